Source: an optimization exercise on an open RTL-to-GDS flow (aim: small area and a short achievable clock period). Production flows keep margins and buffers that such runs may drop. At most, simulation tests tie the RTL to the original design; equivalence was not proved. Order is by start time. A run may have started before the one above it ended, and the first run may already hold edits. The series may have gaps, and a smaller design here may also do less where the tests do not look. Function not checked in runs 1 to 8, 13 and 17: the RTL went through the layout flow alone. Power and IR drop assume default switching activity.

**design/flow/design.v**
```verilog
module zc_exponent #(
    parameter W = 32
) (
    input  wire [W-1:0]       bits,
    output wire signed [31:0] exp_out
);
    localparam M    = (W == 32) ? 23 : 52;
    localparam EW   = W - 1 - M;
    localparam BIAS = (1 << (EW - 1)) - 1;
    wire [W-2:0]  mag    = bits[W-2:0];
    wire [W-2:0]  infpat = {{EW{1'b1}}, {M{1'b0}}};
    wire [EW-1:0] raw    = mag[W-2:M];
    wire sentinel = (mag == 0) || (mag >= infpat);
    assign exp_out = sentinel ? 32'sd0 : ($signed({{(32-EW){1'b0}}, raw}) - BIAS);
endmodule
module zc_l2t (
    input  wire [7:0] idx,
    output reg  [2:0] val
);
    always @* begin
        casez (idx)
            8'b1???????: val = 3'd7;
            8'b01??????: val = 3'd6;
            8'b001?????: val = 3'd5;
            8'b0001????: val = 3'd4;
            8'b00001???: val = 3'd3;
            8'b000001??: val = 3'd2;
            8'b0000001?: val = 3'd1;
            default:     val = 3'd0;
        endcase
    end
endmodule
module zc_log2_32 (
    input  wire [31:0]        x,
    output wire signed [31:0] y
);
    reg  [7:0]  byte_sel;
    reg  [31:0] offset;
    wire [2:0]  tval;
    always @* begin
        if (x[31:16] != 0) begin
            if (x[31:24] != 0) begin
                byte_sel = x[31:24];
                offset   = 32'd24;
            end else begin
                byte_sel = x[23:16];
                offset   = 32'd16;
            end
        end else begin
            if (x[15:8] != 0) begin
                byte_sel = x[15:8];
                offset   = 32'd8;
            end else begin
                byte_sel = x[7:0];
                offset   = 32'd0;
            end
        end
    end
    zc_l2t u_l2t (.idx(byte_sel), .val(tval));
    assign y = $signed(offset + {29'd0, tval});
endmodule
module zc_log2_64 (
    input  wire [63:0]        x,
    output wire signed [31:0] y
);
    wire        hi_nz = (x[63:32] != 0);
    wire [31:0] half  = hi_nz ? x[63:32] : x[31:0];
    wire signed [31:0] y32;
    zc_log2_32 u_l32 (.x(half), .y(y32));
    assign y = hi_nz ? (y32 + 32'sd32) : y32;
endmodule
module zc_xormsb #(
    parameter W = 32
) (
    input  wire [W-1:0]       p,
    input  wire [W-1:0]       q,
    output reg  signed [31:0] y
);
    localparam M  = (W == 32) ? 23 : 52;
    localparam EW = W - 1 - M;
    wire [W-2:0] pm     = p[W-2:0];
    wire [W-2:0] qm     = q[W-2:0];
    wire [W-2:0] infpat = {{EW{1'b1}}, {M{1'b0}}};
    wire same_mag = (pm <= infpat) && (qm <= infpat) && (pm == qm);
    wire signed [31:0] pe, qe;
    zc_exponent #(.W(W)) u_pe (.bits(p), .exp_out(pe));
    zc_exponent #(.W(W)) u_qe (.bits(q), .exp_out(qe));
    wire [W-1:0] sigx = {{(W-M){1'b0}}, p[M-1:0] ^ q[M-1:0]};
    wire signed [31:0] lg;
    generate
        if (W == 32) begin : g_l32
            zc_log2_32 u_lg (.x(sigx), .y(lg));
        end else begin : g_l64
            zc_log2_64 u_lg (.x(sigx), .y(lg));
        end
    endgenerate
    always @* begin
        if (same_mag)
            y = 32'sh80000000;
        else if (pe != qe)
            y = (pe > qe) ? pe : qe;
        else if (sigx != 0)
            y = pe + lg - M;
        else
            y = pe;
    end
endmodule
module zc_fcmp #(
    parameter W = 32
) (
    input  wire [W-1:0] a,
    input  wire [W-1:0] b,
    output reg          lt,
    output wire         a_neg,
    output wire         b_neg
);
    localparam M  = (W == 32) ? 23 : 52;
    localparam EW = W - 1 - M;
    wire [W-2:0] am     = a[W-2:0];
    wire [W-2:0] bm     = b[W-2:0];
    wire [W-2:0] infpat = {{EW{1'b1}}, {M{1'b0}}};
    wire         a_nan  = am > infpat;
    wire         b_nan  = bm > infpat;
    wire         as     = a[W-1];
    wire         bs     = b[W-1];
    always @* begin
        if (a_nan || b_nan)
            lt = 1'b0;
        else if (am == 0 && bm == 0)
            lt = 1'b0;
        else if (as != bs)
            lt = as;
        else if (!as)
            lt = am < bm;
        else
            lt = am > bm;
    end
    assign a_neg = !a_nan && as && (am != 0);
    assign b_neg = !b_nan && bs && (bm != 0);
endmodule
module zc_less #(
    parameter W = 32,
    parameter D = 4
) (
    input  wire [D*64-1:0] p,
    input  wire [D*64-1:0] q,
    output reg             less
);
    wire [D-1:0]    lt;
    wire [D-1:0]    pneg;
    wire [D-1:0]    qneg;
    wire [D*32-1:0] xm;
    genvar g;
    generate
        for (g = 0; g < D; g = g + 1) begin : g_axis
            zc_fcmp #(.W(W)) u_cmp (
                .a    (p[g*64 +: W]),
                .b    (q[g*64 +: W]),
                .lt   (lt[g]),
                .a_neg(pneg[g]),
                .b_neg(qneg[g])
            );
            zc_xormsb #(.W(W)) u_xm (
                .p(p[g*64 +: W]),
                .q(q[g*64 +: W]),
                .y(xm[g*32 +: 32])
            );
        end
    endgenerate
    integer i;
    reg               decided;
    reg signed [31:0] x;
    reg signed [31:0] yi;
    reg [31:0]        k;
    always @* begin
        decided = 1'b0;
        yi      = 32'sd0;
        less    = 1'b0;
        x       = 32'sh80000000;
        k       = D - 1;
        for (i = D - 1; i >= 0; i = i - 1) begin
            if (!decided) begin
                if (pneg[i] != qneg[i]) begin
                    decided = 1'b1;
                    less    = lt[i];
                end else begin
                    yi = $signed(xm[i*32 +: 32]);
                    if (i == D - 1 || yi > x) begin
                        x = yi;
                        k = i;
                    end
                end
            end
        end
        if (!decided)
            less = lt[k];
    end
endmodule
module zorder_core #(
    parameter D = 4
) (
    input  wire            clk,
    input  wire [3:0]      cmd,
    input  wire [63:0]     a,
    input  wire [63:0]     b,
    input  wire [D*64-1:0] p,
    input  wire [D*64-1:0] q,
    output reg  [63:0]     res
);
    wire signed [31:0] exp_s, lg_s, xm_s;
    wire               less_s;
    zc_exponent #(.W(32)) u_exp_s (.bits(a[31:0]), .exp_out(exp_s));
    zc_log2_32            u_lg_s  (.x(a[31:0]), .y(lg_s));
    zc_xormsb   #(.W(32)) u_xm_s  (.p(a[31:0]), .q(b[31:0]), .y(xm_s));
    zc_less #(.W(32), .D(D)) u_less_s (.p(p), .q(q), .less(less_s));
    wire signed [31:0] exp_d, lg_d, xm_d;
    wire               less_d;
    zc_exponent #(.W(64)) u_exp_d (.bits(a), .exp_out(exp_d));
    zc_log2_64            u_lg_d  (.x(a), .y(lg_d));
    zc_xormsb   #(.W(64)) u_xm_d  (.p(a), .q(b), .y(xm_d));
    zc_less #(.W(64), .D(D)) u_less_d (.p(p), .q(q), .less(less_d));
    reg [63:0] result;
    always @* begin
        case (cmd)
            4'h0:    result = {32'd0, a[31:0]};
            4'h1:    result = {{32{exp_s[31]}}, exp_s};
            4'h2:    result = {41'd0, a[22:0]};
            4'h3:    result = {{32{lg_s[31]}}, lg_s};
            4'h4:    result = {{32{xm_s[31]}}, xm_s};
            4'h5:    result = {63'd0, less_s};
            4'h8:    result = a;
            4'h9:    result = {{32{exp_d[31]}}, exp_d};
            4'hA:    result = {12'd0, a[51:0]};
            4'hB:    result = {{32{lg_d[31]}}, lg_d};
            4'hC:    result = {{32{xm_d[31]}}, xm_d};
            4'hD:    result = {63'd0, less_d};
            default: result = 64'd0;    
        endcase
    end
    always @(posedge clk)
        res <= result;
endmodule
```
**design/flow/run.sh**
```bash
#!/bin/bash
# synth_recipe.tcl (not shown) runs the flow's synth.tcl, then flattens the netlist and writes it again
# the make line also repeats each setting of config.mk as NAME=value (left out here)
make -C /OpenROAD-flow-scripts/flow DESIGN_CONFIG=/design/flow/config.mk WORK_HOME=/design/flow/orfs CLKGATE_MAP_FILE= SYNTH_SCRIPT=/design/flow/synth_recipe.tcl finish
```
**design/flow/config.mk**
```make
export PLATFORM = sky130hd
export DESIGN_NAME = zorder_core
export DESIGN_NICKNAME = zorder_core
export VERILOG_FILES = /design/flow/design.v
export SDC_FILE = /design/flow/constraint.sdc
export NUM_CORES = 4
export LEC_CHECK = 0
export CAP_MARGIN = 20
export CORE_MARGIN = 2
export CORE_UTILIZATION = 35
export SLEW_MARGIN = 20
```
**design/flow/constraint.sdc**
```tcl
create_clock -name core_clock -period 16.0 [get_ports {clk}]
set_input_delay 3.2000 -clock core_clock [delete_from_list [all_inputs] [get_ports {clk}]]
set_output_delay 3.2000 -clock core_clock [all_outputs]
set_load 0.01 [all_outputs]
```
==> flow_summary.ini, run 1 <==
[placed_design]
dpl.cell_count = 7233
place.gp.congestion = 0.9921
port_buffers = 707
dp_hpwl_um = 128000

[synth]
synth_compound_area_frac = 0.2572
synth_area_leaders = ha_1 (24%), inv_1 (6.3%), a21oi_1 (5.9%)
synth_comb_area_leader = simple AND/OR/NAND/NOR gates
ys_ff_latch = 64
synth_seq_area_share = 0.03686
synth-simple-area-share = 0.2874
synth-edff-count = 0
synth_top_area_frac = 0.2433
synth_xor_area_frac = 0.06777
ys.flop_type = dfxtp_1
yosysWarningCount = 9
yosysTopAreaCell = ha_1
synth_most_common_cell = ha_1
syn_nets = 6554
synthCells = 5213
netlist_top_cells_count = ha_1 (676), inv_1 (586), nand2_1 (547)
synth.distinct_cells = 93
avgSynthCellArea_um2 = 6.669
synth-adder-area-share = 0.2548
async_flop_share = 0
synth_area_mm2 = 0.03476
synthMuxAreaShare = 0.01882

[sta]
max_clock_freq_mhz = 65.19
drv_slew = 0
fin_crit_ns = 15.34
timing.final.crit_share = 0.9587
hold_violations = 0
setup_violations = 0
worst_pin_slew_ns = 1.103
relSlewSlack = 0.2579

[worst_setup_path]
slowest_stage = clkdlybuf4s50_1
critPathMaxFanout = 12
cp_slowest_stage_delay_ns = 0.53
path_buf_inv = 14
worstSetupPathType = in -> reg
path_delay_family = compound AO/OA/AOI/OAI gates
startpoint_type = input port
cp_data_required_time_ns = 16.23
worstSetupEndpointType = flop
timing.critical_path.from = q[165]
worstPathArrival_ns = 15.57
path_common_cell = buf_4

[final_layout]
drive_gt1_frac = 0.05109
seq_area_mm2 = 0.001281
largest_register_ffs = 64
nFillCells = 10350
utilization = 0.4552
instances_no_fill = 7272
largest-register = res
area_growth_pct = 28.88
layout.nets = 7307
reg_top3 = res: 64 flops
multi_input_area_mm2 = 0.03110

[grt]
grt_max_degree = 35
grt_pass1_vias = 40080
antenna_found_initial = 23
overflow = 0
grt_usage = 0.2734
grt_pass1_wl_um = 225100

[power]
pwr-share-seq = 0.091
vdd_ir_drop_max_uv = 49.05
leakage_nw = 20.34
comb_power_share = 0.813
p_per_area_mw_per_mm2 = 43.55
power_frac_clock = 0.096
p_total_mw = 1.951
p_sw_frac = 0.4906
intPower_uw = 993.8
switchingPower_uw = 957.2

[job]
cap_violations = 0

[die]
dieHeight_um = 319.2
fp.coreArea_mm2 = 0.09842
initial_core_util = 0.3532
fp.dieW_um = 319.2
dieArea_mm2 = 0.1019
io_pins = 709
placementRows = 115

[clocking]
tritoncts = built
path_clk_slew_ns = 0.06
numCtsBuffers = 9
cts_buffer_depth = 2
cts.sinks = 64
htreeDepth = 3
cts_root_buf = clkbuf_16

[drt]
drt_pass1_iterations = 6
wl_per_cell_um = 20.10
drc = 0
vias_per_cell = 5.712
postRouteAntennaNets = 0
drt-initial-drc-count = 3107
routed-via-count = 41540
routed_wl_um = 146100

[hold_path]
min_from = a[19]
hold_path_depth = 2
hp-class = in -> reg
holdPathEnd = res[19]

[run_status]
outcome = finished clean
-- per-stage QoR --
stage | setup slack [ns] | hold slack (ns) | instance area, um2 | setup TNS (ns)
after floorplan | 1.013 | 3.306 | 34760 | 0
after global placement | -0.5433 | 3.906 | 44170 | -0.5433
after detailed placement | -0.5960 | 3.906 | 44180 | -0.5960
after CTS | 0.1328 | 3.533 | 44480 | 0
after global routing | -0.2212 | 3.595 | 44790 | -0.2212
final | 0.6607 | 3.554 | 44800 | 0
-- cell usage in the layout (no fill, tap or decap), types with 65 or more instances in the layout --
master,count
a211oi_1,104
a21o_1,106
a21oi_1,403
and3_1,69
buf_4,153
clkdlybuf4s50_1,707
ha_1,675
inv_1,584
nand2_1,545
nand3_1,214
nand4_1,128
nor2_1,396
nor3_1,117
nor4_1,149
o211ai_1,65
o21ai_0,327
xnor2_1,163
xor2_1,105
-- routing by layer --
metal	share of wire	GRT usage
met1	0.42	0.3374
met5	0.00085	0
met4	0.038	0.09801
met3	0.052	0.02985
met2	0.49	0.4873
-- cell families after synthesis --
family | after synthesis
buffers and inverters | 712
DFF | 64
AOI/OAI and AO/OA | 1412
xor gates and xnor gates | 269
muxes | 63
and+or+nand+nor | 1997
adders and majority gates | 696
-- cell type report --
class | count | area share
Antenna cell | 15 | 0.0008378
Clock buffer | 10 | 0.005334
Clock inverter | 5 | 0.0007540
Inverter | 590 | 0.04957
Multi-Input combinational cell | 4437 | 0.6941
Sequential cell | 64 | 0.02860
Tap cell | 1287 | 0.03594
Timing Repair Buffer | 864 | 0.1849
-- how the worst max path moves through the flow --
stage / to / slack [ns] / cells past startpoint
after floorplan: res[0] / 1.01 / 64
after global placement: res[0] / -0.54 / 68
after detailed placement: res[0] / -0.60 / 71
after CTS: res[0] / 0.13 / 72
after global routing: res[0] / -0.22 / 69
final: res[0] / 0.66 / 68
-- power by group through the flow --
stage / sequential, mW / combinational, mW / clock, mW
2_1_floorplan: 0.187 / 0.922 / 0
3_3_place_gp: 0.180 / 1.52 / 0
3_5_place_dp: 0.180 / 1.54 / 0
4_1_cts: 0.177 / 1.56 / 0.194
5_1_grt: 0.178 / 1.76 / 0.200
6_report: 0.177 / 1.59 / 0.188
-- repair_timing --
item	in CTS	in global routing
endpoints found under the setup margin	1	1
hold buffers	0	0
pin swaps	0	20
resized for setup	2	64
setup buffers	2	6
==> run 2, diff against run 1 <==
==> design/flow/design.v (replaced) <==
module zc_decode (
    input  wire        w,
    input  wire [63:0] x,
    output wire        sign,
    output wire [10:0] raw,       
    output wire [10:0] raw_eff,   
    output wire        nan,
    output wire        zero       
);
    wire e1_s = &x[30:23];
    wire e1_d = &x[62:52];
    wire e0_s = ~|x[30:23];
    wire e0_d = ~|x[62:52];
    wire s_lo = |x[22:0];
    wire s_hi = |x[51:23];
    wire allones = w ? e1_d : e1_s;
    wire ezero   = w ? e0_d : e0_s;
    wire sig_nz  = s_lo | (w & s_hi);
    assign sign = w ? x[63] : x[31];
    assign raw  = w ? x[62:52] : {3'b000, x[30:23]};
    assign nan  = allones & sig_nz;
    assign zero = ezero & ~sig_nz;
    wire sentinel = zero | allones;
    assign raw_eff = sentinel ? {1'b0, w, w, w, 7'h7F} : raw;
endmodule
module zc_lod64 (
    input  wire [63:0] x,
    output wire [5:0]  pos,
    output wire        nz
);
    wire [15:0] v4;
    wire [31:0] p4;
    genvar g;
    generate
        for (g = 0; g < 16; g = g + 1) begin : g4
            wire [3:0] n = x[4*g +: 4];
            assign v4[g]        = |n;
            assign p4[2*g +: 2] = n[3] ? 2'd3 : n[2] ? 2'd2 : n[1] ? 2'd1 : 2'd0;
        end
        wire [3:0] v16;
        wire [15:0] p16;
        for (g = 0; g < 4; g = g + 1) begin : g16
            wire [3:0] vv = v4[4*g +: 4];
            wire [7:0] pp = p4[8*g +: 8];
            assign v16[g] = |vv;
            assign p16[4*g +: 4] = vv[3] ? {2'd3, pp[7:6]} :
                                   vv[2] ? {2'd2, pp[5:4]} :
                                   vv[1] ? {2'd1, pp[3:2]} :
                                           {2'd0, pp[1:0]};
        end
        assign nz  = |v16;
        assign pos = v16[3] ? {2'd3, p16[15:12]} :
                     v16[2] ? {2'd2, p16[11:8]} :
                     v16[1] ? {2'd1, p16[7:4]} :
                              {2'd0, p16[3:0]};
    endgenerate
endmodule
module zc_pair (
    input  wire        w,
    input  wire [63:0] p,
    input  wire [63:0] q,
    output wire [11:0] key,
    output wire        same_mag,
    output wire [10:0] pre,       
    output wire        lt_same,   
    output wire        pneg,
    output wire        qneg,
    output wire        qnan
);
    wire        ps, qs, pnan, pz, qz;
    wire [10:0] praw, qraw, qre;
    zc_decode u_dp (.w(w), .x(p), .sign(ps), .raw(praw), .raw_eff(pre), .nan(pnan), .zero(pz));
    zc_decode u_dq (.w(w), .x(q), .sign(qs), .raw(qraw), .raw_eff(qre), .nan(qnan), .zero(qz));
    assign pneg = ~pnan & ps & ~pz;
    assign qneg = ~qnan & qs & ~qz;
    wire [63:0] x  = p ^ q;
    wire [62:0] mx = {x[62:31] & {32{w}}, x[30:0]};
    wire [62:0] pm = {p[62:31], p[30:0]};
    wire        mgt, meq;
    zc_magcmp #(.N(63)) u_cmp (.a(pm), .x(mx), .gt(mgt), .eq(meq));
    wire        mlt = ~mgt & ~meq;
    assign same_mag = ~pnan & ~qnan & meq;
    assign lt_same  = pneg ? mgt : (~pnan & ~qnan & mlt);
    wire        egt, eeq;
    zc_magcmp #(.N(11)) u_ecmp (.a(pre), .x(pre ^ qre), .gt(egt), .eq(eeq));
    wire [10:0] emax = egt ? pre : qre;
    wire [51:0] sx = {x[51:23] & {29{w}}, x[22:0]};
    wire [5:0]  lg;
    wire        sx_nz;
    zc_lod64 u_lod (.x({12'd0, sx}), .pos(lg), .nz(sx_nz));
    wire [5:0] t = (eeq & sx_nz) ? lg : (w ? 6'd52 : 6'd23);
    assign key = {1'b0, emax} + {6'd0, t};
endmodule
module zc_magcmp #(
    parameter N = 63
) (
    input  wire [N-1:0] a,
    input  wire [N-1:0] x,    
    output wire         gt,
    output wire         eq
);
    generate
        if (N == 1) begin : g_leaf
            assign gt = a[0] & x[0];
            assign eq = ~x[0];
        end else begin : g_node
            localparam L = N / 2;
            wire gh, eh, gl, el;
            zc_magcmp #(.N(N - L)) u_h (.a(a[N-1:L]), .x(x[N-1:L]), .gt(gh), .eq(eh));
            zc_magcmp #(.N(L))     u_l (.a(a[L-1:0]), .x(x[L-1:0]), .gt(gl), .eq(el));
            assign gt = gh | (eh & gl);
            assign eq = eh & el;
        end
    endgenerate
endmodule
module zc_less #(
    parameter D = 4
) (
    input  wire           w,
    input  wire [D*64-1:0] p,
    input  wire [D*64-1:0] q,
    output wire           less
);
    wire [D*13-1:0] k;
    wire [D-1:0]    lt, nd, ltx;
    genvar g;
    generate
        for (g = 0; g < D; g = g + 1) begin : g_axis
            wire [11:0] key;
            wire        sm, pn, qn, qnan;
            wire [10:0] pre_unused;
            zc_pair u_pair (
                .w(w), .p(p[g*64 +: 64]), .q(q[g*64 +: 64]),
                .key(key), .same_mag(sm), .pre(pre_unused), .lt_same(lt[g]),
                .pneg(pn), .qneg(qn), .qnan(qnan)
            );
            assign k[g*13 +: 13] = {~sm, key};
            assign nd[g]  = pn ^ qn;
            assign ltx[g] = pn & ~qnan;
        end
    endgenerate
    wire [12:0] k0 = k[12:0], k1 = k[25:13], k2 = k[38:26], k3 = k[51:39];
    wire c23 = k2 > k3;    
    wire c01 = k0 > k1;    
    wire [12:0] kh = c23 ? k2 : k3;
    wire [12:0] kl = c01 ? k0 : k1;
    wire        lh = c23 ? lt[2] : lt[3];
    wire        ll = c01 ? lt[0] : lt[1];
    wire        cl = kl > kh;
    wire        lsel = cl ? ll : lh;
    assign less = nd[3] ? ltx[3] :
                  nd[2] ? ltx[2] :
                  nd[1] ? ltx[1] :
                  nd[0] ? ltx[0] : lsel;
endmodule
module zorder_core #(
    parameter D = 4
) (
    input  wire            clk,
    input  wire [3:0]      cmd,
    input  wire [63:0]     a,
    input  wire [63:0]     b,
    input  wire [D*64-1:0] p,
    input  wire [D*64-1:0] q,
    output reg  [63:0]     res
);
    wire       w = cmd[3];
    wire [2:0] c = cmd[2:0];
    wire [11:0] key;
    wire        same_mag;
    wire [10:0] are;
    wire        u0, u1, u2, u3;
    zc_pair u_ab (
        .w(w), .p(a), .q(b), .key(key), .same_mag(same_mag), .pre(are),
        .lt_same(u0), .pneg(u1), .qneg(u2), .qnan(u3)
    );
    wire        isxm = c[2];
    wire [11:0] sv_in  = isxm ? key : {1'b0, are};
    wire [11:0] sv_off = w ? (isxm ? 12'd1075 : 12'd1023) : (isxm ? 12'd150 : 12'd127);
    wire [11:0] sv = sv_in - sv_off;
    wire        s  = sv[11];
    wire [5:0] lg;
    wire       lg_nz;
    zc_lod64 u_lg (.x({a[63:32] & {32{w}}, a[31:0]}), .pos(lg), .nz(lg_nz));
    wire less;
    zc_less #(.D(D)) u_less (.w(w), .p(p), .q(q), .less(less));
    reg [63:0] result;
    always @* begin
        case (c)
            3'd0:    result = {a[63:32] & {32{w}}, a[31:0]};
            3'd1:    result = {{52{s}}, sv};
            3'd2:    result = {12'd0, a[51:23] & {29{w}}, a[22:0]};
            3'd3:    result = {58'd0, lg};
            3'd4:    result = same_mag ? 64'hFFFFFFFF80000000 : {{52{s}}, sv};
            3'd5:    result = {63'd0, less};
            default: result = 64'd0;    
        endcase
    end
    always @(posedge clk)
        res <= result;
endmodule
==> run 2 against run 1 <==
Net effect: sequential cell count is the same; routed wire length shrank 25%; non-clock buffer count shrank 129; clock power grew 4%.
==> flow_summary.ini, run 2 <==
[run_status]
outcome = finished clean

[worst_setup_path]
path_buf_inv = 1
cp_slowest_stage_delay_ns = 0.78
worstSetupEndpointType = flop
startpoint_type = input port
slowest_stage = a2111oi_0
path_delay_family = compound AO/OA/AOI/OAI gates
worstSetupPathType = in -> reg
worstPathArrival_ns = 14.78
cp_data_required_time_ns = 16.18
critPathMaxFanout = 12

[synth]
synth-edff-count = 0
synth_top_area_frac = 0.1000
avgSynthCellArea_um2 = 6.613
syn_nets = 4255
synth_seq_area_share = 0.05658
synth_area_mm2 = 0.02264
synth.distinct_cells = 96
synth_area_leaders = ha_1 (10%), xnor2_1 (6.4%), xor2_1 (6.1%)
yosysTopAreaCell = ha_1
synth_most_common_cell = nand2_1
synthCells = 3424
yosysWarningCount = 1
ys_ff_latch = 64
ys.flop_type = dfxtp_1
netlist_top_cells_count = nand2_1 (354), inv_1 (307), nor2_1 (268)
async_flop_share = 0

[drt]
drc = 0
routed_wl_um = 109600
vias_per_cell = 5.804
drt_pass1_iterations = 6
drt-initial-drc-count = 2423
wl_per_cell_um = 22.21
routed-via-count = 28640
postRouteAntennaNets = 0

[power]
power_frac_clock = 0.120
leakage_nw = 12.50
vdd_ir_drop_max_uv = 44.67
intPower_uw = 858.9
pwr-share-seq = 0.115
p_total_mw = 1.631
switchingPower_uw = 772.1
p_per_area_mw_per_mm2 = 52.77
comb_power_share = 0.765
p_sw_frac = 0.4734

[hold_path]
hp-class = in -> reg
hold_path_depth = 3
holdPathEnd = res[48]
min_from = a[48]

[placed_design]
place.gp.congestion = 0.9954
port_buffers = 707
dpl_worst_slack_ns = 1.090
dp_hpwl_um = 94300
place_area_mm2 = 0.03060

[sta]
relSlewSlack = 0.2906
worst_pin_slew_ns = 1.064
finalSetupTns_ns = 0
rsz0062_at_grt = no
fin_crit_ns = 14.60
hold_violations = 0
whs_ns = 3.486
max_clock_freq_mhz = 68.50
setup_violations = 0
timing.final.crit_share = 0.9124
drv_slew = 0
fin_ws_ns = 1.401

[clocking]
postCtsSetupBuffers = 0
path_clk_slew_ns = 0.06
cts.sinks = 64
cts_buffer_depth = 2
cts_root_buf = clkbuf_16
numCtsBuffers = 9
tritoncts = built
cts_hold_buf = 0
ctsResizeCount = 0
htreeDepth = 3

[die]
fp.dieW_um = 258.4
dieArea_mm2 = 0.06675
fp.coreArea_mm2 = 0.06423
placementRows = 93
io_pins = 709
initial_core_util = 0.3525
dieHeight_um = 258.4

[grt]
antenna_found_initial = 12
grt_max_degree = 95
grt_pass1_vias = 27140
grt_pass1_wl_um = 163200
overflow = 0
grt_usage = 0.3101

[final_layout]
fin_area_mm2 = 0.03091
final_common_cell = clkdlybuf4s50_1
largest-register = res
largest_register_ffs = 64
area_growth_pct = 36.50
reg_top3 = res: 64 flops
layout.nets = 4897
drive_gt1_frac = 0.02432
final_cell_mix = clkdlybuf4s50_1 (706), nand2_1 (354), inv_1 (307), nor2_1 (267), a21oi_1 (226)

[job]
cap_violations = 0
run 2: cell families (layout without fill, tap and decap cells):
group           Yosys count  in the layout  share of synthesized area
buf+inv                 412           1058                    0.07122
other cells               0             10                          0
simple gates           1355           1355                     0.3027
fa+ha+maj               272            272                     0.1425
mux                      73             73                    0.03293
xor+xnor                324            324                     0.1253
flops                    64             64                    0.05658
compound gates          924            924                     0.2688
run 2: worst max path at each step:
stage,to,slack (ns),cells after the start,from
finish,res[0],1.40,42,q[45]
global placement,res[0],1.31,46,q[207]
global route,res[0],0.57,44,p[22]
floorplan,res[0],1.41,55,cmd[3]
CTS,res[0],1.44,46,q[207]
detailed placement,res[0],1.09,46,q[207]
run 2: power groups by stage:
stage	Clock, mW	Combinational, mW	Sequential (mW)
2_1_floorplan	0	0.706	0.202
3_3_place_gp	0	1.22	0.190
3_5_place_dp	0	1.23	0.190
4_1_cts	0.201	1.23	0.187
5_1_grt	0.206	1.36	0.189
6_report	0.196	1.25	0.187
run 2: per-layer routing:
layer | part of all wire | global-route usage | routed length (um) | vias up
met5 | 0.00022 | 0 | 24 | -
met4 | 0.025 | 0.08044 | 2793 | 4
met3 | 0.065 | 0.03511 | 7083 | 156
met2 | 0.47 | 0.5305 | 51640 | 1131
met1 | 0.44 | 0.4127 | 48080 | 13490
li1 | - | - | - | 13870
run 2: layout make-up:
class	instances	area, um2
Clock inverter	6	61.31
Sequential cell	64	1281
Antenna cell	10	25.02
Tap cell	855	1070
Clock buffer	9	225.2
Inverter	308	1159
Timing Repair Buffer	735	7317
Multi-Input combinational cell	2948	19770
Fill cell	6691	33320
run 2: through the flow:
step,utilization,cells
floorplan,-,3424
global placement,0.4763,4910
detailed placement,0.4763,4910
CTS,0.4808,4925
global route,0.4812,4934
finish,0.4812,4935
run 2: worst min-delay path, cell delays in order:
cell and delay (ns):
clkdlybuf4s50_1 0.46, nand2_1 0.08, nand2_1 0.04
==> run 3, diff against run 2 <==
==> design/flow/design.v (replaced) <==
module zc_decode (
    input  wire        w,
    input  wire [63:0] x,
    output wire        sign,
    output wire [10:0] raw,       
    output wire [10:0] re,        
    output wire        sent,      
    output wire        nan,
    output wire        zero,      
    output wire        ge_bias,   
    output wire        eq_bias    
);
    wire e1_s = &x[30:23];
    wire e1_d = &x[62:52];
    wire e0_s = ~|x[30:23];
    wire e0_d = ~|x[62:52];
    wire s_lo = |x[22:0];
    wire s_hi = |x[51:23];
    wire allones = w ? e1_d : e1_s;
    wire ezero   = w ? e0_d : e0_s;
    wire sig_nz  = s_lo | (w & s_hi);
    assign sign = w ? x[63] : x[31];
    assign raw  = w ? x[62:52] : {3'b000, x[30:23]};
    assign nan  = allones & sig_nz;
    assign zero = ezero & ~sig_nz;
    assign sent = zero | allones;
    wire lo1 = w ? &x[61:52] : &x[29:23];    
    wire top = w ? x[62] : x[30];
    assign ge_bias = top | lo1;
    assign eq_bias = ~top & lo1;
    assign re = sent ? {1'b0, w, w, w, 7'h7F} : raw;
endmodule
module zc_msb #(
    parameter N = 64,
    parameter P = (N <= 1) ? 1 : $clog2(N)
) (
    input  wire [N-1:0] x,
    input  wire [N-1:0] a,
    output wire         v,
    output wire         g,
    output wire [P-1:0] pos
);
    generate
        if (N == 1) begin : g_leaf
            assign v   = x[0];
            assign g   = x[0] & a[0];
            assign pos = 1'b0;
        end else if (N == 2) begin : g_two
            assign v   = x[1] | x[0];
            assign g   = x[1] ? a[1] : (x[0] & a[0]);
            assign pos = x[1];
        end else begin : g_node
            localparam L  = 1 << (P - 1);      
            localparam H  = N - L;             
            localparam PH = (H <= 1) ? 1 : $clog2(H);
            wire          vh, gh, vl, gl;
            wire [PH-1:0] ph;
            wire [P-2:0]  pl;
            zc_msb #(.N(H)) u_h (.x(x[N-1:L]), .a(a[N-1:L]), .v(vh), .g(gh), .pos(ph));
            zc_msb #(.N(L)) u_l (.x(x[L-1:0]), .a(a[L-1:0]), .v(vl), .g(gl), .pos(pl));
            wire [P-2:0] phx = ph;             
            assign v   = vh | vl;
            assign g   = vh ? gh : gl;
            assign pos = vh ? {1'b1, phx} : {1'b0, pl};
        end
    endgenerate
endmodule
module zc_log2_64 (
    input  wire [63:0] x,
    output wire [5:0]  y
);
    wire v, g;
    zc_msb #(.N(64)) u (.x(x), .a(64'd0), .v(v), .g(g), .pos(y));
endmodule
module zc_pair (
    input  wire        w,
    input  wire [63:0] p,
    input  wire [63:0] q,
    output wire [11:0] key,
    output wire        same_mag,
    output wire [10:0] pre,       
    output wire        lt_same,   
    output wire        pneg,
    output wire        qneg,
    output wire        qnan
);
    wire        ps, qs, pnan, pz, qz, psent, qsent, pge, peq, qge, qeq;
    wire [10:0] praw, qraw, qre;
    zc_decode u_dp (.w(w), .x(p), .sign(ps), .raw(praw), .re(pre), .sent(psent),
                    .nan(pnan), .zero(pz), .ge_bias(pge), .eq_bias(peq));
    zc_decode u_dq (.w(w), .x(q), .sign(qs), .raw(qraw), .re(qre), .sent(qsent),
                    .nan(qnan), .zero(qz), .ge_bias(qge), .eq_bias(qeq));
    assign pneg = ~pnan & ps & ~pz;
    assign qneg = ~qnan & qs & ~qz;
    wire [63:0] x = p ^ q;
    wire        vE, gE, vH, gH, vM, gM, vL, gL;
    wire [3:0]  pE;
    wire [4:0]  pH, pL;
    wire [2:0]  pM;
    wire        vE0, vH0;
    zc_msb #(.N(11)) u_e (.x(x[62:52]), .a(p[62:52]), .v(vE0), .g(gE), .pos(pE));
    zc_msb #(.N(21)) u_h (.x(x[51:31]), .a(p[51:31]), .v(vH0), .g(gH), .pos(pH));
    assign vE = vE0 & w;
    assign vH = vH0 & w;
    zc_msb #(.N(8))  u_m (.x(x[30:23]),           .a(p[30:23]), .v(vM), .g(gM), .pos(pM));
    zc_msb #(.N(23)) u_l (.x(x[22:0]),            .a(p[22:0]),  .v(vL), .g(gL), .pos(pL));
    wire meq = ~(vE | vH | vM | vL);
    wire mgt = vE ? gE : vH ? gH : vM ? gM : gL;
    wire mlt = ~mgt & ~meq;
    assign same_mag = ~pnan & ~qnan & meq;
    assign lt_same  = pneg ? mgt : (~pnan & ~qnan & mlt);
    wire rgt = w ? gE : gM;
    wire req = w ? ~vE : ~vM;
    wire egt = (psent & qsent) ? 1'b0 :
               psent           ? ~qge :
               qsent           ? (pge & ~peq) : rgt;
    wire eeq = (psent & qsent) ? 1'b1 :
               psent           ? qeq :
               qsent           ? peq : req;
    wire [10:0] emax = egt ? pre : qre;
    wire       sx_nz = vH | (w & vM) | vL;
    wire [5:0] lg = vH       ? ({1'b0, pH} + 6'd31) :
                    (w & vM) ? ({3'b000, pM} + 6'd23) : {1'b0, pL};
    wire [5:0] t = (eeq & sx_nz) ? lg : (w ? 6'd52 : 6'd23);
    zc_add #(.N(12)) u_add (.a({1'b0, emax}), .b({6'd0, t}), .ci(1'b0), .s(key));
endmodule
module zc_add #(
    parameter N = 12
) (
    input  wire [N-1:0] a,
    input  wire [N-1:0] b,
    input  wire         ci,
    output wire [N-1:0] s
);
    wire [N-1:0] p0 = a ^ b;
    wire [N-1:0] g0 = a & b;
    reg  [N-1:0] G, P;
    reg  [N-1:0] Gn, Pn;
    integer d, i;
    always @* begin
        G = g0;
        P = p0;
        G[0] = g0[0] | (p0[0] & ci);
        for (d = 1; d < N; d = d * 2) begin
            Gn = G;
            Pn = P;
            for (i = 0; i < N; i = i + 1)
                if ((i / d) % 2 == 1) begin
                    Gn[i] = G[i] | (P[i] & G[(i / d) * d - 1]);
                    Pn[i] = P[i] & P[(i / d) * d - 1];
                end
            G = Gn;
            P = Pn;
        end
    end
    wire [N-1:0] c = {G[N-2:0], ci};
    assign s = p0 ^ c;
endmodule
module zc_ucmp #(
    parameter N = 13
) (
    input  wire [N-1:0] a,
    input  wire [N-1:0] b,
    output wire         gt,
    output wire         eq
);
    wire v;
    wire [((N <= 1) ? 1 : $clog2(N))-1:0] pos;
    zc_msb #(.N(N)) u (.x(a ^ b), .a(a), .v(v), .g(gt), .pos(pos));
    assign eq = ~v;
endmodule
module zc_less (
    input  wire         w,
    input  wire [255:0] p,
    input  wire [255:0] q,
    output wire         less
);
    wire [51:0] k;
    wire [3:0]  lt, nd, ltx;
    genvar g;
    generate
        for (g = 0; g < 4; g = g + 1) begin : g_axis
            wire [11:0] key;
            wire        sm, pn, qn, qnan;
            wire [10:0] pre_unused;
            zc_pair u_pair (
                .w(w), .p(p[g*64 +: 64]), .q(q[g*64 +: 64]),
                .key(key), .same_mag(sm), .pre(pre_unused), .lt_same(lt[g]),
                .pneg(pn), .qneg(qn), .qnan(qnan)
            );
            assign k[g*13 +: 13] = {~sm, key};
            assign nd[g]  = pn ^ qn;
            assign ltx[g] = pn & ~qnan;
        end
    endgenerate
    wire gt10, eq10, gt20, eq20, gt30, eq30, gt21, eq21, gt31, eq31, gt32, eq32;
    zc_ucmp #(.N(13)) c10 (.a(k[25:13]), .b(k[12:0]),  .gt(gt10), .eq(eq10));
    zc_ucmp #(.N(13)) c20 (.a(k[38:26]), .b(k[12:0]),  .gt(gt20), .eq(eq20));
    zc_ucmp #(.N(13)) c30 (.a(k[51:39]), .b(k[12:0]),  .gt(gt30), .eq(eq30));
    zc_ucmp #(.N(13)) c21 (.a(k[38:26]), .b(k[25:13]), .gt(gt21), .eq(eq21));
    zc_ucmp #(.N(13)) c31 (.a(k[51:39]), .b(k[25:13]), .gt(gt31), .eq(eq31));
    zc_ucmp #(.N(13)) c32 (.a(k[51:39]), .b(k[38:26]), .gt(gt32), .eq(eq32));
    wire ge10 = gt10 | eq10, ge20 = gt20 | eq20, ge30 = gt30 | eq30;
    wire ge21 = gt21 | eq21, ge31 = gt31 | eq31, ge32 = gt32 | eq32;
    wire win3 = ge32 & ge31 & ge30;
    wire win2 = ~ge32 & ge21 & ge20;
    wire win1 = ~ge31 & ~ge21 & ge10;
    wire win0 = ~ge30 & ~ge20 & ~ge10;
    wire lsel = (win3 & lt[3]) | (win2 & lt[2]) | (win1 & lt[1]) | (win0 & lt[0]);
    assign less = nd[3] ? ltx[3] :
                  nd[2] ? ltx[2] :
                  nd[1] ? ltx[1] :
                  nd[0] ? ltx[0] : lsel;
endmodule
module zorder_core #(
    parameter D = 4
) (
    input  wire            clk,
    input  wire [3:0]      cmd,
    input  wire [63:0]     a,
    input  wire [63:0]     b,
    input  wire [D*64-1:0] p,
    input  wire [D*64-1:0] q,
    output reg  [63:0]     res
);
    wire       w = cmd[3];
    wire [2:0] c = cmd[2:0];
    wire [11:0] key;
    wire        same_mag;
    wire [10:0] are;
    wire        u0, u1, u2, u3;
    zc_pair u_ab (
        .w(w), .p(a), .q(b), .key(key), .same_mag(same_mag), .pre(are),
        .lt_same(u0), .pneg(u1), .qneg(u2), .qnan(u3)
    );
    wire        isxm = c[2];
    wire [11:0] sv_in  = isxm ? key : {1'b0, are};
    wire [11:0] sv_neg = w ? (isxm ? 12'hBCD : 12'hC01) : (isxm ? 12'hF6A : 12'hF81);
    wire [11:0] sv;
    zc_add #(.N(12)) u_sv (.a(sv_in), .b(sv_neg), .ci(1'b0), .s(sv));
    wire        s  = sv[11];
    wire [5:0] lg;
    zc_log2_64 u_lg (.x({a[63:32] & {32{w}}, a[31:0]}), .y(lg));
    wire less;
    zc_less u_less (.w(w), .p(p), .q(q), .less(less));
    reg [63:0] result;
    always @* begin
        case (c)
            3'd0:    result = {a[63:32] & {32{w}}, a[31:0]};
            3'd1:    result = {{52{s}}, sv};
            3'd2:    result = {12'd0, a[51:23] & {29{w}}, a[22:0]};
            3'd3:    result = {58'd0, lg};
            3'd4:    result = same_mag ? 64'hFFFFFFFF80000000 : {{52{s}}, sv};
            3'd5:    result = {63'd0, less};
            default: result = 64'd0;    
        endcase
    end
    always @(posedge clk)
        res <= result;
endmodule
==> run 3 against run 2 <==
Net effect: critical endpoint is now res[36]; die area is 4.0% lower; non-clock buffer count fell by 12; sequential power about the same; largest power group unchanged; global-route usage down 2.6 points; still clean; count of clock-buffer cells in the layout increased by 3; largest cell class unchanged; highest routed layer is now met4.
==> flow_summary.ini, run 3 <==
[sta]
hold_violations = 0
relSlewSlack = 0.2808
drv_slew = 0
whs_ns = 3.484
timing.final.crit_share = 0.7206
setup_violations = 0
fin_crit_ns = 11.53
worst_pin_slew_ns = 1.071
rsz0062_at_grt = no
finalSetupTns_ns = 0
max_clock_freq_mhz = 86.73

[power]
vdd_ir_drop_max_uv = 56.00
p_per_area_mw_per_mm2 = 52.75
leakage_nw = 12.42

[worst_setup_path]
worstPathArrival_ns = 11.82
worstSetupEndpointType = flop
worstSetupPathType = in -> reg
slowest_stage = nor4_1
startpoint_type = input port
cp_data_required_time_ns = 16.30
path_common_cell = a21o_1
cp_slowest_stage_delay_ns = 0.70
critPathMaxFanout = 25

[clocking]
cts_hold_buf = 0
cts_buffer_depth = 2
cts_root_buf = clkbuf_16
htreeDepth = 3
cts.sinks = 64
ctsResizeCount = 0
tritoncts = built
numCtsBuffers = 9
postCtsSetupBuffers = 0
path_clk_slew_ns = 0.05

[synth]
synth_most_common_cell = inv_1
synth.distinct_cells = 106
yosysTopAreaCell = ha_1
netlist_top_cells_count = inv_1 (354), nand2_1 (285), nor2_1 (228)
ys.flop_type = dfxtp_1
synth_area_mm2 = 0.02173
avgSynthCellArea_um2 = 6.847
async_flop_share = 0
synth_top_area_frac = 0.1209
ys_ff_latch = 64
syn_nets = 4046
synth_area_leaders = ha_1 (12%), xnor2_1 (6.9%), inv_1 (6.1%)
synthCells = 3173
synth_seq_area_share = 0.05897
synth-edff-count = 0
yosysWarningCount = 2

[grt]
grt_max_degree = 78
grt_usage = 0.2838
grt_pass1_wl_um = 144300
overflow = 0
antenna_found_initial = 6
grt_pass1_vias = 25270

[die]
fp.dieW_um = 253.2
initial_core_util = 0.3534
placementRows = 91
dieArea_mm2 = 0.06409
dieHeight_um = 253.2
io_pins = 709
fp.coreArea_mm2 = 0.06148

[drt]
drc = 0
vias_per_cell = 5.700
drt_pass1_iterations = 6
drt-initial-drc-count = 1713
postRouteAntennaNets = 0
routed-via-count = 26340
wl_per_cell_um = 20.68
routed_wl_um = 95540

[placed_design]
dp_hpwl_um = 82080
place.gp.congestion = 0.9531
port_buffers = 707

[final_layout]
layout.nets = 4693
reg_top3 = res: 64 flops
largest-register = res
largest_register_ffs = 64
drive_gt1_frac = 0.02772
area_growth_pct = 37.51
final_common_cell = clkdlybuf4s50_1
final_cell_mix = clkdlybuf4s50_1 (706), inv_1 (354), nand2_1 (285), nor2_1 (228), ha_1 (210)

[hold_path]
hp-class = in -> reg

[run_status]
outcome = finished clean

[job]
cap_violations = 0
run 3: per-stage QoR:
stage	utilization	cell area (um2)	cells	total power [mW]	setup WS, ns
floorplan	-	21730	3173	0.9014	5.592
global placement	0.4807	29560	4599	1.356	4.255
detailed placement	0.4807	29560	4599	1.360	4.258
CTS	0.4857	29860	4614	1.576	4.635
global route	0.4859	29870	4619	1.705	3.883
finish	0.4859	29880	4620	1.576	4.471
run 3: critical path: cells and delay by family:
| family | cells | cell delay [ns] |
|---|---|---|
| compound gates | 19 | 5.08 |
| simple gates | 5 | 1.39 |
| buf+inv | 3 | 1.00 |
| fa+ha+maj | 3 | 0.93 |
| xor+xnor | 1 | 0.19 |
run 3: path summary, 6_finish.rpt:
kind	start	endpoint	slack, ns	depth (start not counted)
max	a[35]	res[36]	4.47	31
min	cmd[3]	res[53]	3.48	2
run 3: report_power, final:
group          switching, mW  internal (mW)  total, mW
registers            0.00609          0.179      0.186
clock network         0.0772          0.132      0.209
logic                  0.624          0.558       1.18
total                  0.707          0.869       1.58
run 3: logic make-up after synthesis:
logic type      count (synthesis)  synth area share
flops                          64           0.05897
fa+ha+maj                     320            0.1801
simple gates                 1159            0.2724
xor+xnor                      236           0.09513
compound gates                849            0.2665
mux                           103           0.04872
buf+inv                       442           0.07820
run 3: final cells by class:
class | count | area [um2]
Clock buffer | 12 | 266.5
Tap cell | 790 | 988.4
Clock inverter | 3 | 40.04
Inverter | 355 | 1334
Timing Repair Buffer | 723 | 7201
Antenna cell | 6 | 15.01
Sequential cell | 64 | 1281
Multi-Input combinational cell | 2667 | 18750
Fill cell | 6300 | 31610
run 3: routing by layer:
| layer | global-route usage | up-vias | share of wire |
|---|---|---|---|
| met4 | 0.07371 | 0 | 0.024 |
| met2 | 0.5279 | 858 | 0.50 |
| met3 | 0.03197 | 113 | 0.054 |
| met1 | 0.3431 | 12330 | 0.42 |
| met5 | 0 | - | 0 |
| li1 | - | 13040 | - |
==> run 4, diff against run 3 <==
--- a/design/flow/config.mk
+++ b/design/flow/config.mk
@@ -9,3 +9,4 @@
 export CORE_MARGIN = 2
 export CORE_UTILIZATION = 35
+export SETUP_SLACK_MARGIN = 5
 export SLEW_MARGIN = 20
==> run 4 against run 3 <==
Net effect: first-iteration DRC count down 6.0%; synthesized cell count unchanged; still clean; clock power about the same; highest routed layer unchanged; fmax up 8.3%; combinational power about the same; final cell count about the same; routed wire length about the same; global-route usage about the same.
==> flow_summary.ini, run 4 <==
[run_status]
outcome = finished clean

[grt]
grt_max_degree = 78
grt_usage = 0.2837
overflow = 0
grt_pass1_wl_um = 144300
antenna_found_initial = 6
grt_pass1_vias = 25280

[synth]
avgSynthCellArea_um2 = 6.847
yosysTopAreaCell = ha_1
synth_xor_area_frac = 0.09513
synth_top_area_frac = 0.1209
ys_ff_latch = 64
synth_area_mm2 = 0.02173
synth-adder-area-share = 0.1801
syn_nets = 4046
synthCells = 3173
synth-edff-count = 0
synth_comb_area_leader = simple AND/OR/NAND/NOR gates
synth_compound_area_frac = 0.2665
synth-simple-area-share = 0.2724
synthMuxAreaShare = 0.04872
yosysWarningCount = 2
synth_area_leaders = ha_1 (12%), xnor2_1 (6.9%), inv_1 (6.1%)
ys.flop_type = dfxtp_1
synth.distinct_cells = 106
async_flop_share = 0
synth_seq_area_share = 0.05897
synth_most_common_cell = inv_1
netlist_top_cells_count = inv_1 (354), nand2_1 (285), nor2_1 (228)

[clocking]
cts_root_buf = clkbuf_16
numCtsBuffers = 9
cts_buffer_depth = 2
cts.sinks = 64
tritoncts = built
htreeDepth = 3
path_clk_slew_ns = 0.06

[placed_design]
port_buffers = 707
place_area_mm2 = 0.02956
place.gp.congestion = 0.9531
dp_hpwl_um = 82080
dpl_worst_slack_ns = 4.258
dpl.cell_count = 4599

[sta]
finalSetupTns_ns = 0
setup_violations = 0
timing.final.crit_share = 0.6652
relSlewSlack = 0.2861
fin_crit_ns = 10.64
max_clock_freq_mhz = 93.96
hold_violations = 0
fin_ws_ns = 5.358
drv_slew = 0
rsz0062_at_grt = no
worst_pin_slew_ns = 1.063

[final_layout]
largest_register_ffs = 64
drive_gt1_frac = 0.03033
largest-register = res
instances_no_fill = 4622
layout.nets = 4694
fin_area_mm2 = 0.02997
utilization = 0.4874
final_common_cell = clkdlybuf4s50_1
reg_top3 = res: 64 flops
area_growth_pct = 37.94
final_cell_mix = clkdlybuf4s50_1 (705), inv_1 (354), nand2_1 (285), nor2_1 (228), ha_1 (210)

[drt]
drt-initial-drc-count = 1610
routed_wl_um = 95600
postRouteAntennaNets = 0
vias_per_cell = 5.688
drt_pass1_iterations = 6
routed-via-count = 26290
drc = 0
wl_per_cell_um = 20.68

[die]
fp.dieW_um = 253.2
initial_core_util = 0.3534
placementRows = 91
io_pins = 709
dieArea_mm2 = 0.06409
dieHeight_um = 253.2
fp.coreArea_mm2 = 0.06148

[worst_setup_path]
cp_slowest_stage_delay_ns = 0.55
startpoint_type = input port
cp_data_required_time_ns = 16.23
worstSetupEndpointType = flop
worstPathArrival_ns = 10.87
path_common_cell = a21oi_1
worstSetupPathType = in -> reg
slowest_stage = fa_1
critPathMaxFanout = 77

[power]
leakage_nw = 12.45
vdd_ir_drop_max_uv = 55.88
p_per_area_mw_per_mm2 = 52.69

[job]
cap_violations = 0

[hold_path]
hp-class = in -> reg
-- run 4: cell counts after synthesis --
Identical to the previous run, type by type.
-- run 4: worst paths after layout --
check | start | end | depth (start not counted)
worst max-delay path | cmd[3] | res[0] | 30
worst min-delay path | a[25] | res[25] | 2
-- run 4: logic make-up after synthesis --
group	count (synthesis)
xor gates and xnor gates	236
muxes	103
buffers and inverters	442
AOI/OAI and AO/OA	849
adders and majority gates	320
DFF	64
and+or+nand+nor	1159
-- run 4: routing by layer --
layer | vias to the layer above | global-route usage | wire [um]
met5 | - | 0 | 0
met4 | 0 | 0.07540 | 2310
met3 | 118 | 0.03218 | 5210
met2 | 859 | 0.5269 | 47850
met1 | 12290 | 0.3427 | 40230
li1 | 13030 | - | -
-- run 4: layout make-up --
cell class	instances	area, um2
fillers	6300	31510
multi-input cells	2667	18810
repair buffers	724	7226
inverters	355	1338
flip-flops and latches	64	1281
well taps	790	988.4
clock buffers	12	266.5
clock inverters	3	40.04
diodes	7	17.52
-- run 4: power by group --
group	switching, mW	total, mW	internal, mW
registers	0.00608	0.186	0.179
logic	0.625	1.18	0.559
clock network	0.0772	0.209	0.132
-- run 4: through the flow --
stage                     total power [mW]  hold slack, ns
after detailed placement             1.360           3.851
after floorplan                     0.9014           3.309
after global placement               1.356           3.840
after CTS                            1.577           3.482
final                                1.579           3.347
after global routing                 1.708           3.343
-- run 4: what timing repair did --
item,in CTS,in global routing
gates resized for setup,4,14
hold buffers,0,0
setup buffers,0,1
hold endpoints to repair,0,0
pin swaps,0,1
setup endpoints to repair,22,54
-- run 4: critical path: cells and delay by family --
kind / cells / cell delay (ns)
AND/OR/NAND/NOR: 4 / 0.79
adder cells (fa/ha/maj): 6 / 2.09
AO/OA/AOI/OAI: 14 / 3.23
buffers and inverters: 5 / 1.29
multiplexers: 1 / 0.20
==> run 5, diff against run 4 <==
--- a/design/flow/design.v
+++ b/design/flow/design.v
@@ -170,12 +170,14 @@
     assign eq = ~v;
 endmodule
-module zc_less (
+module zc_less_axes (
     input  wire         w,
     input  wire [255:0] p,
     input  wire [255:0] q,
-    output wire         less
-);
-    wire [51:0] k;
-    wire [3:0]  lt, nd, ltx;
+    output wire [51:0]  k,       
+    output wire [3:0]   lt,      
+    output wire         dec,     
+    output wire         dval     
+);
+    wire [3:0] nd, ltx;
     genvar g;
     generate
@@ -194,4 +196,16 @@
         end
     endgenerate
+    assign dec  = |nd;
+    assign dval = nd[3] ? ltx[3] :
+                  nd[2] ? ltx[2] :
+                  nd[1] ? ltx[1] : ltx[0];
+endmodule
+module zc_less_pick (
+    input  wire [51:0] k,
+    input  wire [3:0]  lt,
+    input  wire        dec,
+    input  wire        dval,
+    output wire        less
+);
     wire gt10, eq10, gt20, eq20, gt30, eq30, gt21, eq21, gt31, eq31, gt32, eq32;
     zc_ucmp #(.N(13)) c10 (.a(k[25:13]), .b(k[12:0]),  .gt(gt10), .eq(eq10));
@@ -208,8 +222,5 @@
     wire win0 = ~ge30 & ~ge20 & ~ge10;
     wire lsel = (win3 & lt[3]) | (win2 & lt[2]) | (win1 & lt[1]) | (win0 & lt[0]);
-    assign less = nd[3] ? ltx[3] :
-                  nd[2] ? ltx[2] :
-                  nd[1] ? ltx[1] :
-                  nd[0] ? ltx[0] : lsel;
+    assign less = dec ? dval : lsel;
 endmodule
 module zorder_core #(
@@ -222,5 +233,5 @@
     input  wire [D*64-1:0] p,
     input  wire [D*64-1:0] q,
-    output reg  [63:0]     res
+    output wire [63:0]     res
 );
     wire       w = cmd[3];
@@ -242,6 +253,8 @@
     wire [5:0] lg;
     zc_log2_64 u_lg (.x({a[63:32] & {32{w}}, a[31:0]}), .y(lg));
-    wire less;
-    zc_less u_less (.w(w), .p(p), .q(q), .less(less));
+    wire [51:0] k;
+    wire [3:0]  lt;
+    wire        dec, dval;
+    zc_less_axes u_axes (.w(w), .p(p), .q(q), .k(k), .lt(lt), .dec(dec), .dval(dval));
     reg [63:0] result;
     always @* begin
@@ -252,9 +265,22 @@
             3'd3:    result = {58'd0, lg};
             3'd4:    result = same_mag ? 64'hFFFFFFFF80000000 : {{52{s}}, sv};
-            3'd5:    result = {63'd0, less};
             default: result = 64'd0;    
         endcase
     end
-    always @(posedge clk)
-        res <= result;
-endmodule
+    reg [63:0] r_res;
+    reg        r_isless;
+    reg [51:0] r_k;
+    reg [3:0]  r_lt;
+    reg        r_dec, r_dval;
+    always @(posedge clk) begin
+        r_res    <= result;
+        r_isless <= (c == 3'd5);
+        r_k      <= k;
+        r_lt     <= lt;
+        r_dec    <= dec;
+        r_dval   <= dval;
+    end
+    wire less;
+    zc_less_pick u_pick (.k(r_k), .lt(r_lt), .dec(r_dec), .dval(r_dval), .less(less));
+    assign res = {r_res[63:1], r_isless ? less : r_res[0]};
+endmodule
--- a/design/flow/config.mk
+++ b/design/flow/config.mk
@@ -9,4 +9,3 @@
 export CORE_MARGIN = 2
 export CORE_UTILIZATION = 35
-export SETUP_SLACK_MARGIN = 5
 export SLEW_MARGIN = 20
==> run 5 against run 4 <==
Net effect: sequential cell count rose by 59; cell area rose by 7.3%; clock power rose by 74%; sequential share of layout area rose by 3.4 points; setup slack got worse by 0.28 ns; utilization fell by 1.7 points; sequential power rose by 130%; highest routed layer is now met5; critical path type unchanged; critical endpoint is now r_res[54]; synthesized cell count rose by 7.7%; synthesized area rose by 11%; via count rose by 5.2%; critical path depth fell by 3.
==> flow_summary.ini, run 5 <==
[run_status]
outcome = finished clean

[worst_setup_path]
worstSetupEndpointType = flop
startpoint_type = input port
worstPathArrival_ns = 11.30
critPathMaxFanout = 33
worstSetupPathType = in -> reg
cp_data_required_time_ns = 16.38

[die]
placementRows = 96
fp.dieW_um = 266.1
dieArea_mm2 = 0.07079
dieHeight_um = 266.1
fp.coreArea_mm2 = 0.06835
io_pins = 709
initial_core_util = 0.3517

[synth]
synth.distinct_cells = 88
synth_area_mm2 = 0.02404
synth-edff-count = 0
synthMuxAreaShare = 0.04055
ys_ff_latch = 123
syn_nets = 4298
synth-simple-area-share = 0.2757
synth_comb_area_leader = simple AND/OR/NAND/NOR gates
synth_top_area_frac = 0.1135
synth_xor_area_frac = 0.08526
ys.flop_type = dfxtp_1
synth_compound_area_frac = 0.2441
synth_most_common_cell = inv_1
synthCells = 3417
async_flop_share = 0
synth_seq_area_share = 0.1024
synth_area_leaders = ha_1 (11%), dfxtp_1 (10%), inv_1 (5.8%)
avgSynthCellArea_um2 = 7.034
synth-adder-area-share = 0.1576
netlist_top_cells_count = inv_1 (374), nand2_1 (285), nor2_1 (243)
yosysTopAreaCell = ha_1
yosysWarningCount = 2

[final_layout]
final_common_cell = clkdlybuf4s50_1
final_cell_mix = clkdlybuf4s50_1 (706), inv_1 (374), nand2_1 (285), nor2_1 (243), ha_1 (218)
drive_gt1_frac = 0.03854
reg_top3 = r_res: 64 flops, r_k: 52 flops, r_lt: 4 flops
largest_register_ffs = 64
largest-register = r_res
nFillCells = 7032
utilization = 0.4706
area_growth_pct = 33.81
layout.nets = 4890

[clocking]
cts.sinks = 123
cts_buffer_depth = 2
cts_hold_buf = 0
ctsResizeCount = 0
path_clk_slew_ns = 0.06
postCtsSetupBuffers = 0
htreeDepth = 4
numCtsBuffers = 17
tritoncts = built
cts_root_buf = clkbuf_16

[grt]
grt_usage = 0.2656
grt_max_degree = 74
grt_pass1_vias = 26500
antenna_found_initial = 15
overflow = 0
grt_pass1_wl_um = 149100

[drt]
drt_pass1_iterations = 6
drt-initial-drc-count = 1872
vias_per_cell = 5.628
wl_per_cell_um = 19.98
postRouteAntennaNets = 0
drc = 0
routed-via-count = 27670
routed_wl_um = 98230

[sta]
whs_ns = 3.413
setup_violations = 0
rsz0062_at_grt = no
relSlewSlack = 0.2592
finalSetupTns_ns = 0
drv_slew = 0
hold_violations = 0
fin_crit_ns = 10.92
timing.final.crit_share = 0.6827
max_clock_freq_mhz = 91.55
worst_pin_slew_ns = 1.097

[power]
p_per_area_mw_per_mm2 = 61.27
vdd_ir_drop_max_uv = 50.21
p_total_mw = 1.971
leakage_nw = 13.16

[hold_path]
hp-class = in -> reg

[job]
cap_violations = 0

[placed_design]
place.gp.congestion = 0.9424
port_buffers = 707
dp_hpwl_um = 83770
==> run 5: cell count changes in the layout (fill, tap and decap cells not counted), sizes merged, moves of 10 or more <==
| cell | change |
|---|---|
| o21ai | -17 |
| nor2b | +24 |
| dfxtp | +59 |
| xnor2 | -10 |
| nand3 | +44 |
| a31oi | +22 |
| maj3 | -22 |
| nor2 | +15 |
| inv | +27 |
| a21o | -42 |
| nor4 | +11 |
| a211oi | +16 |
==> run 5: cells by family after synthesis <==
kind of cell	Yosys count
AO/OA/AOI/OAI	860
buffers and inverters	530
XOR/XNOR	234
multiplexers	95
flip-flops	123
AND/OR/NAND/NOR	1269
adder cells (fa/ha/maj)	306
==> run 5: layer usage <==
| layer | global-route usage | vias up | routed length (um) |
|---|---|---|---|
| li1 | - | 13750 | - |
| met1 | 0.3318 | 12930 | 42370 |
| met2 | 0.4684 | 841 | 47960 |
| met3 | 0.04122 | 138 | 5455 |
| met4 | 0.07759 | 6 | 2394 |
| met5 | 0 | - | 38 |
==> run 5: critical path, cell delays in order <==
cell,delay (ns)
clkdlybuf4s50_1,0.68
or4_1,0.63
or3_1,0.32
a2111o_1,0.47
o21a_1,0.44
nor3_1,0.68
nor2_1,0.40
nor2_1,0.19
a41oi_1,0.07
ha_1,0.27
fa_1,0.40
a21o_1,0.18
a21oi_1,0.23
o21bai_1,0.13
a21o_1,0.25
a21boi_0,0.17
a222oi_1,0.48
ha_1,0.26
o21a_1,0.14
nor2_1,0.04
inv_1,0.06
o41ai_2,0.10
o2111a_1,0.36
a221o_1,0.29
a2111o_1,0.40
buf_4,0.28
nand3_1,0.14
==> run 5: path summary, 6_finish.rpt <==
check	start	to	slack (ns)	cells after the start
worst max-delay path	a[30]	r_res[54]	5.08	27
worst min-delay path	cmd[3]	r_res[2]	3.41	4
==> run 5: layout make-up <==
cell class                 instances  area (um2)  area share
clock inverter                    14       107.6    0.003345
antenna                           12       30.03   0.0009336
tap                              882        1104     0.03431
timing repair buffer             728        7258      0.2257
sequential                       123        2462     0.07655
inverter                         375        1408     0.04376
multi-input combinational       2764       19360      0.6018
clock buffer                      18       439.2     0.01365
==> run 5: report_power, final <==
group / total (mW) / switching [mW] / leakage (nW) / internal, mW
Clock: 0.364 / 0.160 / 0.264 / 0.204
Combinational: 1.18 / 0.619 / 11.9 / 0.565
Sequential: 0.422 / 0.0513 / 1.02 / 0.371
==> run 5: stage by stage <==
stage,std cells,cell area (um2),worst slack (ns)
6_report,4916,32160,5.077
5_1_grt,4915,32160,4.570
4_1_cts,4904,32130,5.240
3_5_place_dp,4872,31580,4.809
3_3_place_gp,4871,31560,4.780
2_1_floorplan,3417,24040,6.410
==> run 6, diff against run 5 <==
--- a/design/flow/design.v
+++ b/design/flow/design.v
@@ -73,5 +73,7 @@
     zc_msb #(.N(64)) u (.x(x), .a(64'd0), .v(v), .g(g), .pos(y));
 endmodule
-module zc_pair (
+module zc_pair #(
+    parameter SCALAR = 0
+) (
     input  wire        w,
     input  wire [63:0] p,
@@ -122,6 +124,15 @@
     wire [5:0] lg = vH       ? ({1'b0, pH} + 6'd31) :
                     (w & vM) ? ({3'b000, pM} + 6'd23) : {1'b0, pL};
-    wire [5:0] t = (eeq & sx_nz) ? lg : (w ? 6'd52 : 6'd23);
-    zc_add #(.N(12)) u_add (.a({1'b0, emax}), .b({6'd0, t}), .ci(1'b0), .s(key));
+    wire [11:0] t;
+    generate
+        if (SCALAR) begin : g_scalar
+            wire [11:0] lgc;
+            zc_add #(.N(12)) u_lgc (.a({6'd0, lg}), .b(w ? 12'hBCD : 12'hF6A), .ci(1'b0), .s(lgc));
+            assign t = (eeq & sx_nz) ? lgc : (w ? 12'hC01 : 12'hF81);
+        end else begin : g_key
+            assign t = {6'd0, (eeq & sx_nz) ? lg : (w ? 6'd52 : 6'd23)};
+        end
+    endgenerate
+    zc_add #(.N(12)) u_add (.a({1'b0, emax}), .b(t), .ci(1'b0), .s(key));
 endmodule
 module zc_add #(
@@ -241,14 +252,12 @@
     wire [10:0] are;
     wire        u0, u1, u2, u3;
-    zc_pair u_ab (
+    zc_pair #(.SCALAR(1)) u_ab (
         .w(w), .p(a), .q(b), .key(key), .same_mag(same_mag), .pre(are),
         .lt_same(u0), .pneg(u1), .qneg(u2), .qnan(u3)
     );
-    wire        isxm = c[2];
-    wire [11:0] sv_in  = isxm ? key : {1'b0, are};
-    wire [11:0] sv_neg = w ? (isxm ? 12'hBCD : 12'hC01) : (isxm ? 12'hF6A : 12'hF81);
-    wire [11:0] sv;
-    zc_add #(.N(12)) u_sv (.a(sv_in), .b(sv_neg), .ci(1'b0), .s(sv));
-    wire        s  = sv[11];
+    wire [11:0] ev;
+    zc_add #(.N(12)) u_ev (.a({1'b0, are}), .b(w ? 12'hC01 : 12'hF81), .ci(1'b0), .s(ev));
+    wire        es = ev[11];
+    wire        ks = key[11];
     wire [5:0] lg;
     zc_log2_64 u_lg (.x({a[63:32] & {32{w}}, a[31:0]}), .y(lg));
@@ -261,8 +270,8 @@
         case (c)
             3'd0:    result = {a[63:32] & {32{w}}, a[31:0]};
-            3'd1:    result = {{52{s}}, sv};
+            3'd1:    result = {{52{es}}, ev};
             3'd2:    result = {12'd0, a[51:23] & {29{w}}, a[22:0]};
             3'd3:    result = {58'd0, lg};
-            3'd4:    result = same_mag ? 64'hFFFFFFFF80000000 : {{52{s}}, sv};
+            3'd4:    result = same_mag ? 64'hFFFFFFFF80000000 : {{52{ks}}, key};
             default: result = 64'd0;    
         endcase
==> design/flow/flow/run.sh (new file) <==
#!/bin/bash
# Standard layout, with the smallest plain buffer on every port.
set -euo pipefail
export BUFFER_PORTS_ARGS="-buffer_cell sky130_fd_sc_hd__buf_1"
bash standard.sh > standard_flow.log 2>&1
==> design/flow/standard.sh (new file) <==
#!/bin/bash
# synth_recipe.tcl (not shown) runs the flow's synth.tcl, then flattens the netlist and writes it again
# the make line also repeats each setting of config.mk as NAME=value (left out here)
make -C /OpenROAD-flow-scripts/flow DESIGN_CONFIG=/design/flow/config.mk WORK_HOME=/design/flow/orfs CLKGATE_MAP_FILE= SYNTH_SCRIPT=/design/flow/synth_recipe.tcl "${@:-finish}"
--- a/design/flow/config.mk
+++ b/design/flow/config.mk
@@ -9,3 +9,4 @@
 export CORE_MARGIN = 2
 export CORE_UTILIZATION = 35
+export SETUP_SLACK_MARGIN = 5
 export SLEW_MARGIN = 20
removed: design/flow/run.sh
==> run 6 against run 5 <==
Net effect: setup slack improved by 2.0 ns; final cell count decreased by 2.8%; global-route usage decreased by 1.1 points; still clean; via count decreased by 2.8%; total power decreased by 7.2%; sequential share of layout area increased by 1.4 points; combinational power decreased by 14%; routed wire length decreased by 5.8%.
==> flow_summary.ini, run 6 <==
[worst_setup_path]
worstPathArrival_ns = 9.34
cp_data_required_time_ns = 16.40
cp_slowest_stage_delay_ns = 0.61
path_buf_inv = 7
worstSetupEndpointType = flop
critPathMaxFanout = 61
path_cells = clkbuf_4 -> buf_4 -> inv_2 -> buf_4 -> nor2_1 -> a2111oi_0 -> a21oi_1 -> o21ai_0 -> fa_1 -> inv_1 -> fa_1 -> inv_1 -> nor2_1 -> ha_1 -> a21o_1 -> a21o_1 -> a21o_1 -> a21oi_1 -> o21a_1 -> o2111ai_1 -> o21bai_1 -> buf_4 -> a21o_1
path_common_cell = a21o_1
slowest_stage = inv_2
path_delay_family = compound AO/OA/AOI/OAI gates
worstSetupPathType = in -> reg
startpoint_type = input port

[drt]
drt_pass1_iterations = 6
postRouteAntennaNets = 0
vias_per_cell = 5.630
routed_wl_um = 92550
wl_per_cell_um = 19.38
drc = 0
routed-via-count = 26890
drt-initial-drc-count = 1798

[clocking]
cts.sinks = 123
numCtsBuffers = 17
cts_buffer_depth = 2
tritoncts = built
path_clk_slew_ns = 0.06
postCtsSetupBuffers = 0
ctsResizeCount = 0
cts_root_buf = clkbuf_16
htreeDepth = 4
cts_hold_buf = 0

[synth]
synth_area_mm2 = 0.02356
synth_compound_area_frac = 0.2332
yosysTopAreaCell = ha_1
synth_seq_area_share = 0.1045
netlist_top_cells_count = inv_1 (372), nand2_1 (303), ha_1 (219)
ys.flop_type = dfxtp_1
synth-simple-area-share = 0.2522
synth_xor_area_frac = 0.09442
synth_area_leaders = ha_1 (12%), dfxtp_1 (10%), xnor2_1 (6.4%)
synthCells = 3289
synth.distinct_cells = 95
synth-edff-count = 0
synth_top_area_frac = 0.1163
synth_most_common_cell = inv_1
synth-adder-area-share = 0.1664
syn_nets = 4172
ys_ff_latch = 123
avgSynthCellArea_um2 = 7.164
synthMuxAreaShare = 0.05422
synth_comb_area_leader = simple AND/OR/NAND/NOR gates
yosysWarningCount = 2
async_flop_share = 0

[die]
initial_core_util = 0.3521
fp.coreArea_mm2 = 0.06692
fp.dieW_um = 263.5
dieHeight_um = 263.5
io_pins = 709
placementRows = 95
dieArea_mm2 = 0.06941

[final_layout]
layout.nets = 4771
reg_top3 = r_res: 64 flops, r_k: 52 flops, r_lt: 4 flops
final_common_cell = buf_1
final_cell_mix = buf_1 (706), inv_1 (371), nand2_1 (303), ha_1 (219), nor2_1 (208)
instances_no_fill = 4776
area_growth_pct = 15.55
largest_register_ffs = 64
utilization = 0.4068
nFillCells = 7182
multi_input_area_mm2 = 0.01889
largest-register = r_res
seq_area_mm2 = 0.002462
drive_gt1_frac = 0.03820

[sta]
finalSetupTns_ns = 0
max_clock_freq_mhz = 111.8
drv_slew = 0
rsz0062_at_grt = no
relSlewSlack = 0.4032
fin_crit_ns = 8.945
timing.final.crit_share = 0.5591
hold_violations = 0
fin_ws_ns = 7.055
worst_pin_slew_ns = 0.8858
setup_violations = 0

[power]
vdd_ir_drop_max_uv = 58.00
p_per_area_mw_per_mm2 = 67.18
leakage_nw = 11.13
p_total_mw = 1.829

[placed_design]
dpl_worst_slack_ns = 6.665
dpl.cell_count = 4742
dp_hpwl_um = 79250
port_buffers = 707
place.gp.congestion = 0.9751

[grt]
grt_usage = 0.2547
grt_pass1_vias = 25410
grt_pass1_wl_um = 141800
grt_max_degree = 63
overflow = 0
antenna_found_initial = 4

[job]
cap_violations = 0

[hold_path]
hp-class = in -> reg

[run_status]
outcome = finished clean
==> run 6: final cells by class <==
| cell class | count | area share |
|---|---|---|
| tap | 873 | 0.04012 |
| inverter | 372 | 0.05129 |
| sequential | 123 | 0.09044 |
| antenna | 2 | 0.0001838 |
| multi-input combinational | 2647 | 0.6937 |
| timing repair buffer | 727 | 0.1031 |
| clock inverter | 14 | 0.005009 |
| clock buffer | 18 | 0.01613 |
==> run 6: path summary, 6_finish.rpt <==
| path | startpoint | to | slack [ns] | cells after the start |
|---|---|---|---|---|
| min | a[16] | r_res[16] | 3.06 | 2 |
| max | cmd[3] | r_res[26] | 7.05 | 23 |
==> run 6: cells by family after synthesis <==
| group | Yosys count |
|---|---|
| AND/OR/NAND/NOR | 1159 |
| AO/OA/AOI/OAI | 792 |
| buffers and inverters | 519 |
| adder cells (fa/ha/maj) | 318 |
| XOR/XNOR | 254 |
| multiplexers | 124 |
| flip-flops | 123 |
==> run 6: layer usage <==
metal | vias up | part of all wire | track usage
met5 | - | 0.00028 | 0
met4 | 4 | 0.028 | 0.07985
met2 | 984 | 0.49 | 0.4536
li1 | 13230 | - | -
met1 | 12510 | 0.43 | 0.3157
met3 | 161 | 0.055 | 0.03423
==> run 6: through the flow <==
stage / hold WS [ns] / cell area (um2)
after floorplan: 3.299 / 23560
after global placement: 3.528 / 26640
after detailed placement: 3.518 / 26640
after CTS: 3.030 / 27210
after global routing: 3.067 / 27230
final: 3.064 / 27230
==> run 6: where the power goes <==
part           internal (mW)  total (mW)  leakage [nW]  switching (mW)
registers              0.367       0.419          1.03          0.0524
clock network          0.221       0.394         0.273           0.173
logic                  0.428        1.02          9.83           0.589
==> run 7, diff against run 6 <==
==> design/flow/run.sh (new file) <==
#!/bin/bash
# synth_recipe.tcl (not shown) runs the flow's synth.tcl, then flattens the netlist and writes it again
# the make line also repeats each setting of config.mk as NAME=value (left out here)
make -C /OpenROAD-flow-scripts/flow DESIGN_CONFIG=/design/flow/config.mk WORK_HOME=/design/flow/orfs CLKGATE_MAP_FILE= SYNTH_SCRIPT=/design/flow/synth_recipe.tcl finish
removed: design/flow/flow/run.sh
removed: design/flow/standard.sh
==> run 7 against run 6 <==
Net effect: synthesized cell count unchanged; critical path depth down 1; via count decreased by 0.95%; utilization rose by 6.6 points; sequential cell count is the same; sequential share of layout area shrank 1.3 points; combinational power grew 12%; die area is the same; cell area rose by 16%; first-iteration DRC count increased by 4.1%; routed wire length increased by 3.6%; largest power group unchanged.
==> flow_summary.ini, run 7 <==
[clocking]
cts.sinks = 123
numCtsBuffers = 17
cts_hold_buf = 0
ctsResizeCount = 0
postCtsSetupBuffers = 0
htreeDepth = 4
tritoncts = built
path_clk_slew_ns = 0.06
cts_buffer_depth = 2
cts_root_buf = clkbuf_16

[synth]
synth_seq_area_share = 0.1045
synth_area_leaders = ha_1 (12%), dfxtp_1 (10%), xnor2_1 (6.4%)
synth_compound_area_frac = 0.2332
ys.flop_type = dfxtp_1
async_flop_share = 0
synth_most_common_cell = inv_1
yosysTopAreaCell = ha_1
synth-adder-area-share = 0.1664
synthCells = 3289
synth.distinct_cells = 95
syn_nets = 4172
synth-simple-area-share = 0.2522
synth_top_area_frac = 0.1163
ys_ff_latch = 123
synth-edff-count = 0
netlist_top_cells_count = inv_1 (372), nand2_1 (303), ha_1 (219)
synth_comb_area_leader = simple AND/OR/NAND/NOR gates
yosysWarningCount = 2
avgSynthCellArea_um2 = 7.164
synthMuxAreaShare = 0.05422
synth_area_mm2 = 0.02356
synth_xor_area_frac = 0.09442

[hold_path]
hold_path_depth = 3
min_from = a[38]
hp-class = in -> reg
holdPathEnd = r_res[38]

[sta]
max_clock_freq_mhz = 107.5
rsz0062_at_grt = no
hold_violations = 0
drv_slew = 0
worst_pin_slew_ns = 0.9331
finalSetupTns_ns = 0
fin_crit_ns = 9.307
timing.final.crit_share = 0.5817
relSlewSlack = 0.3726
fin_ws_ns = 6.693
setup_violations = 0

[final_layout]
drive_gt1_frac = 0.03721
fin_area_mm2 = 0.03165
final_common_cell = clkdlybuf4s50_1
layout.nets = 4767
utilization = 0.4730
num_antenna_cells = 0
largest_register_ffs = 64
instances_no_fill = 4770
final_cell_mix = clkdlybuf4s50_1 (706), inv_1 (371), nand2_1 (303), ha_1 (219), nor2_1 (208)
largest-register = r_res
reg_top3 = r_res: 64 flops, r_k: 52 flops, r_lt: 4 flops
nFillCells = 6841
area_growth_pct = 34.33

[worst_setup_path]
cp_data_required_time_ns = 16.39
startpoint_type = input port
worstPathArrival_ns = 9.69
cp_slowest_stage_delay_ns = 0.59
worstSetupPathType = in -> reg
slowest_stage = buf_4
critPathMaxFanout = 78
worstSetupEndpointType = flop
path_buf_inv = 5
path_delay_family = compound AO/OA/AOI/OAI gates
path_cells = clkbuf_8 -> buf_4 -> buf_4 -> nand4_1 -> nor3_1 -> o21a_1 -> a31oi_1 -> buf_4 -> mux2_2 -> a221o_1 -> or2_2 -> ha_1 -> fa_1 -> a21o_1 -> a21o_1 -> a21o_1 -> a21oi_1 -> o21a_1 -> o2111ai_1 -> o21bai_1 -> buf_4 -> a21o_1

[grt]
antenna_found_initial = 0
grt_pass1_wl_um = 147400
grt_pass1_vias = 25790
grt_max_degree = 79
overflow = 0
grt_usage = 0.2657

[placed_design]
place.gp.congestion = 0.9620
dpl_worst_slack_ns = 6.325
dp_hpwl_um = 81920
place_area_mm2 = 0.03103
dpl.cell_count = 4738
port_buffers = 707

[drt]
drc = 0
routed-via-count = 26630
vias_per_cell = 5.583
wl_per_cell_um = 20.11
routed_wl_um = 95910
drt_pass1_iterations = 5
drt-initial-drc-count = 1872
postRouteAntennaNets = 0

[power]
p_per_area_mw_per_mm2 = 62.13
leakage_nw = 13.04
vdd_ir_drop_max_uv = 56.31

[die]
fp.coreArea_mm2 = 0.06692
initial_core_util = 0.3521
fp.dieW_um = 263.5
placementRows = 95
io_pins = 709
dieArea_mm2 = 0.06941
dieHeight_um = 263.5

[job]
cap_violations = 0

[run_status]
outcome = finished clean
-- run 7: changes by cell type in the layout (fill, tap and decap cells not counted) --
| cell | delta |
|---|---|
| clkdlybuf4s50_1 | +706 |
| clkinvlp_4 | -1 |
| clkbuf_8 | +4 |
| clkbuf_4 | -1 |
| clkinv_2 | -1 |
| diode_2 | -2 |
| bufinv_16 | +1 |
| buf_4 | -4 |
| buf_1 | -706 |
| inv_8 | -2 |
-- run 7: stage by stage --
step / hold WS [ns] / power, mW
after floorplan: 3.299 / 1.110
after global placement: 3.904 / 1.548
after detailed placement: 3.901 / 1.553
after CTS: 3.414 / 1.976
after global routing: 3.453 / 2.127
final: 3.451 / 1.967
-- run 7: worst max path at each step --
stage | endpoint | slack, ns | cells after the start | startpoint
after floorplan | r_res[23] | 7.86 | 24 | a[42]
after global routing | r_res[13] | 6.29 | 22 | cmd[3]
after global placement | r_res[26] | 6.35 | 22 | cmd[3]
final | r_res[28] | 6.69 | 22 | cmd[3]
after detailed placement | r_res[26] | 6.32 | 22 | cmd[3]
after CTS | r_res[28] | 6.79 | 22 | cmd[3]
-- run 7: kinds of logic after synthesis --
| logic type | count (synthesis) |
|---|---|
| flip-flops | 123 |
| XOR/XNOR | 254 |
| adder cells (fa/ha/maj) | 318 |
| AO/OA/AOI/OAI | 792 |
| AND/OR/NAND/NOR | 1159 |
| multiplexers | 124 |
| buffers and inverters | 519 |
-- run 7: routing by layer --
| layer | up-vias | GRT usage | part of all wire |
|---|---|---|---|
| met2 | 930 | 0.4662 | 0.49 |
| met4 | 0 | 0.07012 | 0.023 |
| met1 | 12340 | 0.3397 | 0.44 |
| met5 | - | 0 | 0 |
| li1 | 13230 | - | - |
| met3 | 137 | 0.03564 | 0.054 |
-- run 7: power by group --
| group | internal [mW] | switching [mW] | total [mW] |
|---|---|---|---|
| combinational | 0.552 | 0.587 | 1.14 |
| sequential | 0.367 | 0.0518 | 0.419 |
| clock | 0.247 | 0.162 | 0.409 |
-- run 7: area by class of cell --
| class | count | area [um2] | share of cell area |
|---|---|---|---|
| multi-input combinational | 2647 | 18890 | 0.5967 |
| clock inverter | 11 | 131.4 | 0.004151 |
| inverter | 372 | 1396 | 0.04412 |
| clock buffer | 21 | 480.5 | 0.01518 |
| sequential | 123 | 2462 | 0.07780 |
| tap | 873 | 1092 | 0.03451 |
| timing repair buffer | 723 | 7201 | 0.2275 |
==> run 8, diff against run 7 <==
--- a/design/flow/design.v
+++ b/design/flow/design.v
@@ -79,5 +79,6 @@
     input  wire [63:0] p,
     input  wire [63:0] q,
-    output wire [11:0] key,
+    output wire [10:0] emax,
+    output wire [11:0] t,
     output wire        same_mag,
     output wire [10:0] pre,       
@@ -120,9 +121,14 @@
                psent           ? qeq :
                qsent           ? peq : req;
-    wire [10:0] emax = egt ? pre : qre;
+    wire        selp = egt & ~psent;
+    wire        selq = ~egt & ~qsent;
+    wire        selb = egt ? psent : qsent;
+    wire        spd = selp & w, sps = selp & ~w, sqd = selq & w, sqs = selq & ~w;
+    assign emax = ({11{spd}} & p[62:52]) | ({11{sqd}} & q[62:52]) |
+                       ({11{sps}} & {3'b000, p[30:23]}) | ({11{sqs}} & {3'b000, q[30:23]}) |
+                       ({11{selb}} & {1'b0, w, w, w, 7'h7F});
     wire       sx_nz = vH | (w & vM) | vL;
     wire [5:0] lg = vH       ? ({1'b0, pH} + 6'd31) :
                     (w & vM) ? ({3'b000, pM} + 6'd23) : {1'b0, pL};
-    wire [11:0] t;
     generate
         if (SCALAR) begin : g_scalar
@@ -134,5 +140,4 @@
         end
     endgenerate
-    zc_add #(.N(12)) u_add (.a({1'b0, emax}), .b(t), .ci(1'b0), .s(key));
 endmodule
 module zc_add #(
@@ -185,5 +190,5 @@
     input  wire [255:0] p,
     input  wire [255:0] q,
-    output wire [51:0]  k,       
+    output wire [71:0]  kt,      
     output wire [3:0]   lt,      
     output wire         dec,     
@@ -194,13 +199,13 @@
     generate
         for (g = 0; g < 4; g = g + 1) begin : g_axis
-            wire [11:0] key;
+            wire [10:0] emax, pre_unused;
+            wire [11:0] t;
             wire        sm, pn, qn, qnan;
-            wire [10:0] pre_unused;
             zc_pair u_pair (
                 .w(w), .p(p[g*64 +: 64]), .q(q[g*64 +: 64]),
-                .key(key), .same_mag(sm), .pre(pre_unused), .lt_same(lt[g]),
+                .emax(emax), .t(t), .same_mag(sm), .pre(pre_unused), .lt_same(lt[g]),
                 .pneg(pn), .qneg(qn), .qnan(qnan)
             );
-            assign k[g*13 +: 13] = {~sm, key};
+            assign kt[g*18 +: 18] = {~sm, t[5:0], emax};
             assign nd[g]  = pn ^ qn;
             assign ltx[g] = pn & ~qnan;
@@ -213,5 +218,5 @@
 endmodule
 module zc_less_pick (
-    input  wire [51:0] k,
+    input  wire [71:0] kt,
     input  wire [3:0]  lt,
     input  wire        dec,
@@ -219,4 +224,14 @@
     output wire        less
 );
+    wire [51:0] k;
+    genvar g;
+    generate
+        for (g = 0; g < 4; g = g + 1) begin : g_key
+            wire [11:0] key;
+            zc_add #(.N(12)) u_add (.a({1'b0, kt[g*18 +: 11]}), .b({6'd0, kt[g*18+11 +: 6]}),
+                                    .ci(1'b0), .s(key));
+            assign k[g*13 +: 13] = {kt[g*18+17], key};
+        end
+    endgenerate
     wire gt10, eq10, gt20, eq20, gt30, eq30, gt21, eq21, gt31, eq31, gt32, eq32;
     zc_ucmp #(.N(13)) c10 (.a(k[25:13]), .b(k[12:0]),  .gt(gt10), .eq(eq10));
@@ -248,48 +263,57 @@
     wire       w = cmd[3];
     wire [2:0] c = cmd[2:0];
-    wire [11:0] key;
+    wire [10:0] emax, are;
+    wire [11:0] t;
     wire        same_mag;
-    wire [10:0] are;
     wire        u0, u1, u2, u3;
     zc_pair #(.SCALAR(1)) u_ab (
-        .w(w), .p(a), .q(b), .key(key), .same_mag(same_mag), .pre(are),
+        .w(w), .p(a), .q(b), .emax(emax), .t(t), .same_mag(same_mag), .pre(are),
         .lt_same(u0), .pneg(u1), .qneg(u2), .qnan(u3)
     );
-    wire [11:0] ev;
-    zc_add #(.N(12)) u_ev (.a({1'b0, are}), .b(w ? 12'hC01 : 12'hF81), .ci(1'b0), .s(ev));
-    wire        es = ev[11];
-    wire        ks = key[11];
     wire [5:0] lg;
     zc_log2_64 u_lg (.x({a[63:32] & {32{w}}, a[31:0]}), .y(lg));
-    wire [51:0] k;
+    wire [71:0] kt;
     wire [3:0]  lt;
     wire        dec, dval;
-    zc_less_axes u_axes (.w(w), .p(p), .q(q), .k(k), .lt(lt), .dec(dec), .dval(dval));
+    zc_less_axes u_axes (.w(w), .p(p), .q(q), .kt(kt), .lt(lt), .dec(dec), .dval(dval));
     reg [63:0] result;
+    reg        sum;
     always @* begin
+        sum = 1'b0;
         case (c)
             3'd0:    result = {a[63:32] & {32{w}}, a[31:0]};
-            3'd1:    result = {{52{es}}, ev};
+            3'd1:    begin
+                         result = {41'd0, (w ? 12'hC01 : 12'hF81), are};
+                         sum    = 1'b1;
+                     end
             3'd2:    result = {12'd0, a[51:23] & {29{w}}, a[22:0]};
             3'd3:    result = {58'd0, lg};
-            3'd4:    result = same_mag ? 64'hFFFFFFFF80000000 : {{52{ks}}, key};
+            3'd4:    begin
+                         result = same_mag ? 64'hFFFFFFFF80000000 : {41'd0, t, emax};
+                         sum    = ~same_mag;
+                     end
             default: result = 64'd0;    
         endcase
     end
     reg [63:0] r_res;
+    reg        r_sum;
     reg        r_isless;
-    reg [51:0] r_k;
+    reg [71:0] r_kt;
     reg [3:0]  r_lt;
     reg        r_dec, r_dval;
     always @(posedge clk) begin
         r_res    <= result;
+        r_sum    <= sum;
         r_isless <= (c == 3'd5);
-        r_k      <= k;
+        r_kt     <= kt;
         r_lt     <= lt;
         r_dec    <= dec;
         r_dval   <= dval;
     end
+    wire [11:0] sv;
+    zc_add #(.N(12)) u_sv (.a({1'b0, r_res[10:0]}), .b(r_res[22:11]), .ci(1'b0), .s(sv));
     wire less;
-    zc_less_pick u_pick (.k(r_k), .lt(r_lt), .dec(r_dec), .dval(r_dval), .less(less));
-    assign res = {r_res[63:1], r_isless ? less : r_res[0]};
+    zc_less_pick u_pick (.kt(r_kt), .lt(r_lt), .dec(r_dec), .dval(r_dval), .less(less));
+    wire [63:0] rv = r_sum ? {{52{sv[11]}}, sv} : r_res;
+    assign res = {rv[63:1], r_isless ? less : rv[0]};
 endmodule
==> design/flow/flow/run.sh (new file) <==
#!/bin/bash
# Standard layout, with the smallest plain buffer on every port.
set -euo pipefail
export BUFFER_PORTS_ARGS="-buffer_cell sky130_fd_sc_hd__buf_1"
bash standard.sh > standard_flow.log 2>&1
==> design/flow/standard.sh (new file) <==
#!/bin/bash
# synth_recipe.tcl (not shown) runs the flow's synth.tcl, then flattens the netlist and writes it again
# the make line also repeats each setting of config.mk as NAME=value (left out here)
make -C /OpenROAD-flow-scripts/flow DESIGN_CONFIG=/design/flow/config.mk WORK_HOME=/design/flow/orfs CLKGATE_MAP_FILE= SYNTH_SCRIPT=/design/flow/synth_recipe.tcl "${@:-finish}"
removed: design/flow/run.sh
==> run 8 against run 7 <==
Net effect: still clean; non-clock buffer count down 5; fmax up 15%; clock power up 1%; setup slack better by 1.2 ns; synthesized cell count up 3.9%; routed wire length down 2.5%; utilization down 6.1 points; critical path depth down 3; critical path type is now reg -> out; largest cell class unchanged; largest power group unchanged; highest routed layer is now met5.
==> flow_summary.ini, run 8 <==
[run_status]
outcome = finished clean

[die]
placementRows = 96
fp.coreArea_mm2 = 0.06835
dieArea_mm2 = 0.07097
dieHeight_um = 266.4
fp.dieW_um = 266.4
io_pins = 709
initial_core_util = 0.3526

[hold_path]
hp-class = in -> reg

[grt]
grt_max_degree = 67
grt_pass1_vias = 26330
grt_usage = 0.2503
antenna_found_initial = 4
overflow = 0
grt_pass1_wl_um = 142800

[power]
p_per_area_mw_per_mm2 = 67.21
vdd_ir_drop_max_uv = 74.35
leakage_nw = 11.43

[synth]
synthCells = 3417
synth_area_leaders = dfxtp_1 (12%), ha_1 (11%), inv_1 (6.7%)
yosysTopAreaCell = dfxtp_1
synth.distinct_cells = 101
synth_most_common_cell = inv_1
async_flop_share = 0
synth-edff-count = 0
ys.flop_type = dfxtp_1
synth_area_mm2 = 0.02410
ys_ff_latch = 144
avgSynthCellArea_um2 = 7.053
yosysWarningCount = 2
syn_nets = 4293
netlist_top_cells_count = inv_1 (429), nand2_1 (293), nor2_1 (234)
synth_top_area_frac = 0.1196
synth_seq_area_share = 0.1196

[final_layout]
drive_gt1_frac = 0.03649
final_cell_mix = buf_1 (706), inv_1 (428), nand2_1 (293), nor2_1 (234), o21ai_0 (228)
area_growth_pct = 16.93
largest_register_ffs = 72
layout.nets = 4946
nFillCells = 7317
largest-register = r_kt
instances_no_fill = 4970
reg_top3 = r_kt: 72 flops, r_res: 64 flops, r_lt: 4 flops
final_common_cell = buf_1
utilization = 0.4123

[placed_design]
place.gp.congestion = 1.000
dpl.cell_count = 4933
port_buffers = 707
dp_hpwl_um = 78950

[clocking]
numCtsBuffers = 17
path_clk_slew_ns = 0.07
postCtsSetupBuffers = 0
cts_buffer_depth = 2
tritoncts = built
cts.sinks = 144
cts_hold_buf = 0
htreeDepth = 4
ctsResizeCount = 0
cts_root_buf = clkbuf_16

[worst_setup_path]
worstSetupPathType = reg -> out
critPathMaxFanout = 4
worstPathArrival_ns = 4.86
path_cells = ha_1 -> inv_1 -> fa_1 -> nand2b_1 -> a21o_1 -> a21oi_1 -> and2_1 -> nand3_1 -> xnor2_1 -> ha_1 -> nand2b_1 -> maj3_1 -> maj3_1 -> o31ai_1 -> nor2_1 -> nor3b_1 -> mux2_2 -> o21a_1 -> buf_1
slowest_stage = fa_1
path_delay_family = adder cells
worstSetupEndpointType = output pin
path_buf_inv = 2
cp_data_required_time_ns = 12.80
cp_slowest_stage_delay_ns = 0.39
startpoint_type = flop

[sta]
setup_violations = 0
timing.final.crit_share = 0.5039
finalSetupTns_ns = 0
drv_slew = 0
relSlewSlack = 0.3080
max_clock_freq_mhz = 124.0
worst_pin_slew_ns = 1.036
rsz0062_at_grt = no
hold_violations = 0
fin_crit_ns = 8.062

[job]
cap_violations = 0

[drt]
wl_per_cell_um = 18.81
drt_pass1_iterations = 8
drc = 0
routed-via-count = 27880
postRouteAntennaNets = 0
routed_wl_um = 93480
vias_per_cell = 5.610
drt-initial-drc-count = 2035
-- run 8: final cells by class --
| cell class | count | area (um2) | area share |
|---|---|---|---|
| antenna | 5 | 12.51 | 0.0004440 |
| inverter | 430 | 1614 | 0.05727 |
| sequential | 144 | 2884 | 0.1023 |
| tap | 882 | 1104 | 0.03916 |
| timing repair buffer | 718 | 2740 | 0.09723 |
| multi-input combinational | 2759 | 19230 | 0.6824 |
| clock inverter | 13 | 162.7 | 0.005772 |
| clock buffer | 19 | 432.9 | 0.01536 |
-- run 8: path summary, 6_finish.rpt --
check,start,to,slack [ns],depth (start not counted)
worst max-delay path,r_kt[65],res[0],7.94,19
worst min-delay path,a[32],r_res[32],3.08,2
-- run 8: kinds of logic (layout without fill, tap and decap cells) --
family,after synthesis,after routing,synth area share
AOI/OAI and AO/OA,927,927,0.2564
DFF,144,144,0.1196
adders and majority gates,316,316,0.1609
muxes,97,97,0.04247
other,0,5,0
xor gates and xnor gates,241,241,0.08758
and+or+nand+nor,1178,1178,0.2495
buffers and inverters,514,1180,0.08358
-- run 8: per-layer routing --
layer / vias to the layer above / share of wire / GRT usage
li1: 13780 / - / -
met4: 2 / 0.027 / 0.07880
met1: 12960 / 0.44 / 0.3236
met5: - / 0.00016 / 0
met3: 169 / 0.055 / 0.03211
met2: 978 / 0.48 / 0.4302
-- run 8: through the flow --
stage	total power, mW	hold WS [ns]	area (um2)	worst slack, ns
4_1_cts	1.897	3.042	28170	7.904
6_report	1.894	3.078	28180	7.938
3_5_place_dp	1.472	3.537	27570	8.135
5_1_grt	2.049	3.081	28180	7.646
2_1_floorplan	1.124	3.296	24100	9.155
3_3_place_gp	1.462	3.535	27570	8.143
-- run 8: report_power, final --
group	internal (mW)	switching, mW	total, mW
registers	0.390	0.0221	0.412
logic	0.428	0.639	1.07
clock network	0.245	0.169	0.415
total	1.06	0.831	1.89
==> run 9, diff against run 8 <==
--- a/design/flow/design.v
+++ b/design/flow/design.v
@@ -33,5 +33,5 @@
 module zc_msb #(
     parameter N = 64,
-    parameter P = (N <= 1) ? 1 : $clog2(N)
+    parameter P = ((N <= 2) ? 1 : (N <= 4) ? 2 : (N <= 8) ? 3 : (N <= 16) ? 4 : (N <= 32) ? 5 : (N <= 64) ? 6 : 7)
 ) (
     input  wire [N-1:0] x,
@@ -53,5 +53,5 @@
             localparam L  = 1 << (P - 1);      
             localparam H  = N - L;             
-            localparam PH = (H <= 1) ? 1 : $clog2(H);
+            localparam PH = ((H <= 2) ? 1 : (H <= 4) ? 2 : (H <= 8) ? 3 : (H <= 16) ? 4 : (H <= 32) ? 5 : (H <= 64) ? 6 : 7);
             wire          vh, gh, vl, gl;
             wire [PH-1:0] ph;
@@ -182,5 +182,5 @@
 );
     wire v;
-    wire [((N <= 1) ? 1 : $clog2(N))-1:0] pos;
+    wire [((N <= 2) ? 1 : (N <= 4) ? 2 : (N <= 8) ? 3 : (N <= 16) ? 4 : (N <= 32) ? 5 : (N <= 64) ? 6 : 7)-1:0] pos;
     zc_msb #(.N(N)) u (.x(a ^ b), .a(a), .v(v), .g(gt), .pos(pos));
     assign eq = ~v;
==> design/flow/flow/run.sh (replaced) <==
#!/bin/bash
# Standard layout, with three changes:
# - synthesis leaves adders to ABC instead of mapping them onto the
#   library's half/full-adder cells (ADDER_MAP_FILE empty);
# - the smallest plain buffer on every port;
# - timing repair aims for 10 ns of setup slack.
set -euo pipefail
export ADDER_MAP_FILE=
export BUFFER_PORTS_ARGS="-buffer_cell sky130_fd_sc_hd__buf_1"
export SETUP_SLACK_MARGIN=10
bash standard.sh > standard_flow.log 2>&1
--- a/design/flow/config.mk
+++ b/design/flow/config.mk
@@ -9,4 +9,3 @@
 export CORE_MARGIN = 2
 export CORE_UTILIZATION = 35
-export SETUP_SLACK_MARGIN = 5
 export SLEW_MARGIN = 20
==> run 9 against run 8 <==
Net effect: worst hold slack got worse by 0.071 ns; synthesized area down 6.5%; synthesized cell count down 3.2%; count of clock-buffer cells in the layout is the same; non-clock buffer count grew 52; combinational power shrank 9%; largest cell class unchanged; sequential power up 4.9%; total power fell by 3.7%; sequential cell count is the same; highest routed layer is now met4; via count is 0.97% lower; fmax is 9.3% higher.
==> flow_summary.ini, run 9 <==
[run_status]
outcome = finished clean

[sta]
timing.final.crit_share = 0.4610
fin_ws_ns = 8.624
setup_violations = 0
rsz0062_at_grt = yes
finalSetupTns_ns = 0
worst_pin_slew_ns = 1.073
fin_crit_ns = 7.376
hold_violations = 0
max_clock_freq_mhz = 135.6
relSlewSlack = 0.2849
drv_slew = 0

[die]
fp.dieW_um = 257.8
dieHeight_um = 257.8
initial_core_util = 0.3515
placementRows = 93
dieArea_mm2 = 0.06644
io_pins = 709
fp.coreArea_mm2 = 0.06412

[power]
leakage_nw = 10.76
p_per_area_mw_per_mm2 = 63.63
vdd_ir_drop_max_uv = 84.47
p_total_mw = 1.824

[clocking]
cts_buffer_depth = 2
htreeDepth = 4
cts_root_buf = clkbuf_16
cts.sinks = 144
numCtsBuffers = 17
tritoncts = built
cts_hold_buf = 0
path_clk_slew_ns = 0.06

[placed_design]
port_buffers = 707
dpl_worst_slack_ns = 8.520
place_area_mm2 = 0.02620
dp_hpwl_um = 75860
place.gp.congestion = 0.9849

[final_layout]
multi_input_area_mm2 = 0.01964
area_growth_pct = 27.15
largest_register_ffs = 72
utilization = 0.4470
reg_top3 = r_kt: 72 flops, r_res: 64 flops, r_lt: 4 flops
largest-register = r_kt
final_common_cell = buf_1
fin_area_mm2 = 0.02866
seq_area_mm2 = 0.002907
final_cell_mix = buf_1 (614), nor2_1 (297), inv_1 (269), nand2_1 (268), xnor2_1 (223)
layout.nets = 4649
drive_gt1_frac = 0.1192
nFillCells = 6702

[synth]
ys_ff_latch = 144
synth-simple-area-share = 0.2716
yosysTopAreaCell = dfxtp_1
netlist_top_cells_count = nor2_1 (303), nand2_1 (275), inv_1 (270)
synth_compound_area_frac = 0.2559
synth-edff-count = 0
synthMuxAreaShare = 0.04563
yosysWarningCount = 2
synth_area_leaders = dfxtp_1 (13%), xnor2_1 (9.5%), xor2_1 (6.8%)
syn_nets = 3953
avgSynthCellArea_um2 = 6.813
ys.flop_type = dfxtp_1
synth_area_mm2 = 0.02254
synth-adder-area-share = 0.07134
async_flop_share = 0
synth_seq_area_share = 0.1279
synth_top_area_frac = 0.1279
synth_xor_area_frac = 0.1650
synthCells = 3308
synth_comb_area_leader = simple AND/OR/NAND/NOR gates
synth.distinct_cells = 80
synth_most_common_cell = nor2_1

[grt]
grt_pass1_vias = 25660
grt_max_degree = 127
grt_usage = 0.2621
antenna_found_initial = 3
overflow = 0
grt_pass1_wl_um = 140400

[worst_setup_path]
startpoint_type = flop
path_cells = xor2_4 -> mux2i_2 -> a221oi_2 -> maj3_2 -> maj3_2 -> maj3_2 -> maj3_2 -> maj3_2 -> o21bai_1 -> a31oi_1 -> nand2b_1 -> o311a_1 -> o221ai_4 -> buf_2
worstSetupEndpointType = output pin
worstSetupPathType = reg -> out
cp_slowest_stage_delay_ns = 0.38
slowest_stage = dfxtp_4
cp_data_required_time_ns = 12.80
worstPathArrival_ns = 4.18
critPathMaxFanout = 4
path_common_cell = maj3_2

[drt]
routed-via-count = 27610
drt-initial-drc-count = 1927
postRouteAntennaNets = 0
vias_per_cell = 5.666
routed_wl_um = 93350
wl_per_cell_um = 19.16
drt_pass1_iterations = 6
drc = 0

[hold_path]
hp-class = in -> reg

[job]
cap_violations = 0
## run 9: cell types whose count changed after synthesis, moves of 21 or more
| cell | before | now |
|---|---|---|
| nand4_1 | 113 | 83 |
| mux2_2 | 32 | 6 |
| ha_1 | 213 | 0 |
| o221ai_1 | 17 | 46 |
| xor2_1 | 66 | 175 |
| inv_1 | 429 | 270 |
| o21ai_1 | 5 | 51 |
| maj3_1 | 84 | 137 |
| clkbuf_1 | 56 | 79 |
| a31oi_1 | 62 | 41 |
| nor2_1 | 234 | 303 |
| mux2i_1 | 64 | 96 |
| xnor2_1 | 175 | 244 |
## run 9: cell families after synthesis
kind of cell / Yosys count
adders and majority gates: 158
muxes: 102
AOI/OAI and AO/OA: 887
and+or+nand+nor: 1223
buffers and inverters: 372
xor gates and xnor gates: 422
DFF: 144
## run 9: per-layer routing
metal	track usage	wire, um	vias to the layer above	part of all wire
met4	0.08478	2619	0	0.028
li1	-	-	13480	-
met3	0.02562	4772	156	0.051
met5	0	0	-	0
met1	0.3324	40040	12960	0.43
met2	0.4640	45920	1017	0.49
## run 9: path summary, 6_finish.rpt
kind	end	depth (start not counted)	startpoint	slack [ns]
worst max-delay path	res[0]	14	r_kt[48]	8.62
worst min-delay path	r_res[50]	2	a[50]	3.01
## run 9: layout make-up
| cell class | instances | area share |
|---|---|---|
| multi-input combinational | 2800 | 0.6854 |
| timing repair buffer | 770 | 0.1194 |
| sequential | 144 | 0.1014 |
| tap | 855 | 0.03733 |
| inverter | 271 | 0.03558 |
| clock buffer | 19 | 0.01546 |
| clock inverter | 13 | 0.005327 |
| antenna | 1 | 0.00008732 |
## run 9: timing repair
action / in CTS / in global routing
setup buffers: 20 / 27
pin swaps: 42 / 66
gates cloned: 7 / 2
resized for setup: 211 / 168
setup endpoints to repair: 165 / 140
## run 9: worst max-delay path, delay by kind of cell, from the launching register on
kind            cells  cell delay (ns)
buf+inv             1             0.19
simple gates        1             0.17
flops               1             0.38
compound gates      5             0.83
mux                 1             0.30
xor+xnor            1             0.28
fa+ha+maj           5             1.55
## run 9: power breakdown
group	internal, mW	total, mW	leakage [nW]	switching, mW
sequential	0.390	0.432	1.20	0.0426
clock	0.236	0.413	0.287	0.176
combinational	0.413	0.979	9.28	0.565
total	1.04	1.82	10.8	0.784
## run 9: stage by stage
stage / hold slack [ns] / instances
final: 3.007 / 4873
after detailed placement: 3.537 / 4783
after floorplan: 3.301 / 3308
after global placement: 3.526 / 4782
after CTS: 2.980 / 4842
after global routing: 3.008 / 4873
==> run 10, diff against run 9 <==
==> design/flow/flow/run.sh (replaced) <==
#!/bin/bash
# Standard layout, with two changes:
# - synthesis leaves adders to ABC instead of mapping them onto the
#   library's half/full-adder cells (ADDER_MAP_FILE empty);
# - the smallest plain buffer on every port.
set -euo pipefail
export ADDER_MAP_FILE=
export BUFFER_PORTS_ARGS="-buffer_cell sky130_fd_sc_hd__buf_1"
bash standard.sh > standard_flow.log 2>&1
--- a/design/flow/config.mk
+++ b/design/flow/config.mk
@@ -9,3 +9,4 @@
 export CORE_MARGIN = 2
 export CORE_UTILIZATION = 35
+export SETUP_SLACK_MARGIN = 5
 export SLEW_MARGIN = 20
==> run 10 against run 9 <==
Net effect: still clean; routed wire length decreased by 2.7%; setup slack got worse by 0.61 ns; sequential cell count unchanged; critical path depth decreased by 1; utilization decreased by 3.2 points; combinational power decreased by 11%; synthesized area unchanged; clock power about the same; synthesized cell count unchanged; critical endpoint unchanged; largest power group unchanged.
==> flow_summary.ini, run 10 <==
[power]
leakage_nw = 9.705
p_total_mw = 1.713
vdd_ir_drop_max_uv = 80.48
p_per_area_mw_per_mm2 = 64.41

[clocking]
postCtsSetupBuffers = 0
htreeDepth = 4
cts.sinks = 144
cts_root_buf = clkbuf_16
cts_buffer_depth = 2
ctsResizeCount = 0
path_clk_slew_ns = 0.07
cts_hold_buf = 0
tritoncts = built
numCtsBuffers = 17

[synth]
synth_most_common_cell = nor2_1
synth_area_mm2 = 0.02254
synth-edff-count = 0
synthCells = 3308
ys_ff_latch = 144
ys.flop_type = dfxtp_1
async_flop_share = 0
avgSynthCellArea_um2 = 6.813
synth_area_leaders = dfxtp_1 (13%), xnor2_1 (9.5%), xor2_1 (6.8%)
syn_nets = 3953
netlist_top_cells_count = nor2_1 (303), nand2_1 (275), inv_1 (270)
yosysWarningCount = 2
synth_top_area_frac = 0.1279
yosysTopAreaCell = dfxtp_1
synth.distinct_cells = 80
synth_seq_area_share = 0.1279

[run_status]
outcome = finished clean

[worst_setup_path]
cp_num_cells = 13
slowest_stage = xnor2_1
worstSetupEndpointType = output pin
path_buf_inv = 1
path_cells = a22oi_1 -> o21ai_0 -> maj3_1 -> a31oi_1 -> xnor2_1 -> a221oi_1 -> maj3_1 -> maj3_1 -> o221ai_1 -> a21oi_1 -> o311a_1 -> o221ai_1 -> buf_1
cp_slowest_stage_delay_ns = 0.62
worstSetupPathType = reg -> out
worstPathArrival_ns = 4.78
cp_data_required_time_ns = 12.80
path_common_cell = maj3_1
critPathMaxFanout = 7
path_delay_family = compound AO/OA/AOI/OAI gates
startpoint_type = flop

[sta]
fin_ws_ns = 8.016
fin_crit_ns = 7.984
max_clock_freq_mhz = 125.2
whs_ns = 3.043
relSlewSlack = 0.3048
hold_violations = 0
timing.final.crit_share = 0.4990
setup_violations = 0
worst_pin_slew_ns = 1.032
drv_slew = 0
finalSetupTns_ns = 0
rsz0062_at_grt = no

[drt]
drt-initial-drc-count = 2001
postRouteAntennaNets = 0
drc = 0
drt_pass1_iterations = 6
wl_per_cell_um = 18.85
routed-via-count = 27060
routed_wl_um = 90820
vias_per_cell = 5.616

[final_layout]
largest_register_ffs = 72
final_common_cell = buf_1
reg_top3 = r_kt: 72 flops, r_res: 64 flops, r_lt: 4 flops
fin_area_mm2 = 0.02659
area_growth_pct = 17.99
utilization = 0.4148
layout.nets = 4591
largest-register = r_kt
instances_no_fill = 4819
drive_gt1_frac = 0.02753
final_cell_mix = buf_1 (706), nor2_1 (303), nand2_1 (275), inv_1 (269), xnor2_1 (244)

[die]
dieHeight_um = 257.8
initial_core_util = 0.3515
io_pins = 709
placementRows = 93
fp.dieW_um = 257.8
fp.coreArea_mm2 = 0.06412
dieArea_mm2 = 0.06644

[placed_design]
port_buffers = 707
dpl_worst_slack_ns = 8.304
dpl.cell_count = 4782
dp_hpwl_um = 76140
place_area_mm2 = 0.02598
place.gp.congestion = 0.9915

[grt]
overflow = 0
grt_max_degree = 69
antenna_found_initial = 4
grt_pass1_wl_um = 138500
grt_usage = 0.2588
grt_pass1_vias = 25400

[job]
cap_violations = 0

[hold_path]
hold_path_depth = 2
hp-class = in -> reg
==> run 10: cells by family after synthesis <==
family                   after synthesis  synth area share
adder cells (fa/ha/maj)              158           0.07134
buffers and inverters                372           0.06268
flip-flops                           144            0.1279
multiplexers                         102           0.04563
AND/OR/NAND/NOR                     1223            0.2716
XOR/XNOR                             422            0.1650
AO/OA/AOI/OAI                        887            0.2559
==> run 10: layer usage <==
metal	track usage	vias to the layer above	routed length, um
li1	-	13320	-
met3	0.03681	168	5101
met5	0	-	13
met1	0.3162	12630	38170
met2	0.4630	936	44840
met4	0.08735	2	2696
==> run 10: area by class of cell <==
class | count | area (um2)
Clock inverter | 14 | 157.7
Clock buffer | 18 | 439.2
Inverter | 271 | 1017
Fill cell | 6941 | 37520
Antenna cell | 5 | 12.51
Multi-Input combinational cell | 2792 | 18260
Timing Repair Buffer | 720 | 2755
Tap cell | 855 | 1070
Sequential cell | 144 | 2884
==> run 10: path summary, 6_finish.rpt <==
kind | start | slack [ns] | to
max | r_kt[65] | 8.02 | res[0]
min | a[48] | 3.04 | r_res[48]
==> run 10: power breakdown <==
group	internal, mW	total (mW)	switching, mW
Clock	0.236	0.411	0.175
Sequential	0.389	0.426	0.0373
Combinational	0.353	0.876	0.523
Total	0.978	1.71	0.735
==> run 11, diff against run 10 <==
==> design/flow/flow/run.sh (replaced) <==
#!/bin/bash
# Standard layout, with three changes:
# - synthesis leaves adders to ABC instead of mapping them onto the
#   library's half/full-adder cells (ADDER_MAP_FILE empty);
# - the smallest plain buffer on every port;
# - timing repair aims for 9 ns of setup slack, on the worst path only.
set -euo pipefail
export ADDER_MAP_FILE=
export BUFFER_PORTS_ARGS="-buffer_cell sky130_fd_sc_hd__buf_1"
export SETUP_SLACK_MARGIN=9
bash standard.sh > standard_flow.log 2>&1
--- a/design/flow/config.mk
+++ b/design/flow/config.mk
@@ -9,4 +9,4 @@
 export CORE_MARGIN = 2
 export CORE_UTILIZATION = 35
-export SETUP_SLACK_MARGIN = 5
 export SLEW_MARGIN = 20
+export TNS_END_PERCENT = 0
==> run 11 against run 10 <==
Net effect: still clean; final cell count rose by 0.60%; via count rose by 0.77%; critical path depth increased by 2; sequential cell count stayed put; highest routed layer unchanged.
==> flow_summary.ini, run 11 <==
[clocking]
path_clk_slew_ns = 0.08
cts_root_buf = clkbuf_16
cts.sinks = 144
tritoncts = built
htreeDepth = 4
numCtsBuffers = 17
cts_buffer_depth = 2

[final_layout]
multi_input_area_mm2 = 0.01879
nFillCells = 6862
reg_top3 = r_kt: 72 flops, r_res: 64 flops, r_lt: 4 flops
final_common_cell = buf_1
largest_register_ffs = 72
area_growth_pct = 21.63
largest-register = r_kt
final_cell_mix = buf_1 (675), nor2_1 (301), nand2_1 (274), inv_1 (269), xnor2_1 (234)
drive_gt1_frac = 0.06620
seq_area_mm2 = 0.002907
layout.nets = 4620

[sta]
fin_ws_ns = 8.723
drv_slew = 0
max_clock_freq_mhz = 137.4
hold_violations = 0
timing.final.crit_share = 0.4548
setup_violations = 0
relSlewSlack = 0.3140
fin_crit_ns = 7.277
finalSetupTns_ns = 0
worst_pin_slew_ns = 1.018
rsz0062_at_grt = yes

[die]
initial_core_util = 0.3515
dieHeight_um = 257.8
fp.dieW_um = 257.8
dieArea_mm2 = 0.06644
fp.coreArea_mm2 = 0.06412
placementRows = 93
io_pins = 709

[synth]
ys_ff_latch = 144
synth_top_area_frac = 0.1279
avgSynthCellArea_um2 = 6.813
yosysTopAreaCell = dfxtp_1
syn_nets = 3953
synth_seq_area_share = 0.1279
yosysWarningCount = 2
synthCells = 3308
synth.distinct_cells = 80
synth_area_leaders = dfxtp_1 (13%), xnor2_1 (9.5%), xor2_1 (6.8%)
async_flop_share = 0
ys.flop_type = dfxtp_1
netlist_top_cells_count = nor2_1 (303), nand2_1 (275), inv_1 (270)
synth-edff-count = 0
synth_most_common_cell = nor2_1
synth_area_mm2 = 0.02254

[worst_setup_path]
path_buf_inv = 2
startpoint_type = flop
path_delay_family = adder cells
critPathMaxFanout = 7
cp_slowest_stage_delay_ns = 0.36
path_cells = a21oi_2 -> o21ai_2 -> maj3_2 -> maj3_2 -> a21o_1 -> a222oi_1 -> o21ai_1 -> maj3_2 -> maj3_2 -> maj3_2 -> xor2_4 -> buf_12 -> nand2_8 -> o21ai_2 -> buf_4
worstSetupEndpointType = output pin
slowest_stage = dfxtp_4
worstPathArrival_ns = 4.08
path_common_cell = maj3_2
cp_data_required_time_ns = 12.80
worstSetupPathType = reg -> out

[grt]
overflow = 0
grt_pass1_vias = 25840
grt_usage = 0.2638
antenna_found_initial = 4
grt_pass1_wl_um = 141100
grt_max_degree = 73

[placed_design]
port_buffers = 707
dpl_worst_slack_ns = 8.304
place.gp.congestion = 0.9915
dp_hpwl_um = 76140

[job]
cap_violations = 0

[drt]
routed_wl_um = 92560
wl_per_cell_um = 19.09
postRouteAntennaNets = 0
drt_pass1_iterations = 7
drt-initial-drc-count = 1994
vias_per_cell = 5.626
drc = 0
routed-via-count = 27270

[power]
leakage_nw = 10.13
p_per_area_mw_per_mm2 = 64.54
vdd_ir_drop_max_uv = 80.47

[run_status]
outcome = finished clean

[hold_path]
hp-class = in -> reg
==> run 11: cell families after synthesis <==
family / synth area share
compound gates: 0.2559
xor+xnor: 0.1650
fa+ha+maj: 0.07134
buf+inv: 0.06268
flops: 0.1279
mux: 0.04563
simple gates: 0.2716
==> run 11: power by group <==
part	total, mW	switching, mW	internal (mW)
sequential	0.431	0.0417	0.390
clock	0.413	0.177	0.236
combinational	0.925	0.543	0.382
==> run 11: through the flow <==
step / util / cell area, um2 / total power [mW] / hold slack [ns] / std cells
2_1_floorplan: - / 22540 / 1.001 / 3.301 / 3308
6_report: 0.4276 / 27410 / 1.769 / 3.050 / 4848
4_1_cts: 0.4251 / 27260 / 1.769 / 3.006 / 4840
3_5_place_dp: 0.4052 / 25980 / 1.299 / 3.518 / 4782
5_1_grt: 0.4275 / 27410 / 1.889 / 3.031 / 4845
3_3_place_gp: 0.4052 / 25980 / 1.297 / 3.513 / 4782
==> run 11: metal layers <==
metal,up-vias,wire (um),global-route usage
li1,13410,-,-
met1,12720,38530,0.3201
met2,982,45880,0.4732
met3,165,5349,0.03769
met4,2,2790,0.09152
met5,-,13,0
==> run 11: final cells by class <==
cell class,instances,area share
Clock inverter,14,0.005751
Inverter,271,0.03711
Clock buffer,18,0.01602
Multi-Input combinational cell,2796,0.6854
Timing Repair Buffer,745,0.1102
Tap cell,855,0.03902
Antenna cell,5,0.0004564
Sequential cell,144,0.1060
==> run 11: timing repair <==
action / 4_1_cts / 5_1_grt
endpoints found under the setup margin: 61 / 84
gates resized for setup: 133 / 32
pin swaps: 19 / 7
setup buffers: 22 / 3
hold buffers: 0 / 0
gates cloned: 4 / 0
==> run 11: final timing paths <==
kind / from / end / slack (ns) / cells after the start
setup / recovery: r_res[11] / res[16] / 8.72 / 15
hold / removal: a[48] / r_res[48] / 3.05 / 2
==> run 12, diff against run 11 <==
==> design/flow/flow/run.sh (replaced) <==
#!/bin/bash
# Standard layout, with three changes:
# - synthesis leaves adders to ABC instead of mapping them onto the
#   library's half/full-adder cells (ADDER_MAP_FILE empty);
# - the smallest plain buffer on every port;
# - timing repair aims for 12 ns of setup slack, on the worst path only.
set -euo pipefail
export ADDER_MAP_FILE=
export BUFFER_PORTS_ARGS="-buffer_cell sky130_fd_sc_hd__buf_1"
export SETUP_SLACK_MARGIN=12
bash standard.sh > standard_flow.log 2>&1
==> run 12 against run 11 <==
Net effect: synthesized cell count did not move; cell area increased by 0.18%; clock power increased by 16%; total power rose by 4.6%; largest power group unchanged.
==> flow_summary.ini, run 12 <==
[worst_setup_path]
slowest_stage = dfxtp_4
critPathMaxFanout = 3
timing.critical_path.from = r_kt[55]
path_cells = xnor2_4 -> mux2i_4 -> a221oi_2 -> maj3_2 -> maj3_2 -> maj3_2 -> maj3_2 -> maj3_2 -> o21bai_1 -> a31oi_2 -> nand2b_1 -> o311a_1 -> o221ai_4 -> buf_6
cp_data_required_time_ns = 12.80
worstPathArrival_ns = 4.25
path_common_cell = maj3_2
worstSetupEndpointType = output pin
cp_slowest_stage_delay_ns = 0.37
worstSetupPathType = reg -> out
startpoint_type = flop

[run_status]
outcome = finished clean

[drt]
routed-via-count = 27460
postRouteAntennaNets = 0
drt_pass1_iterations = 8
wl_per_cell_um = 19.19
vias_per_cell = 5.668
drc = 0
routed_wl_um = 92950
drt-initial-drc-count = 2059

[hold_path]
hp-class = in -> reg
min_from = a[40]

[sta]
timing.final.crit_share = 0.4658
hold_violations = 0
rsz0062_at_grt = yes
fin_crit_ns = 7.453
max_clock_freq_mhz = 134.2
worst_pin_slew_ns = 1.243
drv_slew = 0
finalSetupTns_ns = 0
relSlewSlack = 0.1712
fin_ws_ns = 8.547
setup_violations = 0

[power]
p_total_mw = 1.851
leakage_nw = 10.15
p_per_area_mw_per_mm2 = 67.41
vdd_ir_drop_max_uv = 80.41

[die]
io_pins = 709
initial_core_util = 0.3515
fp.coreArea_mm2 = 0.06412
dieArea_mm2 = 0.06644
dieHeight_um = 257.8
fp.dieW_um = 257.8
placementRows = 93

[placed_design]
place_area_mm2 = 0.02602
dpl.cell_count = 4782
port_buffers = 707
dp_hpwl_um = 76490
dpl_worst_slack_ns = 8.395
place.gp.congestion = 0.9599

[clocking]
cts_root_buf = clkbuf_16
cts_buffer_depth = 2
htreeDepth = 4
cts.sinks = 144
cts_hold_buf = 0
tritoncts = built
numCtsBuffers = 17
path_clk_slew_ns = 0.07

[grt]
antenna_found_initial = 4
grt_usage = 0.2638
grt_pass1_wl_um = 141300
grt_pass1_vias = 25800
grt.busiest_layer = met2
grtUsageMet1 = 0.3332
grt_max_degree = 73
grt.met2_usage = 0.4718
grt_util_met3 = 0.03170
overflow = 0

[final_layout]
final_cell_mix = buf_1 (672), nor2_1 (302), nand2_1 (274), inv_1 (269), xnor2_1 (236)
reg_top3 = r_kt: 72 flops, r_res: 64 flops, r_lt: 4 flops
final_common_cell = buf_1
largest_register_ffs = 72
instances_no_fill = 4844
largest-register = r_kt
drive_gt1_frac = 0.06275
fin_area_mm2 = 0.02746
nFillCells = 6909
layout.nets = 4617
area_growth_pct = 21.85

[synth]
synth_top_area_frac = 0.1279
synth_area_leaders = dfxtp_1 (13%), xnor2_1 (9.5%), xor2_1 (6.8%)
ys_ff_latch = 144
netlist_top_cells_count = nor2_1 (303), nand2_1 (275), inv_1 (270)
synth_seq_area_share = 0.1279
async_flop_share = 0
avgSynthCellArea_um2 = 6.813
ys.flop_type = dfxtp_1
synth.distinct_cells = 80
synth-edff-count = 0
yosysTopAreaCell = dfxtp_1
syn_nets = 3953
synth_area_mm2 = 0.02254
synth_most_common_cell = nor2_1
yosysWarningCount = 2
synthCells = 3308

[job]
cap_violations = 0
[run 12: worst max-delay path: cells and delay by family, from the launching register on]
family                     cells  cell delay (ns)
AOI/OAI and AO/OA              5             0.99
xor gates and xnor gates       1             0.27
adders and majority gates      5             1.52
buffers and inverters          1             0.16
DFF                            1             0.37
muxes                          1             0.30
and+or+nand+nor                1             0.17
[run 12: repair_timing]
item | CTS | global route
pin swaps | 23 | 11
setup endpoints to repair | 207 | 207
gates cloned | 4 | 2
setup buffers | 13 | 6
gates resized for setup | 92 | 57
[run 12: path summary, 6_finish.rpt]
kind	slack (ns)	endpoint	depth (start not counted)
hold / removal	3.07	r_res[40]	2
setup / recovery	8.55	res[0]	14
[run 12: routing by layer]
metal	wire (um)	share of wire	up-vias
li1	-	-	13400
met2	45740	0.49	1073
met4	2061	0.022	0
met1	39860	0.43	12850
met3	5287	0.057	134
met5	0	0	-
[run 12: per-stage QoR]
step,hold slack (ns),util
floorplan,3.301,-
global placement,3.537,0.4057
detailed placement,3.542,0.4058
CTS,3.032,0.4243
global route,3.063,0.4282
finish,3.065,0.4283
[run 12: kinds of logic after synthesis]
| family | synth area share |
|---|---|
| compound gates | 0.2559 |
| flops | 0.1279 |
| mux | 0.04563 |
| simple gates | 0.2716 |
| xor+xnor | 0.1650 |
| fa+ha+maj | 0.07134 |
| buf+inv | 0.06268 |
[run 12: cell type report]
cell class / instances / area, um2 / share of cell area
antenna: 5 / 12.51 / 0.0004556
clock buffer: 22 / 464.2 / 0.01690
clock inverter: 9 / 227.7 / 0.008292
inverter: 271 / 1017 / 0.03704
multi-input combinational: 2798 / 18810 / 0.6849
sequential: 144 / 2899 / 0.1056
tap: 855 / 1070 / 0.03895
timing repair buffer: 740 / 2964 / 0.1079
[run 12: report_power, final]
group          switching (mW)  internal (mW)  leakage, nW
sequential             0.0417          0.390         1.19
clock                   0.163          0.316        0.335
combinational           0.554          0.387         8.62
==> run 13, diff against run 12 <==
--- a/design/flow/design.v
+++ b/design/flow/design.v
@@ -48,5 +48,5 @@
         end else if (N == 2) begin : g_two
             assign v   = x[1] | x[0];
-            assign g   = x[1] ? a[1] : (x[0] & a[0]);
+            assign g   = (x[1] & a[1]) | (~x[1] & x[0] & a[0]);
             assign pos = x[1];
         end else begin : g_node
@@ -61,5 +61,5 @@
             wire [P-2:0] phx = ph;             
             assign v   = vh | vl;
-            assign g   = vh ? gh : gl;
+            assign g   = gh | (~vh & gl);
             assign pos = vh ? {1'b1, phx} : {1'b0, pl};
         end
==> design/flow/flow/run.sh (replaced) <==
#!/bin/bash
# Standard layout, with three changes:
# - synthesis leaves adders to ABC instead of mapping them onto the
#   library's half/full-adder cells (ADDER_MAP_FILE empty);
# - the smallest plain buffer on every port;
# - timing repair aims for 9 ns of setup slack, on the worst path only.
set -euo pipefail
export ADDER_MAP_FILE=
export BUFFER_PORTS_ARGS="-buffer_cell sky130_fd_sc_hd__buf_1"
export SETUP_SLACK_MARGIN=9
bash standard.sh > standard_flow.log 2>&1
==> run 13 against run 12 <==
Net effect: still clean on timing, DRC and antenna; count of clock-buffer cells in the layout is 4 lower; final cell count down 0.56%; setup slack worse by 0.24 ns; synthesized cell count shrank 0.63%; clock power decreased by 18%; global-route usage rose by 0.56 points; die area down 1.3%; sequential share of layout area rose by 0.30 points; utilization fell by 0.50 points; worst hold slack better by 0.034 ns; critical path type unchanged; critical endpoint is now res[19]; highest routed layer is now met5.
==> flow_summary.ini, run 13 <==
[drt]
drt-initial-drc-count = 2218
drc = 0
postRouteAntennaNets = 0
routed_wl_um = 93270
drt_pass1_iterations = 5
wl_per_cell_um = 19.36
vias_per_cell = 5.628
routed-via-count = 27110

[final_layout]
multi_input_area_mm2 = 0.01812
final_common_cell = buf_1
largest-register = r_kt
seq_area_mm2 = 0.002893
nFillCells = 6905
area_growth_pct = 19.87
fin_area_mm2 = 0.02665
largest_register_ffs = 72
drive_gt1_frac = 0.04318
layout.nets = 4593
reg_top3 = r_kt: 72 flops, r_res: 64 flops, r_lt: 4 flops
final_cell_mix = buf_1 (684), nor2_1 (312), inv_1 (287), nand2_1 (275), xnor2_1 (242)

[power]
comb_power_share = 0.524
vdd_ir_drop_max_uv = 74.46
switchingPower_uw = 750.2
power_frac_clock = 0.229
p_total_mw = 1.717
pwr-share-seq = 0.247
p_sw_frac = 0.4371
leakage_nw = 9.885
p_per_area_mw_per_mm2 = 64.40
intPower_uw = 966.3

[die]
dieHeight_um = 256.1
initial_core_util = 0.3531
io_pins = 709
dieArea_mm2 = 0.06556
fp.dieW_um = 256.1
fp.coreArea_mm2 = 0.06297
placementRows = 92

[synth]
async_flop_share = 0
synth-edff-count = 0
ys.flop_type = dfxtp_1
netlist_top_cells_count = nor2_1 (313), inv_1 (288), nand2_1 (275)
synth_area_leaders = dfxtp_1 (13%), xnor2_1 (9.6%), xor2_1 (7.2%)
synthCells = 3287
synth_area_mm2 = 0.02224
synth_seq_area_share = 0.1296
synth.distinct_cells = 79
syn_nets = 3932
synth_top_area_frac = 0.1296
synth_most_common_cell = nor2_1
yosysTopAreaCell = dfxtp_1
ys_ff_latch = 144
avgSynthCellArea_um2 = 6.765
yosysWarningCount = 2

[clocking]
cts_root_buf = clkbuf_16
cts.sinks = 144
path_clk_slew_ns = 0.06
tritoncts = built
numCtsBuffers = 17
cts_hold_buf = 0
cts_buffer_depth = 2
htreeDepth = 4

[worst_setup_path]
worstPathArrival_ns = 4.49
cp_slowest_stage_delay_ns = 0.36
path_delay_family = adder cells
worstSetupEndpointType = output pin
worstSetupPathType = reg -> out
path_buf_inv = 2
path_common_cell = maj3_2
cp_data_required_time_ns = 12.80
startpoint_type = flop
path_cells = a31oi_4 -> o31ai_2 -> maj3_2 -> maj3_2 -> maj3_2 -> maj3_2 -> maj3_2 -> maj3_2 -> maj3_2 -> maj3_2 -> xor2_4 -> buf_12 -> nand2_8 -> o21ai_2 -> buf_1
slowest_stage = dfxtp_4
critPathMaxFanout = 13

[job]
cap_violations = 0

[placed_design]
place_area_mm2 = 0.02573
place.gp.congestion = 1.053
port_buffers = 707
dp_hpwl_um = 77340

[sta]
hold_violations = 0
drv_slew = 0
worst_pin_slew_ns = 1.068
fin_crit_ns = 7.693
rsz0062_at_grt = yes
setup_violations = 0
relSlewSlack = 0.2831
timing.final.crit_share = 0.4808
max_clock_freq_mhz = 130.0
finalSetupTns_ns = 0

[grt]
overflow = 0
grt_pass1_vias = 25520
grt_pass1_wl_um = 142500
antenna_found_initial = 11
grt_usage = 0.2695
grt_max_degree = 71

[hold_path]
hp-class = in -> reg

[run_status]
outcome = finished clean
## run 13: what timing repair did
| item | CTS | global route |
|---|---|---|
| cloned | 4 | 0 |
| setup endpoints to repair | 55 | 64 |
| setup buffers | 9 | 0 |
| pin swaps | 9 | 0 |
| gates resized for setup | 53 | 8 |
## run 13: worst paths after layout
| kind | from | to | depth (start not counted) |
|---|---|---|---|
| setup / recovery | r_res[1] | res[19] | 15 |
| hold / removal | a[40] | r_res[40] | 2 |
## run 13: cells by family (layout without fill, tap and decap cells)
group	count (synthesis)	after routing	share of synthesized area
compound gates	876	876	0.2570
xor+xnor	426	426	0.1678
fa+ha+maj	156	156	0.07068
buf+inv	383	1052	0.06494
flops	144	144	0.1296
mux	78	78	0.03579
other cells	0	11	0
simple gates	1224	1228	0.2742
## run 13: metal layers
layer / wire length (um) / track usage
met1: 40400 / 0.3399
met3: 5055 / 0.03456
met2: 44690 / 0.4714
met5: 11 / 0
met4: 3117 / 0.09048
## run 13: cell type report
type / count / area share
tap: 846 / 0.03971
antenna: 11 / 0.001033
clock inverter: 13 / 0.004788
timing repair buffer: 733 / 0.1090
inverter: 288 / 0.04056
multi-input combinational: 2764 / 0.6799
sequential: 144 / 0.1085
clock buffer: 18 / 0.01648
## run 13: power groups by stage
stage	logic [mW]	clock network, mW	registers (mW)
CTS	0.884	0.403	0.427
global placement	0.864	0	0.432
floorplan	0.583	0	0.415
detailed placement	0.868	0	0.433
finish	0.899	0.393	0.425
global route	0.988	0.418	0.429
## run 13: through the flow
step / worst slack (ns) / hold WS, ns / instances / utilization
after global routing: 8.108 / 3.080 / 4816 / 0.4233
after CTS: 8.159 / 3.067 / 4805 / 0.4219
after detailed placement: 8.202 / 3.541 / 4761 / 0.4087
final: 8.307 / 3.099 / 4817 / 0.4233
after floorplan: 8.942 / 3.309 / 3287 / -
after global placement: 8.265 / 3.538 / 4761 / 0.4087
==> run 14, diff against run 13 <==
--- a/design/flow/design.v
+++ b/design/flow/design.v
@@ -48,5 +48,5 @@
         end else if (N == 2) begin : g_two
             assign v   = x[1] | x[0];
-            assign g   = (x[1] & a[1]) | (~x[1] & x[0] & a[0]);
+            assign g   = x[1] ? a[1] : (x[0] & a[0]);
             assign pos = x[1];
         end else begin : g_node
@@ -61,5 +61,5 @@
             wire [P-2:0] phx = ph;             
             assign v   = vh | vl;
-            assign g   = gh | (~vh & gl);
+            assign g   = vh ? gh : gl;
             assign pos = vh ? {1'b1, phx} : {1'b0, pl};
         end
==> design/flow/flow/run.sh (replaced) <==
#!/bin/bash
# Standard layout, with these changes:
# - synthesis (flow/synth_fast.tcl, otherwise the standard flow's synthesis script) has
#   ABC map the logic with a delay target of 4000 ps using yosys's own ABC
#   script, and leaves adders to ABC (ADDER_MAP_FILE empty);
# - the smallest plain buffer on every port;
# - timing repair aims for 9 ns of setup slack, on the worst path only.
set -euo pipefail
export ADDER_MAP_FILE=
export FAST_ABC_D=4000
export BUFFER_PORTS_ARGS="-buffer_cell sky130_fd_sc_hd__buf_1"
export SETUP_SLACK_MARGIN=9
sed "s#SYNTH_SCRIPT=[^ ]*#SYNTH_SCRIPT=$PWD/flow/synth_fast.tcl#" standard.sh > standard_fast.sh
bash standard_fast.sh > standard_flow.log 2>&1
==> design/flow/flow/synth_fast.tcl (new file) <==
# The standard flow's synthesis script, with ABC mapping the logic against a delay
# target (yosys's own ABC script with -D) instead of ORFS's speed script.
proc abc {args} {
  set a {}
  set skip 0
  foreach x $args {
    if { $skip } { set skip 0; continue }
    if { $x eq "-script" } { set skip 1; continue }
    lappend a $x
  }
  yosys abc {*}$a -D $::env(FAST_ABC_D)
}
proc synth {args} { yosys synth -nofsm -noshare {*}$args }
source $::env(SCRIPTS_DIR)/synth.tcl
# left out here: clear keep_hierarchy, flatten, clean up, hide names made inside functions, write 1_2_yosys.v
==> run 14 against run 13 <==
Net effect: first-iteration DRC count rose by 0.50%; fmax fell by 1.8%; still clean; global-route usage rose by 2.2 points; highest routed layer unchanged; largest cell class unchanged.
==> flow_summary.ini, run 14 <==
[worst_setup_path]
worstPathArrival_ns = 4.63
worstSetupEndpointType = output pin
cp_data_required_time_ns = 12.80
critPathMaxFanout = 7
worstSetupPathType = reg -> out
startpoint_type = flop

[hold_path]
hp-class = in -> reg
holdPathEnd = r_kt[27]
hold_path_depth = 3
min_from = p[125]

[synth]
synthMuxAreaShare = 0.009757
synth-simple-area-share = 0.3076
synth_seq_area_share = 0.1441
synthCells = 3070
synth-adder-area-share = 0.03665
yosysWarningCount = 2
synth_area_mm2 = 0.02001
synth_top_area_frac = 0.1441
synth_most_common_cell = nand2_1
syn_nets = 3715
avgSynthCellArea_um2 = 6.516
yosysTopAreaCell = dfxtp_1
synth-edff-count = 0
synth.distinct_cells = 76
ys_ff_latch = 144
netlist_top_cells_count = nand2_1 (321), inv_1 (289), o21ai_0 (286)
synth_xor_area_frac = 0.1217
ys.flop_type = dfxtp_1
synth_comb_area_leader = compound AO/OA/AOI/OAI gates
synth_area_leaders = dfxtp_1 (14%), o21ai_0 (7.2%), xnor2_1 (6.7%)
async_flop_share = 0
synth_compound_area_frac = 0.3150

[die]
dieHeight_um = 243.1
dieArea_mm2 = 0.05909
initial_core_util = 0.3541
placementRows = 87
io_pins = 709
fp.coreArea_mm2 = 0.05650
fp.dieW_um = 243.1

[clocking]
cts_buffer_depth = 2
cts.sinks = 144
path_clk_slew_ns = 0.07
htreeDepth = 4
numCtsBuffers = 17
tritoncts = built
cts_root_buf = clkbuf_16

[sta]
fin_ws_ns = 8.168
drv_slew = 0
max_clock_freq_mhz = 127.7
relSlewSlack = 0.3496
hold_violations = 0
timing.final.crit_share = 0.4895
finalSetupTns_ns = 0
fin_crit_ns = 7.832
setup_violations = 0
rsz0062_at_grt = yes
worst_pin_slew_ns = 0.9719

[final_layout]
reg_top3 = r_kt: 72 flops, r_res: 64 flops, r_lt: 4 flops
drive_gt1_frac = 0.05299
final_common_cell = buf_1
largest-register = r_kt
largest_register_ffs = 72
nFillCells = 6234
layout.nets = 4425
final_cell_mix = buf_1 (704), nand2_1 (317), inv_1 (288), a21oi_1 (236), o21ai_0 (230)
area_growth_pct = 24.19

[placed_design]
dp_hpwl_um = 75540
port_buffers = 707
dpl_worst_slack_ns = 8.054
place.gp.congestion = 1.015

[drt]
routed_wl_um = 91740
wl_per_cell_um = 20.11
postRouteAntennaNets = 0
drt-initial-drc-count = 2229
routed-via-count = 26430
drc = 0
vias_per_cell = 5.793
drt_pass1_iterations = 8

[grt]
grt_pass1_vias = 24380
overflow = 0
grt_max_degree = 77
antenna_found_initial = 16
grt_usage = 0.2912
grt_pass1_wl_um = 136600

[power]
p_per_area_mw_per_mm2 = 68.51
vdd_ir_drop_max_uv = 65.29
leakage_nw = 9.154
p_total_mw = 1.702

[run_status]
outcome = finished clean

[job]
cap_violations = 0
## run 14: cell count changes after synthesis, sizes merged, moves of 17 or more
cell / previous run / this run
o22ai: 25 / 44
o21ai: 218 / 291
nand2: 276 / 321
a21oi: 204 / 237
nor2b: 56 / 102
clkbuf: 77 / 52
nand2b: 54 / 91
and2: 33 / 16
xnor2: 244 / 152
xor2: 182 / 126
a221oi: 16 / 34
nor2: 313 / 211
maj3: 156 / 73
mux2i: 66 / 15
## run 14: worst max-delay path, cell delays in order, from the launching register on
cell,delay (ns)
dfxtp_2,0.35
xnor2_2,0.20
o21ai_2,0.12
maj3_2,0.34
maj3_2,0.34
maj3_2,0.34
maj3_2,0.33
a21o_1,0.16
o21ai_2,0.08
o21ai_2,0.09
maj3_2,0.33
maj3_2,0.33
maj3_4,0.35
o21ai_4,0.17
buf_12,0.16
a21o_4,0.16
o21ai_0,0.12
buf_2,0.18
## run 14: how the worst max path moves through the flow
| stage | start | depth (start not counted) | slack, ns | endpoint |
|---|---|---|---|---|
| 6_report | r_res[12] | 17 | 8.17 | res[12] |
| 5_1_grt | r_kt[66] | 17 | 7.91 | res[0] |
| 4_1_cts | r_kt[1] | 17 | 8.17 | res[0] |
| 3_5_place_dp | cmd[3] | 18 | 8.05 | r_res[0] |
| 3_3_place_gp | cmd[3] | 18 | 7.99 | r_res[0] |
| 2_1_floorplan | r_kt[37] | 16 | 8.94 | res[0] |
## run 14: cells by family (layout without fill, tap and decap cells)
group                    count (synthesis)  after routing
adder cells (fa/ha/maj)                 73             73
AND/OR/NAND/NOR                       1213           1213
other                                    0             14
buffers and inverters                  346           1063
multiplexers                            19             19
AO/OA/AOI/OAI                          997           1003
XOR/XNOR                               278            278
flip-flops                             144            144
## run 14: power breakdown
group,internal [mW],leakage [nW],switching [mW]
Sequential,0.391,1.19,0.0331
Clock,0.222,0.271,0.169
Combinational,0.370,7.69,0.517
Total,0.982,9.15,0.720
## run 14: area by class of cell
class	count	area, um2	area share
antenna	14	35.03	0.001410
clock buffer	20	456.7	0.01838
clock inverter	12	108.9	0.004381
inverter	289	1085	0.04366
multi-input combinational	2586	16360	0.6585
sequential	144	2899	0.1167
tap	756	945.9	0.03807
timing repair buffer	742	2954	0.1189
## run 14: per-stage QoR
| step | utilization | instance area (um2) | instances | hold WS [ns] |
|---|---|---|---|---|
| global placement | 0.4171 | 23560 | 4484 | 3.515 |
| CTS | 0.4368 | 24680 | 4544 | 3.029 |
| finish | 0.4398 | 24850 | 4563 | 3.041 |
| global route | 0.4397 | 24840 | 4561 | 3.037 |
| detailed placement | 0.4171 | 23560 | 4484 | 3.515 |
| floorplan | - | 20140 | 3070 | 3.308 |
## run 14: repair_timing
item | CTS | global route
resized for setup | 72 | 13
hold buffers | 0 | 0
endpoints found under the setup margin | 68 | 72
pin swaps | 49 | 19
hold endpoints to repair | 0 | 0
cloned | 6 | 0
setup buffers | 22 | 5
## run 14: per-layer routing
layer | global-route usage | wire, um | share of wire
met5 | 0 | 29 | 0.00032
met4 | 0.1525 | 5154 | 0.056
met3 | 0.05119 | 6408 | 0.070
met2 | 0.5049 | 44250 | 0.48
met1 | 0.3420 | 35900 | 0.39
==> run 15, diff against run 14 <==
--- a/design/flow/flow/run.sh
+++ b/design/flow/flow/run.sh
@@ -2,5 +2,5 @@
 # Standard layout, with these changes:
 # - synthesis (flow/synth_fast.tcl, otherwise the standard flow's synthesis script) has
-#   ABC map the logic with a delay target of 4000 ps using yosys's own ABC
+#   ABC map the logic with a delay target of 2000 ps using yosys's own ABC
 #   script, and leaves adders to ABC (ADDER_MAP_FILE empty);
 # - the smallest plain buffer on every port;
@@ -8,5 +8,5 @@
 set -euo pipefail
 export ADDER_MAP_FILE=
-export FAST_ABC_D=4000
+export FAST_ABC_D=2000
 export BUFFER_PORTS_ARGS="-buffer_cell sky130_fd_sc_hd__buf_1"
 export SETUP_SLACK_MARGIN=9
==> run 15 against run 14 <==
Net effect: clock power hardly changed; sequential cell count stayed put; total power is 0.26% lower; die area is 0.70% higher; routed wire length is 0.94% higher; global-route usage is 0.26 points higher; synthesized cell count stayed put; first-iteration DRC count is 0.18% higher; critical path depth stayed put; combinational power is 0.5% lower.
==> flow_summary.ini, run 15 <==
[run_status]
outcome = finished clean

[placed_design]
port_buffers = 707
dpl_worst_slack_ns = 8.199
place.gp.congestion = 1.015
dp_hpwl_um = 76320

[die]
dieHeight_um = 243.9
placementRows = 87
fp.coreArea_mm2 = 0.05660
initial_core_util = 0.3560
fp.dieW_um = 243.9
dieArea_mm2 = 0.05950
io_pins = 709

[sta]
timing.final.crit_share = 0.4949
drv_slew = 0
setup_violations = 0
fin_crit_ns = 7.918
relSlewSlack = 0.2590
fin_ws_ns = 8.082
finalSetupTns_ns = 0
rsz0062_at_grt = yes
max_clock_freq_mhz = 126.3
hold_violations = 0
worst_pin_slew_ns = 1.103
whs_ns = 3.059

[power]
leakage_nw = 9.172
pwr-share-seq = 0.249
power_frac_clock = 0.231
comb_power_share = 0.520
p_per_area_mw_per_mm2 = 68.27
intPower_uw = 958.6
switchingPower_uw = 739.2
vdd_ir_drop_max_uv = 55.25
p_sw_frac = 0.4354

[final_layout]
layout.nets = 4427
utilization = 0.4393
largest-register = r_kt
final_cell_mix = buf_1 (700), nand2_1 (318), inv_1 (288), o21ai_0 (270), a21oi_1 (235)
largest_register_ffs = 72
reg_top3 = r_kt: 72 flops, r_res: 64 flops, r_lt: 4 flops
final_common_cell = buf_1
drive_gt1_frac = 0.05534
area_growth_pct = 23.42

[hold_path]
hp-class = in -> reg
hold_path_depth = 3

[synth]
synth_seq_area_share = 0.1431
yosysWarningCount = 2
synth_area_mm2 = 0.02015
ys_ff_latch = 144
yosysTopAreaCell = dfxtp_1
synth-edff-count = 0
avgSynthCellArea_um2 = 6.563
ys.flop_type = dfxtp_1
netlist_top_cells_count = nand2_1 (321), inv_1 (289), o21ai_0 (276)
async_flop_share = 0
synthCells = 3070
synth.distinct_cells = 87
synth_top_area_frac = 0.1431
synth_most_common_cell = nand2_1
syn_nets = 3715
synth_area_leaders = dfxtp_1 (14%), o21ai_0 (6.9%), xnor2_1 (6.4%)

[drt]
vias_per_cell = 5.778
drt-initial-drc-count = 2233
routed_wl_um = 92600
wl_per_cell_um = 20.28
postRouteAntennaNets = 0
routed-via-count = 26380
drc = 0
drt_pass1_iterations = 6

[worst_setup_path]
path_common_cell = maj3_2
path_cells = xnor2_4 -> and2b_2 -> maj3_2 -> maj3_2 -> maj3_2 -> maj3_2 -> maj3_2 -> maj3_2 -> maj3_2 -> a21oi_2 -> a221oi_2 -> o22ai_2 -> nor2_1 -> a31oi_1 -> nand4_1 -> a32o_2 -> buf_6
cp_data_required_time_ns = 12.80
cp_num_cells = 17
worstSetupPathType = reg -> out
critPathMaxFanout = 2
path_delay_family = adder cells
worstPathArrival_ns = 4.72
path_buf_inv = 1
cp_slowest_stage_delay_ns = 0.37
worstSetupEndpointType = output pin
startpoint_type = flop
slowest_stage = dfxtp_4

[grt]
antenna_found_initial = 17
grt_pass1_wl_um = 138700
overflow = 0
grt_pass1_vias = 24570
grt_usage = 0.2938
grt_max_degree = 77

[clocking]
cts.sinks = 144
numCtsBuffers = 17
htreeDepth = 4
tritoncts = built
cts_root_buf = clkbuf_16
cts_buffer_depth = 2
path_clk_slew_ns = 0.07

[job]
cap_violations = 0
-- run 15: metrics by stage --
stage	instance area [um2]	instances	total power, mW
after CTS	24680	4546	1.678
after global routing	24860	4563	1.804
final	24870	4566	1.698
after detailed placement	23600	4486	1.235
after global placement	23600	4486	1.233
after floorplan	20170	3070	0.9540
-- run 15: layout make-up --
type                            instances  area (um2)
Inverter                              289        1085
Antenna cell                           15       37.54
Tap cell                              756       945.9
Fill cell                            6251       31740
Clock buffer                           17       425.4
Timing Repair Buffer                  743        2954
Sequential cell                       144        2897
Clock inverter                         15       138.9
Multi-Input combinational cell       2587       16390
-- run 15: what timing repair did --
item / CTS / global route
cloned: 7 / 0
pin swaps: 48 / 27
setup endpoints to repair: 64 / 80
resized for setup: 60 / 20
hold buffers: 0 / 0
setup buffers: 21 / 5
-- run 15: worst paths after layout --
path | start | end
worst max-delay path | r_kt[11] | res[0]
worst min-delay path | a[36] | r_res[36]
-- run 15: metal layers --
| layer | routed length, um | vias up | part of all wire | GRT usage |
|---|---|---|---|---|
| met5 | 26 | - | 0.00028 | 0 |
| met4 | 4529 | 4 | 0.049 | 0.1438 |
| met3 | 6876 | 208 | 0.074 | 0.04982 |
| met2 | 45180 | 1152 | 0.49 | 0.5150 |
| met1 | 35990 | 12250 | 0.39 | 0.3455 |
| li1 | - | 12770 | - | - |
-- run 15: power groups by stage --
stage	registers (mW)	clock network, mW	logic [mW]
after floorplan	0.417	0	0.537
after global placement	0.424	0	0.809
after detailed placement	0.424	0	0.810
after CTS	0.422	0.400	0.856
after global routing	0.427	0.413	0.964
final	0.423	0.392	0.883
-- run 15: logic make-up after synthesis --
kind of cell / count (synthesis) / synth area share
AO/OA/AOI/OAI: 997 / 0.3135
XOR/XNOR: 278 / 0.1227
adder cells (fa/ha/maj): 73 / 0.03800
buffers and inverters: 346 / 0.06682
flip-flops: 144 / 0.1431
multiplexers: 19 / 0.009687
AND/OR/NAND/NOR: 1213 / 0.3062
==> run 16, diff against run 15 <==
--- a/design/flow/flow/run.sh
+++ b/design/flow/flow/run.sh
@@ -2,5 +2,5 @@
 # Standard layout, with these changes:
 # - synthesis (flow/synth_fast.tcl, otherwise the standard flow's synthesis script) has
-#   ABC map the logic with a delay target of 2000 ps using yosys's own ABC
+#   ABC map the logic with a delay target of 4000 ps using yosys's own ABC
 #   script, and leaves adders to ABC (ADDER_MAP_FILE empty);
 # - the smallest plain buffer on every port;
@@ -8,5 +8,5 @@
 set -euo pipefail
 export ADDER_MAP_FILE=
-export FAST_ABC_D=2000
+export FAST_ABC_D=4000
 export BUFFER_PORTS_ARGS="-buffer_cell sky130_fd_sc_hd__buf_1"
 export SETUP_SLACK_MARGIN=9
--- a/design/flow/config.mk
+++ b/design/flow/config.mk
@@ -8,5 +8,5 @@
 export CAP_MARGIN = 20
 export CORE_MARGIN = 2
-export CORE_UTILIZATION = 35
+export CORE_UTILIZATION = 55
 export SLEW_MARGIN = 20
 export TNS_END_PERCENT = 0
==> run 16 against run 15 <==
Net effect: synthesized cell count unchanged; synthesized area down 0.71%; the flow now stops in 3_2_place_iop.
==> flow_summary.ini, run 16 <==
[run_status]
outcome = did not finish
haltStage = 3_2_place_iop
tool.error = [ERROR PPL-0024] Number of IO pins (709) exceeds maximum number of available positions (698). Increase the die perimeter from 778.88um to 964.24um.

[die]
initial_core_util = 0.5611
dieHeight_um = 194.7
fp.dieW_um = 194.7
placementRows = 69

[synth]
synthCells = 3070
synth.distinct_cells = 76
synth_area_leaders = dfxtp_1 (14%), o21ai_0 (7.2%), xnor2_1 (6.7%)
synth-edff-count = 0
yosysWarningCount = 2
yosysTopAreaCell = dfxtp_1
syn_nets = 3715
netlist_top_cells_count = nand2_1 (321), inv_1 (289), o21ai_0 (286)
avgSynthCellArea_um2 = 6.516
synth_seq_area_share = 0.1441
async_flop_share = 0
synth_area_mm2 = 0.02001
ys_ff_latch = 144
synth_top_area_frac = 0.1441
ys.flop_type = dfxtp_1
synth_most_common_cell = nand2_1
==> run 16: cells by family after synthesis <==
| kind of cell | synth area share |
|---|---|
| flops | 0.1441 |
| xor+xnor | 0.1217 |
| compound gates | 0.3150 |
| mux | 0.009756 |
| buf+inv | 0.06511 |
| simple gates | 0.3076 |
| fa+ha+maj | 0.03665 |
==> run 17, diff against run 16 <==
--- a/design/flow/design.v
+++ b/design/flow/design.v
@@ -48,5 +48,5 @@
         end else if (N == 2) begin : g_two
             assign v   = x[1] | x[0];
-            assign g   = x[1] ? a[1] : (x[0] & a[0]);
+            assign g   = (x[1] & a[1]) | (~x[1] & x[0] & a[0]);
             assign pos = x[1];
         end else begin : g_node
@@ -61,5 +61,5 @@
             wire [P-2:0] phx = ph;             
             assign v   = vh | vl;
-            assign g   = vh ? gh : gl;
+            assign g   = gh | (~vh & gl);
             assign pos = vh ? {1'b1, phx} : {1'b0, pl};
         end
@@ -293,22 +293,21 @@
                          sum    = ~same_mag;
                      end
-            default: result = 64'd0;    
+            default: result = kt[63:0];    
         endcase
     end
     reg [63:0] r_res;
+    reg [13:0] r_x;
     reg        r_sum;
     reg        r_isless;
-    reg [71:0] r_kt;
-    reg [3:0]  r_lt;
-    reg        r_dec, r_dval;
     always @(posedge clk) begin
         r_res    <= result;
+        r_x      <= {kt[71:64], lt, dec, dval};
         r_sum    <= sum;
         r_isless <= (c == 3'd5);
-        r_kt     <= kt;
-        r_lt     <= lt;
-        r_dec    <= dec;
-        r_dval   <= dval;
     end
+    wire [71:0] r_kt   = {r_x[13:6], r_res};
+    wire [3:0]  r_lt   = r_x[5:2];
+    wire        r_dec  = r_x[1];
+    wire        r_dval = r_x[0];
     wire [11:0] sv;
     zc_add #(.N(12)) u_sv (.a({1'b0, r_res[10:0]}), .b(r_res[22:11]), .ci(1'b0), .s(sv));
@@ -316,4 +315,4 @@
     zc_less_pick u_pick (.kt(r_kt), .lt(r_lt), .dec(r_dec), .dval(r_dval), .less(less));
     wire [63:0] rv = r_sum ? {{52{sv[11]}}, sv} : r_res;
-    assign res = {rv[63:1], r_isless ? less : rv[0]};
+    assign res = {rv[63:1] & {63{~r_isless}}, r_isless ? less : rv[0]};
 endmodule
--- a/design/flow/config.mk
+++ b/design/flow/config.mk
@@ -8,5 +8,5 @@
 export CAP_MARGIN = 20
 export CORE_MARGIN = 2
-export CORE_UTILIZATION = 55
+export CORE_UTILIZATION = 35
 export SLEW_MARGIN = 20
 export TNS_END_PERCENT = 0
==> run 17 against run 16 <==
Net effect: now clean on timing, DRC and antenna; synthesized area is 1.8% lower; synthesized cell count increased by 0.78%.
==> flow_summary.ini, run 17 <==
[run_status]
outcome = finished clean

[worst_setup_path]
worstSetupEndpointType = output pin
worstSetupPathType = reg -> out
startpoint_type = flop
worstPathArrival_ns = 4.98
timing.critical_path.from = r_x[8]
crit_path_end = res[0]
cp_data_required_time_ns = 12.80
critPathMaxFanout = 2

[final_layout]
final_cell_mix = buf_1 (678), nand2_1 (324), nor2_1 (317), inv_1 (220), a21oi_1 (198)
drive_gt1_frac = 0.04544
area_growth_pct = 21.22
reg_top3 = r_res: 64 flops, r_x: 14 flops
nFillCells = 6170
instances_no_fill = 4523
layout.nets = 4403
largest_register_ffs = 64
final_common_cell = buf_1
largest-register = r_res

[synth]
synth_area_leaders = dfxtp_1 (8.1%), xnor2_1 (7.8%), xor2_1 (7.4%)
syn_nets = 3739
ys.flop_type = dfxtp_1
synth-edff-count = 0
async_flop_share = 0
synthCells = 3094
synth_most_common_cell = nand2_1
synth_seq_area_share = 0.08148
synth_top_area_frac = 0.08148
synth_area_mm2 = 0.01966
ys_ff_latch = 80
netlist_top_cells_count = nand2_1 (327), nor2_1 (321), inv_1 (221)
yosysWarningCount = 2
avgSynthCellArea_um2 = 6.353
synth.distinct_cells = 79
yosysTopAreaCell = dfxtp_1

[drt]
wl_met2_um = 45350
drt-initial-drc-count = 2372
postRouteAntennaNets = 0
met3RoutedLength_um = 8331
drt_pass1_iterations = 6
routed.top_layer = met5
routed-via-count = 26830
wl_met1_um = 41190
drc = 0
wl_per_cell_um = 21.69
routed_wl_um = 98100
vias_per_cell = 5.933

[hold_path]
hp-class = in -> reg
hold_path_depth = 3

[sta]
timing.final.crit_share = 0.5115
finalSetupTns_ns = 0
fin_crit_ns = 8.184
drv_slew = 0
relSlewSlack = 0.3228
max_clock_freq_mhz = 122.2
setup_violations = 0
fin_ws_ns = 7.816
hold_violations = 0
rsz0062_at_grt = yes
worst_pin_slew_ns = 1.007

[grt]
grt_usage = 0.3175
grt_max_degree = 77
antenna_found_initial = 19
grt_pass1_vias = 24460
grt_pass1_wl_um = 143800
overflow = 0

[clocking]
numCtsBuffers = 9
cts.sinks = 80
cts_hold_buf = 0
cts_root_buf = clkbuf_16
cts_buffer_depth = 2
path_clk_slew_ns = 0.07
htreeDepth = 3
tritoncts = built

[placed_design]
dpl_worst_slack_ns = 7.797
dpl.cell_count = 4478
dp_hpwl_um = 83340
port_buffers = 707
place.gp.congestion = 1.014

[die]
initial_core_util = 0.3554
io_pins = 709
placementRows = 86
fp.coreArea_mm2 = 0.05531
dieArea_mm2 = 0.05807
dieHeight_um = 241.0
fp.dieW_um = 241.0

[power]
leakage_nw = 8.413
vdd_ir_drop_max_uv = 49.35
switchingPower_uw = 646.6
p_sw_frac = 0.4885
power_frac_clock = 0.149
intPower_uw = 676.9
pwr-share-seq = 0.196
comb_power_share = 0.655
p_per_area_mw_per_mm2 = 55.55

[job]
cap_violations = 0
[run 17: critical path, cell delays in order, from the launching register on]
cell      delay, ns
dfxtp_4        0.37
xnor2_4        0.15
buf_6          0.13
xnor2_4        0.12
maj3_2         0.30
maj3_2         0.31
maj3_2         0.32
maj3_2         0.30
maj3_2         0.30
maj3_2         0.30
maj3_2         0.32
a21o_1         0.19
a221oi_2       0.28
o32ai_2        0.14
or4_1          0.51
a41o_1         0.24
a31oi_4        0.20
buf_2          0.17
[run 17: how the worst min path moves through the flow]
stage / slack [ns] / from / end
floorplan: 3.30 / a[25] / r_res[25]
global placement: 3.54 / a[63] / r_res[63]
detailed placement: 3.55 / a[63] / r_res[63]
CTS: 3.21 / a[63] / r_res[63]
global route: 3.25 / a[63] / r_res[63]
finish: 3.22 / a[63] / r_res[63]
[run 17: cell type report]
class	count	area, um2	area share
Clock inverter	5	40.04	0.001680
Clock buffer	11	242.7	0.01019
Sequential cell	80	1634	0.06858
Inverter	221	829.5	0.03482
Timing Repair Buffer	737	2954	0.1240
Antenna cell	12	30.03	0.001260
Tap cell	748	935.9	0.03928
Multi-Input combinational cell	2709	17160	0.7202
[run 17: what timing repair did]
item,in CTS,in global routing
hold endpoints to repair,0,0
resized for setup,70,23
cloned,1,0
setup buffers,12,4
pin swaps,28,20
setup endpoints to repair,73,84
[run 17: stage by stage]
step	utilization	instance area (um2)	hold slack, ns	total power [mW]
after floorplan	-	19680	3.299	0.7632
after global routing	0.4308	23820	3.252	1.409
after CTS	0.4282	23680	3.210	1.296
after global placement	0.4173	23080	3.537	1.068
after detailed placement	0.4173	23080	3.550	1.070
final	0.4308	23830	3.223	1.324
[run 17: kinds of logic after synthesis]
group | after synthesis | share of synthesized area
simple gates | 1387 | 0.3523
compound gates | 829 | 0.2767
xor+xnor | 343 | 0.1532
buf+inv | 305 | 0.05857
fa+ha+maj | 127 | 0.06563
flops | 80 | 0.08148
mux | 23 | 0.01203
[run 17: per-layer routing]
layer,track usage,vias up
li1,-,12730
met5,0,-
met4,0.09858,8
met3,0.05067,204
met2,0.5333,1316
met1,0.4147,12570
[run 17: power by group through the flow]
stage                     clock, mW  combinational [mW]  sequential (mW)
after global routing          0.206               0.942            0.261
after detailed placement          0               0.811            0.258
after floorplan                   0               0.521            0.243
final                         0.198               0.867            0.259
after CTS                     0.198               0.842            0.257
after global placement            0               0.810            0.258
==> run 18, diff against run 17 <==
--- a/design/flow/design.v
+++ b/design/flow/design.v
@@ -48,5 +48,5 @@
         end else if (N == 2) begin : g_two
             assign v   = x[1] | x[0];
-            assign g   = (x[1] & a[1]) | (~x[1] & x[0] & a[0]);
+            assign g   = x[1] ? a[1] : (x[0] & a[0]);
             assign pos = x[1];
         end else begin : g_node
@@ -61,5 +61,5 @@
             wire [P-2:0] phx = ph;             
             assign v   = vh | vl;
-            assign g   = gh | (~vh & gl);
+            assign g   = vh ? gh : gl;
             assign pos = vh ? {1'b1, phx} : {1'b0, pl};
         end
@@ -293,21 +293,22 @@
                          sum    = ~same_mag;
                      end
-            default: result = kt[63:0];    
+            default: result = 64'd0;    
         endcase
     end
     reg [63:0] r_res;
-    reg [13:0] r_x;
     reg        r_sum;
     reg        r_isless;
+    reg [71:0] r_kt;
+    reg [3:0]  r_lt;
+    reg        r_dec, r_dval;
     always @(posedge clk) begin
         r_res    <= result;
-        r_x      <= {kt[71:64], lt, dec, dval};
         r_sum    <= sum;
         r_isless <= (c == 3'd5);
+        r_kt     <= kt;
+        r_lt     <= lt;
+        r_dec    <= dec;
+        r_dval   <= dval;
     end
-    wire [71:0] r_kt   = {r_x[13:6], r_res};
-    wire [3:0]  r_lt   = r_x[5:2];
-    wire        r_dec  = r_x[1];
-    wire        r_dval = r_x[0];
     wire [11:0] sv;
     zc_add #(.N(12)) u_sv (.a({1'b0, r_res[10:0]}), .b(r_res[22:11]), .ci(1'b0), .s(sv));
@@ -315,4 +316,4 @@
     zc_less_pick u_pick (.kt(r_kt), .lt(r_lt), .dec(r_dec), .dval(r_dval), .less(less));
     wire [63:0] rv = r_sum ? {{52{sv[11]}}, sv} : r_res;
-    assign res = {rv[63:1] & {63{~r_isless}}, r_isless ? less : rv[0]};
+    assign res = {rv[63:1], r_isless ? less : rv[0]};
 endmodule
==> design/flow/flow/run.sh (replaced) <==
#!/bin/bash
# Standard layout, with these changes:
# - synthesis (flow/synth_fast.tcl, otherwise the standard flow's synthesis script) has
#   ABC map the logic with a delay target of 1000 ps using yosys's own ABC
#   script, and leaves adders to ABC (ADDER_MAP_FILE empty); with
#   SYNTH_HIERARCHICAL the larger modules are mapped one by one;
# - the smallest plain buffer on every port;
# - timing repair aims for 9 ns of setup slack, on the worst path only.
set -euo pipefail
export ADDER_MAP_FILE=
export FAST_ABC_D=1000
export BUFFER_PORTS_ARGS="-buffer_cell sky130_fd_sc_hd__buf_1"
export SETUP_SLACK_MARGIN=9
sed "s#SYNTH_SCRIPT=[^ ]*#SYNTH_SCRIPT=$PWD/flow/synth_fast.tcl#" standard.sh > standard_fast.sh
bash standard_fast.sh > standard_flow.log 2>&1
--- a/design/flow/config.mk
+++ b/design/flow/config.mk
@@ -10,3 +10,5 @@
 export CORE_UTILIZATION = 35
 export SLEW_MARGIN = 20
+export SYNTH_HIERARCHICAL = 1
+export SYNTH_MINIMUM_KEEP_SIZE = 200
 export TNS_END_PERCENT = 0
==> run 18 against run 17 <==
Net effect: non-clock buffer count decreased by 9; synthesized area increased by 9.3%; sequential cell count increased by 64; via count decreased by 1.8%; worst hold slack got worse by 0.10 ns; cell area increased by 9.1%; sequential power increased by 64%; utilization decreased by 0.090 points; critical path type unchanged; highest routed layer unchanged; sequential share of layout area increased by 4.3 points; routed wire length decreased by 8.0%.
==> flow_summary.ini, run 18 <==
[final_layout]
nFillCells = 6533
largest-register = r_kt
utilization = 0.4299
layout.nets = 4500
reg_top3 = r_kt: 72 flops, r_res: 64 flops, r_lt: 4 flops
instances_no_fill = 4660
area_growth_pct = 20.99
largest_register_ffs = 72
multi_input_area_mm2 = 0.01765
drive_gt1_frac = 0.06024
seq_area_mm2 = 0.002897
final_cell_mix = buf_1 (705), nand2_1 (303), inv_1 (275), nor2_1 (255), o21ai_0 (225)
final_common_cell = buf_1

[job]
cap_violations = 0

[grt]
grt_max_degree = 75
grt_pass1_wl_um = 138400
grt_util_met3 = 0.04271
grt.met2_usage = 0.4742
overflow = 0
grt_usage = 0.2710
grt.busiest_layer = met2
grt_pass1_vias = 24880
grtUsageMet1 = 0.3441
antenna_found_initial = 11

[power]
leakage_nw = 9.457
vdd_ir_drop_max_uv = 71.79
p_per_area_mw_per_mm2 = 66.65
p_total_mw = 1.733

[synth]
syn_nets = 3824
synthCells = 3179
synth_area_mm2 = 0.02149
avgSynthCellArea_um2 = 6.759
yosysWarningCount = 8

[placed_design]
dp_hpwl_um = 76270
port_buffers = 707
place.gp.congestion = 0.9976
dpl.cell_count = 4606

[run_status]
outcome = finished clean

[worst_setup_path]
cp_slowest_stage_delay_ns = 0.40
startpoint_type = flop
path_delay_family = adder cells
path_common_cell = maj3_2
path_cells = xnor2_2 -> buf_6 -> o21ai_4 -> maj3_2 -> maj3_2 -> maj3_2 -> maj3_2 -> buf_6 -> nand4_1 -> xor2_2 -> a22oi_2 -> a221oi_2 -> o21ai_1 -> a2111o_1 -> a2bb2oi_2 -> a31oi_4 -> mux2_4 -> buf_6
worstPathArrival_ns = 4.58
cp_data_required_time_ns = 12.80
worstSetupEndpointType = output pin
worstSetupPathType = reg -> out
critPathMaxFanout = 5
slowest_stage = maj3_2
path_buf_inv = 3

[clocking]
cts_hold_buf = 0
cts_buffer_depth = 2
tritoncts = built
htreeDepth = 4
path_clk_slew_ns = 0.06
cts.sinks = 144
numCtsBuffers = 17
cts_root_buf = clkbuf_16

[die]
placementRows = 90
initial_core_util = 0.3553
dieArea_mm2 = 0.06339
io_pins = 709
fp.dieW_um = 251.8
dieHeight_um = 251.8
fp.coreArea_mm2 = 0.06047

[hold_path]
hold_path_depth = 3
hp-class = in -> reg
holdPathEnd = r_res[20]
min_from = a[20]

[drt]
drc = 0
drt-initial-drc-count = 1840
postRouteAntennaNets = 0
drt_pass1_iterations = 8
routed_wl_um = 90240
wl_per_cell_um = 19.36
routed-via-count = 26340
vias_per_cell = 5.652

[sta]
finalSetupTns_ns = 0
setup_violations = 0
fin_crit_ns = 7.782
hold_violations = 0
drv_slew = 0
worst_pin_slew_ns = 1.034
timing.final.crit_share = 0.4864
rsz0062_at_grt = yes
relSlewSlack = 0.3031
max_clock_freq_mhz = 128.5
run 18: power breakdown:
part           internal (mW)  switching (mW)  total, mW
Clock                  0.220           0.170      0.390
Sequential             0.392          0.0324      0.424
Combinational          0.384           0.535      0.919
run 18: how the worst max path moves through the flow:
stage,cells past startpoint,from,to
after detailed placement,16,r_kt[47],res[0]
after floorplan,16,r_kt[19],res[0]
after global routing,17,r_kt[37],res[0]
after CTS,18,r_kt[37],res[0]
after global placement,16,r_kt[47],res[0]
final,18,r_kt[37],res[0]
run 18: cell type report:
class	count	area share
clock inverters	13	0.004861
diodes	10	0.0009626
repair buffers	728	0.1089
well taps	782	0.03764
clock buffers	19	0.01704
multi-input cells	2685	0.6789
inverters	279	0.04028
flip-flops and latches	144	0.1114
run 18: layer usage:
layer  wire [um]  vias to the layer above  part of all wire
met2       43720                      907              0.48
met3        5286                      132             0.059
met5          42                        -           0.00047
li1            -                    12970                 -
met1       39250                    12320              0.43
met4        1940                        6             0.021
run 18: stage by stage:
| step | hold slack [ns] | setup WS (ns) | instance area (um2) |
|---|---|---|---|
| finish | 3.119 | 8.218 | 26000 |
| global route | 3.112 | 8.032 | 25990 |
| CTS | 3.094 | 8.189 | 25900 |
| detailed placement | 3.567 | 8.056 | 24930 |
| global placement | 3.555 | 8.082 | 24930 |
| floorplan | 3.309 | 9.002 | 21530 |
run 18: timing repair:
item / CTS / global route
resized for setup: 70 / 9
setup endpoints to repair: 54 / 91
setup buffers: 10 / 2
pin swaps: 24 / 12
gates cloned: 0 / 0
run 18: tightest hold or removal path, delay by kind of cell:
kind                   cells  cell delay [ns]
AND/OR/NAND/NOR            2             0.15
buffers and inverters      1             0.14
==> run 19, diff against run 18 <==
--- a/design/flow/design.v
+++ b/design/flow/design.v
@@ -48,5 +48,5 @@
         end else if (N == 2) begin : g_two
             assign v   = x[1] | x[0];
-            assign g   = x[1] ? a[1] : (x[0] & a[0]);
+            assign g   = (x[1] & a[1]) | (~x[1] & x[0] & a[0]);
             assign pos = x[1];
         end else begin : g_node
@@ -61,5 +61,5 @@
             wire [P-2:0] phx = ph;             
             assign v   = vh | vl;
-            assign g   = vh ? gh : gl;
+            assign g   = gh | (~vh & gl);
             assign pos = vh ? {1'b1, phx} : {1'b0, pl};
         end
@@ -190,5 +190,5 @@
     input  wire [255:0] p,
     input  wire [255:0] q,
-    output wire [71:0]  kt,      
+    output wire [51:0]  kt,      
     output wire [3:0]   lt,      
     output wire         dec,     
@@ -207,5 +207,7 @@
                 .pneg(pn), .qneg(qn), .qnan(qnan)
             );
-            assign kt[g*18 +: 18] = {~sm, t[5:0], emax};
+            wire [6:0] lo;
+            zc_add #(.N(7)) u_lo (.a({1'b0, emax[5:0]}), .b({1'b0, t[5:0]}), .ci(1'b0), .s(lo));
+            assign kt[g*13 +: 13] = {~sm, emax[10:6], lo};
             assign nd[g]  = pn ^ qn;
             assign ltx[g] = pn & ~qnan;
@@ -218,5 +220,5 @@
 endmodule
 module zc_less_pick (
-    input  wire [71:0] kt,
+    input  wire [51:0] kt,
     input  wire [3:0]  lt,
     input  wire        dec,
@@ -228,8 +230,7 @@
     generate
         for (g = 0; g < 4; g = g + 1) begin : g_key
-            wire [11:0] key;
-            zc_add #(.N(12)) u_add (.a({1'b0, kt[g*18 +: 11]}), .b({6'd0, kt[g*18+11 +: 6]}),
-                                    .ci(1'b0), .s(key));
-            assign k[g*13 +: 13] = {kt[g*18+17], key};
+            wire [5:0] hi;
+            zc_add #(.N(6)) u_hi (.a({1'b0, kt[g*13+7 +: 5]}), .b(6'd0), .ci(kt[g*13+6]), .s(hi));
+            assign k[g*13 +: 13] = {kt[g*13+12], hi, kt[g*13 +: 6]};
         end
     endgenerate
@@ -271,7 +272,11 @@
         .lt_same(u0), .pneg(u1), .qneg(u2), .qnan(u3)
     );
+    wire [11:0] ev;
+    zc_add #(.N(12)) u_ev (.a({1'b0, are}), .b(w ? 12'hC01 : 12'hF81), .ci(1'b0), .s(ev));
+    wire [6:0] ylo;
+    zc_add #(.N(7)) u_ylo (.a({1'b0, emax[5:0]}), .b({1'b0, t[5:0]}), .ci(1'b0), .s(ylo));
     wire [5:0] lg;
     zc_log2_64 u_lg (.x({a[63:32] & {32{w}}, a[31:0]}), .y(lg));
-    wire [71:0] kt;
+    wire [51:0] kt;
     wire [3:0]  lt;
     wire        dec, dval;
@@ -283,15 +288,13 @@
         case (c)
             3'd0:    result = {a[63:32] & {32{w}}, a[31:0]};
-            3'd1:    begin
-                         result = {41'd0, (w ? 12'hC01 : 12'hF81), are};
-                         sum    = 1'b1;
-                     end
+            3'd1:    result = {{52{ev[11]}}, ev};
             3'd2:    result = {12'd0, a[51:23] & {29{w}}, a[22:0]};
             3'd3:    result = {58'd0, lg};
             3'd4:    begin
-                         result = same_mag ? 64'hFFFFFFFF80000000 : {41'd0, t, emax};
+                         result = same_mag ? 64'hFFFFFFFF80000000 :
+                                             {46'd0, t[11:6], emax[10:6], ylo};
                          sum    = ~same_mag;
                      end
-            default: result = 64'd0;    
+            default: result = {6'd0, kt, lt, dec, dval};    
         endcase
     end
@@ -299,21 +302,19 @@
     reg        r_sum;
     reg        r_isless;
-    reg [71:0] r_kt;
-    reg [3:0]  r_lt;
-    reg        r_dec, r_dval;
     always @(posedge clk) begin
         r_res    <= result;
         r_sum    <= sum;
         r_isless <= (c == 3'd5);
-        r_kt     <= kt;
-        r_lt     <= lt;
-        r_dec    <= dec;
-        r_dval   <= dval;
     end
-    wire [11:0] sv;
-    zc_add #(.N(12)) u_sv (.a({1'b0, r_res[10:0]}), .b(r_res[22:11]), .ci(1'b0), .s(sv));
+    wire [51:0] r_kt   = r_res[57:6];
+    wire [3:0]  r_lt   = r_res[5:2];
+    wire        r_dec  = r_res[1];
+    wire        r_dval = r_res[0];
+    wire [5:0]  yhi;
+    zc_add #(.N(6)) u_yhi (.a({1'b0, r_res[11:7]}), .b(r_res[17:12]), .ci(r_res[6]), .s(yhi));
+    wire [11:0] sv = {yhi, r_res[5:0]};
     wire less;
     zc_less_pick u_pick (.kt(r_kt), .lt(r_lt), .dec(r_dec), .dval(r_dval), .less(less));
     wire [63:0] rv = r_sum ? {{52{sv[11]}}, sv} : r_res;
-    assign res = {rv[63:1], r_isless ? less : rv[0]};
+    assign res = {rv[63:1] & {63{~r_isless}}, r_isless ? less : rv[0]};
 endmodule
==> design/flow/flow/run.sh (replaced) <==
#!/bin/bash
# Standard layout, with these changes:
# - synthesis (flow/synth_fast.tcl, otherwise the standard flow's synthesis script) has
#   ABC map the logic with a delay target of 4000 ps using yosys's own ABC
#   script, and leaves adders to ABC (ADDER_MAP_FILE empty);
# - the smallest plain buffer on every port;
# - timing repair aims for 9 ns of setup slack, on the worst path only.
set -euo pipefail
export ADDER_MAP_FILE=
export FAST_ABC_D=4000
export BUFFER_PORTS_ARGS="-buffer_cell sky130_fd_sc_hd__buf_1"
export SETUP_SLACK_MARGIN=9
sed "s#SYNTH_SCRIPT=[^ ]*#SYNTH_SCRIPT=$PWD/flow/synth_fast.tcl#" standard.sh > standard_fast.sh
bash standard_fast.sh > standard_flow.log 2>&1
--- a/design/flow/config.mk
+++ b/design/flow/config.mk
@@ -10,5 +10,3 @@
 export CORE_UTILIZATION = 35
 export SLEW_MARGIN = 20
-export SYNTH_HIERARCHICAL = 1
-export SYNTH_MINIMUM_KEEP_SIZE = 200
 export TNS_END_PERCENT = 0
==> run 19 against run 18 <==
Net effect: still clean; worst hold slack gained 0.077 ns; utilization up 2.3 points; sequential cell count decreased by 78.
==> flow_summary.ini, run 19 <==
[sta]
hold_violations = 0
setup_violations = 0
whs_ns = 3.196
worst_pin_slew_ns = 0.8402
rsz0062_at_grt = yes
max_clock_freq_mhz = 137.6
relSlewSlack = 0.4347
finalSetupTns_ns = 0
fin_crit_ns = 7.267
timing.final.crit_share = 0.4542
drv_slew = 0

[hold_path]
hp-class = in -> reg
min_from = a[47]
hold_path_depth = 3
holdPathEnd = r_res[47]

[synth]
ys_ff_latch = 66
synth.distinct_cells = 87
async_flop_share = 0
syn_nets = 3791
netlist_top_cells_count = nand2_1 (330), nor2_1 (239), inv_1 (234)
synth-edff-count = 0
yosysTopAreaCell = xnor2_1
synth_most_common_cell = nand2_1
synth_area_mm2 = 0.01987
yosysWarningCount = 4
synthCells = 3146
avgSynthCellArea_um2 = 6.317
ys.flop_type = dfxtp_1
synth_area_leaders = xnor2_1 (7.4%), dfxtp_1 (6.6%), nand2_1 (6.2%)
synth_seq_area_share = 0.06648
synth_top_area_frac = 0.07448

[worst_setup_path]
cp_slowest_stage_delay_ns = 0.57
startpoint_type = input port
critPathMaxFanout = 9
path_buf_inv = 3
cp_data_required_time_ns = 16.21
path_cells = buf_2 -> or4_1 -> nor2_4 -> nand4_1 -> a21oi_2 -> o211ai_1 -> and2_4 -> and3_1 -> or2_1 -> a31o_2 -> a21o_1 -> or3_1 -> o2bb2ai_2 -> o21ai_2 -> a31oi_2 -> buf_6 -> buf_4 -> nand2b_1 -> a211o_1
slowest_stage = or4_1
worstPathArrival_ns = 7.48
worstSetupPathType = in -> reg
worstSetupEndpointType = flop
path_delay_family = simple AND/OR/NAND/NOR gates

[final_layout]
largest-register = r_res
area_growth_pct = 28.33
reg_top3 = r_res: 64 flops, r_isless: 1 flops, r_sum: 1 flops
final_cell_mix = buf_1 (684), nand2_1 (321), inv_1 (233), nor2_1 (225), a21oi_1 (203)
nFillCells = 6095
layout.nets = 4520
largest_register_ffs = 64
drive_gt1_frac = 0.08997
fin_area_mm2 = 0.02550
final_common_cell = buf_1

[grt]
antenna_found_initial = 22
overflow = 0
grt_max_degree = 64
grt_usage = 0.3278
grt_pass1_wl_um = 151600
grt_pass1_vias = 25150

[drt]
drt_pass1_iterations = 6
drc = 0
routed_wl_um = 104300
wl_per_cell_um = 22.45
drt-initial-drc-count = 2680
routed-via-count = 27880
postRouteAntennaNets = 0
vias_per_cell = 6.000

[die]
io_pins = 709
dieHeight_um = 242.3
initial_core_util = 0.3531
dieArea_mm2 = 0.05870
fp.dieW_um = 242.3
fp.coreArea_mm2 = 0.05628
placementRows = 87

[placed_design]
port_buffers = 707
place_area_mm2 = 0.02334
place.gp.congestion = 1.029
dp_hpwl_um = 87110

[run_status]
outcome = finished clean

[clocking]
htreeDepth = 3
numCtsBuffers = 9
tritoncts = built
path_clk_slew_ns = 0.06
cts_root_buf = clkbuf_16
cts_hold_buf = 0
cts.sinks = 66
cts_buffer_depth = 2

[power]
leakage_nw = 9.158
p_per_area_mw_per_mm2 = 52.53
vdd_ir_drop_max_uv = 47.65

[job]
cap_violations = 0
## run 19: worst max path at each step
stage / slack, ns / endpoint / from / cells past startpoint
floorplan: 8.88 / r_res[12] / q[34] / 17
global placement: 6.75 / r_res[6] / cmd[3] / 17
detailed placement: 6.71 / r_res[6] / cmd[3] / 17
CTS: 8.79 / r_res[12] / q[35] / 19
global route: 8.61 / r_res[12] / p[29] / 18
finish: 8.73 / r_res[14] / a[28] / 19
## run 19: report_power, final
group / switching [mW] / total [mW] / internal (mW)
clock network: 0.0727 / 0.196 / 0.123
registers: 0.0411 / 0.230 / 0.189
logic: 0.551 / 0.913 / 0.362
## run 19: layout make-up
cell class / count / area, um2 / share of cell area
diodes: 12 / 30.03 / 0.001177
clock buffers: 10 / 239.0 / 0.009370
clock inverters: 5 / 55.05 / 0.002159
inverters: 234 / 890.9 / 0.03493
multi-input cells: 2764 / 18410 / 0.7220
flip-flops and latches: 66 / 1333 / 0.05225
well taps: 756 / 945.9 / 0.03709
repair buffers: 800 / 3597 / 0.1410
## run 19: routing by layer
layer	up-vias	track usage	wire, um
met2	1478	0.5283	46400
met1	13010	0.4378	43890
met5	-	0	131
met4	22	0.1009	3747
li1	13150	-	-
met3	224	0.06558	10150
## run 19: repair_timing
| item | in CTS | in global routing |
|---|---|---|
| endpoints found under the setup margin | 65 | 59 |
| gates cloned | 3 | 2 |
| resized for setup | 163 | 113 |
| setup buffers | 47 | 22 |
| pin swaps | 46 | 55 |
## run 19: tightest hold or removal path, delay by kind of cell
kind	cells	cell delay (ns)
buffers and inverters	1	0.17
and+or+nand+nor	2	0.14
## run 19: cell families after synthesis
group,count (synthesis),synth area share
AOI/OAI and AO/OA,929,0.3162
adders and majority gates,91,0.04583
DFF,66,0.06648
xor gates and xnor gates,307,0.1353
buffers and inverters,316,0.06088
muxes,16,0.008310
and+or+nand+nor,1421,0.3670
## run 19: through the flow
step | total power [mW] | std cells | worst slack (ns) | util
3_5_place_dp | 1.053 | 4545 | 6.706 | 0.4147
2_1_floorplan | 0.7378 | 3146 | 8.884 | -
4_1_cts | 1.288 | 4610 | 8.788 | 0.4396
3_3_place_gp | 1.051 | 4545 | 6.750 | 0.4147
6_report | 1.340 | 4647 | 8.733 | 0.4532
5_1_grt | 1.421 | 4641 | 8.614 | 0.4529
==> run 20, diff against run 19 <==
--- a/design/flow/flow/run.sh
+++ b/design/flow/flow/run.sh
@@ -5,10 +5,9 @@
 #   script, and leaves adders to ABC (ADDER_MAP_FILE empty);
 # - the smallest plain buffer on every port;
-# - timing repair aims for 9 ns of setup slack, on the worst path only.
+
 set -euo pipefail
 export ADDER_MAP_FILE=
 export FAST_ABC_D=4000
 export BUFFER_PORTS_ARGS="-buffer_cell sky130_fd_sc_hd__buf_1"
-export SETUP_SLACK_MARGIN=9
 sed "s#SYNTH_SCRIPT=[^ ]*#SYNTH_SCRIPT=$PWD/flow/synth_fast.tcl#" standard.sh > standard_fast.sh
 bash standard_fast.sh > standard_flow.log 2>&1
--- a/design/flow/config.mk
+++ b/design/flow/config.mk
@@ -9,4 +9,4 @@
 export CORE_MARGIN = 2
 export CORE_UTILIZATION = 35
+export SETUP_SLACK_MARGIN = 5
 export SLEW_MARGIN = 20
-export TNS_END_PERCENT = 0
==> run 20 against run 19 <==
Net effect: sequential cell count stayed put; count of clock-buffer cells in the layout is 2 higher; combinational power is 7.1% lower; largest power group unchanged.
==> flow_summary.ini, run 20 <==
[synth]
ys.flop_type = dfxtp_1
netlist_top_cells_count = nand2_1 (330), nor2_1 (239), inv_1 (234)
yosysTopAreaCell = xnor2_1
synth_top_area_frac = 0.07448
synth_area_leaders = xnor2_1 (7.4%), dfxtp_1 (6.6%), nand2_1 (6.2%)
synth_area_mm2 = 0.01987
syn_nets = 3791
ys_ff_latch = 66
synth_most_common_cell = nand2_1
synth_seq_area_share = 0.06648
synth-adder-area-share = 0.04583
avgSynthCellArea_um2 = 6.317
yosysWarningCount = 4
synth_comb_area_leader = simple AND/OR/NAND/NOR gates
synthCells = 3146
synth.distinct_cells = 87
synth_compound_area_frac = 0.3162
synthMuxAreaShare = 0.008310
synth-simple-area-share = 0.3670
synth_xor_area_frac = 0.1353
synth-edff-count = 0
async_flop_share = 0

[grt]
antenna_found_initial = 34
grt_util_met3 = 0.07876
overflow = 0
grtUsageMet1 = 0.4396
grt.met2_usage = 0.5133
grt_max_degree = 169
grt_usage = 0.3262
grt.busiest_layer = met2
grt_pass1_vias = 24670
grt_pass1_wl_um = 150800

[final_layout]
layout.nets = 4443
final_common_cell = buf_1
nFillCells = 6303
fin_area_mm2 = 0.02369
final_cell_mix = buf_1 (706), nand2_1 (330), nor2_1 (236), inv_1 (233), a21oi_1 (215)
area_growth_pct = 19.19
reg_top3 = r_res: 64 flops, r_isless: 1 flops, r_sum: 1 flops
largest-register = r_res
largest_register_ffs = 64
drive_gt1_frac = 0.02236
utilization = 0.4209

[drt]
drc = 0
vias_per_cell = 5.947
wl_per_cell_um = 22.42
postRouteAntennaNets = 0
drt-initial-drc-count = 2820
routed-via-count = 27230
routed_wl_um = 102700
drt_pass1_iterations = 8

[placed_design]
place.gp.congestion = 1.039
port_buffers = 707
place_area_mm2 = 0.02331
dp_hpwl_um = 87550

[clocking]
cts.sinks = 66
cts_buffer_depth = 2
cts_hold_buf = 0
postCtsSetupBuffers = 0
tritoncts = built
htreeDepth = 3
path_clk_slew_ns = 0.05
ctsResizeCount = 0
numCtsBuffers = 9
cts_root_buf = clkbuf_16

[die]
fp.dieW_um = 242.3
fp.coreArea_mm2 = 0.05628
dieArea_mm2 = 0.05870
io_pins = 709
placementRows = 87
initial_core_util = 0.3531
dieHeight_um = 242.3

[sta]
drv_slew = 0
whs_ns = 3.251
setup_violations = 0
fin_crit_ns = 8.597
worst_pin_slew_ns = 1.035
relSlewSlack = 0.3012
timing.final.crit_share = 0.5373
hold_violations = 0
finalSetupTns_ns = 0
rsz0062_at_grt = no
max_clock_freq_mhz = 116.3

[worst_setup_path]
startpoint_type = input port
cp_data_required_time_ns = 16.24
critPathMaxFanout = 10
worstSetupPathType = in -> reg
path_common_cell = maj3_1
path_delay_family = simple AND/OR/NAND/NOR gates
worstSetupEndpointType = flop
worstPathArrival_ns = 8.83
path_buf_inv = 1
cp_slowest_stage_delay_ns = 0.52
slowest_stage = nor3_1
path_cells = buf_1 -> nor4_1 -> nand4_1 -> nor3_1 -> o2111ai_1 -> a211o_1 -> a21oi_1 -> and2_1 -> nor3_1 -> nor2b_1 -> and2_1 -> a221oi_1 -> or2_2 -> o21ai_1 -> a21oi_1 -> maj3_1 -> maj3_1 -> maj3_1 -> o211ai_1

[job]
cap_violations = 0

[run_status]
outcome = finished clean

[hold_path]
hp-class = in -> reg

[power]
vdd_ir_drop_max_uv = 56.85
p_per_area_mw_per_mm2 = 53.55
p_total_mw = 1.268
leakage_nw = 8.363
[run 20: cell types whose count changed in the layout (fill, tap and decap cells not counted), moves of 12 or more]
cell     previous run  this run
nor3_2             14         0
buf_2              12         0
buf_4              79        14
nor3_1             88       106
a21oi_1           203       215
nor4_2             19         2
nor4_1            120       144
buf_1             684       706
[run 20: report_power, final]
group          switching [mW]  internal, mW
logic                   0.524         0.325
clock network          0.0655         0.123
registers              0.0422         0.189
[run 20: tightest hold or removal path: cells and delay by family]
family / cells / cell delay, ns
buffers and inverters: 1 / 0.16
AND/OR/NAND/NOR: 2 / 0.16
[run 20: cell type report]
cell class | instances | area (um2) | share of cell area
clock buffer | 12 | 246.5 | 0.01041
inverter | 234 | 878.3 | 0.03708
multi-input combinational | 2764 | 17390 | 0.7342
sequential | 66 | 1323 | 0.05583
tap | 756 | 945.9 | 0.03993
antenna | 21 | 52.55 | 0.002218
timing repair buffer | 723 | 2810 | 0.1186
clock inverter | 3 | 40.04 | 0.001690
[run 20: per-layer routing]
metal | vias to the layer above | part of all wire
met1 | 12630 | 0.43
met5 | - | 0.0015
li1 | 13000 | -
met3 | 163 | 0.10
met2 | 1411 | 0.44
met4 | 24 | 0.026
[run 20: worst paths after layout]
path	startpoint	endpoint	cells after the start
min	a[48]	r_res[48]	3
max	b[45]	r_res[6]	19
[run 20: logic make-up (layout without fill, tap and decap cells)]
group	after synthesis	after routing
AOI/OAI and AO/OA	929	929
xor gates and xnor gates	307	307
adders and majority gates	91	91
buffers and inverters	316	972
DFF	66	66
muxes	16	16
other	0	21
and+or+nand+nor	1421	1421
[run 20: per-stage QoR]
stage               setup slack (ns)  cells
floorplan                      8.788   3146
global placement               7.150   4542
detailed placement             7.169   4542
CTS                            7.499   4557
global route                   7.178   4576
finish                         7.403   4579
==> run 21, diff against run 20 <==
--- a/design/flow/design.v
+++ b/design/flow/design.v
@@ -133,6 +133,9 @@
     generate
         if (SCALAR) begin : g_scalar
-            wire [11:0] lgc;
-            zc_add #(.N(12)) u_lgc (.a({6'd0, lg}), .b(w ? 12'hBCD : 12'hF6A), .ci(1'b0), .s(lgc));
+            wire [11:0] cH, cM, cL;
+            zc_add #(.N(12)) u_ch (.a({7'd0, pH}), .b(12'hBEC), .ci(1'b0), .s(cH));    
+            zc_add #(.N(12)) u_cm (.a({9'd0, pM}), .b(12'hBE4), .ci(1'b0), .s(cM));    
+            zc_add #(.N(12)) u_cl (.a({7'd0, pL}), .b(w ? 12'hBCD : 12'hF6A), .ci(1'b0), .s(cL));
+            wire [11:0] lgc = vH ? cH : (w & vM) ? cM : cL;
             assign t = (eeq & sx_nz) ? lgc : (w ? 12'hC01 : 12'hF81);
         end else begin : g_key
--- a/design/flow/flow/run.sh
+++ b/design/flow/flow/run.sh
@@ -5,9 +5,10 @@
 #   script, and leaves adders to ABC (ADDER_MAP_FILE empty);
 # - the smallest plain buffer on every port;
-
+# - timing repair aims for 9 ns of setup slack, on the worst path only.
 set -euo pipefail
 export ADDER_MAP_FILE=
 export FAST_ABC_D=4000
 export BUFFER_PORTS_ARGS="-buffer_cell sky130_fd_sc_hd__buf_1"
+export SETUP_SLACK_MARGIN=9
 sed "s#SYNTH_SCRIPT=[^ ]*#SYNTH_SCRIPT=$PWD/flow/synth_fast.tcl#" standard.sh > standard_fast.sh
 bash standard_fast.sh > standard_flow.log 2>&1
--- a/design/flow/config.mk
+++ b/design/flow/config.mk
@@ -9,4 +9,4 @@
 export CORE_MARGIN = 2
 export CORE_UTILIZATION = 35
-export SETUP_SLACK_MARGIN = 5
 export SLEW_MARGIN = 20
+export TNS_END_PERCENT = 0
==> run 21 against run 20 <==
Net effect: count of clock-buffer cells in the layout down 2; via count up 0.89%; die area down 1.1%.
==> flow_summary.ini, run 21 <==
[synth]
synthCells = 3082
synth_area_leaders = xnor2_1 (6.9%), dfxtp_1 (6.7%), xor2_1 (6.7%)
syn_nets = 3727
async_flop_share = 0
synth_area_mm2 = 0.01964
synth-edff-count = 0
synth_top_area_frac = 0.06911
netlist_top_cells_count = nand2_1 (309), inv_1 (241), nor2_1 (230)
yosysWarningCount = 4
avgSynthCellArea_um2 = 6.373
ys_ff_latch = 66
synth_most_common_cell = nand2_1
yosysTopAreaCell = xnor2_1
synth.distinct_cells = 87
ys.flop_type = dfxtp_1
synth_seq_area_share = 0.06727

[final_layout]
final_cell_mix = buf_1 (703), nand2_1 (309), inv_1 (239), nor2_1 (228), a21oi_1 (218)
reg_top3 = r_res: 64 flops, r_isless: 1 flops, r_sum: 1 flops
layout.nets = 4404
multi_input_area_mm2 = 0.01742
largest-register = r_res
area_growth_pct = 22.03
seq_area_mm2 = 0.001333
largest_register_ffs = 64
final_common_cell = buf_1
nFillCells = 6166
drive_gt1_frac = 0.04118

[clocking]
cts.sinks = 66
cts_hold_buf = 0
cts_buffer_depth = 2
htreeDepth = 3
tritoncts = built
path_clk_slew_ns = 0.07
numCtsBuffers = 9
cts_root_buf = clkbuf_16

[drt]
vias_per_cell = 6.066
wl_per_cell_um = 22.58
drt_pass1_iterations = 10
met3RoutedLength_um = 9392
routed_wl_um = 102200
routed.top_layer = met5
wl_met1_um = 43010
wl_met2_um = 46090
routed-via-count = 27470
drt-initial-drc-count = 2803
postRouteAntennaNets = 0
drc = 0

[worst_setup_path]
startpoint_type = flop
critPathMaxFanout = 3
worstPathArrival_ns = 4.42
worstSetupPathType = reg -> out
worstSetupEndpointType = output pin
cp_data_required_time_ns = 12.80

[hold_path]
holdPathEnd = r_res[32]
hold_path_depth = 3
hp-class = in -> reg
min_from = a[32]

[sta]
fin_ws_ns = 8.383
fin_crit_ns = 7.617
rsz0062_at_grt = yes
hold_violations = 0
drv_slew = 0
setup_violations = 0
max_clock_freq_mhz = 131.3
relSlewSlack = 0.2859
finalSetupTns_ns = 0
worst_pin_slew_ns = 1.069
timing.final.crit_share = 0.4760

[placed_design]
dp_hpwl_um = 85790
port_buffers = 707
place.gp.congestion = 1.069
dpl_worst_slack_ns = 7.688

[grt]
grt_usage = 0.3280
grt_pass1_wl_um = 147400
grt_pass1_vias = 24960
antenna_found_initial = 18
grt_max_degree = 68
overflow = 0

[job]
cap_violations = 0

[die]
fp.dieW_um = 240.9
io_pins = 709
dieHeight_um = 240.9
fp.coreArea_mm2 = 0.05531
dieArea_mm2 = 0.05803
placementRows = 86
initial_core_util = 0.3551

[power]
p_per_area_mw_per_mm2 = 55.95
leakage_nw = 8.473
vdd_ir_drop_max_uv = 50.82

[run_status]
outcome = finished clean
[run 21: cell types whose count changed after synthesis, moves of 16 or more]
| cell | change |
|---|---|
| o21ai_0 | -17 |
| nand3_1 | -27 |
| a22oi_1 | +16 |
| nand2b_1 | -27 |
| nand2_1 | -21 |
[run 21: layer usage]
layer | global-route usage | up-vias
met3 | 0.04964 | 240
met1 | 0.4412 | 12840
met2 | 0.5352 | 1532
met5 | 0 | -
met4 | 0.1061 | 4
li1 | - | 12860
[run 21: stage by stage]
step / util / power, mW / instance area, um2 / hold WS, ns / std cells
finish: 0.4334 / 1.341 / 23970 / 3.237 / 4529
global route: 0.4333 / 1.425 / 23960 / 3.268 / 4527
CTS: 0.4281 / 1.311 / 23680 / 3.219 / 4503
detailed placement: 0.4197 / 1.075 / 23210 / 3.588 / 4482
global placement: 0.4197 / 1.074 / 23210 / 3.591 / 4482
floorplan: - / 0.7528 / 19700 / 3.318 / 3082
[run 21: worst max-delay path by stage]
stage / slack [ns] / cells past startpoint / from / endpoint
after floorplan: 8.96 / 19 / a[48] / r_res[6]
after global routing: 8.23 / 18 / cmd[3] / r_res[25]
after detailed placement: 7.69 / 15 / cmd[3] / r_res[22]
after CTS: 8.39 / 16 / r_res[7] / res[0]
after global placement: 7.70 / 15 / cmd[3] / r_res[22]
final: 8.38 / 16 / r_res[7] / res[0]
[run 21: report_power, final]
| group | internal [mW] | switching [mW] | total, mW |
|---|---|---|---|
| clock | 0.137 | 0.0867 | 0.224 |
| sequential | 0.191 | 0.0566 | 0.247 |
| combinational | 0.343 | 0.527 | 0.870 |
| total | 0.671 | 0.670 | 1.34 |
[run 21: what timing repair did]
action / CTS / global route
hold endpoints to repair: 0 / 0
setup buffers: 4 / 7
pin swaps: 5 / 13
cloned: 1 / 1
endpoints found under the setup margin: 63 / 64
gates resized for setup: 20 / 33
[run 21: final cells by class]
class | instances | share of cell area
flip-flops and latches | 66 | 0.05559
repair buffers | 741 | 0.1256
clock buffers | 10 | 0.009553
multi-input cells | 2699 | 0.7267
diodes | 17 | 0.001775
inverters | 242 | 0.03790
clock inverters | 6 | 0.003758
well taps | 748 | 0.03905
[run 21: logic make-up (layout without fill, tap and decap cells)]
kind of cell    after synthesis  after routing  synth area share
xor+xnor                    306            306            0.1371
mux                          22             22           0.01147
buf+inv                     317            999           0.06096
simple gates               1325           1325            0.3451
flops                        66             66           0.06727
other cells                   0             17                 0
compound gates              948            948            0.3280
fa+ha+maj                    98             98           0.05007
[run 21: critical path: stages (launching register included)]
cell and delay, ns:
dfxtp_4 0.38, inv_2 0.05, o22ai_1 0.13, o21ai_1 0.09
maj3_2 0.31, maj3_2 0.31, maj3_2 0.31, maj3_2 0.31
maj3_2 0.30, a21oi_2 0.13, o21ai_2 0.06, maj3_2 0.31
maj3_2 0.31, maj3_2 0.32, or3_4 0.34, a31oi_4 0.26
buf_6 0.14
==> run 22, diff against run 21 <==
--- a/design/flow/config.mk
+++ b/design/flow/config.mk
@@ -9,4 +9,5 @@
 export CORE_MARGIN = 2
 export CORE_UTILIZATION = 35
+export PLACE_DENSITY = 0.75
 export SLEW_MARGIN = 20
 export TNS_END_PERCENT = 0
==> run 22 against run 21 <==
Net effect: total power down 0.80%; first-iteration DRC count up 13%; still clean on timing, DRC and antenna; setup slack better by 0.068 ns; routed wire length up 2.4%; combinational power up 2%; fmax up 0.90%; global-route usage up 0.67 points; worst hold slack worse by 0.027 ns; final cell count up 0.40%; critical path type unchanged; sequential share of layout area about the same; non-clock buffer count up 6; count of clock-buffer cells in the layout up 1.
==> flow_summary.ini, run 22 <==
[clocking]
cts.sinks = 66
numCtsBuffers = 9
htreeDepth = 3
path_clk_slew_ns = 0.06
cts_buffer_depth = 2
tritoncts = built
cts_hold_buf = 0
cts_root_buf = clkbuf_16

[placed_design]
port_buffers = 707
place.gp.congestion = 1.045
dp_hpwl_um = 87330
dpl.cell_count = 4479

[sta]
worst_pin_slew_ns = 1.065
finalSetupTns_ns = 0
whs_ns = 3.210
timing.final.crit_share = 0.4718
rsz0062_at_grt = yes
hold_violations = 0
fin_crit_ns = 7.549
relSlewSlack = 0.2884
setup_violations = 0
drv_slew = 0
max_clock_freq_mhz = 132.5

[drt]
wl_per_cell_um = 23.02
drt-initial-drc-count = 3178
routed_wl_um = 104700
drt_pass1_iterations = 7
postRouteAntennaNets = 0
drc = 0
vias_per_cell = 6.121
routed-via-count = 27830

[synth]
synth_most_common_cell = nand2_1
ys_ff_latch = 66
yosysTopAreaCell = xnor2_1
avgSynthCellArea_um2 = 6.373
synth-edff-count = 0
synth_seq_area_share = 0.06727
synth_area_leaders = xnor2_1 (6.9%), dfxtp_1 (6.7%), xor2_1 (6.7%)
async_flop_share = 0
yosysWarningCount = 4
synth_area_mm2 = 0.01964
synthCells = 3082
synth.distinct_cells = 87
ys.flop_type = dfxtp_1
netlist_top_cells_count = nand2_1 (309), inv_1 (241), nor2_1 (230)
synth_top_area_frac = 0.06911
syn_nets = 3727

[grt]
grt_pass1_wl_um = 149500
grt_usage = 0.3347
grt_pass1_vias = 25250
overflow = 0
grt_max_degree = 64
antenna_found_initial = 33

[worst_setup_path]
critPathMaxFanout = 4
worstSetupPathType = reg -> out
cp_data_required_time_ns = 12.80
path_cells = o22ai_1 -> o21ai_1 -> maj3_2 -> maj3_2 -> maj3_2 -> maj3_2 -> maj3_2 -> a21oi_2 -> o21ai_1 -> maj3_2 -> maj3_2 -> maj3_2 -> or3_4 -> a31oi_4 -> buf_6
worstPathArrival_ns = 4.35
worstSetupEndpointType = output pin
timing.critical_path.from = r_res[19]
path_common_cell = maj3_2
slowest_stage = dfxtp_1
cp_slowest_stage_delay_ns = 0.39
crit_path_end = res[0]
startpoint_type = flop

[die]
dieArea_mm2 = 0.05803
placementRows = 86
io_pins = 709
initial_core_util = 0.3551
fp.coreArea_mm2 = 0.05531
fp.dieW_um = 240.9
dieHeight_um = 240.9

[final_layout]
drive_gt1_frac = 0.04881
area_growth_pct = 23.17
largest_register_ffs = 64
largest-register = r_res
nFillCells = 6041
reg_top3 = r_res: 64 flops, r_isless: 1 flops, r_sum: 1 flops
final_common_cell = buf_1
instances_no_fill = 4547
layout.nets = 4410
final_cell_mix = buf_1 (698), nand2_1 (308), inv_1 (239), nor2_1 (225), a21oi_1 (216)

[power]
p_total_mw = 1.330
vdd_ir_drop_max_uv = 49.33
leakage_nw = 8.564
p_per_area_mw_per_mm2 = 54.99

[job]
cap_violations = 0

[run_status]
outcome = finished clean

[hold_path]
hp-class = in -> reg
[run 22: metal layers]
metal / vias up / share of wire / global-route usage
met2: 1703 / 0.44 / 0.5344
met1: 12940 / 0.40 / 0.4348
met3: 304 / 0.10 / 0.07114
met5: - / 0.00054 / 0
li1: 12880 / - / -
met4: 10 / 0.047 / 0.1414
[run 22: logic make-up (layout without fill, tap and decap cells)]
| group | Yosys count | in the layout | synth area share |
|---|---|---|---|
| and+or+nand+nor | 1325 | 1325 | 0.3451 |
| AOI/OAI and AO/OA | 948 | 948 | 0.3280 |
| buffers and inverters | 317 | 1005 | 0.06096 |
| xor gates and xnor gates | 306 | 306 | 0.1371 |
| adders and majority gates | 98 | 98 | 0.05007 |
| DFF | 66 | 66 | 0.06727 |
| muxes | 22 | 22 | 0.01147 |
| other | 0 | 29 | 0 |
[run 22: area by class of cell]
class / count / area, um2 / area share
antenna: 29 / 72.57 / 0.002999
sequential: 66 / 1335 / 0.05518
multi-input combinational: 2699 / 17550 / 0.7254
timing repair buffer: 747 / 3092 / 0.1278
tap: 748 / 935.9 / 0.03868
clock inverter: 5 / 36.28 / 0.001500
clock buffer: 11 / 264.0 / 0.01091
inverter: 242 / 908.4 / 0.03754
[run 22: how the worst min path moves through the flow]
| stage | slack [ns] | startpoint | cells past startpoint | endpoint |
|---|---|---|---|---|
| after floorplan | 3.32 | a[23] | 1 | r_res[23] |
| after global placement | 3.54 | a[63] | 3 | r_res[63] |
| after detailed placement | 3.54 | a[63] | 3 | r_res[63] |
| after CTS | 3.19 | a[63] | 3 | r_res[63] |
| after global routing | 3.22 | a[63] | 3 | r_res[63] |
| final | 3.21 | a[63] | 3 | r_res[63] |
[run 22: per-stage QoR]
stage | area (um2) | setup slack, ns | utilization
floorplan | 19700 | 8.960 | -
global placement | 23190 | 7.627 | 0.4193
detailed placement | 23190 | 7.553 | 0.4193
CTS | 23770 | 8.470 | 0.4298
global route | 24180 | 8.292 | 0.4373
finish | 24190 | 8.451 | 0.4374
[run 22: timing repair]
| action | CTS | global route |
|---|---|---|
| pin swaps | 14 | 17 |
| endpoints found under the setup margin | 63 | 64 |
| cloned | 2 | 1 |
| setup buffers | 7 | 12 |
| resized for setup | 38 | 52 |
[run 22: report_power, final]
| group | switching (mW) | total (mW) | internal, mW |
|---|---|---|---|
| Sequential | 0.0524 | 0.243 | 0.191 |
| Combinational | 0.542 | 0.888 | 0.347 |
| Clock | 0.0801 | 0.199 | 0.119 |
[run 22: critical path, delay by kind of cell (launching register included)]
kind,cells,cell delay (ns)
AND/OR/NAND/NOR,1,0.35
flip-flops,1,0.39
buffers and inverters,1,0.13
AO/OA/AOI/OAI,5,0.65
adder cells (fa/ha/maj),8,2.48
==> run 23, diff against run 22 <==
--- a/design/flow/design.v
+++ b/design/flow/design.v
@@ -86,5 +86,6 @@
     output wire        pneg,
     output wire        qneg,
-    output wire        qnan
+    output wire        qnan,
+    output wire [5:0]  msb        
 );
     wire        ps, qs, pnan, pz, qz, psent, qsent, pge, peq, qge, qeq;
@@ -131,4 +132,9 @@
     wire [5:0] lg = vH       ? ({1'b0, pH} + 6'd31) :
                     (w & vM) ? ({3'b000, pM} + 6'd23) : {1'b0, pL};
+    wire       xtop = w ? x[63] : x[31];
+    assign msb = xtop      ? {w, 5'd31} :
+                 vE        ? ({2'b00, pE} + 6'd52) :
+                 vH        ? ({1'b0, pH} + 6'd31) :
+                 vM        ? ({3'b000, pM} + 6'd23) : {1'b0, pL};
     generate
         if (SCALAR) begin : g_scalar
@@ -208,5 +214,5 @@
                 .w(w), .p(p[g*64 +: 64]), .q(q[g*64 +: 64]),
                 .emax(emax), .t(t), .same_mag(sm), .pre(pre_unused), .lt_same(lt[g]),
-                .pneg(pn), .qneg(qn), .qnan(qnan)
+                .pneg(pn), .qneg(qn), .qnan(qnan), .msb()
             );
             wire [6:0] lo;
@@ -271,6 +277,8 @@
     wire        same_mag;
     wire        u0, u1, u2, u3;
+    wire [63:0] bz = b & {64{c != 3'd3}};
+    wire [5:0]  lg;
     zc_pair #(.SCALAR(1)) u_ab (
-        .w(w), .p(a), .q(b), .emax(emax), .t(t), .same_mag(same_mag), .pre(are),
+        .w(w), .p(a), .q(bz), .msb(lg), .emax(emax), .t(t), .same_mag(same_mag), .pre(are),
         .lt_same(u0), .pneg(u1), .qneg(u2), .qnan(u3)
     );
@@ -279,6 +287,4 @@
     wire [6:0] ylo;
     zc_add #(.N(7)) u_ylo (.a({1'b0, emax[5:0]}), .b({1'b0, t[5:0]}), .ci(1'b0), .s(ylo));
-    wire [5:0] lg;
-    zc_log2_64 u_lg (.x({a[63:32] & {32{w}}, a[31:0]}), .y(lg));
     wire [51:0] kt;
     wire [3:0]  lt;
--- a/design/flow/config.mk
+++ b/design/flow/config.mk
@@ -9,5 +9,4 @@
 export CORE_MARGIN = 2
 export CORE_UTILIZATION = 35
-export PLACE_DENSITY = 0.75
 export SLEW_MARGIN = 20
 export TNS_END_PERCENT = 0
==> run 23 against run 22 <==
Net effect: largest cell class unchanged; still clean; highest routed layer unchanged; sequential cell count is the same; routed wire length grew 0.98%; clock power shrank 5%; fmax grew 5.2%; critical endpoint is now r_res[25]; worst hold slack gained 0.0055 ns; synthesized area shrank 1.1%; combinational power grew 2.8%; die area shrank 1.1%; final cell count grew 1.8%; via count grew 0.46%; utilization grew 2.0 points.
==> flow_summary.ini, run 23 <==
[worst_setup_path]
cp_num_cells = 21
worstSetupEndpointType = flop
slowest_stage = or4_4
path_delay_family = compound AO/OA/AOI/OAI gates
path_buf_inv = 2
cp_data_required_time_ns = 16.22
worstPathArrival_ns = 7.40
critPathMaxFanout = 3
cp_slowest_stage_delay_ns = 0.55
worstSetupPathType = in -> reg
startpoint_type = input port
path_cells = buf_8 -> or4_4 -> nor4_4 -> nand4_1 -> o21ai_1 -> nand4_1 -> a211o_1 -> nand2_2 -> a31oi_1 -> o21ai_2 -> buf_4 -> a21oi_1 -> or3_4 -> xor2_2 -> nand2_2 -> a21oi_2 -> o21a_1 -> o21a_1 -> a21o_1 -> maj3_2 -> a221o_1

[hold_path]
holdPathEnd = r_res[63]
min_from = a[63]
hold_path_depth = 3
hp-class = in -> reg

[die]
initial_core_util = 0.3533
io_pins = 709
dieHeight_um = 239.6
fp.coreArea_mm2 = 0.05499
placementRows = 86
dieArea_mm2 = 0.05741
fp.dieW_um = 239.6

[sta]
drv_slew = 0
fin_ws_ns = 8.825
whs_ns = 3.215
finalSetupTns_ns = 0
relSlewSlack = 0.2906
fin_crit_ns = 7.175
hold_violations = 0
rsz0062_at_grt = yes
max_clock_freq_mhz = 139.4
setup_violations = 0
timing.final.crit_share = 0.4485
worst_pin_slew_ns = 1.062

[placed_design]
dpl_worst_slack_ns = 6.605
dp_hpwl_um = 85910
dpl.cell_count = 4495
place_area_mm2 = 0.02290
port_buffers = 708
place.gp.congestion = 1.047

[synth]
ys_ff_latch = 66
yosysWarningCount = 4
avgSynthCellArea_um2 = 6.259
synthCells = 3104
async_flop_share = 0
synth.distinct_cells = 79
synth_most_common_cell = nand2_1
synth_top_area_frac = 0.08250
yosysTopAreaCell = xor2_1
ys.flop_type = dfxtp_1
synth-edff-count = 0
synth_area_leaders = xor2_1 (8.3%), nand2_1 (7.1%), dfxtp_1 (6.8%)
netlist_top_cells_count = nand2_1 (368), nor2_1 (230), a21oi_1 (226)
syn_nets = 3749
synth_area_mm2 = 0.01943
synth_seq_area_share = 0.06801

[final_layout]
instances_no_fill = 4631
layout.nets = 4499
reg_top3 = r_res: 64 flops, r_isless: 1 flops, r_sum: 1 flops
final_common_cell = buf_1
drive_gt1_frac = 0.08759
largest_register_ffs = 64
area_growth_pct = 29.41
fin_area_mm2 = 0.02514
final_cell_mix = buf_1 (688), nand2_1 (354), a21oi_1 (216), inv_1 (213), nor2_1 (211)
largest-register = r_res

[clocking]
htreeDepth = 3
numCtsBuffers = 9
cts.sinks = 66
cts_buffer_depth = 2
cts_root_buf = clkbuf_16
cts_hold_buf = 0
tritoncts = built
path_clk_slew_ns = 0.06

[drt]
vias_per_cell = 6.038
drt_pass1_iterations = 6
routed_wl_um = 105700
met3RoutedLength_um = 11740
routed.top_layer = met5
wl_met1_um = 42350
postRouteAntennaNets = 0
drc = 0
wl_per_cell_um = 22.82
drt-initial-drc-count = 3022
routed-via-count = 27960
wl_met2_um = 46880

[grt]
grt_usage = 0.3449
grt_max_degree = 76
grt_pass1_wl_um = 153800
overflow = 0
antenna_found_initial = 37
grt_pass1_vias = 25690

[power]
p_per_area_mw_per_mm2 = 53.63
vdd_ir_drop_max_uv = 46.72
switchingPower_uw = 691.8
intPower_uw = 656.5
power_frac_clock = 0.140
leakage_nw = 9.130
p_sw_frac = 0.5131
pwr-share-seq = 0.182
comb_power_share = 0.677

[job]
cap_violations = 0

[run_status]
outcome = finished clean
[run 23: power by group through the flow]
stage,logic (mW),registers (mW),clock network [mW]
6_report,0.913,0.246,0.189
4_1_cts,0.856,0.241,0.190
3_3_place_gp,0.815,0.246,0
3_5_place_dp,0.813,0.245,0
2_1_floorplan,0.532,0.212,0
5_1_grt,0.990,0.246,0.198
[run 23: worst max-delay path by stage]
| stage | from | slack [ns] | endpoint |
|---|---|---|---|
| after floorplan | q[239] | 8.86 | r_res[51] |
| after global placement | cmd[2] | 6.61 | r_res[6] |
| after detailed placement | cmd[2] | 6.60 | r_res[6] |
| after CTS | p[111] | 8.79 | r_res[25] |
| after global routing | p[175] | 8.62 | r_res[38] |
| final | p[109] | 8.82 | r_res[25] |
[run 23: per-stage QoR]
| stage | total power [mW] | utilization |
|---|---|---|
| floorplan | 0.7444 | - |
| global placement | 1.061 | 0.4165 |
| detailed placement | 1.058 | 0.4165 |
| CTS | 1.287 | 0.4407 |
| global route | 1.434 | 0.4570 |
| finish | 1.348 | 0.4572 |
[run 23: cell families (layout without fill, tap and decap cells)]
kind of cell / after synthesis / count (layout) / share of synthesized area
compound gates: 950 / 950 / 0.3199
xor+xnor: 313 / 313 / 0.1411
fa+ha+maj: 79 / 79 / 0.04070
buf+inv: 296 / 1051 / 0.05854
flops: 66 / 66 / 0.06801
mux: 19 / 19 / 0.01024
other cells: 0 / 24 / 0
simple gates: 1381 / 1381 / 0.3615
[run 23: area by class of cell]
cell class | instances | area [um2]
Fill cell | 6023 | 29840
Multi-Input combinational cell | 2742 | 17950
Timing Repair Buffer | 820 | 3777
Sequential cell | 66 | 1323
Tap cell | 748 | 935.9
Inverter | 215 | 813.3
Clock buffer | 9 | 225.2
Antenna cell | 24 | 60.06
Clock inverter | 7 | 53.80
[run 23: what timing repair did]
item                       in CTS  in global routing
hold endpoints to repair        0                  0
setup buffers                  44                 46
cloned                          6                  0
setup endpoints to repair      65                 64
resized for setup             121                128
pin swaps                      33                 74
[run 23: layer usage]
layer	up-vias	GRT usage
met5	-	0
met4	24	0.1400
met3	306	0.08563
met2	1709	0.5482
met1	12880	0.4435
li1	13050	-
[run 23: worst min-delay path, delay by kind of cell]
family                 cells  cell delay (ns)
buffers and inverters      1             0.12
AND/OR/NAND/NOR            2             0.17

## static timing again, ports no longer ideal
The results above use ideal ports. As a check the final layouts listed here were re-extracted and re-timed, cells and wires unchanged.
Step 1: set_driving_cell puts a clkbuf_16 on clk and a buf_2 on each other input, an assumption about the parent block.
Step 2 also shifts input and output timing later by t, the mid clock arrival at the registers, as if the neighbouring blocks saw the same clock.
Slacks: no drivers / after step 1 / after step 2; pairs: no drivers / after step 1.
run	t, ns	setup slack, ns	worst setup path at the end
run 1	0.394	0.661 / 0.650 / 0.256	input to register
run 2	0.381	1.401 / 1.370 / 0.990	input to register
run 3	0.397	4.471 / 4.466 / 4.070	input to register
run 4	0.395	5.358 / 5.352 / 4.958	input to register
run 5	0.502	5.077 / 5.113 / 4.611	input to register
run 6	0.508	7.055 / 7.087 / 6.579	input to register
run 7	0.501	6.693 / 6.697 / 6.196	input to register
run 8	0.507	7.938 / 7.883 / 8.057	input to register
run 9	0.520	8.624 / 8.569 / 9.089	register to output
run 10	0.518	8.016 / 7.960 / 8.110	input to register
run 11	0.520	8.723 / 8.665 / 8.374	input to register
run 12	0.516	8.547 / 8.489 / 8.137	input to register
run 13	0.494	8.307 / 8.253 / 8.433	input to register
run 14	0.512	8.168 / 8.114 / 7.835	input to register
run 15	0.516	8.082 / 8.024 / 8.023	input to register
run 17	0.379	7.816 / 7.771 / 7.957	input to register
run 18	0.492	8.218 / 8.162 / 8.456	input to register
run 19	0.376	8.733 / 8.696 / 8.320	input to register
run 20	0.362	7.403 / 7.402 / 7.039	input to register
run 21	0.399	8.383 / 8.333 / 8.080	input to register
run 22	0.390	8.451 / 8.398 / 8.109	input to register
run 23	0.386	8.825 / 8.824 / 8.438	input to register
After both steps setup and hold are still met in every run listed. The setup slack of run 7, which loses most, moves by +0.004 ns with the drivers and by -0.497 ns with both steps.
